Background: an optimization exercise with open tools, aiming at small area, a short achievable clock period and few clock cycles. Do not read the settings as production practice.
Only simulation tests tie the RTL to the original design; equivalence was not proved.
Order is by start time. A run may have started before the one above it ended, and the first run may already hold edits.
Some runs may be left out. An edit can pass the tests and still lose a function that they never use.

==> flow/design.v <==
module codec_unit (
    input  wire        clk,
    input  wire        rst,
    input  wire        reg_we,
    input  wire [3:0]  reg_addr,
    input  wire [31:0] reg_wdata,
    output wire        busy,
    output reg  [6:0]  status,
    output reg  [31:0] rcnt,
    output reg  [31:0] rcons,
    output reg         mem_valid,
    output reg         mem_we,
    output reg  [31:0] mem_addr,
    output reg  [7:0]  mem_wdata,
    input  wire        mem_ready,
    input  wire [7:0]  mem_rdata
);
    localparam [7:0] OP_HBI    = 8'h01;
    localparam [7:0] OP_PACK   = 8'h02;
    localparam [7:0] OP_UNPACK = 8'h03;
    localparam [7:0] OP_GVCI   = 8'h10;
    localparam [7:0] OP_GVDI   = 8'h11;
    localparam [7:0] OP_GVC    = 8'h12;
    localparam [7:0] OP_GVD    = 8'h13;
    localparam [2:0] E_NONE     = 3'd0;
    localparam [2:0] E_CAPACITY = 3'd1;
    localparam [2:0] E_CORRUPT  = 3'd2;
    localparam [2:0] E_PARAM    = 3'd3;
    localparam [2:0] E_ILLEGAL  = 3'd4;
    localparam [4:0] S_IDLE     = 5'd0;
    localparam [4:0] S_DECODE   = 5'd1;
    localparam [4:0] S_PK_RD    = 5'd2;    
    localparam [4:0] S_PK_ACC   = 5'd3;    
    localparam [4:0] S_PK_WR    = 5'd4;    
    localparam [4:0] S_UP_EXT   = 5'd5;    
    localparam [4:0] S_UP_RD    = 5'd6;    
    localparam [4:0] S_UP_MRG   = 5'd7;    
    localparam [4:0] S_UP_WR    = 5'd8;    
    localparam [4:0] S_RDV      = 5'd9;    
    localparam [4:0] S_GI_CHK   = 5'd10;   
    localparam [4:0] S_GO_SEL   = 5'd11;   
    localparam [4:0] S_GO_VAL   = 5'd12;   
    localparam [4:0] S_GD_SEL   = 5'd13;   
    localparam [4:0] S_GD_CHK   = 5'd14;   
    localparam [4:0] S_GD_RD    = 5'd15;   
    localparam [4:0] S_GD_WR    = 5'd16;   
    localparam [4:0] S_GV_NEXT  = 5'd17;   
    localparam [4:0] S_VI_RD    = 5'd18;   
    localparam [4:0] S_VI_WR    = 5'd19;   
    localparam [4:0] S_GC_P1    = 5'd20;   
    localparam [4:0] S_GC_ADD   = 5'd21;   
    localparam [4:0] S_GC_NEXT  = 5'd22;   
    localparam [4:0] S_VO       = 5'd23;   
    localparam [4:0] S_FIN      = 5'd24;
    function [1:0] len_code;
        input [31:0] v;
        begin
            if (v[31:24] != 8'd0)      len_code = 2'd3;
            else if (v[23:16] != 8'd0) len_code = 2'd2;
            else if (v[15:8] != 8'd0)  len_code = 2'd1;
            else                       len_code = 2'd0;
        end
    endfunction
    function [2:0] varint_len;
        input [31:0] v;
        begin
            if (v[31:28] != 4'd0)      varint_len = 3'd5;
            else if (v[27:21] != 7'd0) varint_len = 3'd4;
            else if (v[20:14] != 7'd0) varint_len = 3'd3;
            else if (v[13:7] != 7'd0)  varint_len = 3'd2;
            else                       varint_len = 3'd1;
        end
    endfunction
    function [5:0] hbi;
        input [31:0] v;
        integer i;
        begin
            hbi = 6'd1;
            for (i = 0; i < 32; i = i + 1)
                if (v[i]) hbi = i + 1;
        end
    endfunction
    reg [31:0] cmd_r, dst_r, dcap_r, src_r, slen_r, arg_r;
    reg [4:0]  state;
    reg [4:0]  ret_state;      
    reg [31:0] cnt;            
    reg [31:0] rptr;           
    reg [31:0] wptr;           
    reg [3:0]  bcnt;           
    reg [3:0]  blast;          
    reg [63:0] acc;            
    reg [6:0]  accbits;
    reg [31:0] word;
    reg [31:0] vals [0:3];
    reg [7:0]  sel;
    reg [1:0]  slot;
    reg [1:0]  sbyte;
    reg [2:0]  vj;
    reg [33:0] size;           
    reg [32:0] nw;             
    assign busy = (state != S_IDLE);
    wire [7:0] op = cmd_r[7:0];
    wire [1:0] ew = cmd_r[9:8];
    wire [5:0] bw = cmd_r[21:16];
    wire [2:0] ewb = (ew == 2'd0) ? 3'd1 : (ew == 2'd1) ? 3'd2 : 3'd4;
    wire op_known = (op == OP_HBI) || (op == OP_PACK) || (op == OP_UNPACK) ||
                    (op == OP_GVCI) || (op == OP_GVDI) || (op == OP_GVC) ||
                    (op == OP_GVD);
    wire op_pk    = (op == OP_PACK) || (op == OP_UNPACK);
    wire illegal = !op_known ||
                   (cmd_r[15:10] != 6'd0) || (cmd_r[31:22] != 10'd0) ||
                   (ew == 2'd3) ||
                   (!op_pk && ew != 2'd2) ||
                   (!op_pk && bw != 6'd0);
    wire bw_bad   = op_pk && (bw == 6'd0 || bw > 6'd32);
    wire slen_bad = (op == OP_GVCI) && (slen_r != 32'd4);
    reg [34:0] src_len, dst_len;
    always @(*) begin
        case (op)
            OP_PACK:   begin src_len = slen_r * ewb;     dst_len = {dcap_r, 2'b00}; end
            OP_UNPACK: begin src_len = {slen_r, 2'b00};  dst_len = dcap_r * ewb;    end
            OP_GVCI:   begin src_len = {slen_r, 2'b00};  dst_len = {3'd0, dcap_r};  end
            OP_GVDI:   begin src_len = {3'd0, slen_r};   dst_len = {dcap_r, 2'b00}; end
            OP_GVC:    begin src_len = {slen_r, 2'b00};  dst_len = {3'd0, dcap_r};  end
            OP_GVD:    begin src_len = {3'd0, slen_r};   dst_len = {dcap_r, 2'b00}; end
            default:   begin src_len = 35'd0;            dst_len = 35'd0;           end
        endcase
    end
    wire [35:0] src_end = {4'd0, src_r} + {1'b0, src_len};
    wire [35:0] dst_end = {4'd0, dst_r} + {1'b0, dst_len};
    wire src_top = (src_len != 35'd0) && (src_end > 36'h1_0000_0000);
    wire dst_top = (dst_len != 35'd0) && (dst_end > 36'h1_0000_0000);
    wire overlap = (src_len != 35'd0) && (dst_len != 35'd0) &&
                   ({4'd0, src_r} < dst_end) && ({4'd0, dst_r} < src_end);
    wire [31:0] n_fields = (op == OP_PACK) ? slen_r : arg_r;
    wire [37:0] n_bits   = n_fields * bw;
    wire [32:0] nw_calc  = (n_bits + 38'd31) >> 5;
    wire [31:0] bw_mask  = (bw >= 6'd32) ? 32'hFFFF_FFFF : ((32'd1 << bw) - 32'd1);
    wire [1:0] lc0 = len_code(vals[0]);
    wire [1:0] lc1 = len_code(vals[1]);
    wire [1:0] lc2 = len_code(vals[2]);
    wire [1:0] lc3 = len_code(vals[3]);
    wire [7:0] enc_sel = {lc3, lc2, lc1, lc0};
    wire [4:0] enc_total = 5'd5 + lc0 + lc1 + lc2 + lc3;
    wire [4:0] dec_body = 5'd4 + sel[1:0] + sel[3:2] + sel[5:4] + sel[7:6];
    wire [1:0] cur_code = (state == S_GO_VAL) ?
                          ((slot == 2'd0) ? lc0 : (slot == 2'd1) ? lc1 :
                           (slot == 2'd2) ? lc2 : lc3) :
                          ((slot == 2'd0) ? sel[1:0] : (slot == 2'd1) ? sel[3:2] :
                           (slot == 2'd2) ? sel[5:4] : sel[7:6]);
    wire [31:0] n_gvd    = arg_r;
    wire [31:0] left_gvd = n_gvd - cnt;
    wire [31:0] left_gvc = slen_r - cnt;
    wire [31:0] avail    = slen_r - rptr;
    wire xfer = mem_valid && mem_ready;
    wire [63:0] vi_next = acc | ({57'd0, mem_rdata[6:0]} << (vj * 7));
    always @(*) begin
        mem_valid = 1'b0;
        mem_we    = 1'b0;
        mem_addr  = src_r + rptr;
        mem_wdata = 8'd0;
        case (state)
            S_PK_RD, S_UP_RD, S_RDV, S_GD_RD: begin
                mem_valid = 1'b1;
            end
            S_GD_SEL, S_VI_RD: begin
                mem_valid = (rptr != slen_r);
            end
            S_PK_WR: begin
                mem_valid = 1'b1;
                mem_we    = 1'b1;
                mem_addr  = dst_r + wptr;
                mem_wdata = acc[bcnt[1:0]*8 +: 8];
            end
            S_UP_WR, S_VI_WR: begin
                mem_valid = 1'b1;
                mem_we    = 1'b1;
                mem_addr  = dst_r + wptr;
                mem_wdata = word[bcnt[1:0]*8 +: 8];
            end
            S_GD_WR: begin
                mem_valid = 1'b1;
                mem_we    = 1'b1;
                mem_addr  = dst_r + wptr;
                mem_wdata = vals[bcnt[3:2]][bcnt[1:0]*8 +: 8];
            end
            S_GO_SEL: begin
                mem_valid = 1'b1;
                mem_we    = 1'b1;
                mem_addr  = dst_r + wptr;
                mem_wdata = enc_sel;
            end
            S_GO_VAL: begin
                mem_valid = 1'b1;
                mem_we    = 1'b1;
                mem_addr  = dst_r + wptr;
                mem_wdata = vals[slot][sbyte*8 +: 8];
            end
            S_VO: begin
                mem_valid = 1'b1;
                mem_we    = 1'b1;
                mem_addr  = dst_r + wptr;
                mem_wdata = {(vals[0][31:7] != 25'd0), vals[0][6:0]};
            end
            default: ;
        endcase
    end
    reg [2:0]  fin_err;
    reg [31:0] fin_cnt, fin_cons;
    task finish_ok;
        input [31:0] c;
        input [31:0] k;
        begin
            fin_err  <= E_NONE;
            fin_cnt  <= c;
            fin_cons <= k;
            state    <= S_FIN;
        end
    endtask
    task finish_err;
        input [2:0] e;
        begin
            fin_err  <= e;
            fin_cnt  <= 32'd0;
            fin_cons <= 32'd0;
            state    <= S_FIN;
        end
    endtask
    always @(posedge clk) begin
        begin
            case (state)
            S_IDLE: begin
                if (reg_we) begin
                    case (reg_addr)
                        4'd0: begin cmd_r <= reg_wdata; state <= S_DECODE; end
                        4'd1: dst_r  <= reg_wdata;
                        4'd2: dcap_r <= reg_wdata;
                        4'd3: src_r  <= reg_wdata;
                        4'd4: slen_r <= reg_wdata;
                        4'd5: arg_r  <= reg_wdata;
                        default: ;
                    endcase
                end
            end
            S_DECODE: begin
                cnt     <= 32'd0;
                rptr    <= 32'd0;
                wptr    <= 32'd0;
                bcnt    <= 4'd0;
                acc     <= 64'd0;
                accbits <= 7'd0;
                word    <= 32'd0;
                size    <= 34'd0;
                nw      <= nw_calc;
                if (illegal)
                    finish_err(E_ILLEGAL);
                else if (bw_bad || slen_bad || src_top || dst_top || overlap)
                    finish_err(E_PARAM);
                else begin
                    case (op)
                        OP_HBI:
                            finish_ok({26'd0, hbi(arg_r)}, 32'd0);
                        OP_PACK: begin
                            if (nw_calc > {1'b0, dcap_r})
                                finish_err(E_CAPACITY);
                            else if (slen_r == 32'd0)
                                finish_ok(32'd0, 32'd0);
                            else
                                state <= S_PK_RD;
                        end
                        OP_UNPACK: begin
                            if (nw_calc > {1'b0, slen_r})
                                finish_err(E_CORRUPT);
                            else if (arg_r > dcap_r)
                                finish_err(E_CAPACITY);
                            else if (arg_r == 32'd0)
                                finish_ok(32'd0, 32'd0);
                            else
                                state <= S_UP_EXT;
                        end
                        OP_GVCI: begin
                            blast     <= 4'd15;
                            ret_state <= S_GI_CHK;
                            state     <= S_RDV;
                        end
                        OP_GVDI: begin
                            if (dcap_r < 32'd4)
                                finish_err(E_CAPACITY);
                            else
                                state <= S_GD_SEL;
                        end
                        OP_GVC:
                            state <= S_GC_P1;
                        OP_GVD: begin
                            if (arg_r > dcap_r)
                                finish_err(E_CAPACITY);
                            else
                                state <= S_GV_NEXT;
                        end
                        default:
                            finish_err(E_ILLEGAL);
                    endcase
                end
            end
            S_PK_RD: begin
                if (xfer) begin
                    word[bcnt[1:0]*8 +: 8] <= mem_rdata;
                    rptr <= rptr + 32'd1;
                    if (bcnt == {1'b0, ewb - 3'd1}) begin
                        bcnt  <= 4'd0;
                        state <= S_PK_ACC;
                    end else
                        bcnt <= bcnt + 4'd1;
                end
            end
            S_PK_ACC: begin
                acc     <= acc | ({32'd0, word & bw_mask} << accbits);
                accbits <= accbits + {1'b0, bw};
                cnt     <= cnt + 32'd1;
                word    <= 32'd0;
                if ((accbits + {1'b0, bw} >= 7'd32) || (cnt + 32'd1 == slen_r))
                    state <= S_PK_WR;
                else
                    state <= S_PK_RD;
            end
            S_PK_WR: begin
                if (xfer) begin
                    wptr <= wptr + 32'd1;
                    if (bcnt == 4'd3) begin
                        bcnt <= 4'd0;
                        acc  <= acc >> 32;
                        if (accbits > 7'd32) begin
                            accbits <= accbits - 7'd32;
                            if (cnt == slen_r)
                                state <= S_PK_WR;       
                            else
                                state <= S_PK_RD;
                        end else begin
                            accbits <= 7'd0;
                            if (cnt == slen_r)
                                finish_ok(nw[31:0], 32'd0);
                            else
                                state <= S_PK_RD;
                        end
                    end else
                        bcnt <= bcnt + 4'd1;
                end
            end
            S_UP_EXT: begin
                if (accbits < {1'b0, bw}) begin
                    state <= S_UP_RD;
                end else begin
                    word    <= acc[31:0] & bw_mask;
                    acc     <= acc >> bw;
                    accbits <= accbits - {1'b0, bw};
                    state   <= S_UP_WR;
                end
            end
            S_UP_RD: begin
                if (xfer) begin
                    word[bcnt[1:0]*8 +: 8] <= mem_rdata;
                    rptr <= rptr + 32'd1;
                    if (bcnt == 4'd3) begin
                        bcnt  <= 4'd0;
                        state <= S_UP_MRG;
                    end else
                        bcnt <= bcnt + 4'd1;
                end
            end
            S_UP_MRG: begin
                acc     <= acc | ({32'd0, word} << accbits);
                accbits <= accbits + 7'd32;
                state   <= S_UP_EXT;
            end
            S_UP_WR: begin
                if (xfer) begin
                    wptr <= wptr + 32'd1;
                    if (bcnt == {1'b0, ewb - 3'd1}) begin
                        bcnt <= 4'd0;
                        cnt  <= cnt + 32'd1;
                        if (cnt + 32'd1 == arg_r)
                            finish_ok(arg_r, {nw[29:0], 2'b00});
                        else
                            state <= S_UP_EXT;
                    end else
                        bcnt <= bcnt + 4'd1;
                end
            end
            S_RDV: begin
                if (xfer) begin
                    vals[bcnt[3:2]][bcnt[1:0]*8 +: 8] <= mem_rdata;
                    rptr <= rptr + 32'd1;
                    if (bcnt == blast) begin
                        bcnt  <= 4'd0;
                        state <= ret_state;
                    end else
                        bcnt <= bcnt + 4'd1;
                end
            end
            S_GI_CHK: begin
                if ({27'd0, enc_total} > dcap_r)
                    finish_err(E_CAPACITY);
                else begin
                    size  <= {29'd0, enc_total};
                    state <= S_GO_SEL;
                end
            end
            S_GO_SEL: begin
                if (xfer) begin
                    wptr  <= wptr + 32'd1;
                    slot  <= 2'd0;
                    sbyte <= 2'd0;
                    state <= S_GO_VAL;
                end
            end
            S_GO_VAL: begin
                if (xfer) begin
                    wptr <= wptr + 32'd1;
                    if (sbyte == cur_code) begin
                        sbyte <= 2'd0;
                        slot  <= slot + 2'd1;
                        if (slot == 2'd3) begin
                            if (op == OP_GVCI)
                                finish_ok({27'd0, enc_total}, 32'd0);
                            else begin
                                cnt   <= cnt + 32'd4;
                                state <= S_GC_NEXT;
                            end
                        end
                    end else
                        sbyte <= sbyte + 2'd1;
                end
            end
            S_GD_SEL: begin
                if (rptr == slen_r)
                    finish_err(E_CORRUPT);
                else if (xfer) begin
                    sel   <= mem_rdata;
                    rptr  <= rptr + 32'd1;
                    state <= S_GD_CHK;
                end
            end
            S_GD_CHK: begin
                vals[0] <= 32'd0;
                vals[1] <= 32'd0;
                vals[2] <= 32'd0;
                vals[3] <= 32'd0;
                slot    <= 2'd0;
                sbyte   <= 2'd0;
                if (avail < {27'd0, dec_body})
                    finish_err(E_CORRUPT);
                else
                    state <= S_GD_RD;
            end
            S_GD_RD: begin
                if (xfer) begin
                    vals[slot][sbyte*8 +: 8] <= mem_rdata;
                    rptr <= rptr + 32'd1;
                    if (sbyte == cur_code) begin
                        sbyte <= 2'd0;
                        slot  <= slot + 2'd1;
                        if (slot == 2'd3) begin
                            bcnt  <= 4'd0;
                            state <= S_GD_WR;
                        end
                    end else
                        sbyte <= sbyte + 2'd1;
                end
            end
            S_GD_WR: begin
                if (xfer) begin
                    wptr <= wptr + 32'd1;
                    bcnt <= bcnt + 4'd1;
                    if (bcnt == 4'd15) begin
                        if (op == OP_GVDI)
                            finish_ok(32'd4, rptr);
                        else begin
                            cnt   <= cnt + 32'd4;
                            state <= S_GV_NEXT;
                        end
                    end
                end
            end
            S_GV_NEXT: begin
                bcnt <= 4'd0;
                vj   <= 3'd0;
                acc  <= 64'd0;
                if (left_gvd >= 32'd4)
                    state <= S_GD_SEL;
                else if (left_gvd != 32'd0)
                    state <= S_VI_RD;
                else
                    finish_ok(arg_r, rptr);
            end
            S_VI_RD: begin
                if (rptr == slen_r)
                    finish_err(E_CORRUPT);
                else if (xfer) begin
                    rptr <= rptr + 32'd1;
                    acc  <= vi_next;
                    word <= vi_next[31:0];
                    if (!mem_rdata[7]) begin
                        if (vj == 3'd4 && mem_rdata[6:4] != 3'd0)
                            finish_err(E_CORRUPT);
                        else begin
                            bcnt  <= 4'd0;
                            state <= S_VI_WR;
                        end
                    end else if (vj == 3'd4)
                        finish_err(E_CORRUPT);
                    else
                        vj <= vj + 3'd1;
                end
            end
            S_VI_WR: begin
                if (xfer) begin
                    wptr <= wptr + 32'd1;
                    if (bcnt == 4'd3) begin
                        cnt   <= cnt + 32'd1;
                        state <= S_GV_NEXT;
                    end else
                        bcnt <= bcnt + 4'd1;
                end
            end
            S_GC_P1: begin
                if (cnt == slen_r) begin
                    if (size > {2'd0, dcap_r})
                        finish_err(E_CAPACITY);
                    else begin
                        cnt   <= 32'd0;
                        rptr  <= 32'd0;
                        state <= S_GC_NEXT;
                    end
                end else begin
                    blast     <= 4'd3;
                    ret_state <= S_GC_ADD;
                    state     <= S_RDV;
                end
            end
            S_GC_ADD: begin
                if (cnt < {slen_r[31:2], 2'b00})
                    size <= size + {33'd0, (cnt[1:0] == 2'd0)} + {32'd0, len_code(vals[0])} + 34'd1;
                else
                    size <= size + {31'd0, varint_len(vals[0])};
                cnt   <= cnt + 32'd1;
                state <= S_GC_P1;
            end
            S_GC_NEXT: begin
                if (left_gvc >= 32'd4) begin
                    blast     <= 4'd15;
                    ret_state <= S_GO_SEL;
                    state     <= S_RDV;
                end else if (left_gvc != 32'd0) begin
                    blast     <= 4'd3;
                    ret_state <= S_VO;
                    state     <= S_RDV;
                end else
                    finish_ok(size[31:0], 32'd0);
            end
            S_VO: begin
                if (xfer) begin
                    wptr <= wptr + 32'd1;
                    if (vals[0][31:7] == 25'd0) begin
                        cnt   <= cnt + 32'd1;
                        state <= S_GC_NEXT;
                    end else
                        vals[0] <= vals[0] >> 7;
                end
            end
            S_FIN: begin
                status <= (fin_err == E_NONE) ? 7'h01 : {fin_err, 4'h2};
                rcnt   <= fin_cnt;
                rcons  <= fin_cons;
                state  <= S_IDLE;
            end
            default: state <= S_IDLE;
            endcase
        end
        if (rst) begin
            cmd_r   <= 32'd0;
            dst_r   <= 32'd0;
            dcap_r  <= 32'd0;
            src_r   <= 32'd0;
            slen_r  <= 32'd0;
            arg_r   <= 32'd0;
            state   <= S_IDLE;
            status  <= 7'd0;
            rcnt    <= 32'd0;
            rcons   <= 32'd0;
        end
    end
endmodule
==> flow/run.sh <==
#!/bin/bash
# synth_recipe.tcl (not shown) runs the flow's synth.tcl, then flattens the netlist and writes it again
# the make line also repeats each setting of config.mk as NAME=value (left out here)
make -C /OpenROAD-flow-scripts/flow DESIGN_CONFIG=/design/flow/config.mk WORK_HOME=/design/flow/orfs CLKGATE_MAP_FILE= SYNTH_SCRIPT=/design/flow/synth_recipe.tcl finish
==> flow/config.mk <==
export PLATFORM = sky130hd
export DESIGN_NAME = codec_unit
export DESIGN_NICKNAME = codec_unit
export VERILOG_FILES = /design/flow/design.v
export SDC_FILE = /design/flow/constraint.sdc
export NUM_CORES = 4
export LEC_CHECK = 0
export CAP_MARGIN = 20
export CORE_MARGIN = 2
export CORE_UTILIZATION = 40
export SLEW_MARGIN = 20
==> flow/constraint.sdc <==
create_clock -name core_clock -period 12.0 [get_ports {clk}]
set_input_delay 2.4000 -clock core_clock [delete_from_list [all_inputs] [get_ports {clk}]]
set_output_delay 2.4000 -clock core_clock [all_outputs]
set_load 0.01 [all_outputs]
==> key figures, run 1 <==
Detailed routing
  – DR WL met3: 46.5 mm
  – M1 wire length: 152 mm
  – Met2 routed WL: 149 mm
  – Routed vias: 78,200
  – Final ANT Viol Nets: 0
  – # DRC: 0
  – TritonRoute pass-1 iters: 10
  – DR top layer: met5
  – DR WL/cell: 30.8 µm
  – First DRT Iteration DRCs: 10,700
  – DR vias/cell: 6.51
  – Total wire length: 371 mm

STA
  – Setup tns final: 0 ps
  – RSZ-0062 raised after global routing: no
  – Setup Viol. Count Final: 0
  – Least-Margin Pin Slew: 1260 ps
  – Tmin final: 11,030 ps
  – Slew Limit Headroom: 14.8%
  – Post-Route Skew: 90.3 ps
  – Final Cycle Share: 91.9%
  – Hold violation count in the final report: 0
  – Final worst slack: 969 ps
  – Maximum clock rate: 90.7 MHz
  – Slew Limit Fails: 0

Clocking
  – Clock sinks: 753
  – CTS tree: built
  – CTS Buf Count: 94
  – H-tree depth: 3
  – CTS resizes: 0
  – Clk pin slew, worst setup/hold paths: 60 ps
  – Post-CTS Setup Inserts: 0
  – Skew-Pair Late Insertion Delay: 820 ps
  – Clk root buf: clkbuf_16
  – CTS max path bufs: 3
  – Hold buffers post-CTS: 0

Setup path
  – Max incr delay on CP: 700 ps
  – CP most frequent cell: a21o_1
  – Kind of critical path: flip-flop to flip-flop
  – CP max FO: 46
  – Largest delay share family, worst path: compound AO/OA/AOI/OAI gates
  – Data arrival, critical path: 11,560 ps
  – Slowest cell on crit path: nor4b_1
  – Crit. End Element: flip-flop
  – CP Launch Type: flip-flop
  – Req. time, crit path: 12,530 ps
  – Worst Path Buf+Inv: 4

Global route
  – Largest net degree at the start of global routing: 98
  – First-pass GRT wire length: 524 mm
  – Congestion Overflow GR: 0
  – Initial antenna violation count: 24
  – All-Layer GR Usage: 36.9%
  – Vias in the first global route: 72,400

Floorplanning
  – FP Rows: 160
  – Die Span X: 441 µm
  – IO Count: 162
  – Die area: 194,000 µm²
  – Die Span Y: 441 µm
  – CORE AREA: 190,000 µm²
  – Starting density of the core: 40.2%

Layout
  – Area growth, synth to finish: 10.4%
  – Post-layout instance area: 84,200 µm²
  – NumNets Final: 10,300
  – Layout cell share with drive strength beyond 1: 7.07%

Yosys
  – Synth Flop Type: edfxtp_1
  – Netlist cell types: 94
  – Mean post-synth cell area: 8.05 µm²
  – Ys async rst share: 0%
  – Cell Area, Synth: 76,300 µm²
  – Post-synthesis sequential area ratio: 24.8%
  – Synth Instances: 9,479
  – Ys Warns: 1
  – Post-synth EDFFs: 387
  – FF+latch count, synth: 753

Outcome
  – Outcome: complete, no violations

Hold path
  – HP Class: flip-flop to flip-flop

Place
  – GPL Wtd Cong: 1.04
  – Post-DP HPWL: 287 mm
  – I/O Buffers: 159
  – Place WS: 1100 ps
  – Placed cell area: 80,900 µm²

Flow run
  – Number of max-cap violations: 0
[metal layers]
metal  up-vias  GRT usage [%]
met3       858           10.7
met1     38200           50.6
li1      34300              -
met2      4806           52.1
met4        20           19.6
met5         -         0.0744
[worst paths after layout]
check,to,slack [ps],cells past startpoint,startpoint
setup reg to reg,fin_cons[6],970,33,cmd_r[1]
setup / recovery,fin_cons[6],970,33,cmd_r[1]
hold / removal,rcons[27],450,2,rcons[27]
hold reg to reg,rcons[27],450,2,rcons[27]
[synthesized netlist by cell type (all sizes together) (27+ instances only)]
| cell | count | area [µm²] |
|---|---|---|
| o211ai | 64 | 480 |
| nor2b | 105 | 657 |
| a211oi | 87 | 658 |
| a2111oi | 27 | 255 |
| and3 | 82 | 513 |
| a22o | 41 | 359 |
| a21o | 188 | 1410 |
| ha | 646 | 8080 |
| a31oi | 104 | 651 |
| o31ai | 32 | 250 |
| o21a | 69 | 518 |
| a221o | 51 | 510 |
| o22ai | 91 | 583 |
| mux2i | 247 | 2470 |
| a221oi | 57 | 499 |
| nor2 | 940 | 3530 |
| a222oi | 57 | 571 |
| nand4 | 127 | 795 |
| xnor2 | 249 | 2180 |
| nand2b | 78 | 488 |
| nor4 | 98 | 626 |
| o21ai | 494 | 2480 |
| nand2 | 1315 | 4940 |
| nand3 | 156 | 781 |
| clkbuf | 474 | 1780 |
| or3 | 65 | 407 |
| and2 | 122 | 763 |
| inv | 483 | 1810 |
| mux2 | 35 | 394 |
| buf | 83 | 354 |
| xor2 | 133 | 1160 |
| fa | 202 | 4040 |
| o221ai | 29 | 254 |
| edfxtp | 387 | 11600 |
| a21oi | 897 | 4490 |
| o21bai | 50 | 375 |
| mux4 | 125 | 2820 |
| nor3 | 231 | 1160 |
| dfxtp | 366 | 7330 |
| a22oi | 45 | 338 |
[flip-flops by register name, summed over array words and instances (netlist names), 8 cells and up, named ones only]
| name | count |
|---|---|
| cnt | 32 |
| size | 34 |
| src_r | 32 |
| slen_r | 32 |
| dcap_r | 32 |
| word | 32 |
| fin_cnt | 32 |
| wptr | 32 |
| sel | 8 |
| dst_r | 32 |
| fin_cons | 32 |
| rcnt | 32 |
| arg_r | 32 |
| cmd_r | 32 |
| rcons | 32 |
| rptr | 32 |
| nw | 32 |
| vals | 128 |
| acc | 64 |
[worst register-to-register path: cells and delay by family, from the launching register on]
kind            cells  cell delay [ps]
compound gates     13             3770
xor+xnor            1              290
simple gates        9             2730
buf+inv             4              850
flops               1              540
fa+ha+maj           6             2620
[layout make-up]
class / count / area [µm²]
diodes: 14 / 35.0
clock buffers: 130 / 2770
clock inverters: 46 / 473
fillers: 18900 / 106000
inverters: 492 / 1850
multi-input cells: 7678 / 53700
flip-flops and latches: 753 / 19000
well taps: 2511 / 3140
repair buffers: 390 / 3350
[cell families after synthesis]
logic type | count (synthesis) | synth area share (%)
adder cells (fa/ha/maj) | 848 | 15.9
flip-flops | 753 | 24.8
other | 1 | 0.00491
AO/OA/AOI/OAI | 2577 | 21.5
AND/OR/NAND/NOR | 3462 | 20.7
XOR/XNOR | 382 | 4.38
multiplexers | 407 | 7.45
buffers and inverters | 1049 | 5.22
[per-stage QoR]
stage | instances | util (%) | hold WS (ps)
5_1_grt | 12000 | 44.4 | 466
3_5_place_dp | 11800 | 42.6 | 444
3_3_place_gp | 11800 | 42.6 | 439
4_1_cts | 12000 | 44.3 | 452
6_report | 12000 | 44.4 | 453
2_1_floorplan | 9480 | - | 431
[placed cells by master, fill, tap and decap left out, types with 154 or more instances in the layout]
cell type	instances
nand2_1	1314
nor2_1	927
a21oi_1	894
ha_1	646
inv_1	479
o21ai_0	477
edfxtp_1	387
dfxtp_1	355
xnor2_1	249
mux2i_1	247
buf_4	229
nor3_1	219
fa_1	202
a21o_1	188
clkdlybuf4s50_1	158
nand3_1	154
Testbench counts, summed over its fixed seeds: cycles 285,768.
Power of run 1 is not shown: the default activity estimate is doubtful for this run.
==> run 2, diff against run 1 <==
==> flow/design.v (replaced) <==
module codec_unit (
    input  wire        clk,
    input  wire        rst,
    input  wire        reg_we,
    input  wire [3:0]  reg_addr,
    input  wire [31:0] reg_wdata,
    output wire        busy,
    output reg  [6:0]  status,
    output reg  [31:0] rcnt,
    output wire [31:0] rcons,
    output reg         mem_valid,
    output reg         mem_we,
    output wire [31:0] mem_addr,
    output reg  [7:0]  mem_wdata,
    input  wire        mem_ready,
    input  wire [7:0]  mem_rdata
);
    localparam [2:0] K_HBI    = 3'd1;
    localparam [2:0] K_PACK   = 3'd2;
    localparam [2:0] K_UNPACK = 3'd3;
    localparam [2:0] K_GVC    = 3'd4;    
    localparam [2:0] K_GVD    = 3'd5;    
    localparam [2:0] E_CAPACITY = 3'd1;
    localparam [2:0] E_CORRUPT  = 3'd2;
    localparam [2:0] E_PARAM    = 3'd3;
    localparam [2:0] E_ILLEGAL  = 3'd4;
    localparam [4:0] S_IDLE = 5'd0;
    localparam [4:0] S_CHK1 = 5'd1;    
    localparam [4:0] S_CHK2 = 5'd2;    
    localparam [4:0] S_CHK3 = 5'd3;    
    localparam [4:0] S_CHK4 = 5'd4;    
    localparam [4:0] S_CHK5 = 5'd5;    
    localparam [4:0] S_U0   = 5'd6;    
    localparam [4:0] S_U1   = 5'd7;    
    localparam [4:0] S_MUL  = 5'd8;    
    localparam [4:0] S_MC1  = 5'd9;    
    localparam [4:0] S_PK   = 5'd10;   
    localparam [4:0] S_UP   = 5'd11;   
    localparam [4:0] S_GC1  = 5'd12;   
    localparam [4:0] S_GCC1 = 5'd13;   
    localparam [4:0] S_GCC2 = 5'd14;   
    localparam [4:0] S_GCC3 = 5'd15;   
    localparam [4:0] S_GC2  = 5'd16;   
    localparam [4:0] S_GDI1 = 5'd17;   
    localparam [4:0] S_GDI2 = 5'd18;   
    localparam [4:0] S_GD   = 5'd19;   
    localparam [2:0] G_SEL = 3'd0, G_RD = 3'd1, G_WR = 3'd2, G_VRD = 3'd3,
                     G_VWR = 3'd4, G_CK1 = 3'd5, G_CK2 = 3'd6, G_CK3 = 3'd7;
    localparam [1:0] C_RD = 2'd0, C_WR = 2'd1, C_WR0 = 2'd2, C_SEL = 2'd3;
    localparam [1:0] A_ZERO = 2'd0, A_ACC = 2'd1, A_SRC = 2'd2, A_DST = 2'd3;
    localparam [1:0] X_SLEN = 2'd0, X_DCAP = 2'd1, X_ARG = 2'd2, X_DST = 2'd3;
    localparam [2:0] AC_HOLD = 3'd0, AC_Y = 3'd1, AC_HALF = 3'd2, AC_SHL2 = 3'd3,
                     AC_ZERO = 3'd4;
    localparam [1:0] RC_HOLD = 2'd0, RC_DEC = 2'd1, RC_Y = 2'd2, RC_ZERO = 2'd3;
    reg [31:0] dst_r, dcap_r, src_r, slen_r, arg_r;
    reg [2:0]  opk;
    reg        imm;           
    reg        ill_r;         
    reg        bwbad_r;       
    reg [1:0]  ew_r;
    reg [5:0]  bw_r;
    reg [4:0]  state;
    reg        pf;            
    reg        ov1;           
    reg        capf;          
    reg [33:0] acc;           
    reg [31:0] raddr, waddr;
    reg [2:0]  mstep;
    reg        cz;            
    reg [14:0] bb;            
    reg [5:0]  pb;            
    reg [2:0]  drop;          
    reg [5:0]  fr;            
    reg [1:0]  k;             
    reg [1:0]  wb;            
    reg [7:0]  cur;
    reg [6:0]  prv;
    reg [7:0]  sel;
    reg [1:0]  q;
    reg [2:0]  jr;            
    reg [1:0]  m;             
    reg        vend;
    reg        atend;         
    reg [2:0]  gph;
    reg [1:0]  cph;
    reg [1:0]  tl;            
    reg        started;
    reg [1:0]  code;
    reg [2:0]  pend;          
    assign rcons = acc[31:0];
    wire idle = (state == S_IDLE);
    assign busy = !idle;
    wire cmd_we = idle && reg_we && (reg_addr == 4'd0);
    wire [7:0] w_op = reg_wdata[7:0];
    wire [1:0] w_ew = reg_wdata[9:8];
    wire [5:0] w_bw = reg_wdata[21:16];
    wire w_pk = (w_op == 8'h02) || (w_op == 8'h03);
    wire w_known = w_pk || (w_op == 8'h01) || (w_op == 8'h10) || (w_op == 8'h11) ||
                   (w_op == 8'h12) || (w_op == 8'h13);
    wire w_ill = !w_known || (reg_wdata[15:10] != 6'd0) || (reg_wdata[31:22] != 10'd0) ||
                 (w_ew == 2'd3) || (!w_pk && w_ew != 2'd2) || (!w_pk && w_bw != 6'd0);
    wire w_bwbad = w_pk && ((w_bw == 6'd0) || (w_bw > 6'd32));
    reg [2:0] w_opk;
    always @(*) begin
        case (w_op)
            8'h01:        w_opk = K_HBI;
            8'h02:        w_opk = K_PACK;
            8'h03:        w_opk = K_UNPACK;
            8'h10, 8'h12: w_opk = K_GVC;
            default:      w_opk = K_GVD;
        endcase
    end
    reg [1:0] ks, kd;
    always @(*) begin
        case (opk)
            K_PACK:   begin ks = ew_r; kd = 2'd2; end
            K_UNPACK: begin ks = 2'd2; kd = ew_r; end
            K_GVC:    begin ks = 2'd2; kd = 2'd0; end
            default:  begin ks = 2'd0; kd = 2'd2; end
        endcase
    end
    wire slen_nz = (slen_r != 32'd0);
    wire dcap_nz = (dcap_r != 32'd0);
    wire arg_nz  = (arg_r != 32'd0);
    wire is_pk   = (opk == K_PACK);
    function [5:0] hbi;
        input [31:0] v;
        integer i;
        begin
            hbi = 6'd1;
            for (i = 0; i < 32; i = i + 1)
                if (v[i]) hbi = i + 1;
        end
    endfunction
    reg  [1:0]  a_sel;
    reg  [1:0]  x_sel;
    reg  [1:0]  sh;
    reg         b_sm;        
    reg  [5:0]  bsm;
    reg         inv;
    reg         cin;
    reg  [35:0] aop;
    always @(*) begin
        case (a_sel)
            A_ZERO:  aop = 36'd0;
            A_ACC:   aop = {{2{acc[33]}}, acc};
            A_SRC:   aop = {4'd0, src_r};
            default: aop = {4'd0, dst_r};
        endcase
    end
    reg  [31:0] xv;
    always @(*) begin
        case (x_sel)
            X_SLEN:  xv = slen_r;
            X_DCAP:  xv = dcap_r;
            X_ARG:   xv = arg_r;
            default: xv = dst_r;
        endcase
    end
    wire [35:0] xs  = {4'd0, xv} << sh;
    wire [35:0] bv  = b_sm ? {30'd0, bsm} : xs;
    wire [35:0] bop = inv ? ~bv : bv;
    wire [35:0] y   = aop + bop + {35'd0, cin};
    wire        yneg = y[35];
    wire        ylo0 = (y[31:0] == 32'd0);
    wire        ytop = (y[35:32] != 4'd0) && ((y[35:32] != 4'd1) || !ylo0);   
    wire        ypos = !y[35] && ((y[34:32] != 3'd0) || !ylo0);             
    wire        yslen = (y[35:32] == 4'd0) && (y[31:0] == slen_r);
    wire [2:0] ewb = (ew_r == 2'd0) ? 3'd1 : (ew_r == 2'd1) ? 3'd2 : 3'd4;
    wire [1:0] ewl = ew_r[1] ? 2'd3 : {1'b0, ew_r[0]};       
    wire rcnt_one = (rcnt == 32'd1);
    wire xfer = mem_valid && mem_ready;
    function [7:0] lmask;
        input [5:0] n;
        begin
            lmask = (n >= 6'd8) ? 8'hFF : ~(8'hFF << n[2:0]);
        end
    endfunction
    wire pk_last  = (fr <= 6'd8) || (k == ewl);
    wire pk_wr    = (pb >= 6'd8) || (cz && ((pb != 6'd0) || (wb != 2'd0)));
    wire pk_done  = cz && (pb <= 6'd8) && (wb == 2'd3);        
    wire [14:0] pk_in = {7'd0, mem_rdata & lmask(fr)} << pb[2:0];
    wire [5:0] up_d     = (fr >= 6'd8) ? 6'd8 : fr;             
    wire       up_lastb = (k == ewl);
    wire       up_wr    = (pb >= up_d);
    wire [5:0] up_c     = up_lastb ? fr : up_d;                 
    wire       up_fit   = (up_c <= pb);
    wire [5:0] up_e     = up_c - pb;
    wire [14:0] up_sh   = bb >> up_c[3:0];
    wire [14:0] up_in   = {7'd0, mem_rdata >> drop} << pb[2:0];
    wire       gc_tail = (rcnt[31:2] == 30'd0) && (rcnt[1:0] <= slen_r[1:0]);
    wire       rd_nz   = (mem_rdata != 8'd0);
    reg        gc_thr;
    always @(*) begin
        case (k)
            2'd3: gc_thr = (mem_rdata[7:4] != 4'd0);
            2'd2: gc_thr = (mem_rdata[7:5] != 3'd0);
            2'd1: gc_thr = (mem_rdata[7:6] != 2'd0);
            default: gc_thr = mem_rdata[7];
        endcase
    end
    wire       gc_vdone = rd_nz || (gc_tail ? (k == 2'd0) : (k == 2'd1));
    wire [2:0] gc_len   = !rd_nz ? 3'd1 :
                          ({1'b0, k} + 3'd1 + {2'b00, gc_tail & gc_thr});
    wire [2:0] gc_add   = gc_len + {2'b00, !gc_tail && (q == 2'd0)};
    reg [6:0] vg_rd, vg_wr;
    always @(*) begin
        case (k)
            2'd3: begin vg_rd = {3'b000, mem_rdata[7:4]}; vg_wr = {3'b000, cur[7:4]}; end
            2'd2: begin vg_rd = {cur[3:0], mem_rdata[7:5]}; vg_wr = {prv[3:0], cur[7:5]}; end
            2'd1: begin vg_rd = {cur[4:0], mem_rdata[7:6]}; vg_wr = {prv[4:0], cur[7:6]}; end
            default: begin vg_rd = {cur[5:0], mem_rdata[7]}; vg_wr = {prv[5:0], cur[7]}; end
        endcase
    end
    reg [1:0] gd_code;
    always @(*) begin
        case (q)
            2'd0: gd_code = sel[1:0];
            2'd1: gd_code = sel[3:2];
            2'd2: gd_code = sel[5:4];
            default: gd_code = sel[7:6];
        endcase
    end
    wire [4:0] gd_sum = 5'd4 + sel[1:0] + sel[3:2] + sel[5:4] + sel[7:6];
    reg [7:0] vw_data;
    always @(*) begin
        if ({1'b0, m} + 3'd2 == jr) begin
            case (m)
                2'd0: vw_data = {cur[0], prv[6:0]};
                2'd1: vw_data = {cur[1:0], prv[6:1]};
                2'd2: vw_data = {cur[2:0], prv[6:2]};
                default: vw_data = {cur[3:0], prv[6:3]};
            endcase
        end else if ({1'b0, m} + 3'd1 == jr) begin
            case (m)
                2'd0: vw_data = {1'b0, cur[6:0]};
                2'd1: vw_data = {2'b00, cur[6:1]};
                2'd2: vw_data = {3'b000, cur[6:2]};
                default: vw_data = {4'b0000, cur[6:3]};
            endcase
        end else
            vw_data = 8'd0;
    end
    always @(*) begin
        mem_valid = 1'b0;
        mem_we    = 1'b0;
        mem_wdata = 8'd0;
        a_sel     = A_ZERO;
        x_sel     = X_SLEN;
        sh        = 2'd0;
        b_sm      = 1'b0;
        bsm     = 6'd0;
        inv       = 1'b0;
        cin       = 1'b0;
        case (state)
            S_CHK1: begin
                if (opk == K_HBI) begin
                    b_sm  = 1'b1;
                    bsm = hbi(arg_r);
                end else begin
                    a_sel = A_SRC;           
                    sh    = ks;
                end
            end
            S_CHK2: begin
                a_sel = A_DST;               
                x_sel = X_DCAP;
                sh    = kd;
            end
            S_CHK3: begin
                a_sel = A_SRC;               
                x_sel = X_DST;
                inv   = 1'b1;
                cin   = 1'b1;
            end
            S_CHK4: begin
                a_sel = A_ACC;               
                sh    = ks;
            end
            S_CHK5: begin
                a_sel = A_ACC;               
                x_sel = X_DCAP;
                sh    = kd;
                inv   = 1'b1;
                cin   = 1'b1;
            end
            S_U0: begin
                x_sel = X_ARG;               
            end
            S_U1: begin
                a_sel = A_ACC;               
                x_sel = X_DCAP;
                inv   = 1'b1;
            end
            S_MUL: begin
                a_sel = (mstep == 3'd0) ? A_ZERO : A_ACC;
                x_sel = is_pk ? X_SLEN : X_ARG;
                b_sm  = !bw_r[5] && !bw_r[mstep];
                cin   = !bw_r[5];
            end
            S_MC1: begin
                a_sel = A_ACC;               
                x_sel = is_pk ? X_DCAP : X_SLEN;
                inv   = 1'b1;
            end
            S_PK: begin
                mem_valid = pk_wr || !cz;
                mem_we    = pk_wr;
                mem_wdata = bb[7:0];
                a_sel     = A_ACC;           
                b_sm      = 1'b1;
            end
            S_UP: begin
                mem_valid = 1'b1;
                mem_we    = up_wr;
                mem_wdata = bb[7:0] & lmask(up_d);
                x_sel     = X_ARG;           
            end
            S_GC1, S_GCC1: begin
                mem_valid = (state == S_GC1) && !cz;
                a_sel     = A_ACC;
                b_sm      = 1'b1;
                bsm     = {3'd0, pend};
            end
            S_GCC2: begin
                a_sel = A_ACC;               
                x_sel = X_DCAP;
                inv   = 1'b1;
            end
            S_GCC3: begin
                x_sel = X_SLEN;              
            end
            S_GC2: begin
                mem_valid = 1'b1;
                mem_we    = (cph != C_RD);
                case (cph)
                    C_WR:    mem_wdata = (tl != 2'd0) ? {started, vg_wr} : cur;
                    C_WR0:   mem_wdata = {started, cur[6:0]};
                    default: mem_wdata = sel;
                endcase
                a_sel = A_ACC;               
                b_sm  = 1'b1;
            end
            S_GDI1: begin
                x_sel = X_ARG;               
                b_sm  = imm;
                bsm = 6'd4;
            end
            S_GDI2: begin
                a_sel = A_ACC;               
                x_sel = X_DCAP;
                inv   = 1'b1;
            end
            S_GD: begin
                x_sel = X_ARG;               
                b_sm  = imm;
                bsm = 6'd4;
                case (gph)
                    G_SEL, G_RD, G_VRD: begin
                        mem_valid = !atend;
                        a_sel = A_ACC;       
                        b_sm  = 1'b1;
                        bsm = 6'd1;
                    end
                    G_CK1: begin
                        a_sel = A_ACC;       
                        b_sm  = 1'b1;
                        bsm = {1'b0, gd_sum};
                    end
                    G_CK2: begin
                        a_sel = A_ACC;       
                        b_sm  = 1'b0;
                        x_sel = X_SLEN;
                        inv   = 1'b1;
                    end
                    G_CK3: begin
                        a_sel = A_ACC;       
                        b_sm  = 1'b1;
                        bsm = {1'b0, gd_sum};
                        inv   = 1'b1;
                        cin   = 1'b1;
                    end
                    G_WR: begin
                        mem_valid = 1'b1;
                        mem_we    = 1'b1;
                        mem_wdata = (k > gd_code) ? 8'd0 : cur;
                    end
                    default: begin
                        mem_valid = 1'b1;
                        mem_we    = 1'b1;
                        mem_wdata = vw_data;
                    end
                endcase
            end
            default: ;    
        endcase
    end
    assign mem_addr = mem_we ? waddr : raddr;
    reg [3:0] rdl, wdl;      
    reg [2:0] ac_op;
    reg [1:0] rc_op;
    reg       fin;
    reg [6:0] fin_st;
    task finish_ok;
        input [2:0] a;
        input [1:0] r;
        begin
            fin    = 1'b1;
            fin_st = 7'h01;
            ac_op  = a;
            rc_op  = r;
        end
    endtask
    task finish_err;
        input [2:0] e;
        begin
            fin    = 1'b1;
            fin_st = {e, 4'h2};
            ac_op  = AC_ZERO;
            rc_op  = RC_ZERO;
        end
    endtask
    always @(posedge clk) begin
        rdl    = 4'd0;
        wdl    = 4'd0;
        ac_op  = AC_HOLD;
        rc_op  = RC_HOLD;
        fin    = 1'b0;
        fin_st = 7'h01;
        case (state)
        S_IDLE: begin
            raddr <= src_r;
            waddr <= dst_r;
            if (reg_we) begin
                case (reg_addr)
                    4'd0: begin
                        opk     <= w_opk;
                        imm     <= (w_op == 8'h10) || (w_op == 8'h11);
                        ill_r   <= w_ill;
                        bwbad_r <= w_bwbad;
                        ew_r    <= w_ew;
                        bw_r    <= w_bw;
                        rc_op   = RC_Y;         
                        state   <= S_CHK1;
                    end
                    4'd1: dst_r  <= reg_wdata;
                    4'd2: dcap_r <= reg_wdata;
                    4'd3: src_r  <= reg_wdata;
                    4'd4: slen_r <= reg_wdata;
                    4'd5: arg_r  <= reg_wdata;
                    default: ;
                endcase
            end
        end
        S_CHK1: begin
            pf    <= slen_nz && ytop;
            state <= S_CHK2;
            if (ill_r)
                finish_err(E_ILLEGAL);
            else if (bwbad_r || (imm && opk == K_GVC && slen_r != 32'd4))
                finish_err(E_PARAM);
            else if (opk == K_HBI)
                finish_ok(AC_ZERO, RC_Y);
        end
        S_CHK2: begin
            pf    <= pf || (dcap_nz && ytop);
            state <= S_CHK3;
        end
        S_CHK3: begin
            ac_op = AC_Y;
            state <= S_CHK4;
        end
        S_CHK4: begin
            ov1   <= ypos;
            state <= S_CHK5;
        end
        S_CHK5: begin
            mstep <= 3'd0;
            q     <= 2'd0;
            k     <= 2'd0;
            pend  <= 3'd0;
            cz    <= !slen_nz;
            if (pf || (slen_nz && dcap_nz && ov1 && yneg))
                finish_err(E_PARAM);
            else begin
                case (opk)
                    K_PACK:   state <= S_MUL;
                    K_UNPACK: state <= S_U0;
                    K_GVC: begin
                        ac_op = AC_ZERO;
                        rdl   = 4'd3;
                        k     <= 2'd3;
                        state <= S_GC1;
                    end
                    default:  state <= S_GDI1;
                endcase
            end
        end
        S_U0: begin
            ac_op = AC_Y;
            rc_op = RC_Y;
            state <= S_U1;
        end
        S_U1: begin
            capf  <= !yneg;
            state <= S_MUL;
        end
        S_MUL: begin
            mstep <= mstep + 3'd1;
            if (bw_r[5]) begin
                ac_op = AC_Y;
                state <= S_MC1;
            end else begin
                ac_op = AC_HALF;
                if (mstep == 3'd4)
                    state <= S_MC1;
            end
        end
        S_MC1: begin
            bb   <= 15'd0;
            pb   <= 6'd0;
            drop <= 3'd0;
            fr   <= bw_r;
            k    <= 2'd0;
            wb   <= 2'd0;
            if (is_pk) begin
                state <= S_PK;
                if (!yneg)
                    finish_err(E_CAPACITY);
                else if (!slen_nz)
                    finish_ok(AC_ZERO, RC_ZERO);
            end else begin
                state <= S_UP;
                if (!yneg)
                    finish_err(E_CORRUPT);
                else if (capf)
                    finish_err(E_CAPACITY);
                else if (!arg_nz)
                    finish_ok(AC_ZERO, RC_ZERO);
            end
        end
        S_PK: begin
            if (xfer) begin
                if (pk_wr) begin
                    bb  <= bb >> 8;
                    pb  <= (pb >= 6'd8) ? pb - 6'd8 : 6'd0;
                    wb  <= wb + 2'd1;
                    wdl = 4'd1;
                    if (pk_done)
                        finish_ok(AC_ZERO, RC_Y);
                end else begin
                    bb <= bb | pk_in;
                    if (pk_last) begin
                        pb    <= pb + fr;
                        fr    <= bw_r;
                        k     <= 2'd0;
                        rdl   = {1'b0, ewb} - {2'b00, k};
                        rc_op = RC_DEC;
                        cz    <= rcnt_one;
                    end else begin
                        pb  <= pb + 6'd8;
                        fr  <= fr - 6'd8;
                        k   <= k + 2'd1;
                        rdl = 4'd1;
                    end
                end
            end
        end
        S_UP: begin
            if (xfer) begin
                if (up_wr) begin
                    wdl = 4'd1;
                    if (up_fit) begin
                        bb <= up_sh;
                        pb <= pb - up_c;
                    end else begin
                        bb   <= 15'd0;
                        pb   <= 6'd0;
                        rdl  = {1'b0, up_e[5:3]};
                        drop <= up_e[2:0];
                    end
                    if (up_lastb) begin
                        fr    <= bw_r;
                        k     <= 2'd0;
                        rc_op = RC_DEC;
                        if (rcnt_one)
                            finish_ok(AC_SHL2, RC_Y);
                    end else begin
                        fr <= fr - up_d;
                        k  <= k + 2'd1;
                    end
                end else begin
                    bb   <= bb | up_in;
                    pb   <= pb + 6'd8 - {3'd0, drop};
                    drop <= 3'd0;
                    rdl  = 4'd1;
                end
            end
        end
        S_GC1: begin
            ac_op = AC_Y;
            wdl   = {1'b0, pend};
            pend  <= 3'd0;
            if (cz)
                state <= S_GCC1;
            else if (xfer) begin
                if (gc_vdone) begin
                    pend  <= gc_add;
                    rdl   = 4'd7 - {2'b00, k};
                    k     <= 2'd3;
                    q     <= q + 2'd1;
                    rc_op = RC_DEC;
                    if (rcnt_one)
                        state <= S_GCC1;
                end else begin
                    rdl = 4'hF;
                    k   <= k - 2'd1;
                end
            end
        end
        S_GCC1: begin
            ac_op = AC_Y;
            wdl   = {1'b0, pend} - 4'd1;     
            rdl   = 4'hC;                    
            state <= S_GCC2;
        end
        S_GCC2: begin
            state <= S_GCC3;
            if (!yneg)
                finish_err(E_CAPACITY);
            else if (!slen_nz)
                finish_ok(AC_ZERO, RC_ZERO);
        end
        S_GCC3: begin
            rc_op   = RC_Y;
            tl      <= slen_r[1:0];
            q       <= 2'd3;
            k       <= 2'd3;
            started <= 1'b0;
            cph     <= C_RD;
            state   <= S_GC2;
        end
        S_GC2: begin
            if (xfer) begin
                case (cph)
                    C_RD: begin
                        rdl = 4'hF;
                        cur <= mem_rdata;
                        prv <= cur[6:0];
                        if (tl != 2'd0) begin
                            if (started || vg_rd != 7'd0)
                                cph <= C_WR;
                            else if (k == 2'd0)
                                cph <= C_WR0;
                            else
                                k <= k - 2'd1;
                        end else begin
                            if (started || rd_nz || k == 2'd0)
                                cph <= C_WR;
                            else
                                k <= k - 2'd1;
                        end
                    end
                    C_WR: begin
                        wdl = 4'hF;
                        started <= 1'b1;
                        if (tl != 2'd0) begin
                            if (k == 2'd0)
                                cph <= C_WR0;
                            else begin
                                k   <= k - 2'd1;
                                cph <= C_RD;
                            end
                        end else begin
                            if (!started)
                                code <= k;
                            if (k == 2'd0) begin
                                sel     <= {sel[5:0], started ? code : 2'd0};
                                rc_op   = RC_DEC;
                                started <= 1'b0;
                                k       <= 2'd3;
                                cph     <= (q == 2'd0) ? C_SEL : C_RD;
                                q       <= q - 2'd1;
                            end else begin
                                k   <= k - 2'd1;
                                cph <= C_RD;
                            end
                        end
                    end
                    C_WR0: begin
                        wdl = 4'hF;
                        rc_op   = RC_DEC;
                        tl      <= tl - 2'd1;
                        started <= 1'b0;
                        k       <= 2'd3;
                        cph     <= C_RD;
                        if (rcnt_one)
                            finish_ok(AC_ZERO, RC_Y);
                    end
                    default: begin    
                        wdl = 4'hF;
                        cph <= C_RD;
                        if (rcnt == 32'd0)
                            finish_ok(AC_ZERO, RC_Y);
                    end
                endcase
            end
        end
        S_GDI1: begin
            ac_op = AC_Y;
            rc_op = RC_Y;
            state <= S_GDI2;
        end
        S_GDI2: begin
            ac_op = AC_ZERO;
            atend <= !slen_nz;
            k     <= 2'd0;
            q     <= 2'd0;
            m     <= 2'd0;
            jr    <= 3'd0;
            gph   <= (rcnt[31:2] != 30'd0) ? G_SEL : G_VRD;
            state <= S_GD;
            if (!yneg)
                finish_err(E_CAPACITY);
            else if (rcnt == 32'd0)
                finish_ok(AC_ZERO, RC_ZERO);
        end
        S_GD: begin
            case (gph)
                G_SEL, G_RD, G_VRD: begin
                    if (atend)
                        finish_err(E_CORRUPT);
                    else if (xfer) begin
                        rdl   = 4'd1;
                        ac_op = AC_Y;
                        atend <= yslen;
                        cur   <= mem_rdata;
                        prv   <= cur[6:0];
                        if (gph == G_SEL) begin
                            sel <= mem_rdata;
                            q   <= 2'd0;
                            k   <= 2'd0;
                            gph <= imm ? G_CK1 : G_RD;
                        end else if (gph == G_RD)
                            gph <= G_WR;
                        else begin
                            jr <= jr + 3'd1;
                            if (jr == 3'd4 && mem_rdata[7:4] != 4'd0)
                                finish_err(E_CORRUPT);
                            else if (!mem_rdata[7] || jr != 3'd0)
                                gph <= G_VWR;
                            vend <= !mem_rdata[7];
                        end
                    end
                end
                G_CK1: begin
                    ac_op = AC_Y;
                    gph   <= G_CK2;
                end
                G_CK2: begin
                    gph <= G_CK3;
                    if (!yneg)
                        finish_err(E_CORRUPT);
                end
                G_CK3: begin
                    ac_op = AC_Y;
                    gph   <= G_RD;
                end
                G_WR: begin
                    if (xfer) begin
                        wdl = 4'd1;
                        k   <= k + 2'd1;
                        if (k == 2'd3) begin
                            q     <= q + 2'd1;
                            rc_op = RC_DEC;
                            if (rcnt_one)
                                finish_ok(AC_HOLD, RC_Y);
                            else if (q == 2'd3)
                                gph <= (rcnt > 32'd4) ? G_SEL : G_VRD;
                            else
                                gph <= G_RD;
                        end else if (k + 2'd1 <= gd_code)
                            gph <= G_RD;
                    end
                end
                default: begin   
                    if (xfer) begin
                        wdl = 4'd1;
                        m   <= m + 2'd1;
                        if (!vend)
                            gph <= G_VRD;
                        else if (m == 2'd3) begin
                            rc_op = RC_DEC;
                            jr    <= 3'd0;
                            gph   <= G_VRD;
                            if (rcnt_one)
                                finish_ok(AC_HOLD, RC_Y);
                        end
                    end
                end
            endcase
        end
        default: state <= S_IDLE;
        endcase
        if (!idle) begin
            raddr <= raddr + {{28{rdl[3]}}, rdl};
            waddr <= waddr + {{28{wdl[3]}}, wdl};
        end
        case (ac_op)
            AC_Y:    acc <= y[33:0];
            AC_HALF: acc <= y[34:1];
            AC_SHL2: acc <= {acc[31:0], 2'b00};
            AC_ZERO: acc <= 34'd0;
            default: ;
        endcase
        case (rc_op)
            RC_DEC:  rcnt <= rcnt - 32'd1;
            RC_Y:    rcnt <= y[31:0];
            RC_ZERO: rcnt <= 32'd0;
            default: ;
        endcase
        if (fin) begin
            status <= fin_st;
            state  <= S_IDLE;
        end
        if (rst) begin
            dst_r  <= 32'd0;
            dcap_r <= 32'd0;
            src_r  <= 32'd0;
            slen_r <= 32'd0;
            arg_r  <= 32'd0;
            state  <= S_IDLE;
            status <= 7'd0;
            rcnt   <= 32'd0;
            acc    <= 34'd0;
        end
    end
endmodule
==> run 2 against run 1 <==
Effect of this change: maximum frequency increased by 3.4%; non-clock buffer count is 168 lower; final area fell by 58%; worst setup slack better by 360 ps; clock skew decreased by 60 ps; critical path type unchanged.
==> key figures, run 2 <==
Outcome
  – Outcome: complete, no violations

Layout
  – Max FFs per register: 34 (-73%)
  – Commonest non-fill, non-tap cell in the layout: nand2_1
  – Leading cell types in the layout, fill and taps excluded: nand2_1, a21oi_1, nor2_1, dfxtp_1, o21ai_0
  – ANT cells: 0 (-14)
  – Layout cell share with drive strength beyond 1: 5.85% (-1.2 points)
  – Area growth, synth to finish: 12.9%
  – Final cell count without fillers: 5,123 (-57%)
  – Largest Register: acc
  – NumNets Final: 4,276 (-59%)
  – Fill cells: 7,881 (-58%)

Clocking
  – Clk root buf: clkbuf_16
  – Post-CTS Setup Inserts: 0 (unchanged)
  – CTS Buf Count: 49 (-48%)
  – Hold buffers post-CTS: 0 (unchanged)
  – H-tree depth: 2 (-1)
  – Skew-Pair Late Insertion Delay: 630 ps (-190 ps)
  – Clock sinks: 400 (-47%)
  – CTS resizes: 0 (unchanged)
  – CTS max path bufs: 3 (unchanged)
  – Clk pin slew, worst setup/hold paths: 60 ps (about the same)
  – CTS tree: built

Detailed routing
  – First DRT Iteration DRCs: 3,397 (-68%)
  – TritonRoute pass-1 iters: 6 (-4)
  – DR vias/cell: 6.04 (-7.1%)
  – Total wire length: 119 mm (-68%)
  – Routed vias: 31,000 (-60%)
  – Final ANT Viol Nets: 0 (unchanged)
  – # DRC: 0 (unchanged)
  – DR WL/cell: 23.2 µm (-25%)

Setup path
  – Max incr delay on CP: 970 ps (+270 ps)
  – CP endpoint: raddr[31]
  – CP Depth: 39 (+18%)
  – CP Launch Point: state[2]
  – Data arrival, critical path: 11,160 ps (-400 ps)
  – FF-to-FF path depth: 39 (+18%)
  – Slowest cell on crit path: dfxtp_1
  – Kind of critical path: flip-flop to flip-flop
  – FF-to-FF setup slack: 1330 ps (+360 ps)
  – CP most frequent cell: o21ai_0
  – Worst Path Buf+Inv: 4 (unchanged)
  – Crit. End Element: flip-flop
  – Largest delay share family, worst path: compound AO/OA/AOI/OAI gates
  – FF-to-FF End: raddr[31]
  – CP max FO: 31 (-33%)
  – R2r startpoint: state[2]
  – Req. time, crit path: 12,490 ps (-40 ps)
  – CP Launch Type: flip-flop

STA
  – Final Cycle Share: 88.9% (-3.0 points)
  – Maximum clock rate: 93.7 MHz (+3.4%)
  – Post-Route Skew: 30.6 ps (-59.7 ps)
  – RSZ-0062 raised after global routing: no
  – Least-Margin Pin Slew: 1080 ps (-179 ps)
  – Tmin final: 10,670 ps (-358 ps)
  – Setup Viol. Count Final: 0 (unchanged)
  – Setup tns final: 0 ps (unchanged)
  – Slew Limit Fails: 0 (unchanged)
  – Slew Limit Headroom: 27.1% (+12 points)
  – Hold violation count in the final report: 0 (unchanged)

Yosys
  – FF+latch count, synth: 400 (-47%)
  – Ys Warns: 1 (unchanged)
  – Post-synth EDFFs: 100 (-74%)
  – Synth Flop Type: dfxtp_1
  – Cell taking the most area after synthesis: dfxtp_1
  – Post-synthesis sequential area ratio: 29.0% (+4.1 points)
  – Mean post-synth cell area: 7.69 µm² (-4.5%)
  – Netlist cell types: 99 (+5.3%)
  – Count leader, synth: nand2_1
  – Ys async rst share: 0% (unchanged)
  – Post-synth top cells: nand2_1, a21oi_1, nor2_1
  – Top post-synthesis cells by area: dfxtp_1, edfxtp_1, nand2_1, ha_1, a21oi_1
  – Cell Area, Synth: 31,100 µm² (-59%)
  – Yosys top cell area share: 19.3% (+4.1 points)
  – Synth Instances: 4,044 (-57%)

Floorplanning
  – Die Span X: 283 µm (-36%)
  – FP Rows: 102 (-36%)
  – CORE AREA: 77,200 µm² (-59%)
  – Die Span Y: 283 µm (-36%)
  – Die area: 80,000 µm² (-59%)
  – IO Count: 162 (unchanged)
  – Starting density of the core: 40.3% (+0.078 points)

Flow run
  – Number of max-cap violations: 0 (unchanged)

Place
  – Post-DP HPWL: 90.2 mm (-69%)
  – I/O Buffers: 159 (unchanged)
  – GPL Wtd Cong: 0.968 (-6.8%)
  – Cells after DPL: 5,032 (-57%)

Global route
  – Vias in the first global route: 29,100 (-60%)
  – Initial antenna violation count: 0 (-100%)
  – Largest net degree at the start of global routing: 113 (+15%)
  – First-pass GRT wire length: 177 mm (-66%)
  – Congestion Overflow GR: 0 (unchanged)
  – All-Layer GR Usage: 28.7% (-8.2 points)

Hold path
  – HP Class: flip-flop to flip-flop
  – Hold Crit Depth: 2 (unchanged)
[run 2: final cells by class]
class	count	area, µm²	area share, %
Multi-Input combinational cell	3243	20500	58.4
Sequential cell	400	9010	25.6
Timing Repair Buffer	222	2070	5.88
Clock buffer	69	1440	4.11
Tap cell	1040	1300	3.70
Inverter	127	477	1.36
Clock inverter	22	323	0.919
[run 2: worst min path at each step]
stage | startpoint | end | slack, ps
2_1_floorplan | cur[3] | prv[3] | 420
3_3_place_gp | dcap_r[27] | dcap_r[27] | 460
3_5_place_dp | status[1] | status[1] | 470
4_1_cts | dcap_r[25] | dcap_r[25] | 470
5_1_grt | status[1] | status[1] | 490
6_report | dcap_r[25] | dcap_r[25] | 470
[run 2: per-layer routing]
metal / up-vias / track usage [%] / share of wire, %
li1: 14700 / - / -
met1: 14700 / 35.6 / 40
met2: 1256 / 48.9 / 48
met3: 299 / 3.49 / 6.3
met4: 0 / 15.0 / 5.8
met5: - / 0 / 0
[run 2: through the flow]
step                area [µm²]  hold WS [ps]  setup WS (ps)  util (%)
floorplan                31100           424           3330         -
global placement         33400           461           1850      43.2
detailed placement       33400           466           1620      43.2
CTS                      35100           474           1570      45.5
global route             35100           490            656      45.5
finish                   35100           471           1330      45.5
[run 2: cell families after synthesis]
| logic type | synth area share (%) |
|---|---|
| buffers and inverters | 5.42 |
| adder cells (fa/ha/maj) | 7.76 |
| XOR/XNOR | 5.97 |
| flip-flops | 29.0 |
| multiplexers | 5.79 |
| AND/OR/NAND/NOR | 21.7 |
| other | 0.0241 |
| AO/OA/AOI/OAI | 24.4 |
[run 2: worst register-to-register path: cells and delay by family, from the launching register on]
family | cells | cell delay [ps]
compound gates | 21 | 5230
xor+xnor | 2 | 350
fa+ha+maj | 2 | 590
buf+inv | 4 | 910
flops | 1 | 970
simple gates | 10 | 2490
Testbench counts for the RTL of run 2, summed over its fixed seeds: cycles 222,808.
Power of run 2 is not shown: the default activity estimate is doubtful for this run.
==> run 3, diff against run 2 <==
--- a/flow/design.v
+++ b/flow/design.v
@@ -161,5 +161,6 @@
     wire [35:0] bv  = b_sm ? {30'd0, bsm} : xs;
     wire [35:0] bop = inv ? ~bv : bv;
-    wire [35:0] y   = aop + bop + {35'd0, cin};
+    wire [36:0] ysum = {aop, 1'b1} + {bop, cin};
+    wire [35:0] y    = ysum[36:1];
     wire        yneg = y[35];
     wire        ylo0 = (y[31:0] == 32'd0);
@@ -170,4 +171,14 @@
     wire [1:0] ewl = ew_r[1] ? 2'd3 : {1'b0, ew_r[0]};       
     wire rcnt_one = (rcnt == 32'd1);
+    reg [31:0] rcnt_dec;
+    always @(*) begin : rdec
+        reg bi;
+        integer i;
+        bi = 1'b1;
+        for (i = 0; i < 32; i = i + 1) begin
+            rcnt_dec[i] = rcnt[i] ^ bi;
+            bi = bi & !rcnt[i];
+        end
+    end
     wire xfer = mem_valid && mem_ready;
     function [7:0] lmask;
@@ -397,4 +408,29 @@
     end
     assign mem_addr = mem_we ? waddr : raddr;
+    function [31:0] step;
+        input [31:0] p;
+        input [3:0]  d;
+        reg   [3:0]  lo;
+        reg   [28:0] inc, dec;
+        reg          ci, bi;
+        integer      i;
+        begin
+            lo = {1'b0, p[2:0]} + {1'b0, d[2:0]};
+            ci = 1'b1;
+            bi = 1'b1;
+            for (i = 0; i < 29; i = i + 1) begin
+                inc[i] = p[i + 3] ^ ci;
+                dec[i] = p[i + 3] ^ bi;
+                ci = ci & p[i + 3];
+                bi = bi & !p[i + 3];
+            end
+            if (lo[3] == d[3])
+                step = {p[31:3], lo[2:0]};
+            else if (lo[3])
+                step = {inc, lo[2:0]};
+            else
+                step = {dec, lo[2:0]};
+        end
+    endfunction
     reg [3:0] rdl, wdl;      
     reg [2:0] ac_op;
@@ -804,6 +840,6 @@
         endcase
         if (!idle) begin
-            raddr <= raddr + {{28{rdl[3]}}, rdl};
-            waddr <= waddr + {{28{wdl[3]}}, wdl};
+            raddr <= step(raddr, rdl);
+            waddr <= step(waddr, wdl);
         end
         case (ac_op)
@@ -815,5 +851,5 @@
         endcase
         case (rc_op)
-            RC_DEC:  rcnt <= rcnt - 32'd1;
+            RC_DEC:  rcnt <= rcnt_dec;
             RC_Y:    rcnt <= y[31:0];
             RC_ZERO: rcnt <= 32'd0;
==> run 3 against run 2 <==
Effect of this change: final area is 0.59% higher; global-route usage is 0.072 points higher; area after synthesis is 1.3% higher; non-clock buffer count is 1 lower; clock skew is 36 ps higher; first-iteration DRC count is 8.2% lower; worst hold slack better by 10 ps.
==> key figures, run 3 <==
Outcome
  – Outcome: complete, no violations

Clocking
  – Post-CTS Setup Inserts: 0 (unchanged)
  – Skew-Pair Late Insertion Delay: 650 ps (+20 ps)
  – CTS tree: built
  – Clock sinks: 400 (unchanged)
  – Hold buffers post-CTS: 0 (unchanged)
  – CTS max path bufs: 3 (unchanged)
  – CTS resizes: 0 (unchanged)
  – CTS Buf Count: 48 (-2.0%)
  – Clk root buf: clkbuf_16
  – H-tree depth: 2 (unchanged)
  – Clk pin slew, worst setup/hold paths: 60 ps (about the same)

Detailed routing
  – Routed vias: 31,200 (+0.66%)
  – DR WL/cell: 23.7 µm (+2.1%)
  – TritonRoute pass-1 iters: 7 (+1)
  – Final ANT Viol Nets: 0 (unchanged)
  – First DRT Iteration DRCs: 3,118 (-8.2%)
  – DR vias/cell: 6.07 (+0.37%)
  – Total wire length: 122 mm (+2.4%)
  – # DRC: 0 (unchanged)

Layout
  – Max FFs per register: 34 (unchanged)
  – Commonest non-fill, non-tap cell in the layout: nand2_1
  – Layout cell share with drive strength beyond 1: 6.91% (+1.1 points)
  – Area growth, synth to finish: 12.1%
  – Largest Register: acc
  – Fill cells: 7,859 (-0.28%)
  – NumNets Final: 4,264 (-0.28%)
  – Leading cell types in the layout, fill and taps excluded: nand2_1, a21oi_1, nor2_1, o21ai_0, dfxtp_1

Yosys
  – Synth Flop Type: dfxtp_1
  – Count leader, synth: nand2_1
  – Synth Instances: 4,094 (+1.2%)
  – Post-synthesis mux area share: 4.89% (-0.90 points)
  – Simple-gate share of the synthesized area: 21.0% (-0.64 points)
  – Post-synth EDFFs: 158 (+58%)
  – Cell Area, Synth: 31,500 µm² (+1.3%)
  – Top post-synthesis cells by area: dfxtp_1, edfxtp_1, nand2_1, a21oi_1, ha_1
  – Mean post-synth cell area: 7.70 µm² (about the same)
  – Netlist cell types: 112 (+13%)
  – FF+latch count, synth: 400 (unchanged)
  – Post-synthesis sequential area ratio: 30.4% (+1.5 points)
  – Post-synth top cells: nand2_1, a21oi_1, nor2_1
  – Ys Warns: 1 (unchanged)
  – XOR/XNOR share of the synthesized area: 5.46% (-0.50 points)
  – Adder and majority gate portion of the synthesized area: 6.60% (-1.2 points)
  – Yosys top cell area share: 15.4% (-3.9 points)
  – Cell taking the most area after synthesis: dfxtp_1
  – Compound-Gate Fraction of Synth Area: 25.3% (+0.84 points)
  – Largest family of logic cells by synthesized area: compound AO/OA/AOI/OAI gates
  – Ys async rst share: 0% (unchanged)

Floorplanning
  – IO Count: 162 (unchanged)
  – FP Rows: 102 (unchanged)
  – Starting density of the core: 40.6% (+0.27 points)
  – Die area: 81,100 µm² (+1.3%)
  – Die Span Y: 285 µm (+0.65%)
  – Die Span X: 285 µm (+0.65%)
  – CORE AREA: 77,700 µm² (+0.66%)

Global route
  – Largest net degree at the start of global routing: 91 (-19%)
  – Congestion Overflow GR: 0 (unchanged)
  – GR met2 Demand/Resource: 49.5% (+0.65 points)
  – Initial antenna violation count: 9 (+9)
  – M3 GR Usage: 3.42% (-0.072 points)
  – First-pass GRT wire length: 182 mm (+2.8%)
  – Vias in the first global route: 29,300 (+0.58%)
  – M1 GR Usage: 34.8% (-0.73 points)
  – Global routing's busiest layer: met2
  – All-Layer GR Usage: 28.8% (+0.072 points)

Setup path
  – FF-to-FF setup slack: 1160 ps (-160 ps)
  – CP Launch Type: flip-flop
  – Req. time, crit path: 12,370 ps (-120 ps)
  – CP max FO: 29 (-6.5%)
  – Crit. End Element: flip-flop
  – Data arrival, critical path: 11,210 ps (+50 ps)
  – Kind of critical path: flip-flop to flip-flop
  – Max incr delay on CP: 1000 ps (+30 ps)
  – Slowest cell on crit path: dfxtp_1

STA
  – Slew Limit Fails: 0 (unchanged)
  – Tmin final: 10,840 ps (+165 ps)
  – Final Cycle Share: 90.3% (+1.4 points)
  – Least-Margin Pin Slew: 1040 ps (-46.3 ps)
  – Post-Route Skew: 66.4 ps (+35.8 ps)
  – Setup Viol. Count Final: 0 (unchanged)
  – RSZ-0062 raised after global routing: no
  – Hold violation count in the final report: 0 (unchanged)
  – Slew Limit Headroom: 30.9% (+3.8 points)
  – Final worst slack: 1160 ps (-165 ps)
  – Worst hold margin: 481 ps (+10.3 ps)
  – Maximum clock rate: 92.3 MHz (-1.5%)
  – Setup tns final: 0 ps (unchanged)

Place
  – Post-DP HPWL: 91.7 mm (+1.7%)
  – GPL Wtd Cong: 0.987 (+1.9%)
  – I/O Buffers: 159 (unchanged)
  – Place WS: 1370 ps (-249 ps)

Flow run
  – Number of max-cap violations: 0 (unchanged)

Hold path
  – HP Class: flip-flop to flip-flop
-- run 3: cell count changes after synthesis, sizes merged, moves of 23 or more --
cell / change
clkbuf: +26
dfxtp: -58
nor2: -49
and3: -39
mux2i: -26
a21oi: +53
nand2: +125
a31oi: +23
edfxtp: +58
a22oi: +58
inv: +38
xnor2: -24
ha: -25
o22ai: +35
-- run 3: final timing paths --
| check | from | endpoint | cells after the start |
|---|---|---|---|
| worst max-delay path | state[4] | raddr[31] | 34 |
| worst min register to register | dcap_r[27] | dcap_r[27] | 2 |
| worst max register to register | state[4] | raddr[31] | 34 |
| worst min-delay path | dcap_r[27] | dcap_r[27] | 2 |
-- run 3: critical path: cells and delay by family, from the launching register on --
family	cells	cell delay (ps)
AND/OR/NAND/NOR	13	4160
AO/OA/AOI/OAI	14	3620
flip-flops	1	1000
adder cells (fa/ha/maj)	2	830
XOR/XNOR	3	520
buffers and inverters	1	290
multiplexers	1	180
-- run 3: per-stage QoR --
stage | util [%] | std cells | instance area (µm²)
after floorplan | - | 4097 | 31500
after CTS | 45.4 | 5135 | 35300
after global routing | 45.5 | 5138 | 35300
after global placement | 43.3 | 5043 | 33600
after detailed placement | 43.3 | 5045 | 33600
final | 45.5 | 5138 | 35300
-- run 3: cell type report --
class	instances	area [µm²]	area share (%)
multi-input combinational	3222	20100	56.8
sequential	400	9590	27.1
timing repair buffer	221	2110	5.97
clock buffer	61	1360	3.86
tap	1040	1300	3.68
inverter	164	618	1.75
clock inverter	29	275	0.779
antenna	1	2.50	0.00708
-- run 3: cell families after synthesis --
family,after synthesis
xor gates and xnor gates,189
buffers and inverters,475
AOI/OAI and AO/OA,1249
and+or+nand+nor,1472
other,2
DFF,400
muxes,148
adders and majority gates,159
-- run 3: per-layer routing --
| metal | vias to the layer above | part of all wire, % |
|---|---|---|
| met5 | - | 0.029 |
| met4 | 6 | 6.0 |
| met3 | 336 | 6.0 |
| met2 | 1254 | 49 |
| met1 | 14900 | 39 |
| li1 | 14700 | - |
Testbench counts for the RTL of run 3, summed over its fixed seeds: cycles 222,808.
Power of run 3 is not shown: the default activity estimate is doubtful for this run.
==> run 4, diff against run 3 <==
--- a/flow/design.v
+++ b/flow/design.v
@@ -61,4 +61,5 @@
     reg [5:0]  bw_r;
     reg [4:0]  state;
+    reg [19:0] sv;            
     reg        pf;            
     reg        ov1;           
@@ -74,4 +75,5 @@
     reg [1:0]  k;             
     reg [1:0]  wb;            
+    reg        uw;            
     reg [7:0]  cur;
     reg [6:0]  prv;
@@ -81,5 +83,4 @@
     reg [1:0]  m;             
     reg        vend;
-    reg        atend;         
     reg [2:0]  gph;
     reg [1:0]  cph;
@@ -89,7 +90,13 @@
     reg [2:0]  pend;          
     assign rcons = acc[31:0];
-    wire idle = (state == S_IDLE);
+    wire idle = sv[S_IDLE];
     assign busy = !idle;
     wire cmd_we = idle && reg_we && (reg_addr == 4'd0);
+    function [19:0] onehot;
+        input [4:0] st;
+        begin
+            onehot = 20'd1 << st;
+        end
+    endfunction
     wire [7:0] w_op = reg_wdata[7:0];
     wire [1:0] w_ew = reg_wdata[9:8];
@@ -112,10 +119,11 @@
     end
     reg [1:0] ks, kd;
+    reg [1:0] w_ks, w_kd;
     always @(*) begin
-        case (opk)
-            K_PACK:   begin ks = ew_r; kd = 2'd2; end
-            K_UNPACK: begin ks = 2'd2; kd = ew_r; end
-            K_GVC:    begin ks = 2'd2; kd = 2'd0; end
-            default:  begin ks = 2'd0; kd = 2'd2; end
+        case (w_opk)
+            K_PACK:   begin w_ks = w_ew; w_kd = 2'd2; end
+            K_UNPACK: begin w_ks = 2'd2; w_kd = w_ew; end
+            K_GVC:    begin w_ks = 2'd2; w_kd = 2'd0; end
+            default:  begin w_ks = 2'd0; w_kd = 2'd2; end
         endcase
     end
@@ -140,23 +148,11 @@
     reg         inv;
     reg         cin;
-    reg  [35:0] aop;
-    always @(*) begin
-        case (a_sel)
-            A_ZERO:  aop = 36'd0;
-            A_ACC:   aop = {{2{acc[33]}}, acc};
-            A_SRC:   aop = {4'd0, src_r};
-            default: aop = {4'd0, dst_r};
-        endcase
-    end
-    reg  [31:0] xv;
-    always @(*) begin
-        case (x_sel)
-            X_SLEN:  xv = slen_r;
-            X_DCAP:  xv = dcap_r;
-            X_ARG:   xv = arg_r;
-            default: xv = dst_r;
-        endcase
-    end
-    wire [35:0] xs  = {4'd0, xv} << sh;
+    wire [35:0] aop = ({36{a_acc}} & {{2{acc[33]}}, acc}) |
+                      ({36{a_src}} & {4'd0, src_r}) |
+                      ({36{a_dst}} & {4'd0, dst_r});
+    wire [31:0] xv  = ({32{x_slen & !x_dcap & !x_arg & !x_dst}} & slen_r) |
+                      ({32{x_dcap}} & dcap_r) | ({32{x_arg}} & arg_r) | ({32{x_dst}} & dst_r);
+    wire [35:0] xs  = (sh == 2'd0) ? {4'd0, xv} :
+                      (sh == 2'd1) ? {3'd0, xv, 1'b0} : {2'd0, xv, 2'b00};
     wire [35:0] bv  = b_sm ? {30'd0, bsm} : xs;
     wire [35:0] bop = inv ? ~bv : bv;
@@ -167,5 +163,5 @@
     wire        ytop = (y[35:32] != 4'd0) && ((y[35:32] != 4'd1) || !ylo0);   
     wire        ypos = !y[35] && ((y[34:32] != 3'd0) || !ylo0);             
-    wire        yslen = (y[35:32] == 4'd0) && (y[31:0] == slen_r);
+    wire        atend = (acc[33:32] == 2'd0) && (acc[31:0] == slen_r);   
     wire [2:0] ewb = (ew_r == 2'd0) ? 3'd1 : (ew_r == 2'd1) ? 3'd2 : 3'd4;
     wire [1:0] ewl = ew_r[1] ? 2'd3 : {1'b0, ew_r[0]};       
@@ -194,5 +190,4 @@
     wire [5:0] up_d     = (fr >= 6'd8) ? 6'd8 : fr;             
     wire       up_lastb = (k == ewl);
-    wire       up_wr    = (pb >= up_d);
     wire [5:0] up_c     = up_lastb ? fr : up_d;                 
     wire       up_fit   = (up_c <= pb);
@@ -253,157 +248,63 @@
             vw_data = 8'd0;
     end
+    wire gd_rd  = sv[S_GD] && (gph == G_SEL || gph == G_RD || gph == G_VRD);
+    wire gd_ck1 = sv[S_GD] && (gph == G_CK1);
+    wire gd_ck2 = sv[S_GD] && (gph == G_CK2);
+    wire gd_ck3 = sv[S_GD] && (gph == G_CK3);
+    wire gd_wr  = sv[S_GD] && (gph == G_WR);
+    wire gd_vwr = sv[S_GD] && (gph == G_VWR);
+    wire gd_oth = sv[S_GD] && !(gd_rd || gd_ck1 || gd_ck2 || gd_ck3);
+    wire op_hbi = (opk == K_HBI);
+    wire mul0   = (mstep == 3'd0);
+    wire a_acc = sv[S_CHK4] | sv[S_CHK5] | sv[S_U1] | (sv[S_MUL] & !mul0) | sv[S_MC1] |
+                 sv[S_PK] | sv[S_GC1] | sv[S_GCC1] | sv[S_GCC2] | sv[S_GC2] | sv[S_GDI2] |
+                 gd_rd | gd_ck1 | gd_ck2 | gd_ck3;
+    wire a_src = (sv[S_CHK1] & !op_hbi) | sv[S_CHK3];
+    wire a_dst = sv[S_CHK2];
+    wire x_slen = sv[S_IDLE] | sv[S_CHK1] | sv[S_CHK4] | (sv[S_MUL] & is_pk) |
+                  (sv[S_MC1] & !is_pk) | sv[S_GCC3] | gd_ck2;
+    wire x_dcap = sv[S_CHK2] | sv[S_CHK5] | sv[S_U1] | (sv[S_MC1] & is_pk) | sv[S_GCC2] |
+                  sv[S_GDI2];
+    wire x_arg  = sv[S_U0] | (sv[S_MUL] & !is_pk) | sv[S_UP] | sv[S_GDI1] | gd_oth;
+    wire x_dst  = sv[S_CHK3];
+    wire sh_s   = sv[S_CHK1] | sv[S_CHK4];
+    wire sh_d   = sv[S_CHK2] | sv[S_CHK5];
+    wire [1:0] shv = sh_s ? ks : sh_d ? kd : 2'd0;
+    wire sm_hbi = sv[S_CHK1] & op_hbi;
+    wire sm_pend = sv[S_GC1] | sv[S_GCC1];
+    wire sm_four = (sv[S_GDI1] | gd_oth) & imm;
+    wire sm_sum  = gd_ck1 | gd_ck3;
+    wire b_smw = sm_hbi | (sv[S_MUL] & !bw_r[5] & !bw_r[mstep]) | sv[S_PK] | sm_pend |
+                 sv[S_GC2] | sm_four | gd_rd | sm_sum;
+    wire [5:0] bsmw = ({6{sm_hbi}} & hbi(arg_r)) | ({6{sm_pend}} & {3'd0, pend}) |
+                      ({6{sm_four}} & 6'd4) | ({6{gd_rd}} & 6'd1) |
+                      ({6{sm_sum}} & {1'b0, gd_sum});
+    wire invw = sv[S_CHK3] | sv[S_CHK5] | sv[S_U1] | sv[S_MC1] | sv[S_GCC2] | sv[S_GDI2] |
+                gd_ck2 | gd_ck3;
+    wire cinw = sv[S_CHK3] | sv[S_CHK5] | (sv[S_MUL] & !bw_r[5]) | gd_ck3;
     always @(*) begin
-        mem_valid = 1'b0;
-        mem_we    = 1'b0;
-        mem_wdata = 8'd0;
-        a_sel     = A_ZERO;
-        x_sel     = X_SLEN;
-        sh        = 2'd0;
-        b_sm      = 1'b0;
-        bsm     = 6'd0;
-        inv       = 1'b0;
-        cin       = 1'b0;
-        case (state)
-            S_CHK1: begin
-                if (opk == K_HBI) begin
-                    b_sm  = 1'b1;
-                    bsm = hbi(arg_r);
-                end else begin
-                    a_sel = A_SRC;           
-                    sh    = ks;
-                end
-            end
-            S_CHK2: begin
-                a_sel = A_DST;               
-                x_sel = X_DCAP;
-                sh    = kd;
-            end
-            S_CHK3: begin
-                a_sel = A_SRC;               
-                x_sel = X_DST;
-                inv   = 1'b1;
-                cin   = 1'b1;
-            end
-            S_CHK4: begin
-                a_sel = A_ACC;               
-                sh    = ks;
-            end
-            S_CHK5: begin
-                a_sel = A_ACC;               
-                x_sel = X_DCAP;
-                sh    = kd;
-                inv   = 1'b1;
-                cin   = 1'b1;
-            end
-            S_U0: begin
-                x_sel = X_ARG;               
-            end
-            S_U1: begin
-                a_sel = A_ACC;               
-                x_sel = X_DCAP;
-                inv   = 1'b1;
-            end
-            S_MUL: begin
-                a_sel = (mstep == 3'd0) ? A_ZERO : A_ACC;
-                x_sel = is_pk ? X_SLEN : X_ARG;
-                b_sm  = !bw_r[5] && !bw_r[mstep];
-                cin   = !bw_r[5];
-            end
-            S_MC1: begin
-                a_sel = A_ACC;               
-                x_sel = is_pk ? X_DCAP : X_SLEN;
-                inv   = 1'b1;
-            end
-            S_PK: begin
-                mem_valid = pk_wr || !cz;
-                mem_we    = pk_wr;
-                mem_wdata = bb[7:0];
-                a_sel     = A_ACC;           
-                b_sm      = 1'b1;
-            end
-            S_UP: begin
-                mem_valid = 1'b1;
-                mem_we    = up_wr;
-                mem_wdata = bb[7:0] & lmask(up_d);
-                x_sel     = X_ARG;           
-            end
-            S_GC1, S_GCC1: begin
-                mem_valid = (state == S_GC1) && !cz;
-                a_sel     = A_ACC;
-                b_sm      = 1'b1;
-                bsm     = {3'd0, pend};
-            end
-            S_GCC2: begin
-                a_sel = A_ACC;               
-                x_sel = X_DCAP;
-                inv   = 1'b1;
-            end
-            S_GCC3: begin
-                x_sel = X_SLEN;              
-            end
-            S_GC2: begin
-                mem_valid = 1'b1;
-                mem_we    = (cph != C_RD);
-                case (cph)
-                    C_WR:    mem_wdata = (tl != 2'd0) ? {started, vg_wr} : cur;
-                    C_WR0:   mem_wdata = {started, cur[6:0]};
-                    default: mem_wdata = sel;
-                endcase
-                a_sel = A_ACC;               
-                b_sm  = 1'b1;
-            end
-            S_GDI1: begin
-                x_sel = X_ARG;               
-                b_sm  = imm;
-                bsm = 6'd4;
-            end
-            S_GDI2: begin
-                a_sel = A_ACC;               
-                x_sel = X_DCAP;
-                inv   = 1'b1;
-            end
-            S_GD: begin
-                x_sel = X_ARG;               
-                b_sm  = imm;
-                bsm = 6'd4;
-                case (gph)
-                    G_SEL, G_RD, G_VRD: begin
-                        mem_valid = !atend;
-                        a_sel = A_ACC;       
-                        b_sm  = 1'b1;
-                        bsm = 6'd1;
-                    end
-                    G_CK1: begin
-                        a_sel = A_ACC;       
-                        b_sm  = 1'b1;
-                        bsm = {1'b0, gd_sum};
-                    end
-                    G_CK2: begin
-                        a_sel = A_ACC;       
-                        b_sm  = 1'b0;
-                        x_sel = X_SLEN;
-                        inv   = 1'b1;
-                    end
-                    G_CK3: begin
-                        a_sel = A_ACC;       
-                        b_sm  = 1'b1;
-                        bsm = {1'b0, gd_sum};
-                        inv   = 1'b1;
-                        cin   = 1'b1;
-                    end
-                    G_WR: begin
-                        mem_valid = 1'b1;
-                        mem_we    = 1'b1;
-                        mem_wdata = (k > gd_code) ? 8'd0 : cur;
-                    end
-                    default: begin
-                        mem_valid = 1'b1;
-                        mem_we    = 1'b1;
-                        mem_wdata = vw_data;
-                    end
-                endcase
-            end
-            default: ;    
-        endcase
+        a_sel = a_acc ? A_ACC : a_src ? A_SRC : a_dst ? A_DST : A_ZERO;
+        x_sel = x_dcap ? X_DCAP : x_arg ? X_ARG : x_dst ? X_DST : X_SLEN;
+        sh    = shv;
+        b_sm  = b_smw;
+        bsm   = bsmw;
+        inv   = invw;
+        cin   = cinw;
+    end
+    wire pk_we = sv[S_PK] & pk_wr;
+    wire up_we = sv[S_UP] & uw;
+    wire gc_we = sv[S_GC2] & (cph != C_RD);
+    always @(*) begin
+        mem_we    = pk_we | up_we | gc_we | gd_wr | gd_vwr;
+        mem_valid = (sv[S_PK] & (pk_wr | !cz)) | sv[S_UP] | (sv[S_GC1] & !cz) | sv[S_GC2] |
+                    (gd_rd & !atend) | gd_wr | gd_vwr;
+        mem_wdata = ({8{sv[S_PK]}} & bb[7:0]) |
+                    ({8{sv[S_UP]}} & bb[7:0] & lmask(up_d)) |
+                    ({8{sv[S_GC2] & (cph == C_WR)}} &
+                         ((tl != 2'd0) ? {started, vg_wr} : cur)) |
+                    ({8{sv[S_GC2] & (cph == C_WR0)}} & {started, cur[6:0]}) |
+                    ({8{sv[S_GC2] & (cph == C_SEL)}} & sel) |
+                    ({8{gd_wr & (k <= gd_code)}} & cur) |
+                    ({8{gd_vwr}} & vw_data);
     end
     assign mem_addr = mem_we ? waddr : raddr;
@@ -434,4 +335,6 @@
     endfunction
     reg [3:0] rdl, wdl;      
+    reg [4:0] state_n;
+    reg [5:0] pbn, frn;
     reg [2:0] ac_op;
     reg [1:0] rc_op;
@@ -458,4 +361,5 @@
     endtask
     always @(posedge clk) begin
+        state_n = state;
         rdl    = 4'd0;
         wdl    = 4'd0;
@@ -476,7 +380,9 @@
                         bwbad_r <= w_bwbad;
                         ew_r    <= w_ew;
+                        ks      <= w_ks;
+                        kd      <= w_kd;
                         bw_r    <= w_bw;
                         rc_op   = RC_Y;         
-                        state   <= S_CHK1;
+                        state_n   = S_CHK1;
                     end
                     4'd1: dst_r  <= reg_wdata;
@@ -491,5 +397,5 @@
         S_CHK1: begin
             pf    <= slen_nz && ytop;
-            state <= S_CHK2;
+            state_n = S_CHK2;
             if (ill_r)
                 finish_err(E_ILLEGAL);
@@ -501,13 +407,13 @@
         S_CHK2: begin
             pf    <= pf || (dcap_nz && ytop);
-            state <= S_CHK3;
+            state_n = S_CHK3;
         end
         S_CHK3: begin
             ac_op = AC_Y;
-            state <= S_CHK4;
+            state_n = S_CHK4;
         end
         S_CHK4: begin
             ov1   <= ypos;
-            state <= S_CHK5;
+            state_n = S_CHK5;
         end
         S_CHK5: begin
@@ -517,17 +423,18 @@
             pend  <= 3'd0;
             cz    <= !slen_nz;
+            if (opk == K_GVC)
+                rdl = 4'd3;              
             if (pf || (slen_nz && dcap_nz && ov1 && yneg))
                 finish_err(E_PARAM);
             else begin
                 case (opk)
-                    K_PACK:   state <= S_MUL;
-                    K_UNPACK: state <= S_U0;
+                    K_PACK:   state_n = S_MUL;
+                    K_UNPACK: state_n = S_U0;
                     K_GVC: begin
                         ac_op = AC_ZERO;
-                        rdl   = 4'd3;
                         k     <= 2'd3;
-                        state <= S_GC1;
+                        state_n = S_GC1;
                     end
-                    default:  state <= S_GDI1;
+                    default:  state_n = S_GDI1;
                 endcase
             end
@@ -536,9 +443,9 @@
             ac_op = AC_Y;
             rc_op = RC_Y;
-            state <= S_U1;
+            state_n = S_U1;
         end
         S_U1: begin
             capf  <= !yneg;
-            state <= S_MUL;
+            state_n = S_MUL;
         end
         S_MUL: begin
@@ -546,9 +453,9 @@
             if (bw_r[5]) begin
                 ac_op = AC_Y;
-                state <= S_MC1;
+                state_n = S_MC1;
             end else begin
                 ac_op = AC_HALF;
                 if (mstep == 3'd4)
-                    state <= S_MC1;
+                    state_n = S_MC1;
             end
         end
@@ -560,6 +467,7 @@
             k    <= 2'd0;
             wb   <= 2'd0;
+            uw   <= 1'b0;
             if (is_pk) begin
-                state <= S_PK;
+                state_n = S_PK;
                 if (!yneg)
                     finish_err(E_CAPACITY);
@@ -567,5 +475,5 @@
                     finish_ok(AC_ZERO, RC_ZERO);
             end else begin
-                state <= S_UP;
+                state_n = S_UP;
                 if (!yneg)
                     finish_err(E_CORRUPT);
@@ -604,18 +512,20 @@
         end
         S_UP: begin
+            pbn = pb;
+            frn = fr;
             if (xfer) begin
-                if (up_wr) begin
+                if (uw) begin
                     wdl = 4'd1;
                     if (up_fit) begin
-                        bb <= up_sh;
-                        pb <= pb - up_c;
+                        bb  <= up_sh;
+                        pbn = pb - up_c;
                     end else begin
                         bb   <= 15'd0;
-                        pb   <= 6'd0;
+                        pbn  = 6'd0;
                         rdl  = {1'b0, up_e[5:3]};
                         drop <= up_e[2:0];
                     end
                     if (up_lastb) begin
-                        fr    <= bw_r;
+                        frn   = bw_r;
                         k     <= 2'd0;
                         rc_op = RC_DEC;
@@ -623,14 +533,17 @@
                             finish_ok(AC_SHL2, RC_Y);
                     end else begin
-                        fr <= fr - up_d;
-                        k  <= k + 2'd1;
+                        frn = fr - up_d;
+                        k   <= k + 2'd1;
                     end
                 end else begin
                     bb   <= bb | up_in;
-                    pb   <= pb + 6'd8 - {3'd0, drop};
+                    pbn  = pb + 6'd8 - {3'd0, drop};
                     drop <= 3'd0;
                     rdl  = 4'd1;
                 end
             end
+            pb <= pbn;
+            fr <= frn;
+            uw <= (pbn >= ((frn >= 6'd8) ? 6'd8 : frn));
         end
         S_GC1: begin
@@ -639,5 +552,5 @@
             pend  <= 3'd0;
             if (cz)
-                state <= S_GCC1;
+                state_n = S_GCC1;
             else if (xfer) begin
                 if (gc_vdone) begin
@@ -648,5 +561,5 @@
                     rc_op = RC_DEC;
                     if (rcnt_one)
-                        state <= S_GCC1;
+                        state_n = S_GCC1;
                 end else begin
                     rdl = 4'hF;
@@ -659,8 +572,8 @@
             wdl   = {1'b0, pend} - 4'd1;     
             rdl   = 4'hC;                    
-            state <= S_GCC2;
+            state_n = S_GCC2;
         end
         S_GCC2: begin
-            state <= S_GCC3;
+            state_n = S_GCC3;
             if (!yneg)
                 finish_err(E_CAPACITY);
@@ -675,5 +588,5 @@
             started <= 1'b0;
             cph     <= C_RD;
-            state   <= S_GC2;
+            state_n   = S_GC2;
         end
         S_GC2: begin
@@ -746,9 +659,8 @@
             ac_op = AC_Y;
             rc_op = RC_Y;
-            state <= S_GDI2;
+            state_n = S_GDI2;
         end
         S_GDI2: begin
             ac_op = AC_ZERO;
-            atend <= !slen_nz;
             k     <= 2'd0;
             q     <= 2'd0;
@@ -756,5 +668,5 @@
             jr    <= 3'd0;
             gph   <= (rcnt[31:2] != 30'd0) ? G_SEL : G_VRD;
-            state <= S_GD;
+            state_n = S_GD;
             if (!yneg)
                 finish_err(E_CAPACITY);
@@ -770,5 +682,4 @@
                         rdl   = 4'd1;
                         ac_op = AC_Y;
-                        atend <= yslen;
                         cur   <= mem_rdata;
                         prv   <= cur[6:0];
@@ -837,5 +748,5 @@
             endcase
         end
-        default: state <= S_IDLE;
+        default: state_n = S_IDLE;
         endcase
         if (!idle) begin
@@ -858,6 +769,8 @@
         if (fin) begin
             status <= fin_st;
-            state  <= S_IDLE;
+            state_n = S_IDLE;
         end
+        state <= state_n;
+        sv    <= onehot(state_n);
         if (rst) begin
             dst_r  <= 32'd0;
@@ -867,4 +780,5 @@
             arg_r  <= 32'd0;
             state  <= S_IDLE;
+            sv     <= onehot(S_IDLE);
             status <= 7'd0;
             rcnt   <= 32'd0;
==> run 4 against run 3 <==
Effect of this change: non-clock buffer count is 2 lower; synthesized cell count decreased by 4.1%; worst setup slack improved by 3200 ps; highest routed layer is now met4.
==> key figures, run 4 <==
Yosys
  – Post-synthesis sequential area ratio: 32.4% (+2.0 points)
  – Synth Instances: 3,927 (-4.1%)
  – Count leader, synth: nand2_1
  – Ys async rst share: 0% (unchanged)
  – Netlist cell types: 100 (-11%)
  – Yosys top cell area share: 16.3% (+0.95 points)
  – Cell Area, Synth: 31,400 µm² (-0.40%)
  – Post-synth top cells: nand2_1, a21oi_1, nor2_1
  – Post-synth EDFFs: 168 (+6.3%)
  – Synth Flop Type: dfxtp_1
  – Top post-synthesis cells by area: dfxtp_1, edfxtp_1, nand2_1, ha_1, a21oi_1
  – FF+latch count, synth: 424 (+6.0%)
  – Cell taking the most area after synthesis: dfxtp_1
  – Ys Warns: 1 (unchanged)
  – Mean post-synth cell area: 7.99 µm² (+3.8%)

Setup path
  – R2r startpoint: gph[1]
  – Max incr delay on CP: 720 ps (-280 ps)
  – Largest delay share family, worst path: compound AO/OA/AOI/OAI gates
  – FF-to-FF path depth: 23 (-32%)
  – Crit. End Element: flip-flop
  – Data arrival, critical path: 7950 ps (-3260 ps)
  – CP Depth: 23 (-32%)
  – Req. time, crit path: 12,350 ps (-20 ps)
  – Kind of critical path: flip-flop to flip-flop
  – Slowest cell on crit path: o31ai_1
  – CP Launch Type: flip-flop
  – FF-to-FF End: pf
  – CP Cell Sequence: xnor2_1, nor3_1, or3_1, buf_4, a2111oi_4, buf_4, a21boi_0, mux2i_1, nor2_1, a211oi_1, a221oi_1, xnor2_1, ha_1, nand2_1, a311oi_1, nor2_1, o31ai_1, a41oi_1, xor2_1, and4b_1, nand4_1, o41ai_1, a31oi_1
  – FF-to-FF setup slack: 4400 ps (+3240 ps)
  – Worst Path Buf+Inv: 2 (+1)
  – CP max FO: 33 (+14%)

Detailed routing
  – DR WL/cell: 23.6 µm (-0.19%)
  – DR vias/cell: 6.13 (+1.0%)
  – TritonRoute pass-1 iters: 13 (+6)
  – First DRT Iteration DRCs: 3,797 (+22%)
  – Total wire length: 118 mm (-3.1%)
  – # DRC: 0 (unchanged)
  – Final ANT Viol Nets: 0 (unchanged)
  – Routed vias: 30,600 (-1.9%)

Hold path
  – Hold Crit Depth: 2 (unchanged)
  – Sink of the worst hold path: status[1]
  – HP Start: status[1]
  – HP Class: flip-flop to flip-flop

Clocking
  – CTS resizes: 0 (unchanged)
  – H-tree depth: 2 (unchanged)
  – CTS Buf Count: 51 (+6.3%)
  – Hold buffers post-CTS: 0 (unchanged)
  – Clk pin slew, worst setup/hold paths: 60 ps (about the same)
  – Clock sinks: 424 (+6.0%)
  – Clk root buf: clkbuf_16
  – Skew-Pair Late Insertion Delay: 670 ps (+20 ps)
  – CTS tree: built
  – CTS max path bufs: 3 (unchanged)
  – Post-CTS Setup Inserts: 0 (unchanged)

Global route
  – Initial antenna violation count: 1 (-8)
  – Global routing's busiest layer: met2
  – M3 GR Usage: 4.13% (+0.71 points)
  – Vias in the first global route: 28,700 (-2.0%)
  – Largest net degree at the start of global routing: 116 (+27%)
  – All-Layer GR Usage: 28.0% (-0.79 points)
  – First-pass GRT wire length: 177 mm (-2.8%)
  – Congestion Overflow GR: 0 (unchanged)
  – M1 GR Usage: 35.2% (+0.32 points)
  – GR met2 Demand/Resource: 47.2% (-2.3 points)

Layout
  – Max FFs per register: 34 (unchanged)
  – Layout cell share with drive strength beyond 1: 6.89% (-0.020 points)
  – Area growth, synth to finish: 12.5%
  – Final Util: 45.5% (+0.059 points)
  – Leading cell types in the layout, fill and taps excluded: nand2_1, a21oi_1, nor2_1, dfxtp_1, o21ai_0
  – Largest Register: acc
  – Commonest non-fill, non-tap cell in the layout: nand2_1
  – NumNets Final: 4,116 (-3.5%)

STA
  – Least-Margin Pin Slew: 1090 ps (+51.0 ps)
  – Tmin final: 7600 ps (-3240 ps)
  – Hold violation count in the final report: 0 (unchanged)
  – Setup Viol. Count Final: 0 (unchanged)
  – Setup tns final: 0 ps (unchanged)
  – Maximum clock rate: 132 MHz (+43%)
  – Slew Limit Fails: 0 (unchanged)
  – Post-Route Skew: 64.4 ps (-1.96 ps)
  – RSZ-0062 raised after global routing: no
  – Slew Limit Headroom: 26.6% (-4.2 points)
  – Final Cycle Share: 63.3% (-27 points)

Place
  – GPL Wtd Cong: 0.957 (-3.1%)
  – I/O Buffers: 159 (unchanged)
  – Post-DP HPWL: 88.5 mm (-3.5%)

Floorplanning
  – IO Count: 162 (unchanged)
  – FP Rows: 102 (unchanged)
  – Starting density of the core: 40.5% (-0.095 points)
  – Die Span Y: 284 µm (-0.20%)
  – Die area: 80,700 µm² (-0.39%)
  – CORE AREA: 77,600 µm² (-0.16%)
  – Die Span X: 284 µm (-0.20%)

Outcome
  – Outcome: complete, no violations

Flow run
  – Number of max-cap violations: 0 (unchanged)
[run 4: area by class of cell]
cell class / count / area (µm²)
Fill cell: 7862 / 42300
Multi-Input combinational cell: 3039 / 19400
Sequential cell: 424 / 10200
Timing Repair Buffer: 219 / 2070
Clock buffer: 76 / 1510
Tap cell: 1040 / 1300
Inverter: 175 / 657
Clock inverter: 16 / 184
Antenna cell: 1 / 2.50
[run 4: tightest hold or removal path, cell delays in order, from the launching register on]
cell,delay (ps)
dfxtp_1,310
nand2_1,50
a21oi_1,50
[run 4: layer usage]
metal / vias to the layer above / wire length [µm]
met1: 14600 / 47400
met2: 1394 / 56000
met4: 0 / 6050
met3: 311 / 8520
li1: 14300 / -
met5: - / 0
[run 4: worst max-delay path by stage]
| stage | from | to |
|---|---|---|
| floorplan | ew_r[1] | raddr[10] |
| global placement | mem_ready | raddr[29] |
| detailed placement | mem_ready | raddr[29] |
| CTS | gph[1] | rcnt[21] |
| global route | fr[3] | raddr[29] |
| finish | gph[1] | pf |
[run 4: stage by stage]
| step | cells | setup slack [ps] | instance area (µm²) | hold WS, ps |
|---|---|---|---|---|
| global placement | 4895 | 4250 | 33600 | 452 |
| finish | 4990 | 4400 | 35300 | 457 |
| floorplan | 3930 | 4340 | 31400 | 424 |
| global route | 4990 | 3720 | 35300 | 485 |
| CTS | 4987 | 4380 | 35300 | 459 |
| detailed placement | 4895 | 4190 | 33600 | 452 |
[run 4: cells by family (layout without fill, tap and decap cells)]
family | after synthesis | after routing | synth area share, %
simple gates | 1428 | 1428 | 20.8
compound gates | 1096 | 1096 | 23.2
buf+inv | 467 | 486 | 6.07
flops | 424 | 424 | 32.4
xor+xnor | 188 | 188 | 5.25
mux | 164 | 164 | 5.68
fa+ha+maj | 158 | 158 | 6.58
other cells | 2 | 6 | 0.0239
Testbench counts for the RTL of run 4, summed over its fixed seeds: cycles 222,808.
Power of run 4 is not shown: the default activity estimate is doubtful for this run.
==> run 5, diff against run 4 <==
--- a/flow/design.v
+++ b/flow/design.v
@@ -45,4 +45,5 @@
     localparam [4:0] S_GDI2 = 5'd18;   
     localparam [4:0] S_GD   = 5'd19;   
+    localparam [4:0] S_CHK6 = 5'd20;   
     localparam [2:0] G_SEL = 3'd0, G_RD = 3'd1, G_WR = 3'd2, G_VRD = 3'd3,
                      G_VWR = 3'd4, G_CK1 = 3'd5, G_CK2 = 3'd6, G_CK3 = 3'd7;
@@ -54,5 +55,5 @@
     localparam [1:0] RC_HOLD = 2'd0, RC_DEC = 2'd1, RC_Y = 2'd2, RC_ZERO = 2'd3;
     reg [31:0] dst_r, dcap_r, src_r, slen_r, arg_r;
-    reg [2:0]  opk;
+    reg [4:0]  opk1;          
     reg        imm;           
     reg        ill_r;         
@@ -61,9 +62,12 @@
     reg [5:0]  bw_r;
     reg [4:0]  state;
-    reg [19:0] sv;            
+    reg [20:0] sv;            
     reg        pf;            
-    reg        ov1;           
     reg        capf;          
-    reg [33:0] acc;           
+    reg        ov2;           
+    reg        cf;            
+    reg        cg;            
+    reg        fastck;        
+    reg [35:0] acc;           
     reg [31:0] raddr, waddr;
     reg [2:0]  mstep;
@@ -84,4 +88,5 @@
     reg        vend;
     reg [2:0]  gph;
+    reg [7:0]  gv;            
     reg [1:0]  cph;
     reg [1:0]  tl;            
@@ -93,8 +98,8 @@
     assign busy = !idle;
     wire cmd_we = idle && reg_we && (reg_addr == 4'd0);
-    function [19:0] onehot;
+    function [20:0] onehot;
         input [4:0] st;
         begin
-            onehot = 20'd1 << st;
+            onehot = 21'd1 << st;
         end
     endfunction
@@ -131,5 +136,5 @@
     wire dcap_nz = (dcap_r != 32'd0);
     wire arg_nz  = (arg_r != 32'd0);
-    wire is_pk   = (opk == K_PACK);
+    wire is_pk   = opk1[1];
     function [5:0] hbi;
         input [31:0] v;
@@ -148,5 +153,5 @@
     reg         inv;
     reg         cin;
-    wire [35:0] aop = ({36{a_acc}} & {{2{acc[33]}}, acc}) |
+    wire [35:0] aop = ({36{a_acc}} & acc) |
                       ({36{a_src}} & {4'd0, src_r}) |
                       ({36{a_dst}} & {4'd0, dst_r});
@@ -160,21 +165,11 @@
     wire [35:0] y    = ysum[36:1];
     wire        yneg = y[35];
-    wire        ylo0 = (y[31:0] == 32'd0);
-    wire        ytop = (y[35:32] != 4'd0) && ((y[35:32] != 4'd1) || !ylo0);   
-    wire        ypos = !y[35] && ((y[34:32] != 3'd0) || !ylo0);             
-    wire        atend = (acc[33:32] == 2'd0) && (acc[31:0] == slen_r);   
+    wire        atend = (acc[35:32] == 4'd0) && (acc[31:0] == slen_r);   
+    wire        alo0  = (acc[31:0] == 32'd0);
+    wire        atop  = (acc[35:32] != 4'd0) && ((acc[35:32] != 4'd1) || !alo0);   
+    wire        apos  = !acc[35] && ((acc[34:32] != 3'd0) || !alo0);             
     wire [2:0] ewb = (ew_r == 2'd0) ? 3'd1 : (ew_r == 2'd1) ? 3'd2 : 3'd4;
     wire [1:0] ewl = ew_r[1] ? 2'd3 : {1'b0, ew_r[0]};       
     wire rcnt_one = (rcnt == 32'd1);
-    reg [31:0] rcnt_dec;
-    always @(*) begin : rdec
-        reg bi;
-        integer i;
-        bi = 1'b1;
-        for (i = 0; i < 32; i = i + 1) begin
-            rcnt_dec[i] = rcnt[i] ^ bi;
-            bi = bi & !rcnt[i];
-        end
-    end
     wire xfer = mem_valid && mem_ready;
     function [7:0] lmask;
@@ -248,12 +243,12 @@
             vw_data = 8'd0;
     end
-    wire gd_rd  = sv[S_GD] && (gph == G_SEL || gph == G_RD || gph == G_VRD);
-    wire gd_ck1 = sv[S_GD] && (gph == G_CK1);
-    wire gd_ck2 = sv[S_GD] && (gph == G_CK2);
-    wire gd_ck3 = sv[S_GD] && (gph == G_CK3);
-    wire gd_wr  = sv[S_GD] && (gph == G_WR);
-    wire gd_vwr = sv[S_GD] && (gph == G_VWR);
+    wire gd_rd  = sv[S_GD] && (gv[G_SEL] || gv[G_RD] || gv[G_VRD]);
+    wire gd_ck1 = sv[S_GD] && gv[G_CK1];
+    wire gd_ck2 = sv[S_GD] && gv[G_CK2];
+    wire gd_ck3 = sv[S_GD] && gv[G_CK3];
+    wire gd_wr  = sv[S_GD] && gv[G_WR];
+    wire gd_vwr = sv[S_GD] && gv[G_VWR];
     wire gd_oth = sv[S_GD] && !(gd_rd || gd_ck1 || gd_ck2 || gd_ck3);
-    wire op_hbi = (opk == K_HBI);
+    wire op_hbi = opk1[0];
     wire mul0   = (mstep == 3'd0);
     wire a_acc = sv[S_CHK4] | sv[S_CHK5] | sv[S_U1] | (sv[S_MUL] & !mul0) | sv[S_MC1] |
@@ -261,17 +256,18 @@
                  gd_rd | gd_ck1 | gd_ck2 | gd_ck3;
     wire a_src = (sv[S_CHK1] & !op_hbi) | sv[S_CHK3];
+    wire ck1f  = sv[S_CHK1] & fastck;     
     wire a_dst = sv[S_CHK2];
-    wire x_slen = sv[S_IDLE] | sv[S_CHK1] | sv[S_CHK4] | (sv[S_MUL] & is_pk) |
+    wire x_slen = sv[S_IDLE] | (sv[S_CHK1] & !fastck) | sv[S_CHK5] | (sv[S_MUL] & is_pk) |
                   (sv[S_MC1] & !is_pk) | sv[S_GCC3] | gd_ck2;
-    wire x_dcap = sv[S_CHK2] | sv[S_CHK5] | sv[S_U1] | (sv[S_MC1] & is_pk) | sv[S_GCC2] |
+    wire x_dcap = sv[S_CHK2] | sv[S_CHK4] | sv[S_U1] | (sv[S_MC1] & is_pk) | sv[S_GCC2] |
                   sv[S_GDI2];
-    wire x_arg  = sv[S_U0] | (sv[S_MUL] & !is_pk) | sv[S_UP] | sv[S_GDI1] | gd_oth;
-    wire x_dst  = sv[S_CHK3];
-    wire sh_s   = sv[S_CHK1] | sv[S_CHK4];
-    wire sh_d   = sv[S_CHK2] | sv[S_CHK5];
+    wire x_arg  = sv[S_CHK6] | (sv[S_MUL] & !is_pk) | sv[S_UP] | gd_oth;
+    wire x_dst  = sv[S_CHK3] | ck1f;
+    wire sh_s   = (sv[S_CHK1] & !fastck) | sv[S_CHK5];
+    wire sh_d   = sv[S_CHK2] | sv[S_CHK4];
     wire [1:0] shv = sh_s ? ks : sh_d ? kd : 2'd0;
     wire sm_hbi = sv[S_CHK1] & op_hbi;
     wire sm_pend = sv[S_GC1] | sv[S_GCC1];
-    wire sm_four = (sv[S_GDI1] | gd_oth) & imm;
+    wire sm_four = (sv[S_CHK6] | gd_oth) & imm;
     wire sm_sum  = gd_ck1 | gd_ck3;
     wire b_smw = sm_hbi | (sv[S_MUL] & !bw_r[5] & !bw_r[mstep]) | sv[S_PK] | sm_pend |
@@ -280,7 +276,7 @@
                       ({6{sm_four}} & 6'd4) | ({6{gd_rd}} & 6'd1) |
                       ({6{sm_sum}} & {1'b0, gd_sum});
-    wire invw = sv[S_CHK3] | sv[S_CHK5] | sv[S_U1] | sv[S_MC1] | sv[S_GCC2] | sv[S_GDI2] |
+    wire invw = sv[S_CHK3] | ck1f | sv[S_CHK4] | sv[S_U1] | sv[S_MC1] | sv[S_GCC2] | sv[S_GDI2] |
                 gd_ck2 | gd_ck3;
-    wire cinw = sv[S_CHK3] | sv[S_CHK5] | (sv[S_MUL] & !bw_r[5]) | gd_ck3;
+    wire cinw = sv[S_CHK3] | ck1f | sv[S_CHK4] | (sv[S_MUL] & !bw_r[5]) | gd_ck3;
     always @(*) begin
         a_sel = a_acc ? A_ACC : a_src ? A_SRC : a_dst ? A_DST : A_ZERO;
@@ -314,26 +310,19 @@
         reg   [3:0]  lo;
         reg   [28:0] inc, dec;
-        reg          ci, bi;
-        integer      i;
+        reg          s_inc, s_dec, s_hold;
         begin
-            lo = {1'b0, p[2:0]} + {1'b0, d[2:0]};
-            ci = 1'b1;
-            bi = 1'b1;
-            for (i = 0; i < 29; i = i + 1) begin
-                inc[i] = p[i + 3] ^ ci;
-                dec[i] = p[i + 3] ^ bi;
-                ci = ci & p[i + 3];
-                bi = bi & !p[i + 3];
-            end
-            if (lo[3] == d[3])
-                step = {p[31:3], lo[2:0]};
-            else if (lo[3])
-                step = {inc, lo[2:0]};
-            else
-                step = {dec, lo[2:0]};
+            lo     = {1'b0, p[2:0]} + {1'b0, d[2:0]};
+            inc    = p[31:3] + 29'd1;
+            dec    = p[31:3] - 29'd1;
+            s_inc  = lo[3] & !d[3];
+            s_dec  = !lo[3] & d[3];
+            s_hold = !(s_inc | s_dec);
+            step   = {({29{s_hold}} & p[31:3]) | ({29{s_inc}} & inc) | ({29{s_dec}} & dec),
+                      lo[2:0]};
         end
     endfunction
     reg [3:0] rdl, wdl;      
     reg [4:0] state_n;
+    reg [2:0] gph_n;
     reg [5:0] pbn, frn;
     reg [2:0] ac_op;
@@ -362,4 +351,5 @@
     always @(posedge clk) begin
         state_n = state;
+        gph_n   = gph;
         rdl    = 4'd0;
         wdl    = 4'd0;
@@ -375,5 +365,5 @@
                 case (reg_addr)
                     4'd0: begin
-                        opk     <= w_opk;
+                        opk1    <= 5'd1 << (w_opk - 3'd1);
                         imm     <= (w_op == 8'h10) || (w_op == 8'h11);
                         ill_r   <= w_ill;
@@ -381,4 +371,6 @@
                         ew_r    <= w_ew;
                         ks      <= w_ks;
+                        fastck  <= (src_r[31:30] == 2'd0) && (dst_r[31:30] == 2'd0) &&
+                                   (slen_r[31:28] == 4'd0) && (dcap_r[31:28] == 4'd0);
                         kd      <= w_kd;
                         bw_r    <= w_bw;
@@ -396,26 +388,33 @@
         end
         S_CHK1: begin
-            pf    <= slen_nz && ytop;
-            state_n = S_CHK2;
+            pf      <= 1'b0;
+            ac_op   = AC_Y;              
+            state_n = fastck ? S_CHK4 : S_CHK2;
             if (ill_r)
                 finish_err(E_ILLEGAL);
-            else if (bwbad_r || (imm && opk == K_GVC && slen_r != 32'd4))
+            else if (bwbad_r || (imm && opk1[3] && slen_r != 32'd4))
                 finish_err(E_PARAM);
-            else if (opk == K_HBI)
+            else if (opk1[0])
                 finish_ok(AC_ZERO, RC_Y);
         end
         S_CHK2: begin
-            pf    <= pf || (dcap_nz && ytop);
+            pf      <= slen_nz && atop;
+            ac_op   = AC_Y;              
             state_n = S_CHK3;
         end
         S_CHK3: begin
-            ac_op = AC_Y;
+            pf      <= pf || (dcap_nz && atop);
+            ac_op   = AC_Y;              
             state_n = S_CHK4;
         end
         S_CHK4: begin
-            ov1   <= ypos;
+            ov2     <= yneg;             
             state_n = S_CHK5;
         end
         S_CHK5: begin
+            ac_op   = AC_Y;              
+            state_n = S_CHK6;
+        end
+        S_CHK6: begin
             mstep <= 3'd0;
             q     <= 2'd0;
@@ -423,26 +422,24 @@
             pend  <= 3'd0;
             cz    <= !slen_nz;
-            if (opk == K_GVC)
+            if (opk1[3])
                 rdl = 4'd3;              
-            if (pf || (slen_nz && dcap_nz && ov1 && yneg))
+            if (pf || (slen_nz && dcap_nz && apos && ov2))
                 finish_err(E_PARAM);
-            else begin
-                case (opk)
-                    K_PACK:   state_n = S_MUL;
-                    K_UNPACK: state_n = S_U0;
-                    K_GVC: begin
-                        ac_op = AC_ZERO;
-                        k     <= 2'd3;
-                        state_n = S_GC1;
-                    end
-                    default:  state_n = S_GDI1;
-                endcase
+            else if (opk1[1])
+                state_n = S_MUL;
+            else if (opk1[2]) begin
+                ac_op   = AC_Y;
+                rc_op   = RC_Y;
+                state_n = S_U1;
+            end else if (opk1[3]) begin
+                ac_op   = AC_ZERO;
+                k       <= 2'd3;
+                state_n = S_GC1;
+            end else begin
+                ac_op   = AC_Y;
+                rc_op   = RC_Y;
+                state_n = S_GDI2;
             end
         end
-        S_U0: begin
-            ac_op = AC_Y;
-            rc_op = RC_Y;
-            state_n = S_U1;
-        end
         S_U1: begin
             capf  <= !yneg;
@@ -468,18 +465,15 @@
             wb   <= 2'd0;
             uw   <= 1'b0;
+            cf   <= !yneg;
             if (is_pk) begin
                 state_n = S_PK;
-                if (!yneg)
-                    finish_err(E_CAPACITY);
-                else if (!slen_nz)
+                if (!slen_nz)
                     finish_ok(AC_ZERO, RC_ZERO);
             end else begin
                 state_n = S_UP;
-                if (!yneg)
-                    finish_err(E_CORRUPT);
-                else if (capf)
-                    finish_err(E_CAPACITY);
-                else if (!arg_nz)
+                if (!arg_nz)
                     finish_ok(AC_ZERO, RC_ZERO);
+                else if (!slen_nz)
+                    finish_err(E_CORRUPT);
             end
         end
@@ -510,4 +504,7 @@
                 end
             end
+            cf <= 1'b0;
+            if (cf)
+                finish_err(E_CAPACITY);
         end
         S_UP: begin
@@ -546,4 +543,9 @@
             fr <= frn;
             uw <= (pbn >= ((frn >= 6'd8) ? 6'd8 : frn));
+            cf <= 1'b0;
+            if (cf)
+                finish_err(E_CORRUPT);
+            else if (capf)
+                finish_err(E_CAPACITY);
         end
         S_GC1: begin
@@ -575,9 +577,6 @@
         end
         S_GCC2: begin
+            cf      <= !yneg;
             state_n = S_GCC3;
-            if (!yneg)
-                finish_err(E_CAPACITY);
-            else if (!slen_nz)
-                finish_ok(AC_ZERO, RC_ZERO);
         end
         S_GCC3: begin
@@ -588,5 +587,9 @@
             started <= 1'b0;
             cph     <= C_RD;
-            state_n   = S_GC2;
+            state_n = S_GC2;
+            if (cf)
+                finish_err(E_CAPACITY);
+            else if (!slen_nz)
+                finish_ok(AC_ZERO, RC_ZERO);
         end
         S_GC2: begin
@@ -656,9 +659,4 @@
             end
         end
-        S_GDI1: begin
-            ac_op = AC_Y;
-            rc_op = RC_Y;
-            state_n = S_GDI2;
-        end
         S_GDI2: begin
             ac_op = AC_ZERO;
@@ -667,9 +665,8 @@
             m     <= 2'd0;
             jr    <= 3'd0;
-            gph   <= (rcnt[31:2] != 30'd0) ? G_SEL : G_VRD;
+            gph_n   = (rcnt[31:2] != 30'd0) ? G_SEL : G_VRD;
             state_n = S_GD;
-            if (!yneg)
-                finish_err(E_CAPACITY);
-            else if (rcnt == 32'd0)
+            cg      <= !yneg;        
+            if (rcnt == 32'd0)
                 finish_ok(AC_ZERO, RC_ZERO);
         end
@@ -688,7 +685,7 @@
                             q   <= 2'd0;
                             k   <= 2'd0;
-                            gph <= imm ? G_CK1 : G_RD;
+                            gph_n = imm ? G_CK1 : G_RD;
                         end else if (gph == G_RD)
-                            gph <= G_WR;
+                            gph_n = G_WR;
                         else begin
                             jr <= jr + 3'd1;
@@ -696,5 +693,5 @@
                                 finish_err(E_CORRUPT);
                             else if (!mem_rdata[7] || jr != 3'd0)
-                                gph <= G_VWR;
+                                gph_n = G_VWR;
                             vend <= !mem_rdata[7];
                         end
@@ -703,14 +700,15 @@
                 G_CK1: begin
                     ac_op = AC_Y;
-                    gph   <= G_CK2;
+                    gph_n   = G_CK2;
                 end
                 G_CK2: begin
-                    gph <= G_CK3;
-                    if (!yneg)
-                        finish_err(E_CORRUPT);
+                    cf    <= !yneg;
+                    gph_n = G_CK3;
                 end
                 G_CK3: begin
                     ac_op = AC_Y;
-                    gph   <= G_RD;
+                    gph_n = G_RD;
+                    if (cf)
+                        finish_err(E_CORRUPT);
                 end
                 G_WR: begin
@@ -724,9 +722,9 @@
                                 finish_ok(AC_HOLD, RC_Y);
                             else if (q == 2'd3)
-                                gph <= (rcnt > 32'd4) ? G_SEL : G_VRD;
+                                gph_n = (rcnt > 32'd4) ? G_SEL : G_VRD;
                             else
-                                gph <= G_RD;
+                                gph_n = G_RD;
                         end else if (k + 2'd1 <= gd_code)
-                            gph <= G_RD;
+                            gph_n = G_RD;
                     end
                 end
@@ -736,9 +734,9 @@
                         m   <= m + 2'd1;
                         if (!vend)
-                            gph <= G_VRD;
+                            gph_n = G_VRD;
                         else if (m == 2'd3) begin
                             rc_op = RC_DEC;
                             jr    <= 3'd0;
-                            gph   <= G_VRD;
+                            gph_n   = G_VRD;
                             if (rcnt_one)
                                 finish_ok(AC_HOLD, RC_Y);
@@ -747,4 +745,7 @@
                 end
             endcase
+            cg <= 1'b0;
+            if (cg)
+                finish_err(E_CAPACITY);
         end
         default: state_n = S_IDLE;
@@ -755,12 +756,12 @@
         end
         case (ac_op)
-            AC_Y:    acc <= y[33:0];
-            AC_HALF: acc <= y[34:1];
-            AC_SHL2: acc <= {acc[31:0], 2'b00};
-            AC_ZERO: acc <= 34'd0;
+            AC_Y:    acc <= y;
+            AC_HALF: acc <= {1'b0, y[35:1]};
+            AC_SHL2: acc <= {acc[33:0], 2'b00};
+            AC_ZERO: acc <= 36'd0;
             default: ;
         endcase
         case (rc_op)
-            RC_DEC:  rcnt <= rcnt_dec;
+            RC_DEC:  rcnt <= rcnt - 32'd1;
             RC_Y:    rcnt <= y[31:0];
             RC_ZERO: rcnt <= 32'd0;
@@ -773,4 +774,6 @@
         state <= state_n;
         sv    <= onehot(state_n);
+        gph   <= gph_n;
+        gv    <= 8'd1 << gph_n;
         if (rst) begin
             dst_r  <= 32'd0;
@@ -783,5 +786,5 @@
             status <= 7'd0;
             rcnt   <= 32'd0;
-            acc    <= 34'd0;
+            acc    <= 36'd0;
         end
     end
==> run 5 against run 4 <==
Effect of this change: worst hold slack gained 14 ps; highest routed layer unchanged; die area increased by 6.0%; still clean on timing, DRC and antenna; final cell count grew 5.6%; final area is 5.2% higher; clock skew decreased by 18 ps; area after synthesis rose by 6.1%; via count is 11% higher; critical path type unchanged; critical path depth is 2 lower; synthesized cell count up 7.6%; register-to-register slack improved by 420 ps; sequential share of layout area fell by 0.68 points; core utilization shrank 0.36 points.
==> key figures, run 5 <==
Layout
  – Largest Register: acc
  – Commonest non-fill, non-tap cell in the layout: nand2_1
  – Max FFs per register: 36 (+5.9%)
  – Final cell count without fillers: 5,269 (+5.6%)
  – NumNets Final: 4,344 (+5.5%)
  – Fill cells: 8,327 (+5.9%)
  – Area growth, synth to finish: 11.5%
  – Leading cell types in the layout, fill and taps excluded: nand2_1, a21oi_1, nor2_1, dfxtp_1, o21ai_0
  – Final Util: 45.2% (-0.36 points)
  – Layout cell share with drive strength beyond 1: 6.65% (-0.24 points)

Yosys
  – FF+latch count, synth: 437 (+3.1%)
  – Netlist cell types: 98 (-2.0%)
  – Yosys top cell area share: 16.1% (-0.22 points)
  – Cell taking the most area after synthesis: dfxtp_1
  – Synth Instances: 4,226 (+7.6%)
  – Top post-synthesis cells by area: dfxtp_1, edfxtp_1, nand2_1, a21oi_1, ha_1
  – Post-synthesis sequential area ratio: 31.3% (-1.1 points)
  – Cell Area, Synth: 33,300 µm² (+6.1%)
  – Count leader, synth: nand2_1
  – Post-synth top cells: nand2_1, a21oi_1, nor2_1
  – Ys Warns: 1 (unchanged)
  – Synth Flop Type: dfxtp_1
  – Mean post-synth cell area: 7.88 µm² (-1.4%)
  – Post-synth EDFFs: 169 (+0.60%)
  – Ys async rst share: 0% (unchanged)

Setup path
  – FF-to-FF setup slack: 4820 ps (+420 ps)
  – CP Launch Point: sv[19]
  – CP Launch Type: flip-flop
  – Crit. End Element: flip-flop
  – Largest delay share family, worst path: compound AO/OA/AOI/OAI gates
  – CP Cell Sequence: o21ai_1, a41oi_1, nand2_1, buf_4, a2111oi_2, buf_4, a21boi_0, o311ai_1, mux2i_1, a31oi_1, nand3_1, fa_1, a211oi_1, o21ai_0, nand4_1, a21oi_1, o32ai_1, o31ai_1, o22ai_1, xor2_1, inv_1
  – FF-to-FF path depth: 21 (-8.7%)
  – CP most frequent cell: buf_4
  – Max incr delay on CP: 720 ps (about the same)
  – R2r startpoint: sv[19]
  – FF-to-FF End: capf
  – Data arrival, critical path: 7540 ps (-410 ps)
  – CP max FO: 33 (unchanged)
  – Kind of critical path: flip-flop to flip-flop
  – Slowest cell on crit path: o32ai_1
  – Req. time, crit path: 12,370 ps (+20 ps)
  – Worst Path Buf+Inv: 3 (+1)

STA
  – Least-Margin Pin Slew: 1120 ps (+34.0 ps)
  – Post-Route Skew: 46.7 ps (-17.7 ps)
  – Tmin final: 7180 ps (-419 ps)
  – Slew Limit Headroom: 24.7% (-1.9 points)
  – Setup tns final: 0 ps (unchanged)
  – Setup Viol. Count Final: 0 (unchanged)
  – Slew Limit Fails: 0 (unchanged)
  – Maximum clock rate: 139 MHz (+5.8%)
  – Worst hold margin: 471 ps (+14.4 ps)
  – Final Cycle Share: 59.8% (-3.5 points)
  – RSZ-0062 raised after global routing: no
  – Hold violation count in the final report: 0 (unchanged)

Hold path
  – Hold Crit Depth: 2 (unchanged)
  – HP Start: status[0]
  – Sink of the worst hold path: status[0]
  – HP Class: flip-flop to flip-flop

Place
  – Cells after DPL: 5,172 (+5.7%)
  – GPL Wtd Cong: 0.979 (+2.4%)
  – I/O Buffers: 159 (unchanged)
  – Post-DP HPWL: 99.3 mm (+12%)

Global route
  – First-pass GRT wire length: 198 mm (+12%)
  – Congestion Overflow GR: 0 (unchanged)
  – M1 GR Usage: 39.1% (+3.9 points)
  – M3 GR Usage: 3.91% (-0.22 points)
  – GR met2 Demand/Resource: 47.6% (+0.44 points)
  – Initial antenna violation count: 2 (+1)
  – Largest net degree at the start of global routing: 105 (-9.5%)
  – All-Layer GR Usage: 29.8% (+1.8 points)
  – Vias in the first global route: 31,100 (+8.2%)
  – Global routing's busiest layer: met2

Detailed routing
  – # DRC: 0 (unchanged)
  – First DRT Iteration DRCs: 4,583 (+21%)
  – Total wire length: 133 mm (+13%)
  – DR vias/cell: 6.44 (+5.2%)
  – Routed vias: 33,900 (+11%)
  – TritonRoute pass-1 iters: 14 (+1)
  – DR WL/cell: 25.3 µm (+7.0%)
  – Final ANT Viol Nets: 0 (unchanged)

Clocking
  – CTS max path bufs: 3 (unchanged)
  – Clk root buf: clkbuf_16
  – CTS resizes: 0 (unchanged)
  – Clk pin slew, worst setup/hold paths: 60 ps (about the same)
  – Skew-Pair Late Insertion Delay: 660 ps (about the same)
  – H-tree depth: 2 (unchanged)
  – Post-CTS Setup Inserts: 0 (unchanged)
  – Clock sinks: 437 (+3.1%)
  – CTS Buf Count: 51 (unchanged)
  – CTS tree: built
  – Hold buffers post-CTS: 0 (unchanged)

Floorplanning
  – Starting density of the core: 40.5% (+0.054 points)
  – IO Count: 162 (unchanged)
  – CORE AREA: 82,200 µm² (+6.0%)
  – Die Span X: 293 µm (+3.0%)
  – FP Rows: 105 (+2.9%)
  – Die area: 85,600 µm² (+6.0%)
  – Die Span Y: 293 µm (+3.0%)

Flow run
  – Number of max-cap violations: 0 (unchanged)

Outcome
  – Outcome: complete, no violations
## run 5: cell count changes in the layout (fill, tap and decap cells not counted), moves of 32 or more
cell,previous run,this run
a22oi_1,20,57
mux2i_1,88,32
a21o_1,25,57
nor3_1,133,93
a31oi_1,33,65
a21oi_1,340,386
mux2_2,72,40
nand3_1,60,107
## run 5: worst max-delay path by stage
stage | slack, ps | cells past startpoint | endpoint
after global placement | 4750 | 21 | raddr[10]
final | 4820 | 21 | capf
after global routing | 4300 | 21 | capf
after detailed placement | 4690 | 21 | raddr[10]
after CTS | 5000 | 28 | raddr[10]
after floorplan | 5530 | 8 | rcnt[31]
## run 5: per-stage QoR
stage          area (µm²)  setup WS [ps]
4_1_cts             37100           5000
3_3_place_gp        35300           4750
2_1_floorplan       33300           5530
3_5_place_dp        35300           4690
6_report            37100           4820
5_1_grt             37100           4300
## run 5: worst min-delay path, cell delays in order, from the launching register on
cell and delay (ps):
dfxtp_1 310, inv_1 60, a211oi_1 60
## run 5: routing by layer
layer	wire, µm	share of wire (%)
met4	7970	6.0
met5	0	0
met1	53900	40
met2	60600	46
met3	10700	8.0
## run 5: cell type report
| class | instances | area [µm²] | share of cell area [%] |
|---|---|---|---|
| clock inverter | 21 | 213 | 0.573 |
| timing repair buffer | 220 | 2050 | 5.52 |
| inverter | 189 | 709 | 1.91 |
| tap | 1070 | 1340 | 3.60 |
| clock buffer | 74 | 1580 | 4.25 |
| antenna | 2 | 5.00 | 0.0135 |
| sequential | 437 | 10400 | 28.1 |
| multi-input combinational | 3256 | 20800 | 56.0 |
## run 5: cell families after synthesis
family,Yosys count,synth area share (%)
AND/OR/NAND/NOR,1499,21.0
AO/OA/AOI/OAI,1338,27.2
buffers and inverters,536,6.51
flip-flops,437,31.3
XOR/XNOR,182,4.78
adder cells (fa/ha/maj),141,5.57
multiplexers,91,3.57
other,2,0.0225
Testbench counts for the RTL of run 5, summed over its fixed seeds: cycles 221,008.
Power of run 5 is not shown: the default activity estimate is doubtful for this run.
==> run 6, diff against run 5 <==
--- a/flow/design.v
+++ b/flow/design.v
@@ -292,5 +292,5 @@
     wire gc_we = sv[S_GC2] & (cph != C_RD);
     always @(*) begin
-        mem_we    = pk_we | up_we | gc_we | gd_wr | gd_vwr;
+        mem_we    = mwe;
         mem_valid = (sv[S_PK] & (pk_wr | !cz)) | sv[S_UP] | (sv[S_GC1] & !cz) | sv[S_GC2] |
                     (gd_rd & !atend) | gd_wr | gd_vwr;
@@ -304,5 +304,5 @@
                     ({8{gd_vwr}} & vw_data);
     end
-    assign mem_addr = mem_we ? waddr : raddr;
+    assign mem_addr = mwe ? waddr : raddr;
     function [31:0] step;
         input [31:0] p;
@@ -326,4 +326,8 @@
     reg [2:0] gph_n;
     reg [5:0] pbn, frn;
+    reg [5:0] pbx;
+    reg       czx, uwx;
+    reg [1:0] wbx, cphx;
+    reg       mwe;           
     reg [2:0] ac_op;
     reg [1:0] rc_op;
@@ -352,4 +356,9 @@
         state_n = state;
         gph_n   = gph;
+        pbx     = pb;
+        czx     = cz;
+        wbx     = wb;
+        cphx    = cph;
+        uwx     = uw;
         rdl    = 4'd0;
         wdl    = 4'd0;
@@ -421,5 +430,5 @@
             k     <= 2'd0;
             pend  <= 3'd0;
-            cz    <= !slen_nz;
+            czx    = !slen_nz;
             if (opk1[3])
                 rdl = 4'd3;              
@@ -459,10 +468,10 @@
         S_MC1: begin
             bb   <= 15'd0;
-            pb   <= 6'd0;
+            pbx   = 6'd0;
             drop <= 3'd0;
             fr   <= bw_r;
             k    <= 2'd0;
-            wb   <= 2'd0;
-            uw   <= 1'b0;
+            wbx   = 2'd0;
+            uwx   = 1'b0;
             cf   <= !yneg;
             if (is_pk) begin
@@ -482,6 +491,6 @@
                 if (pk_wr) begin
                     bb  <= bb >> 8;
-                    pb  <= (pb >= 6'd8) ? pb - 6'd8 : 6'd0;
-                    wb  <= wb + 2'd1;
+                    pbx  = (pb >= 6'd8) ? pb - 6'd8 : 6'd0;
+                    wbx  = wb + 2'd1;
                     wdl = 4'd1;
                     if (pk_done)
@@ -490,12 +499,12 @@
                     bb <= bb | pk_in;
                     if (pk_last) begin
-                        pb    <= pb + fr;
+                        pbx    = pb + fr;
                         fr    <= bw_r;
                         k     <= 2'd0;
                         rdl   = {1'b0, ewb} - {2'b00, k};
                         rc_op = RC_DEC;
-                        cz    <= rcnt_one;
+                        czx    = rcnt_one;
                     end else begin
-                        pb  <= pb + 6'd8;
+                        pbx  = pb + 6'd8;
                         fr  <= fr - 6'd8;
                         k   <= k + 2'd1;
@@ -540,7 +549,7 @@
                 end
             end
-            pb <= pbn;
+            pbx = pbn;
             fr <= frn;
-            uw <= (pbn >= ((frn >= 6'd8) ? 6'd8 : frn));
+            uwx = (pbn >= ((frn >= 6'd8) ? 6'd8 : frn));
             cf <= 1'b0;
             if (cf)
@@ -586,5 +595,5 @@
             k       <= 2'd3;
             started <= 1'b0;
-            cph     <= C_RD;
+            cphx     = C_RD;
             state_n = S_GC2;
             if (cf)
@@ -602,12 +611,12 @@
                         if (tl != 2'd0) begin
                             if (started || vg_rd != 7'd0)
-                                cph <= C_WR;
+                                cphx = C_WR;
                             else if (k == 2'd0)
-                                cph <= C_WR0;
+                                cphx = C_WR0;
                             else
                                 k <= k - 2'd1;
                         end else begin
                             if (started || rd_nz || k == 2'd0)
-                                cph <= C_WR;
+                                cphx = C_WR;
                             else
                                 k <= k - 2'd1;
@@ -619,8 +628,8 @@
                         if (tl != 2'd0) begin
                             if (k == 2'd0)
-                                cph <= C_WR0;
+                                cphx = C_WR0;
                             else begin
                                 k   <= k - 2'd1;
-                                cph <= C_RD;
+                                cphx = C_RD;
                             end
                         end else begin
@@ -632,9 +641,9 @@
                                 started <= 1'b0;
                                 k       <= 2'd3;
-                                cph     <= (q == 2'd0) ? C_SEL : C_RD;
+                                cphx     = (q == 2'd0) ? C_SEL : C_RD;
                                 q       <= q - 2'd1;
                             end else begin
                                 k   <= k - 2'd1;
-                                cph <= C_RD;
+                                cphx = C_RD;
                             end
                         end
@@ -646,5 +655,5 @@
                         started <= 1'b0;
                         k       <= 2'd3;
-                        cph     <= C_RD;
+                        cphx     = C_RD;
                         if (rcnt_one)
                             finish_ok(AC_ZERO, RC_Y);
@@ -652,5 +661,5 @@
                     default: begin    
                         wdl = 4'hF;
-                        cph <= C_RD;
+                        cphx = C_RD;
                         if (rcnt == 32'd0)
                             finish_ok(AC_ZERO, RC_Y);
@@ -774,4 +783,14 @@
         state <= state_n;
         sv    <= onehot(state_n);
+        pb    <= pbx;
+        cz    <= czx;
+        wb    <= wbx;
+        cph   <= cphx;
+        uw    <= uwx;
+        mwe   <= ((state_n == S_PK) && ((pbx >= 6'd8) ||
+                                        (czx && ((pbx != 6'd0) || (wbx != 2'd0))))) ||
+                 ((state_n == S_UP) && uwx) ||
+                 ((state_n == S_GC2) && (cphx != C_RD)) ||
+                 ((state_n == S_GD) && ((gph_n == G_WR) || (gph_n == G_VWR)));
         gph   <= gph_n;
         gv    <= 8'd1 << gph_n;
@@ -784,4 +803,5 @@
             state  <= S_IDLE;
             sv     <= onehot(S_IDLE);
+            mwe    <= 1'b0;
             status <= 7'd0;
             rcnt   <= 32'd0;
--- a/flow/config.mk
+++ b/flow/config.mk
@@ -9,3 +9,4 @@
 export CORE_MARGIN = 2
 export CORE_UTILIZATION = 40
+export SETUP_SLACK_MARGIN = 5
 export SLEW_MARGIN = 20
==> run 6 against run 5 <==
Effect of this change: clock-buffer cell count down 1; maximum frequency up 6.6%; sequential share of layout area down 0.16 points; critical path type is now input port to flip-flop; worst setup slack better by 450 ps; clock skew down 5.8 ps; critical endpoint is now waddr[12]; flip-flop and latch count up 1; area after synthesis down 1.5%; global-route usage down 0.19 points; register-to-register slack better by 550 ps; largest cell class unchanged; core utilization up 0.19 points.
==> key figures, run 6 <==
Outcome
  – Outcome: complete, no violations

Setup path
  – Kind of critical path: input port to flip-flop
  – Worst Path Buf+Inv: 6 (+3)
  – Largest delay share family, worst path: compound AO/OA/AOI/OAI gates
  – Req. time, crit path: 12,530 ps (+160 ps)
  – CP Cell Sequence: clkdlybuf4s50_1, inv_1, a21o_1, a21oi_2, buf_4, nand2_1, o221a_2, inv_1, ha_1, a21o_1, a21oi_1, ha_1, buf_4, inv_1, or3_1, o211a_1, a311oi_1, a21o_1
  – Max incr delay on CP: 480 ps (-240 ps)
  – Data arrival, critical path: 7260 ps (-280 ps)
  – Slowest cell on crit path: or3_1
  – FF-to-FF setup slack: 5370 ps (+550 ps)
  – CP max FO: 32 (-3.0%)
  – Crit. End Element: flip-flop
  – CP Launch Type: input port

Layout
  – Largest Register: acc
  – Layout cell share with drive strength beyond 1: 6.43% (-0.21 points)
  – Max FFs per register: 36 (unchanged)
  – ANT cells: 0 (-2)
  – Area growth, synth to finish: 12.8%
  – Leading cell types in the layout, fill and taps excluded: nand2_1, a21oi_1, nor2_1, dfxtp_1, o21ai_0
  – Commonest non-fill, non-tap cell in the layout: nand2_1
  – NumNets Final: 4,402 (+1.3%)

Detailed routing
  – Final ANT Viol Nets: 0 (unchanged)
  – Total wire length: 131 mm (-1.4%)
  – Routed vias: 33,800 (-0.49%)
  – # DRC: 0 (unchanged)
  – DR vias/cell: 6.34 (-1.6%)
  – TritonRoute pass-1 iters: 14 (unchanged)
  – First DRT Iteration DRCs: 4,112 (-10%)
  – DR WL/cell: 24.6 µm (-2.5%)

Global route
  – Congestion Overflow GR: 0 (unchanged)
  – Vias in the first global route: 30,800 (-0.89%)
  – First-pass GRT wire length: 195 mm (-1.4%)
  – Largest net degree at the start of global routing: 106 (+0.95%)
  – Initial antenna violation count: 2 (unchanged)
  – All-Layer GR Usage: 29.6% (-0.19 points)

Clocking
  – Skew-Pair Late Insertion Delay: 670 ps (about the same)
  – Hold buffers post-CTS: 0 (unchanged)
  – Clock sinks: 438 (+0.23%)
  – CTS Buf Count: 54 (+5.9%)
  – Clk pin slew, worst setup/hold paths: 60 ps (about the same)
  – CTS tree: built
  – H-tree depth: 2 (unchanged)
  – Clk root buf: clkbuf_16
  – CTS max path bufs: 3 (unchanged)

Yosys
  – Post-synth EDFFs: 157 (-7.1%)
  – FF+latch count, synth: 438 (+0.23%)
  – Synth Instances: 4,250 (+0.57%)
  – Mean post-synth cell area: 7.72 µm² (-2.1%)
  – Netlist cell types: 91 (-7.1%)
  – Cell taking the most area after synthesis: dfxtp_1
  – Cell Area, Synth: 32,800 µm² (-1.5%)
  – Yosys top cell area share: 17.1% (+1.0 points)
  – Ys Warns: 1 (unchanged)
  – Top post-synthesis cells by area: dfxtp_1, edfxtp_1, nand2_1, a21oi_1, ha_1
  – Post-synth top cells: nand2_1, a21oi_1, nor2_1
  – Ys async rst share: 0% (unchanged)
  – Post-synthesis sequential area ratio: 31.5% (+0.18 points)
  – Count leader, synth: nand2_1
  – Synth Flop Type: dfxtp_1

Floorplanning
  – CORE AREA: 81,600 µm² (-0.80%)
  – Die area: 84,300 µm² (-1.5%)
  – IO Count: 162 (unchanged)
  – FP Rows: 105 (unchanged)
  – Die Span Y: 290 µm (-0.76%)
  – Starting density of the core: 40.2% (-0.30 points)
  – Die Span X: 290 µm (-0.76%)

STA
  – Final Cycle Share: 56.1% (-3.7 points)
  – Setup tns final: 0 ps (unchanged)
  – RSZ-0062 raised after global routing: no
  – Hold violation count in the final report: 0 (unchanged)
  – Setup Viol. Count Final: 0 (unchanged)
  – Post-Route Skew: 40.9 ps (-5.79 ps)
  – Maximum clock rate: 149 MHz (+6.6%)
  – Slew Limit Headroom: 20.7% (-4.0 points)
  – Tmin final: 6730 ps (-447 ps)
  – Least-Margin Pin Slew: 1180 ps (+60.6 ps)
  – Slew Limit Fails: 0 (unchanged)

Place
  – Post-DP HPWL: 97.4 mm (-1.9%)
  – GPL Wtd Cong: 0.970 (-0.95%)
  – I/O Buffers: 159 (unchanged)

Hold path
  – HP Class: flip-flop to flip-flop

Flow run
  – Number of max-cap violations: 0 (unchanged)
==> run 6: changes by cell type after synthesis, moves of 20 or more <==
cell      before  now
nand2_1      636  706
o21ai_0      188  243
mux2i_1       32   71
o211ai_1      22   61
a22oi_1       57   20
nor2_1       288  318
a31oi_1       65   36
a22o_1        32   11
o21ai_1       22    2
==> run 6: path summary, 6_finish.rpt <==
check / startpoint / to / cells after the start
min: status[0] / status[0] / 2
min reg2reg: status[0] / status[0] / 2
max reg2reg: sel[1] / acc[29] / 21
max: mem_ready / waddr[12] / 18
==> run 6: what timing repair did <==
| item | in CTS | in global routing |
|---|---|---|
| gates resized for setup | 1 | 15 |
| cloned | 0 | 1 |
| hold endpoints to repair | 0 | 0 |
| setup buffers | 0 | 5 |
| setup endpoints to repair | 10 | 42 |
==> run 6: logic make-up after synthesis <==
kind of cell / share of synthesized area [%]
compound gates: 26.1
xor+xnor: 4.64
fa+ha+maj: 5.65
buf+inv: 6.33
flops: 31.5
mux: 3.65
other cells: 0.0229
simple gates: 22.1
==> run 6: through the flow <==
stage,worst slack [ps],cells,instance area (µm²),hold WS [ps],utilization [%]
global route,5010,5329,37000,485,45.4
detailed placement,4690,5219,35000,460,42.8
CTS,5100,5321,36900,471,45.2
floorplan,5820,4253,32800,424,-
global placement,4750,5219,35000,450,42.8
finish,5270,5329,37000,466,45.4
==> run 6: final cells by class <==
| type | instances | area [µm²] |
|---|---|---|
| clock inverter | 29 | 323 |
| fill | 8212 | 44600 |
| tap | 1070 | 1340 |
| timing repair inverter | 1 | 7.51 |
| clock buffer | 73 | 1620 |
| timing repair buffer | 234 | 2170 |
| inverter | 180 | 689 |
| multi-input combinational | 3304 | 20500 |
| sequential | 438 | 10300 |
==> run 6: metal layers <==
layer	routed length [µm]	global-route usage, %	vias to the layer above
met5	0	0	-
li1	-	-	15500
met3	10900	4.12	364
met2	60500	48.4	1782
met1	52500	38.4	16100
met4	7340	14.5	0
==> run 6: worst min-delay path: cells and delay by family (launching register included) <==
| kind | cells | cell delay (ps) |
|---|---|---|
| buf+inv | 1 | 50 |
| flops | 1 | 320 |
| compound gates | 1 | 50 |
Testbench counts for the RTL of run 6, summed over its fixed seeds: cycles 221,008.
Power of run 6 is not shown: the default activity estimate is doubtful for this run.
==> run 7, diff against run 6 <==
--- a/flow/design.v
+++ b/flow/design.v
@@ -80,4 +80,7 @@
     reg [1:0]  wb;            
     reg        uw;            
+    reg        pkw;           
+    reg        ulb;           
+    reg        ufr8;          
     reg [7:0]  cur;
     reg [6:0]  prv;
@@ -156,5 +159,5 @@
                       ({36{a_src}} & {4'd0, src_r}) |
                       ({36{a_dst}} & {4'd0, dst_r});
-    wire [31:0] xv  = ({32{x_slen & !x_dcap & !x_arg & !x_dst}} & slen_r) |
+    wire [31:0] xv  = ({32{x_slen}} & slen_r) |
                       ({32{x_dcap}} & dcap_r) | ({32{x_arg}} & arg_r) | ({32{x_dst}} & dst_r);
     wire [35:0] xs  = (sh == 2'd0) ? {4'd0, xv} :
@@ -180,9 +183,9 @@
     endfunction
     wire pk_last  = (fr <= 6'd8) || (k == ewl);
-    wire pk_wr    = (pb >= 6'd8) || (cz && ((pb != 6'd0) || (wb != 2'd0)));
+    wire pk_wr    = pkw;    
     wire pk_done  = cz && (pb <= 6'd8) && (wb == 2'd3);        
     wire [14:0] pk_in = {7'd0, mem_rdata & lmask(fr)} << pb[2:0];
-    wire [5:0] up_d     = (fr >= 6'd8) ? 6'd8 : fr;             
-    wire       up_lastb = (k == ewl);
+    wire [5:0] up_d     = ufr8 ? 6'd8 : fr;                     
+    wire       up_lastb = ulb;
     wire [5:0] up_c     = up_lastb ? fr : up_d;                 
     wire       up_fit   = (up_c <= pb);
@@ -251,32 +254,62 @@
     wire gd_oth = sv[S_GD] && !(gd_rd || gd_ck1 || gd_ck2 || gd_ck3);
     wire op_hbi = opk1[0];
-    wire mul0   = (mstep == 3'd0);
-    wire a_acc = sv[S_CHK4] | sv[S_CHK5] | sv[S_U1] | (sv[S_MUL] & !mul0) | sv[S_MC1] |
-                 sv[S_PK] | sv[S_GC1] | sv[S_GCC1] | sv[S_GCC2] | sv[S_GC2] | sv[S_GDI2] |
-                 gd_rd | gd_ck1 | gd_ck2 | gd_ck3;
-    wire a_src = (sv[S_CHK1] & !op_hbi) | sv[S_CHK3];
-    wire ck1f  = sv[S_CHK1] & fastck;     
-    wire a_dst = sv[S_CHK2];
-    wire x_slen = sv[S_IDLE] | (sv[S_CHK1] & !fastck) | sv[S_CHK5] | (sv[S_MUL] & is_pk) |
-                  (sv[S_MC1] & !is_pk) | sv[S_GCC3] | gd_ck2;
-    wire x_dcap = sv[S_CHK2] | sv[S_CHK4] | sv[S_U1] | (sv[S_MC1] & is_pk) | sv[S_GCC2] |
-                  sv[S_GDI2];
-    wire x_arg  = sv[S_CHK6] | (sv[S_MUL] & !is_pk) | sv[S_UP] | gd_oth;
-    wire x_dst  = sv[S_CHK3] | ck1f;
-    wire sh_s   = (sv[S_CHK1] & !fastck) | sv[S_CHK5];
-    wire sh_d   = sv[S_CHK2] | sv[S_CHK4];
-    wire [1:0] shv = sh_s ? ks : sh_d ? kd : 2'd0;
+    function [11:0] ctlf;
+        input [20:0] v;         
+        input [7:0]  g;         
+        input [2:0]  ms;        
+        input [4:0]  ok;        
+        input        fc, pk, im;
+        input [5:0]  bw;
+        input [1:0]  s_k, d_k;
+        reg gdrd, gdc1, gdc2, gdc3, gdot, c1f, hb;
+        reg a_a, a_s, a_d, x_s, x_c, x_a, x_d, s_s, s_d, bs, iv, ci;
+        reg [1:0] shx;
+        begin
+            gdrd = v[S_GD] & (g[G_SEL] | g[G_RD] | g[G_VRD]);
+            gdc1 = v[S_GD] & g[G_CK1];
+            gdc2 = v[S_GD] & g[G_CK2];
+            gdc3 = v[S_GD] & g[G_CK3];
+            gdot = v[S_GD] & !(gdrd | gdc1 | gdc2 | gdc3);
+            hb   = ok[0];
+            c1f  = v[S_CHK1] & fc;
+            a_a  = v[S_CHK4] | v[S_CHK5] | v[S_U1] | (v[S_MUL] & (ms != 3'd0)) | v[S_MC1] |
+                   v[S_PK] | v[S_GC1] | v[S_GCC1] | v[S_GCC2] | v[S_GC2] | v[S_GDI2] |
+                   gdrd | gdc1 | gdc2 | gdc3;
+            a_s  = (v[S_CHK1] & !hb) | v[S_CHK3];
+            a_d  = v[S_CHK2];
+            x_c  = v[S_CHK2] | v[S_CHK4] | v[S_U1] | (v[S_MC1] & pk) | v[S_GCC2] | v[S_GDI2];
+            x_a  = v[S_CHK6] | (v[S_MUL] & !pk) | v[S_UP] | gdot;
+            x_d  = v[S_CHK3] | c1f;
+            x_s  = !(x_c | x_a | x_d);
+            s_s  = (v[S_CHK1] & !fc) | v[S_CHK5];
+            s_d  = v[S_CHK2] | v[S_CHK4];
+            shx  = s_s ? s_k : s_d ? d_k : 2'd0;
+            bs   = (v[S_CHK1] & hb) | (v[S_MUL] & !bw[5] & !bw[ms]) | v[S_PK] | v[S_GC1] |
+                   v[S_GCC1] | v[S_GC2] | ((v[S_CHK6] | gdot) & im) | gdrd | gdc1 | gdc3;
+            iv   = v[S_CHK3] | c1f | v[S_CHK4] | v[S_U1] | v[S_MC1] | v[S_GCC2] | v[S_GDI2] |
+                   gdc2 | gdc3;
+            ci   = v[S_CHK3] | c1f | v[S_CHK4] | (v[S_MUL] & !bw[5]) | gdc3;
+            ctlf = {a_a, a_s, a_d, x_s, x_c, x_a, x_d, shx, bs, iv, ci};
+        end
+    endfunction
+    reg  [11:0] ctl;
+    wire a_acc  = ctl[11];
+    wire a_src  = ctl[10];
+    wire a_dst  = ctl[9];
+    wire x_slen = ctl[8];
+    wire x_dcap = ctl[7];
+    wire x_arg  = ctl[6];
+    wire x_dst  = ctl[5];
+    wire [1:0] shv = ctl[4:3];
+    wire b_smw  = ctl[2];
+    wire invw   = ctl[1];
+    wire cinw   = ctl[0];
     wire sm_hbi = sv[S_CHK1] & op_hbi;
     wire sm_pend = sv[S_GC1] | sv[S_GCC1];
     wire sm_four = (sv[S_CHK6] | gd_oth) & imm;
     wire sm_sum  = gd_ck1 | gd_ck3;
-    wire b_smw = sm_hbi | (sv[S_MUL] & !bw_r[5] & !bw_r[mstep]) | sv[S_PK] | sm_pend |
-                 sv[S_GC2] | sm_four | gd_rd | sm_sum;
     wire [5:0] bsmw = ({6{sm_hbi}} & hbi(arg_r)) | ({6{sm_pend}} & {3'd0, pend}) |
                       ({6{sm_four}} & 6'd4) | ({6{gd_rd}} & 6'd1) |
                       ({6{sm_sum}} & {1'b0, gd_sum});
-    wire invw = sv[S_CHK3] | ck1f | sv[S_CHK4] | sv[S_U1] | sv[S_MC1] | sv[S_GCC2] | sv[S_GDI2] |
-                gd_ck2 | gd_ck3;
-    wire cinw = sv[S_CHK3] | ck1f | sv[S_CHK4] | (sv[S_MUL] & !bw_r[5]) | gd_ck3;
     always @(*) begin
         a_sel = a_acc ? A_ACC : a_src ? A_SRC : a_dst ? A_DST : A_ZERO;
@@ -301,5 +334,5 @@
                     ({8{sv[S_GC2] & (cph == C_WR0)}} & {started, cur[6:0]}) |
                     ({8{sv[S_GC2] & (cph == C_SEL)}} & sel) |
-                    ({8{gd_wr & (k <= gd_code)}} & cur) |
+                    ({8{gd_wr}} & cur) |
                     ({8{gd_vwr}} & vw_data);
     end
@@ -330,4 +363,9 @@
     reg [1:0] wbx, cphx;
     reg       mwe;           
+    reg [2:0] msx;
+    reg [4:0] opk1_n;
+    reg       fastck_n, imm_n;
+    reg [5:0] bw_n;
+    reg [1:0] ks_n, kd_n;
     reg [2:0] ac_op;
     reg [1:0] rc_op;
@@ -356,4 +394,5 @@
         state_n = state;
         gph_n   = gph;
+        msx     = mstep;
         pbx     = pb;
         czx     = cz;
@@ -426,5 +465,5 @@
         end
         S_CHK6: begin
-            mstep <= 3'd0;
+            msx = 3'd0;
             q     <= 2'd0;
             k     <= 2'd0;
@@ -456,5 +495,5 @@
         end
         S_MUL: begin
-            mstep <= mstep + 3'd1;
+            msx = mstep + 3'd1;
             if (bw_r[5]) begin
                 ac_op = AC_Y;
@@ -472,4 +511,6 @@
             fr   <= bw_r;
             k    <= 2'd0;
+            ulb  <= (ewl == 2'd0);
+            ufr8 <= (bw_r >= 6'd8);
             wbx   = 2'd0;
             uwx   = 1'b0;
@@ -535,4 +576,5 @@
                         frn   = bw_r;
                         k     <= 2'd0;
+                        ulb   <= (ewl == 2'd0);
                         rc_op = RC_DEC;
                         if (rcnt_one)
@@ -541,4 +583,5 @@
                         frn = fr - up_d;
                         k   <= k + 2'd1;
+                        ulb <= (k + 2'd1 == ewl);
                     end
                 end else begin
@@ -549,7 +592,8 @@
                 end
             end
-            pbx = pbn;
-            fr <= frn;
-            uwx = (pbn >= ((frn >= 6'd8) ? 6'd8 : frn));
+            pbx  = pbn;
+            fr   <= frn;
+            ufr8 <= (frn >= 6'd8);
+            uwx  = (pbn >= ((frn >= 6'd8) ? 6'd8 : frn));
             cf <= 1'b0;
             if (cf)
@@ -736,4 +780,6 @@
                         end else if (k + 2'd1 <= gd_code)
                             gph_n = G_RD;
+                        else
+                            cur <= 8'd0;     
                     end
                 end
@@ -783,4 +829,14 @@
         state <= state_n;
         sv    <= onehot(state_n);
+        mstep <= msx;
+        opk1_n   = cmd_we ? (5'd1 << (w_opk - 3'd1)) : opk1;
+        fastck_n = cmd_we ? ((src_r[31:30] == 2'd0) && (dst_r[31:30] == 2'd0) &&
+                             (slen_r[31:28] == 4'd0) && (dcap_r[31:28] == 4'd0)) : fastck;
+        imm_n    = cmd_we ? ((w_op == 8'h10) || (w_op == 8'h11)) : imm;
+        bw_n     = cmd_we ? w_bw : bw_r;
+        ks_n     = cmd_we ? w_ks : ks;
+        kd_n     = cmd_we ? w_kd : kd;
+        ctl   <= ctlf(onehot(state_n), 8'd1 << gph_n, msx, opk1_n, fastck_n, opk1_n[1],
+                      imm_n, bw_n, ks_n, kd_n);
         pb    <= pbx;
         cz    <= czx;
@@ -788,4 +844,5 @@
         cph   <= cphx;
         uw    <= uwx;
+        pkw   <= (pbx >= 6'd8) || (czx && ((pbx != 6'd0) || (wbx != 2'd0)));
         mwe   <= ((state_n == S_PK) && ((pbx >= 6'd8) ||
                                         (czx && ((pbx != 6'd0) || (wbx != 2'd0))))) ||
@@ -803,4 +860,5 @@
             state  <= S_IDLE;
             sv     <= onehot(S_IDLE);
+            ctl    <= ctlf(onehot(S_IDLE), 8'd1, 3'd0, 5'd0, 1'b0, 1'b0, 1'b0, 6'd0, 2'd0, 2'd0);
             mwe    <= 1'b0;
             status <= 7'd0;
==> flow/flow/run.sh (new file) <==
#!/bin/bash
set -o pipefail
export SETUP_SLACK_MARGIN=6
bash standard.sh > standard.log 2>&1
==> flow/standard.sh (new file) <==
#!/bin/bash
# synth_recipe.tcl (not shown) runs the flow's synth.tcl, then flattens the netlist and writes it again
# the make line also repeats each setting of config.mk as NAME=value (left out here)
make -C /OpenROAD-flow-scripts/flow DESIGN_CONFIG=/design/flow/config.mk WORK_HOME=/design/flow/orfs CLKGATE_MAP_FILE= SYNTH_SCRIPT=/design/flow/synth_recipe.tcl "${@:-finish}"
--- a/flow/config.mk
+++ b/flow/config.mk
@@ -9,4 +9,3 @@
 export CORE_MARGIN = 2
 export CORE_UTILIZATION = 40
-export SETUP_SLACK_MARGIN = 5
 export SLEW_MARGIN = 20
removed: flow/run.sh
==> run 7 against run 6 <==
Effect of this change: still clean on timing, DRC and antenna; area after synthesis up 3.5%; non-clock buffer count grew 8; final cell count increased by 4.8%; die area is 3.4% higher; maximum frequency rose by 13%; highest routed layer is now met5.
==> key figures, run 7 <==
Setup path
  – Data arrival, critical path: 6490 ps (-770 ps)
  – CP Launch Type: flip-flop
  – Worst Path Buf+Inv: 3 (-3)
  – CP Launch Point: sel[1]
  – Req. time, crit path: 12,540 ps (about the same)
  – Kind of critical path: flip-flop to flip-flop
  – Largest delay share family, worst path: compound AO/OA/AOI/OAI gates
  – Slowest cell on crit path: fa_1
  – Crit. End Element: flip-flop
  – CP Cell Sequence: inv_1, fa_1, inv_1, fa_1, ha_1, fa_1, xor2_2, o221ai_2, o21ai_0, xnor2_1, ha_1, o21ai_0, o21bai_2, o21ai_2, a21o_1, a31oi_1, o21ai_0, a21oi_2, o41ai_4, xor2_2, inv_1, a2111oi_1
  – CP max FO: 5 (-84%)
  – R2r startpoint: sel[1]
  – Max incr delay on CP: 540 ps (+60 ps)

Clocking
  – Clock sinks: 443 (+1.1%)
  – H-tree depth: 2 (unchanged)
  – CTS Buf Count: 53 (-1.9%)
  – Hold buffers post-CTS: 0 (unchanged)
  – CTS max path bufs: 3 (unchanged)
  – CTS tree: built
  – Skew-Pair Late Insertion Delay: 660 ps (about the same)
  – Clk pin slew, worst setup/hold paths: 60 ps (about the same)
  – Clk root buf: clkbuf_16

Detailed routing
  – # DRC: 0 (unchanged)
  – DR vias/cell: 6.28 (-0.90%)
  – First DRT Iteration DRCs: 4,313 (+4.9%)
  – Final ANT Viol Nets: 0 (unchanged)
  – Total wire length: 139 mm (+5.7%)
  – DR WL/cell: 24.9 µm (+0.90%)
  – Routed vias: 35,100 (+3.8%)
  – TritonRoute pass-1 iters: 12 (-2)

Global route
  – Largest net degree at the start of global routing: 120 (+13%)
  – All-Layer GR Usage: 30.8% (+1.2 points)
  – First-pass GRT wire length: 206 mm (+5.4%)
  – Vias in the first global route: 32,200 (+4.7%)
  – Initial antenna violation count: 2 (unchanged)
  – Congestion Overflow GR: 0 (unchanged)

Layout
  – Largest Register: acc
  – Fill cells: 8,543 (+4.0%)
  – Commonest non-fill, non-tap cell in the layout: nand2_1
  – Max FFs per register: 36 (unchanged)
  – Leading cell types in the layout, fill and taps excluded: nand2_1, a21oi_1, nor2_1, dfxtp_1, o21ai_0
  – NumNets Final: 4,590 (+4.3%)
  – Area growth, synth to finish: 13.0%
  – Layout cell share with drive strength beyond 1: 7.89% (+1.5 points)

Yosys
  – Mean post-synth cell area: 7.63 µm² (-1.1%)
  – Synth Flop Type: dfxtp_1
  – Yosys top cell area share: 16.9% (-0.22 points)
  – Synth Instances: 4,449 (+4.7%)
  – Ys async rst share: 0% (unchanged)
  – Cell taking the most area after synthesis: dfxtp_1
  – FF+latch count, synth: 443 (+1.1%)
  – Cell Area, Synth: 34,000 µm² (+3.5%)
  – Ys Warns: 1 (unchanged)
  – Count leader, synth: nand2_1
  – Post-synth EDFFs: 156 (-0.64%)
  – Post-synth top cells: nand2_1, a21oi_1, nor2_1
  – Post-synthesis sequential area ratio: 30.7% (-0.80 points)
  – Top post-synthesis cells by area: dfxtp_1, edfxtp_1, nand2_1, a21oi_1, ha_1
  – Netlist cell types: 115 (+26%)

Place
  – GPL Wtd Cong: 1.02 (+5.5%)
  – Post-DP HPWL: 103 mm (+5.9%)
  – I/O Buffers: 159 (unchanged)
  – Place WS: 4340 ps (-349 ps)

Floorplanning
  – Die area: 87,200 µm² (+3.4%)
  – CORE AREA: 83,800 µm² (+2.7%)
  – Die Span X: 295 µm (+1.7%)
  – IO Count: 162 (unchanged)
  – FP Rows: 106 (+0.95%)
  – Die Span Y: 295 µm (+1.7%)
  – Starting density of the core: 40.5% (+0.29 points)

STA
  – Final worst slack: 6050 ps (+774 ps)
  – Tmin final: 5950 ps (-774 ps)
  – Maximum clock rate: 168 MHz (+13%)
  – Slew Limit Headroom: 29.0% (+8.2 points)
  – Least-Margin Pin Slew: 1060 ps (-118 ps)
  – Final Cycle Share: 49.6% (-6.5 points)
  – Post-Route Skew: 43.6 ps (+2.71 ps)
  – Slew Limit Fails: 0 (unchanged)
  – RSZ-0062 raised after global routing: yes
  – Hold violation count in the final report: 0 (unchanged)
  – Setup Viol. Count Final: 0 (unchanged)
  – Setup tns final: 0 ps (unchanged)

Flow run
  – Number of max-cap violations: 0 (unchanged)

Outcome
  – Outcome: complete, no violations

Hold path
  – HP Class: flip-flop to flip-flop
  – HP Start: dcap_r[31]
==> run 7: what timing repair did <==
action | CTS | global route
hold endpoints to repair | 0 | 0
gates resized for setup | 29 | 41
cloned | 0 | 2
setup endpoints to repair | 47 | 75
setup buffers | 5 | 15
pin swaps | 2 | 11
==> run 7: final timing paths <==
| path | to | slack (ps) | depth (start not counted) |
|---|---|---|---|
| max | acc[35] | 6050 | 22 |
| min | dcap_r[31] | 480 | 2 |
| max reg2reg | acc[35] | 6050 | 22 |
| min reg2reg | dcap_r[31] | 480 | 2 |
==> run 7: cell type report <==
| class | count | area [µm²] | share of cell area, % |
|---|---|---|---|
| diodes | 3 | 7.51 | 0.0196 |
| inverters | 193 | 738 | 1.92 |
| well taps | 1134 | 1420 | 3.70 |
| repair inverters | 1 | 7.51 | 0.0196 |
| flip-flops and latches | 443 | 10400 | 27.2 |
| clock buffers | 72 | 1560 | 4.08 |
| repair buffers | 242 | 2290 | 5.96 |
| multi-input cells | 3468 | 21600 | 56.4 |
| clock inverters | 28 | 278 | 0.724 |
==> run 7: tightest hold or removal path, stage by stage (launching register included) <==
cell and delay [ps]:
dfxtp_1 320, nand2_1 60, a21oi_1 60
==> run 7: per-layer routing <==
| layer | vias to the layer above | global-route usage (%) | part of all wire (%) |
|---|---|---|---|
| met1 | 16800 | 39.5 | 40 |
| li1 | 16100 | - | - |
| met5 | - | 0 | 0.0094 |
| met4 | 2 | 17.9 | 6.5 |
| met2 | 1708 | 49.5 | 46 |
| met3 | 410 | 4.37 | 7.6 |
==> run 7: cell families after synthesis <==
logic type | share of synthesized area (%)
flip-flops | 30.7
multiplexers | 3.49
other | 0.0221
XOR/XNOR | 4.49
AO/OA/AOI/OAI | 26.2
AND/OR/NAND/NOR | 23.2
buffers and inverters | 6.52
adder cells (fa/ha/maj) | 5.42
==> run 7: metrics by stage <==
stage | hold WS, ps | std cells | instance area [µm²] | utilization [%]
2_1_floorplan | 424 | 4452 | 34000 | -
3_3_place_gp | 463 | 5459 | 36000 | 43.0
3_5_place_dp | 469 | 5459 | 36000 | 43.0
4_1_cts | 477 | 5564 | 38000 | 45.4
5_1_grt | 498 | 5581 | 38400 | 45.8
6_report | 483 | 5584 | 38400 | 45.8
Testbench counts for the RTL of run 7, summed over its fixed seeds: cycles 221,008.
Power of run 7 is not shown: the default activity estimate is doubtful for this run.
==> run 8, diff against run 7 <==
==> flow/flow/run.sh (replaced) <==
#!/bin/bash
set -o pipefail
export SETUP_SLACK_MARGIN=7
export TNS_END_PERCENT=0
bash standard.sh > standard.log 2>&1
==> run 8 against run 7 <==
Effect of this change: critical endpoint is now acc[34]; still clean; area after synthesis unchanged; via count up 0.46%; routed wire length up 0.85%; worst hold slack better by 0.63 ps; largest cell class unchanged; final cell count up 0.43%.
==> key figures, run 8 <==
Outcome
  – Outcome: complete, no violations

Layout
  – Largest Register: acc
  – Layout cell share with drive strength beyond 1: 9.50% (+1.6 points)
  – Max FFs per register: 36 (unchanged)
  – Fill cells: 8,500 (-0.50%)
  – Leading cell types in the layout, fill and taps excluded: nand2_1, a21oi_1, nor2_1, dfxtp_1, o21ai_0
  – Commonest non-fill, non-tap cell in the layout: nand2_1
  – Storage cell area: 10,400 µm² (about the same)
  – Area of the multi-input gates: 21,800 µm² (+0.87%)
  – Area growth, synth to finish: 14.3%
  – NumNets Final: 4,616 (+0.57%)

Detailed routing
  – TritonRoute pass-1 iters: 9 (-3)
  – Final ANT Viol Nets: 0 (unchanged)
  – Total wire length: 140 mm (+0.85%)
  – DR WL/cell: 25.0 µm (+0.42%)
  – First DRT Iteration DRCs: 4,097 (-5.0%)
  – Routed vias: 35,200 (+0.46%)
  – # DRC: 0 (unchanged)
  – DR vias/cell: 6.28 (about the same)

STA
  – Slew Limit Headroom: 29.5% (+0.51 points)
  – Final worst slack: 6510 ps (+467 ps)
  – Post-Route Skew: 45.3 ps (+1.72 ps)
  – Setup tns final: 0 ps (unchanged)
  – Hold violation count in the final report: 0 (unchanged)
  – Tmin final: 5490 ps (-467 ps)
  – Final Cycle Share: 45.7% (-3.9 points)
  – Worst hold margin: 483 ps (+0.627 ps)
  – Least-Margin Pin Slew: 1060 ps (-5.11 ps)
  – Slew Limit Fails: 0 (unchanged)
  – Maximum clock rate: 182 MHz (+8.5%)
  – Setup Viol. Count Final: 0 (unchanged)
  – RSZ-0062 raised after global routing: yes

Yosys
  – Yosys top cell area share: 16.9% (unchanged)
  – Ys Warns: 1 (unchanged)
  – Adder and majority gate portion of the synthesized area: 5.42% (unchanged)
  – Synth Instances: 4,449 (unchanged)
  – Post-synth EDFFs: 156 (unchanged)
  – Cell Area, Synth: 34,000 µm² (unchanged)
  – Top post-synthesis cells by area: dfxtp_1, edfxtp_1, nand2_1, a21oi_1, ha_1
  – Post-synthesis mux area share: 3.49% (unchanged)
  – Post-synth top cells: nand2_1, a21oi_1, nor2_1
  – Cell taking the most area after synthesis: dfxtp_1
  – Compound-Gate Fraction of Synth Area: 26.2% (unchanged)
  – Largest family of logic cells by synthesized area: compound AO/OA/AOI/OAI gates
  – Post-synthesis sequential area ratio: 30.7% (unchanged)
  – Ys async rst share: 0% (unchanged)
  – Mean post-synth cell area: 7.63 µm² (unchanged)
  – Netlist cell types: 115 (unchanged)
  – Simple-gate share of the synthesized area: 23.2% (unchanged)
  – Count leader, synth: nand2_1
  – FF+latch count, synth: 443 (unchanged)
  – Synth Flop Type: dfxtp_1
  – XOR/XNOR share of the synthesized area: 4.49% (unchanged)

Setup path
  – CP most frequent cell: fa_1
  – Worst Path Buf+Inv: 3 (unchanged)
  – Largest delay share family, worst path: adder cells
  – Crit. End Element: flip-flop
  – Kind of critical path: flip-flop to flip-flop
  – Req. time, crit path: 12,500 ps (-40 ps)
  – FF-to-FF path depth: 22 (unchanged)
  – Data arrival, critical path: 5990 ps (-500 ps)
  – CP max FO: 5 (unchanged)
  – CP Cell Sequence: inv_2, fa_1, inv_1, fa_1, ha_4, fa_2, nand2_1, nand4_1, o22ai_2, xnor2_1, ha_1, o21ai_2, o211ai_1, a31oi_2, o31a_1, buf_4, o21ai_4, a221o_1, mux2i_2, a31oi_1, a21oi_1, o31ai_1
  – FF-to-FF setup slack: 6510 ps (+470 ps)
  – CP Launch Type: flip-flop
  – FF-to-FF End: acc[34]
  – R2r startpoint: sel[1]
  – Slowest cell on crit path: fa_1
  – Max incr delay on CP: 540 ps (about the same)

Global route
  – Largest net degree at the start of global routing: 120 (unchanged)
  – All-Layer GR Usage: 31.2% (+0.37 points)
  – First-pass GRT wire length: 208 mm (+1.2%)
  – Initial antenna violation count: 1 (-1)
  – Vias in the first global route: 32,600 (+1.2%)
  – Congestion Overflow GR: 0 (unchanged)

Hold path
  – Sink of the worst hold path: dcap_r[31]
  – HP Class: flip-flop to flip-flop
  – Hold Crit Depth: 2 (unchanged)
  – HP Start: dcap_r[31]

Clocking
  – Skew-Pair Late Insertion Delay: 660 ps (about the same)
  – Clk root buf: clkbuf_16
  – CTS tree: built
  – H-tree depth: 2 (unchanged)
  – Clock sinks: 443 (unchanged)
  – CTS max path bufs: 3 (unchanged)
  – CTS Buf Count: 53 (unchanged)
  – Clk pin slew, worst setup/hold paths: 60 ps (about the same)

Place
  – GPL Wtd Cong: 1.02 (unchanged)
  – Place WS: 4340 ps (unchanged)
  – Post-DP HPWL: 103 mm (unchanged)
  – I/O Buffers: 159 (unchanged)

Floorplanning
  – Starting density of the core: 40.5% (unchanged)
  – Die Span X: 295 µm (unchanged)
  – Die Span Y: 295 µm (unchanged)
  – Die area: 87,200 µm² (unchanged)
  – FP Rows: 106 (unchanged)
  – IO Count: 162 (unchanged)
  – CORE AREA: 83,800 µm² (unchanged)

Flow run
  – Number of max-cap violations: 0 (unchanged)
run 8: changes by cell type in the layout (fill, tap and decap cells not counted), sizes merged:
cell           before  now
bufbuf              0    3
diode               3    1
buf                82  107
inv               190  189
dlymetal6s2s        1    0
clkinv             22   23
dlygate4sd2         2   11
clkdlybuf4s15       0    6
clkbuf             74   72
clkdlybuf4s50     155  141
run 8: cell type report:
class,count,area share (%)
multi-input combinational,3468,56.2
sequential,443,26.9
timing repair buffer,268,6.52
clock buffer,72,4.03
tap,1134,3.66
inverter,193,1.92
clock inverter,28,0.716
timing repair inverter,1,0.0193
antenna,1,0.00645
run 8: through the flow:
step / util (%) / instances / cell area [µm²]
after floorplan: - / 4452 / 34000
after global placement: 43.0 / 5459 / 36000
after detailed placement: 43.0 / 5459 / 36000
after CTS: 46.3 / 5606 / 38800
after global routing: 46.3 / 5607 / 38800
final: 46.3 / 5608 / 38800
run 8: cell families (layout without fill, tap and decap cells):
| kind of cell | count (synthesis) | after routing |
|---|---|---|
| mux | 109 | 109 |
| buf+inv | 541 | 562 |
| flops | 443 | 443 |
| simple gates | 1684 | 1684 |
| xor+xnor | 174 | 174 |
| fa+ha+maj | 140 | 140 |
| compound gates | 1356 | 1356 |
| other cells | 2 | 6 |
run 8: routing by layer:
layer | global-route usage, % | wire length [µm]
met5 | 0 | 13
met2 | 50.2 | 64500
met3 | 4.69 | 11300
met4 | 18.4 | 9170
met1 | 39.6 | 55000
run 8: worst reg2reg max path, cell delays in order, from the launching register on:
cell      delay, ps
edfxtp_1        390
inv_2            70
fa_1            530
inv_1            50
fa_1            540
ha_4            180
fa_2            430
nand2_1          70
nand4_1         260
o22ai_2         240
xnor2_1          90
ha_1            360
o21ai_2          90
o211ai_1        380
a31oi_2         180
o31a_1          350
buf_4           180
o21ai_4         150
a221o_1         230
mux2i_2         240
a31oi_1         100
a21oi_1         160
o31ai_1          80
run 8: how the worst max path moves through the flow:
stage	startpoint	end	slack (ps)	cells past startpoint
2_1_floorplan	mem_ready	raddr[13]	6210	20
3_3_place_gp	mem_ready	raddr[20]	4440	19
3_5_place_dp	mem_ready	raddr[20]	4340	19
4_1_cts	sel[1]	acc[34]	6690	22
5_1_grt	sel[1]	acc[33]	6300	22
6_report	sel[1]	acc[34]	6510	22
run 8: timing repair:
item                       in CTS  in global routing
gates resized for setup       156                  2
cloned                          4                  0
pin swaps                      44                  4
setup endpoints to repair     156                151
hold buffers                    0                  0
setup buffers                  43                  1
Power of run 8 is not shown: the default activity estimate is doubtful for this run.
==> run 9, diff against run 8 <==
--- a/flow/config.mk
+++ b/flow/config.mk
@@ -8,4 +8,4 @@
 export CAP_MARGIN = 20
 export CORE_MARGIN = 2
-export CORE_UTILIZATION = 40
+export CORE_UTILIZATION = 60
 export SLEW_MARGIN = 20
==> run 9 against run 8 <==
Effect of this change: worst hold slack got worse by 27 ps; largest cell class unchanged; critical path depth shrank 15; first-iteration DRC count grew 29%; register-to-register slack worse by 30 ps; critical path type is now flip-flop to output pin.
==> key figures, run 9 <==
Detailed routing
  – Total wire length: 136 mm (-3.2%)
  – TritonRoute pass-1 iters: 13 (+4)
  – # DRC: 0 (unchanged)
  – DR WL/cell: 25.9 µm (+3.8%)
  – Routed vias: 36,300 (+3.1%)
  – Final ANT Viol Nets: 0 (unchanged)
  – DR vias/cell: 6.94 (+10%)
  – First DRT Iteration DRCs: 5,301 (+29%)

Clocking
  – H-tree depth: 2 (unchanged)
  – Clk root buf: clkbuf_16
  – Clk pin slew, worst setup/hold paths: 60 ps (about the same)
  – CTS max path bufs: 3 (unchanged)
  – Skew-Pair Late Insertion Delay: 640 ps (-20 ps)
  – CTS Buf Count: 50 (-5.7%)
  – Clock sinks: 443 (unchanged)
  – Hold buffers post-CTS: 0 (unchanged)
  – CTS tree: built

Hold path
  – HP Start: status[1]
  – HP Class: flip-flop to flip-flop
  – Hold Crit Depth: 2 (unchanged)
  – Sink of the worst hold path: status[1]

Yosys
  – Ys async rst share: 0% (unchanged)
  – Post-synth EDFFs: 156 (unchanged)
  – Cell Area, Synth: 34,000 µm² (unchanged)
  – Post-synthesis sequential area ratio: 30.7% (unchanged)
  – Yosys top cell area share: 16.9% (unchanged)
  – Top post-synthesis cells by area: dfxtp_1, edfxtp_1, nand2_1, a21oi_1, ha_1
  – Ys Warns: 1 (unchanged)
  – Synth Flop Type: dfxtp_1
  – Netlist cell types: 115 (unchanged)
  – Synth Instances: 4,449 (unchanged)
  – Mean post-synth cell area: 7.63 µm² (unchanged)
  – Cell taking the most area after synthesis: dfxtp_1
  – Post-synth top cells: nand2_1, a21oi_1, nor2_1
  – FF+latch count, synth: 443 (unchanged)
  – Count leader, synth: nand2_1

Global route
  – First-pass GRT wire length: 202 mm (-3.2%)
  – Vias in the first global route: 32,300 (-0.92%)
  – Congestion Overflow GR: 0 (unchanged)
  – Largest net degree at the start of global routing: 119 (-0.83%)
  – Initial antenna violation count: 4 (+3)
  – All-Layer GR Usage: 44.3% (+13 points)

STA
  – Final Cycle Share: 46.9% (+1.2 points)
  – Slew Limit Fails: 0 (unchanged)
  – Worst hold margin: 456 ps (-26.8 ps)
  – Slew Limit Headroom: 25.4% (-4.0 points)
  – Post-Route Skew: 34.2 ps (-11.1 ps)
  – Maximum clock rate: 178 MHz (-2.6%)
  – Hold violation count in the final report: 0 (unchanged)
  – Setup tns final: 0 ps (unchanged)
  – Least-Margin Pin Slew: 1120 ps (+59.2 ps)
  – Setup Viol. Count Final: 0 (unchanged)
  – Tmin final: 5630 ps (+144 ps)
  – RSZ-0062 raised after global routing: yes

Layout
  – Layout cell share with drive strength beyond 1: 9.59% (+0.089 points)
  – Max FFs per register: 36 (unchanged)
  – NumNets Final: 4,620 (+0.087%)
  – Area growth, synth to finish: 12.6%
  – Largest Register: acc
  – Commonest non-fill, non-tap cell in the layout: nand2_1
  – Leading cell types in the layout, fill and taps excluded: nand2_1, a21oi_1, nor2_1, dfxtp_1, o21ai_0
  – Final Util: 68.1% (+22 points)

Setup path
  – FF-to-FF setup slack: 6480 ps (-30 ps)
  – Crit. End Element: output pin
  – Data arrival, critical path: 3230 ps (-2760 ps)
  – Req. time, crit path: 9600 ps (-2900 ps)
  – Kind of critical path: flip-flop to output pin
  – R2r startpoint: sel[1]
  – FF-to-FF End: acc[26]
  – CP Launch Type: flip-flop
  – CP max FO: 4 (-1)
  – FF-to-FF path depth: 20 (-9.1%)

Flow run
  – Number of max-cap violations: 0 (unchanged)

Place
  – Post-DP HPWL: 99.0 mm (-4.0%)
  – I/O Buffers: 159 (unchanged)
  – GPL Wtd Cong: 1.07 (+4.8%)

Outcome
  – Outcome: complete, no violations

Floorplanning
  – Die Span Y: 242 µm (-18%)
  – CORE AREA: 56,200 µm² (-33%)
  – IO Count: 162 (unchanged)
  – Starting density of the core: 60.4% (+20 points)
  – Die Span X: 242 µm (-18%)
  – Die area: 58,500 µm² (-33%)
  – FP Rows: 87 (-18%)
run 9: cell counts after synthesis:
No cell type changed its count.
run 9: layout make-up:
cell class              instances  area [µm²]
repair buffers                275        2510
diodes                          3        7.51
well taps                     756         946
clock buffers                  65        1430
clock inverters                28         295
fillers                      4916       17900
repair inverters                1        7.51
inverters                     193         739
multi-input cells            3468       21900
flip-flops and latches        443       10500
run 9: cells by family (layout without fill, tap and decap cells):
| kind of cell | Yosys count | count (layout) | synth area share [%] |
|---|---|---|---|
| muxes | 109 | 109 | 3.49 |
| other | 2 | 8 | 0.0221 |
| xor gates and xnor gates | 174 | 174 | 4.49 |
| adders and majority gates | 140 | 140 | 5.42 |
| buffers and inverters | 541 | 562 | 6.52 |
| DFF | 443 | 443 | 30.7 |
| AOI/OAI and AO/OA | 1356 | 1356 | 26.2 |
| and+or+nand+nor | 1684 | 1684 | 23.2 |
run 9: worst max-delay path by stage:
stage | slack [ps] | from | endpoint
after floorplan | 6210 | mem_ready | raddr[13]
after global placement | 4640 | mem_ready | raddr[20]
after CTS | 6620 | sel[1] | cg
final | 6370 | slen_r[13] | mem_valid
after detailed placement | 4560 | mem_ready | raddr[20]
after global routing | 6350 | sel[1] | acc[24]
run 9: what timing repair did:
item,4_1_cts,5_1_grt
gates cloned,3,0
setup buffers,52,10
resized for setup,126,16
endpoints found under the hold margin,0,0
pin swaps,32,19
endpoints found under the setup margin,144,142
run 9: through the flow:
step	setup WS (ps)	cells	cell area (µm²)
2_1_floorplan	6210	4452	34000
3_3_place_gp	4640	5071	35500
3_5_place_dp	4560	5071	35500
4_1_cts	6620	5219	38100
5_1_grt	6350	5229	38200
6_report	6370	5232	38200
run 9: worst max-delay path, cell delays in order (launching register included):
cell             delay (ps)
dfxtp_1                 490
xor2_1                  170
nor4_2                  430
nand4_1                 200
buf_4                   200
nor3_4                  200
o21ai_0                 300
clkdlybuf4s50_1         590
run 9: per-layer routing:
layer / track usage, % / wire length [µm]
met3: 9.42 / 16700
met1: 57.6 / 49900
met5: 0 / 7
met2: 64.9 / 57200
met4: 32.4 / 11800
Power of run 9 is not shown: the default activity estimate is doubtful for this run.
==> run 10, diff against run 9 <==
==> flow/flow/run.sh (replaced) <==
#!/bin/bash
set -o pipefail
export SETUP_SLACK_MARGIN=8
export TNS_END_PERCENT=0
bash standard.sh > standard.log 2>&1
==> run 10 against run 9 <==
Effect of this change: still clean; first-iteration DRC count increased by 10%; clock skew decreased by 1.3 ps; maximum frequency is 2.2% higher; non-clock buffer count decreased by 8; final area is 0.33% higher; global-route usage grew 0.85 points.
==> key figures, run 10 <==
Outcome
  – Outcome: complete, no violations

Place
  – I/O Buffers: 159 (unchanged)
  – Post-DP HPWL: 100 mm (+1.1%)
  – GPL Wtd Cong: 1.06 (-0.95%)

Detailed routing
  – First DRT Iteration DRCs: 5,849 (+10%)
  – TritonRoute pass-1 iters: 14 (+1)
  – Total wire length: 138 mm (+2.1%)
  – DR vias/cell: 7.01 (+0.91%)
  – # DRC: 0 (unchanged)
  – DR WL/cell: 26.5 µm (+2.2%)
  – Routed vias: 36,600 (+0.83%)
  – Final ANT Viol Nets: 0 (unchanged)

Global route
  – All-Layer GR Usage: 45.1% (+0.85 points)
  – Vias in the first global route: 32,500 (+0.58%)
  – First-pass GRT wire length: 204 mm (+1.4%)
  – Initial antenna violation count: 9 (+5)
  – Congestion Overflow GR: 0 (unchanged)
  – Largest net degree at the start of global routing: 102 (-14%)

Layout
  – Layout cell share with drive strength beyond 1: 9.64% (+0.053 points)
  – NumNets Final: 4,614 (-0.13%)
  – Area of the multi-input gates: 21,900 µm² (+0.29%)
  – Leading cell types in the layout, fill and taps excluded: nand2_1, a21oi_1, nor2_1, dfxtp_1, o21ai_0
  – Max FFs per register: 36 (unchanged)
  – Area growth, synth to finish: 13.0%
  – Commonest non-fill, non-tap cell in the layout: nand2_1
  – Storage cell area: 10,500 µm² (about the same)
  – Fill cells: 4,847 (-1.4%)
  – Largest Register: acc

Setup path
  – Crit. End Element: output pin
  – CP Launch Type: flip-flop
  – Kind of critical path: flip-flop to output pin
  – FF-to-FF setup slack: 6520 ps (+40 ps)
  – CP max FO: 6 (+2)
  – Req. time, crit path: 9600 ps (about the same)
  – Data arrival, critical path: 3110 ps (-120 ps)

STA
  – Tmin final: 5510 ps (-122 ps)
  – RSZ-0062 raised after global routing: yes
  – Hold violation count in the final report: 0 (unchanged)
  – Worst hold margin: 456 ps (-0.00300 ps)
  – Final Cycle Share: 45.9% (-1.0 points)
  – Setup Viol. Count Final: 0 (unchanged)
  – Maximum clock rate: 181 MHz (+2.2%)
  – Slew Limit Headroom: 12.3% (-13 points)
  – Slew Limit Fails: 0 (unchanged)
  – Post-Route Skew: 33.0 ps (-1.26 ps)
  – Least-Margin Pin Slew: 1310 ps (+194 ps)
  – Setup tns final: 0 ps (unchanged)

Yosys
  – Count leader, synth: nand2_1
  – Yosys top cell area share: 16.9% (unchanged)
  – Post-synth top cells: nand2_1, a21oi_1, nor2_1
  – Ys Warns: 1 (unchanged)
  – FF+latch count, synth: 443 (unchanged)
  – Mean post-synth cell area: 7.63 µm² (unchanged)
  – Synth Instances: 4,449 (unchanged)
  – Top post-synthesis cells by area: dfxtp_1, edfxtp_1, nand2_1, a21oi_1, ha_1
  – Cell taking the most area after synthesis: dfxtp_1
  – Post-synth EDFFs: 156 (unchanged)
  – Cell Area, Synth: 34,000 µm² (unchanged)
  – Post-synthesis sequential area ratio: 30.7% (unchanged)
  – Synth Flop Type: dfxtp_1
  – Ys async rst share: 0% (unchanged)
  – Netlist cell types: 115 (unchanged)

Clocking
  – CTS max path bufs: 3 (unchanged)
  – Skew-Pair Late Insertion Delay: 640 ps (about the same)
  – Hold buffers post-CTS: 0 (unchanged)
  – H-tree depth: 2 (unchanged)
  – Clk root buf: clkbuf_16
  – Clk pin slew, worst setup/hold paths: 60 ps (about the same)
  – CTS Buf Count: 52 (+4.0%)
  – CTS tree: built
  – Clock sinks: 443 (unchanged)

Floorplanning
  – Die Span Y: 242 µm (unchanged)
  – Die area: 58,500 µm² (unchanged)
  – Die Span X: 242 µm (unchanged)
  – Starting density of the core: 60.4% (unchanged)
  – CORE AREA: 56,200 µm² (unchanged)
  – FP Rows: 87 (unchanged)
  – IO Count: 162 (unchanged)

Flow run
  – Number of max-cap violations: 0 (unchanged)

Hold path
  – HP Class: flip-flop to flip-flop
run 10: cell count changes in the layout (fill, tap and decap cells not counted), moves of 4 or more:
cell	delta
a221oi_1	-7
nand2_1	-4
a221oi_2	+7
o21ai_0	-7
clkdlybuf4s50_1	-6
dlygate4sd2_1	+8
dfxtp_1	-4
nand2_2	+4
dfxtp_2	+5
o21ai_1	+6
buf_4	-14
run 10: worst max-delay path, stage by stage (launching register included):
cell	delay [ps]
dfxtp_1	650
xor2_1	140
nor4_1	490
nand4_1	150
buf_4	210
nor3_4	180
o21ai_0	150
clkdlybuf4s50_1	510
run 10: layout make-up:
type / instances / share of cell area (%)
multi-input cells: 3468 / 57.1
diodes: 3 / 0.0196
repair buffers: 267 / 6.56
inverters: 193 / 1.93
clock inverters: 28 / 0.766
repair inverters: 1 / 0.0196
well taps: 756 / 2.47
clock buffers: 69 / 3.86
flip-flops and latches: 443 / 27.2
run 10: cell families after synthesis:
kind of cell / Yosys count / share of synthesized area (%)
AOI/OAI and AO/OA: 1356 / 26.2
xor gates and xnor gates: 174 / 4.49
adders and majority gates: 140 / 5.42
buffers and inverters: 541 / 6.52
DFF: 443 / 30.7
muxes: 109 / 3.49
other: 2 / 0.0221
and+or+nand+nor: 1684 / 23.2
run 10: repair_timing:
| action | CTS | global route |
|---|---|---|
| cloned | 3 | 0 |
| setup endpoints to repair | 467 | 462 |
| setup buffers | 47 | 7 |
| endpoints found under the hold margin | 0 | 0 |
| gates resized for setup | 112 | 27 |
| pin swaps | 36 | 21 |
run 10: final timing paths:
kind               end  depth (start not counted)      start
max reg2reg    acc[22]                         19     sel[0]
max          mem_valid                          7     acc[3]
min reg2reg  status[1]                          2  status[1]
min          status[1]                          2  status[1]
run 10: metrics by stage:
stage / setup slack (ps) / area [µm²] / instances / utilization (%)
detailed placement: 5140 / 35600 / 5071 / 63.4
floorplan: 6650 / 34200 / 4452 / -
global route: 6390 / 38400 / 5225 / 68.3
CTS: 6650 / 38200 / 5218 / 68.0
global placement: 5210 / 35600 / 5069 / 63.4
finish: 6490 / 38400 / 5228 / 68.3
run 10: per-layer routing:
| metal | up-vias | track usage [%] | wire, µm |
|---|---|---|---|
| li1 | 16200 | - | - |
| met1 | 17000 | 60.2 | 51000 |
| met2 | 2823 | 66.7 | 57600 |
| met3 | 626 | 11.4 | 19700 |
| met4 | 8 | 25.1 | 10100 |
| met5 | - | 0 | 60 |
Power of run 10 is not shown: the default activity estimate is doubtful for this run.
==> run 11, diff against run 10 <==
--- a/flow/config.mk
+++ b/flow/config.mk
@@ -8,4 +8,5 @@
 export CAP_MARGIN = 20
 export CORE_MARGIN = 2
-export CORE_UTILIZATION = 60
+export CORE_UTILIZATION = 40
+export CTS_BUF_LIST = sky130_fd_sc_hd__clkbuf_8
 export SLEW_MARGIN = 20
==> run 11 against run 10 <==
Effect of this change: still clean on timing, DRC and antenna; via count down 2.5%; final cell count increased by 8.6%; final area up 1.3%; global-route usage down 13 points; critical path type is now flip-flop to flip-flop.
==> key figures, run 11 <==
Yosys
  – Count leader, synth: nand2_1
  – Simple-gate share of the synthesized area: 23.2% (unchanged)
  – Compound-Gate Fraction of Synth Area: 26.2% (unchanged)
  – Mean post-synth cell area: 7.63 µm² (unchanged)
  – Cell taking the most area after synthesis: dfxtp_1
  – Synth Flop Type: dfxtp_1
  – Post-synth top cells: nand2_1, a21oi_1, nor2_1
  – Netlist cell types: 115 (unchanged)
  – Post-synth EDFFs: 156 (unchanged)
  – FF+latch count, synth: 443 (unchanged)
  – Ys async rst share: 0% (unchanged)
  – XOR/XNOR share of the synthesized area: 4.49% (unchanged)
  – Cell Area, Synth: 34,000 µm² (unchanged)
  – Post-synthesis mux area share: 3.49% (unchanged)
  – Top post-synthesis cells by area: dfxtp_1, edfxtp_1, nand2_1, a21oi_1, ha_1
  – Ys Warns: 1 (unchanged)
  – Post-synthesis sequential area ratio: 30.7% (unchanged)
  – Adder and majority gate portion of the synthesized area: 5.42% (unchanged)
  – Largest family of logic cells by synthesized area: compound AO/OA/AOI/OAI gates
  – Synth Instances: 4,449 (unchanged)
  – Yosys top cell area share: 16.9% (unchanged)

Global route
  – Largest net degree at the start of global routing: 87 (-15%)
  – Vias in the first global route: 32,800 (+0.89%)
  – M1 GR Usage: 41.0% (-19 points)
  – First-pass GRT wire length: 212 mm (+3.7%)
  – M3 GR Usage: 5.58% (-5.8 points)
  – GR met2 Demand/Resource: 50.0% (-17 points)
  – Initial antenna violation count: 6 (-3)
  – Congestion Overflow GR: 0 (unchanged)
  – Global routing's busiest layer: met2
  – All-Layer GR Usage: 31.8% (-13 points)

Hold path
  – HP Start: dcap_r[8]
  – HP Class: flip-flop to flip-flop

Setup path
  – CP Cell Sequence: inv_2, fa_1, inv_1, fa_2, ha_4, fa_1, nand2_1, nand4_1, o22ai_2, xnor2_1, ha_1, o21ai_1, o211ai_1, a31oi_4, o31a_1, o21ai_1, o41a_1, nand3_1, mux2i_2, nand2_1, o22ai_1
  – Max incr delay on CP: 600 ps (-50 ps)
  – Data arrival, critical path: 6160 ps (+3050 ps)
  – Slowest cell on crit path: fa_2
  – Req. time, crit path: 12,630 ps (+3030 ps)
  – CP Launch Type: flip-flop
  – R2r startpoint: sel[1]
  – Kind of critical path: flip-flop to flip-flop
  – CP max FO: 4 (-2)
  – CP Launch Point: sel[1]
  – Crit. End Element: flip-flop

Layout
  – NumNets Final: 4,654 (+0.87%)
  – Max FFs per register: 36 (unchanged)
  – Final cell count without fillers: 5,675 (+8.6%)
  – Fill cells: 8,512 (+76%)
  – Area of the multi-input gates: 21,900 µm² (about the same)
  – Area growth, synth to finish: 14.4%
  – Layout cell share with drive strength beyond 1: 10.7% (+1.1 points)
  – Storage cell area: 10,500 µm² (about the same)
  – Leading cell types in the layout, fill and taps excluded: nand2_1, a21oi_1, nor2_1, dfxtp_1, o21ai_0
  – Largest Register: acc
  – Commonest non-fill, non-tap cell in the layout: nand2_1

Floorplanning
  – Die area: 87,200 µm² (+49%)
  – Die Span X: 295 µm (+22%)
  – FP Rows: 106 (+22%)
  – CORE AREA: 83,800 µm² (+49%)
  – Starting density of the core: 40.5% (-20 points)
  – IO Count: 162 (unchanged)
  – Die Span Y: 295 µm (+22%)

STA
  – Post-Route Skew: 35.4 ps (+2.39 ps)
  – Slew Limit Headroom: 32.5% (+20 points)
  – Slew Limit Fails: 0 (unchanged)
  – Tmin final: 5540 ps (+27.0 ps)
  – Setup tns final: 0 ps (unchanged)
  – Setup Viol. Count Final: 0 (unchanged)
  – Final Cycle Share: 46.1% (+0.22 points)
  – Least-Margin Pin Slew: 1010 ps (-298 ps)
  – Maximum clock rate: 181 MHz (-0.49%)
  – Worst hold margin: 471 ps (+14.8 ps)
  – Final worst slack: 6460 ps (-27.0 ps)
  – Hold violation count in the final report: 0 (unchanged)
  – RSZ-0062 raised after global routing: yes

Detailed routing
  – Total wire length: 143 mm (+3.0%)
  – Routed vias: 35,700 (-2.5%)
  – TritonRoute pass-1 iters: 12 (-2)
  – Final ANT Viol Nets: 0 (unchanged)
  – # DRC: 0 (unchanged)
  – First DRT Iteration DRCs: 4,546 (-22%)
  – DR WL/cell: 25.1 µm (-5.1%)
  – DR vias/cell: 6.29 (-10%)

Place
  – Place WS: 5090 ps (-57.2 ps)
  – GPL Wtd Cong: 0.983 (-7.4%)
  – Post-DP HPWL: 105 mm (+4.9%)
  – I/O Buffers: 159 (unchanged)
  – Cells after DPL: 5,455 (+7.6%)

Clocking
  – H-tree depth: 3 (+1)
  – CTS Buf Count: 83 (+60%)
  – Clk pin slew, worst setup/hold paths: 60 ps (about the same)
  – Clk root buf: clkbuf_8
  – Skew-Pair Late Insertion Delay: 740 ps (+100 ps)
  – Clock sinks: 443 (unchanged)
  – CTS max path bufs: 3 (unchanged)
  – CTS tree: built
  – Hold buffers post-CTS: 0 (unchanged)

Flow run
  – Number of max-cap violations: 0 (unchanged)

Outcome
  – Outcome: complete, no violations
[run 11: cell count changes in the layout (fill, tap and decap cells not counted), moves of 4 or more]
cell,change
dfxtp_1,-5
clkinv_2,+5
clkbuf_16,-55
clkbuf_1,-9
clkbuf_8,+94
buf_4,+12
dfxtp_2,+4
inv_1,+21
[run 11: area by class of cell]
cell class,count,share of cell area (%)
clock inverter,56,0.998
tap,1134,3.65
clock buffer,99,3.51
timing repair buffer,276,6.58
timing repair inverter,1,0.0193
sequential,443,26.9
antenna,5,0.0322
inverter,193,1.92
multi-input combinational,3468,56.4
[run 11: repair_timing]
action / in CTS / in global routing
setup buffers: 53 / 4
resized for setup: 134 / 7
gates cloned: 3 / 0
pin swaps: 35 / 8
setup endpoints to repair: 411 / 440
[run 11: cell families after synthesis]
| family | count (synthesis) |
|---|---|
| AND/OR/NAND/NOR | 1684 |
| AO/OA/AOI/OAI | 1356 |
| buffers and inverters | 541 |
| flip-flops | 443 |
| XOR/XNOR | 174 |
| adder cells (fa/ha/maj) | 140 |
| multiplexers | 109 |
| other | 2 |
[run 11: through the flow]
step / instance area, µm² / utilization, %
3_5_place_dp: 36100 / 43.1
5_1_grt: 38900 / 46.4
3_3_place_gp: 36100 / 43.1
6_report: 38900 / 46.4
2_1_floorplan: 34200 / -
4_1_cts: 38800 / 46.3
[run 11: worst max-delay path, delay by kind of cell, from the launching register on]
family / cells / cell delay [ps]
adder cells (fa/ha/maj): 5 / 2070
AO/OA/AOI/OAI: 8 / 1910
AND/OR/NAND/NOR: 4 / 630
flip-flops: 1 / 360
multiplexers: 1 / 250
buffers and inverters: 2 / 120
XOR/XNOR: 1 / 110
[run 11: path summary, 6_finish.rpt]
path | end | slack, ps | cells past startpoint
hold reg to reg | dcap_r[8] | 470 | 2
hold / removal | dcap_r[8] | 470 | 2
setup reg to reg | rcnt[28] | 6460 | 21
setup / recovery | rcnt[28] | 6460 | 21
[run 11: metal layers]
layer	part of all wire [%]	routed length [µm]	vias up
li1	-	-	16300
met1	40	56500	17000
met2	45	64400	1910
met3	8.7	12400	464
met4	6.5	9310	6
met5	0.029	42	-
Power of run 11 is not shown: the default activity estimate is doubtful for this run.

-- what the ideal ports hide --
The results above use ideal ports. As a check the final layouts listed here were re-extracted and re-timed, cells and wires unchanged. Step 1: set_driving_cell puts a clkbuf_16 on clk and a buf_2 on each other input, an assumption about the parent block. Step 2 adds t to the input delays and takes it off the output delays; t is the mean of the earliest and latest rising clock arrival at the registers after step 1. Input paths then give back, and output paths get back, about the clock's delay inside the block. Three values: no drivers, after step 1, after step 2; two values: the first two.
| run | shift t [ns] | setup WS [ns] | worst setup path at the end |
|---|---|---|---|
| run 1 | 0.871 | 0.969 / 0.969 / 0.969 | register to register |
| run 2 | 0.681 | 1.327 / 1.327 / 1.327 | register to register |
| run 3 | 0.687 | 1.163 / 1.163 / 1.163 | register to register |
| run 4 | 0.707 | 4.405 / 4.405 / 4.160 | input to register |
| run 5 | 0.703 | 4.824 / 4.824 / 4.570 | input to register |
| run 6 | 0.714 | 5.271 / 5.289 / 4.575 | input to register |
| run 7 | 0.706 | 6.045 / 6.045 / 5.508 | input to register |
| run 8 | 0.708 | 6.512 / 6.512 / 5.932 | input to register |
| run 9 | 0.685 | 6.368 / 6.302 / 5.808 | input to register |
| run 10 | 0.682 | 6.490 / 6.424 / 6.020 | input to register |
| run 11 | 0.791 | 6.463 / 6.463 / 5.888 | input to register |
After both steps every run listed still meets setup and hold. For run 6, which loses most, drivers alone change the setup slack by +0.018 ns; drivers and shift together by -0.696 ns.
